From an optimization exercise on the open Yosys and OpenROAD flow, aimed at small area and few clock cycles; shortcuts taken in it are not production practice. Where RTL was checked, it was by simulation tests only, not by an equivalence proof against the original. The runs stand in the order in which they began. Some may have run side by side, so a run need not build on the results above it, and the first need not be the original design. The series may have gaps, and a smaller design here may also do less where the tests do not look. No functional check of the RTL was part of run 14.

--- flow/config.mk ---
export PLATFORM = sky130hd
export DESIGN_NAME = frame_codec_tx
export DESIGN_NICKNAME = frame_codec_tx
export VERILOG_FILES = /design/flow/design.v
export SDC_FILE = /design/flow/constraint.sdc
export NUM_CORES = 4
export LEC_CHECK = 0
export CAP_MARGIN = 20
export CORE_MARGIN = 2
export CORE_UTILIZATION = 40
export PLACE_DENSITY = 0.6
export SLEW_MARGIN = 20
--- flow/constraint.sdc ---
create_clock -name core_clock -period 5.0 [get_ports {clk}]
set_input_delay 1.0000 -clock core_clock [delete_from_list [all_inputs] [get_ports {clk}]]
set_output_delay 1.0000 -clock core_clock [all_outputs]
set_load 0.01 [all_outputs]
--- flow/design.v ---
module frame_codec_tx (
    input  wire        clk,
    input  wire        rst,
    input  wire        in_valid,
    input  wire [7:0]  in_data,
    output reg         in_ready,
    output reg         tx_valid,
    output reg  [7:0]  tx_data,
    output reg         tx_last,
    input  wire        tx_ready,
    output reg         rsp_valid,
    output wire [31:0] rsp_data,
    input  wire        rsp_ready
);
    localparam [7:0] DEFAULT_FRAG_SIZE = 8'd16;
    localparam [1:0] CLASS_CTRL     = 2'd0;
    localparam [1:0] CLASS_DATA     = 2'd1;
    localparam [5:0] SUB_DATA_NEG   = 6'h00;
    localparam [5:0] SUB_DATA_ERROR = 6'h12;
    localparam       SECMODE_CTRL_CHECK = 4;
    localparam       SECMODE_DATA_CHECK = 0;
    localparam [7:0] ST_OK          = 8'h00;
    localparam [7:0] ST_NOT_ENABLED = 8'h06;
    localparam [7:0] ST_BAD_PARAM   = 8'h07;
    localparam [7:0] ST_BAD_OP      = 8'h08;
    localparam [3:0] OP_ATTACH  = 4'h1;
    localparam [3:0] OP_DETACH  = 4'h2;
    localparam [3:0] OP_SETFRAG = 4'h3;
    localparam [3:0] OP_SETSEC  = 4'h4;
    localparam [3:0] OP_SEND    = 4'h5;
    localparam [3:0] OP_RECV    = 4'h6;
    localparam [3:0] OP_RDREG   = 4'h7;
    localparam [3:0] S_CMD     = 4'd0;   
    localparam [3:0] S_EXEC    = 4'd1;   
    localparam [3:0] S_DISCARD = 4'd2;   
    localparam [3:0] S_HDR     = 4'd3;   
    localparam [3:0] S_ENV     = 4'd4;   
    localparam [3:0] S_PAY     = 4'd5;   
    localparam [3:0] S_CRC     = 4'd6;   
    localparam [3:0] S_NEXT    = 4'd7;   
    localparam [3:0] S_RSP     = 4'd8;   
    function [15:0] crc16_byte;
        input [15:0] crc_in;
        input [7:0]  b;
        integer k;
        reg [15:0] c;
        begin
            c = crc_in ^ {b, 8'h00};
            for (k = 0; k < 8; k = k + 1)
                c = c[15] ? ((c << 1) ^ 16'h1021) : (c << 1);
            crc16_byte = c;
        end
    endfunction
    reg        enabled;
    reg [7:0]  send_seq;
    reg [7:0]  sec_mode;
    reg [7:0]  frag_size;
    reg [3:0]  state;
    reg [31:0] cmd;
    reg [1:0]  byte_idx;
    reg [15:0] rem;         
    reg [15:0] cnt;         
    reg        frame_frag;  
    reg        frame_chk;   
    reg [7:0]  frame_len;   
    reg [7:0]  frame_take;  
    reg [15:0] crc;
    reg [7:0]  rsp_status;
    reg [15:0] rsp_value;
    wire [3:0]  cmd_op    = cmd[3:0];
    wire [3:0]  cmd_rsvd  = cmd[7:4];
    wire [7:0]  cmd_arg   = cmd[15:8];
    wire [15:0] cmd_len   = cmd[31:16];
    assign rsp_data = {rsp_value, 8'h00, rsp_status};
    wire [1:0] type_cls = cmd_arg[1:0];
    wire [5:0] type_sub = cmd_arg[7:2];
    wire       chk_req  = (type_cls == CLASS_CTRL) ? sec_mode[SECMODE_CTRL_CHECK] :
                          (type_cls == CLASS_DATA && type_sub != SUB_DATA_NEG &&
                           type_sub != SUB_DATA_ERROR) ? sec_mode[SECMODE_DATA_CHECK] :
                          1'b0;
    wire       next_frag = rem > {8'h00, frag_size};
    wire [7:0] next_take = next_frag ? frag_size : rem[7:0];
    wire [7:0] next_len  = next_frag ? frag_size + 8'd2 : rem[7:0];
    wire [7:0] frame_fc = {3'b000, frame_frag, 1'b0, 1'b1, frame_chk, 1'b0};
    reg [7:0] gen_byte;
    always @(*) begin
        gen_byte = 8'h00;
        case (state)
            S_HDR: case (byte_idx)
                2'd0: gen_byte = cmd_arg;
                2'd1: gen_byte = frame_fc;
                2'd2: gen_byte = send_seq;
                default: gen_byte = frame_len;
            endcase
            S_ENV: gen_byte = byte_idx[0] ? rem[15:8] : rem[7:0];
            S_CRC: gen_byte = byte_idx[0] ? crc[15:8] : crc[7:0];
            default: gen_byte = 8'h00;
        endcase
    end
    always @(*) begin
        in_ready  = 1'b0;
        tx_valid  = 1'b0;
        tx_data   = 8'h00;
        tx_last   = 1'b0;
        rsp_valid = 1'b0;
        case (state)
            S_CMD:     in_ready = 1'b1;
            S_DISCARD: in_ready = 1'b1;
            S_HDR: begin
                tx_valid = 1'b1;
                tx_data  = gen_byte;
                tx_last  = (byte_idx == 2'd3) && (frame_len == 8'd0) && !frame_chk;
            end
            S_ENV: begin
                tx_valid = 1'b1;
                tx_data  = gen_byte;
                tx_last  = 1'b0;
            end
            S_PAY: begin
                in_ready = tx_ready;
                tx_valid = in_valid;
                tx_data  = in_data;
                tx_last  = (cnt == 16'd1) && !frame_chk;
            end
            S_CRC: begin
                tx_valid = 1'b1;
                tx_data  = gen_byte;
                tx_last  = byte_idx[0];
            end
            S_RSP:     rsp_valid = 1'b1;
            default: ;
        endcase
    end
    wire in_fire = in_valid && in_ready;
    wire tx_fire = tx_valid && tx_ready;
    always @(posedge clk) begin
        if (rst) begin
            enabled    <= 1'b0;
            send_seq   <= 8'h00;
            sec_mode   <= 8'h00;
            frag_size  <= DEFAULT_FRAG_SIZE;
            state      <= S_CMD;
            cmd        <= 32'h0;
            byte_idx   <= 2'd0;
            rem        <= 16'h0;
            cnt        <= 16'h0;
            frame_frag <= 1'b0;
            frame_chk  <= 1'b0;
            frame_len  <= 8'h00;
            frame_take <= 8'h00;
            crc        <= 16'h0;
            rsp_status <= 8'h00;
            rsp_value  <= 16'h0;
        end else begin
            case (state)
                S_CMD: if (in_fire) begin
                    cmd      <= {in_data, cmd[31:8]};
                    byte_idx <= byte_idx + 2'd1;
                    if (byte_idx == 2'd3)
                        state <= S_EXEC;
                end
                S_EXEC: begin
                    rsp_status <= ST_OK;
                    rsp_value  <= 16'h0;
                    state      <= S_RSP;
                    if (cmd_rsvd != 4'h0 || cmd_op == 4'h0 || cmd_op == OP_RECV ||
                        cmd_op[3]) begin
                        rsp_status <= ST_BAD_OP;
                        if (cmd_op == OP_SEND || cmd_op == OP_RECV) begin
                            cnt   <= cmd_len;
                            state <= (cmd_len != 16'h0) ? S_DISCARD : S_RSP;
                        end
                    end else begin
                        case (cmd_op)
                            OP_ATTACH: begin
                                enabled   <= 1'b1;
                                send_seq  <= 8'h00;
                                sec_mode  <= 8'h00;
                                frag_size <= DEFAULT_FRAG_SIZE;
                            end
                            OP_DETACH: begin
                                if (!enabled) begin
                                    rsp_status <= ST_NOT_ENABLED;
                                end else begin
                                    enabled   <= 1'b0;
                                    send_seq  <= 8'h00;
                                    sec_mode  <= 8'h00;
                                    frag_size <= DEFAULT_FRAG_SIZE;
                                end
                            end
                            OP_SETFRAG: begin
                                if (!enabled)
                                    rsp_status <= ST_NOT_ENABLED;
                                else if (cmd_arg == 8'd0 || cmd_arg > 8'd250)
                                    rsp_status <= ST_BAD_PARAM;
                                else
                                    frag_size <= cmd_arg;
                            end
                            OP_SETSEC: begin
                                if (!enabled)
                                    rsp_status <= ST_NOT_ENABLED;
                                else
                                    sec_mode <= cmd_arg;
                            end
                            OP_SEND: begin
                                if (!enabled) begin
                                    rsp_status <= ST_NOT_ENABLED;
                                    cnt        <= cmd_len;
                                    state      <= (cmd_len != 16'h0) ? S_DISCARD : S_RSP;
                                end else begin
                                    rem   <= cmd_len;
                                    state <= S_NEXT;
                                end
                            end
                            OP_RDREG: begin
                                case (cmd_arg)
                                    8'h00: rsp_value <= {15'h0, enabled};
                                    8'h01: rsp_value <= {8'h00, send_seq};
                                    8'h02: rsp_value <= 16'h0;
                                    8'h03: rsp_value <= {8'h00, sec_mode};
                                    8'h04: rsp_value <= {8'h00, frag_size};
                                    8'h05: rsp_value <= 16'h0;
                                    8'h06: rsp_value <= 16'h0;
                                    8'h07: rsp_value <= 16'h0;
                                    default: rsp_status <= ST_BAD_PARAM;
                                endcase
                            end
                            default: rsp_status <= ST_BAD_OP;
                        endcase
                    end
                end
                S_DISCARD: if (in_fire) begin
                    cnt <= cnt - 16'd1;
                    if (cnt == 16'd1)
                        state <= S_RSP;
                end
                S_NEXT: begin
                    frame_frag <= next_frag;
                    frame_chk  <= chk_req;
                    frame_len  <= next_len;
                    frame_take <= next_take;
                    crc        <= {8'h00, send_seq};
                    byte_idx   <= 2'd0;
                    state      <= S_HDR;
                end
                S_HDR: if (tx_fire) begin
                    byte_idx <= byte_idx + 2'd1;
                    if (byte_idx == 2'd2 || byte_idx == 2'd3)
                        crc <= crc16_byte(crc, gen_byte);
                    if (byte_idx == 2'd3) begin
                        byte_idx <= 2'd0;
                        cnt      <= {8'h00, frame_take};
                        if (frame_frag)
                            state <= S_ENV;
                        else if (frame_take != 8'd0)
                            state <= S_PAY;
                        else if (frame_chk)
                            state <= S_CRC;
                        else begin
                            send_seq <= send_seq + 8'd1;
                            state    <= S_RSP;
                        end
                    end
                end
                S_ENV: if (tx_fire) begin
                    crc      <= crc16_byte(crc, gen_byte);
                    byte_idx <= byte_idx + 2'd1;
                    if (byte_idx[0]) begin
                        byte_idx <= 2'd0;
                        state    <= S_PAY;
                    end
                end
                S_PAY: if (tx_fire) begin
                    crc <= crc16_byte(crc, in_data);
                    cnt <= cnt - 16'd1;
                    if (cnt == 16'd1) begin
                        if (frame_chk) begin
                            byte_idx <= 2'd0;
                            state    <= S_CRC;
                        end else begin
                            send_seq <= send_seq + 8'd1;
                            rem      <= rem - {8'h00, frame_take};
                            state    <= frame_frag ? S_NEXT : S_RSP;
                        end
                    end
                end
                S_CRC: if (tx_fire) begin
                    byte_idx <= byte_idx + 2'd1;
                    if (byte_idx[0]) begin
                        byte_idx <= 2'd0;
                        send_seq <= send_seq + 8'd1;
                        rem      <= rem - {8'h00, frame_take};
                        state    <= frame_frag ? S_NEXT : S_RSP;
                    end
                end
                S_RSP: if (rsp_ready) begin
                    byte_idx <= 2'd0;
                    state    <= S_CMD;
                end
                default: state <= S_CMD;
            endcase
        end
    end
endmodule
--- flow/run.sh ---
#!/bin/bash
# synth_recipe.tcl (not shown) runs the flow's synth.tcl, then flattens the netlist and writes it again
# the make line also repeats each setting of config.mk as NAME=value (left out here)
make -C /OpenROAD-flow-scripts/flow DESIGN_CONFIG=/design/flow/config.mk WORK_HOME=/design/flow/orfs CLKGATE_MAP_FILE= SYNTH_SCRIPT=/design/flow/synth_recipe.tcl finish
==> impl_metrics.env, run 1 <==
export IMPL_run_status="complete, no violations"
export IMPL_cts_setup_buffers=0
export IMPL_grt_pass1_wl_um=47500
export IMPL_rrSetupSlack_ps=1290
export IMPL_initial_core_util_pct=40.8
export IMPL_finalCritPeriodShare_pct=84.7
export IMPL_nets=1252
export IMPL_hold_buffers=0
export IMPL_yosys_top_cells_area="dfxtp_1 30%, a21oi_1 6.6%, nand2_1 6.1%, nor2_1 5.0%, xnor2_1 3.5%"
export IMPL_path_cells="inv_1 > nor3_1 > buf_4 > a21oi_1 > o211ai_1 > clkdlybuf4s50_1"
export IMPL_hp_class="reg -> reg"
export IMPL_grt_start_max_net_pins=83
export IMPL_cp_slowest_cell="dfxtp_1"
export IMPL_drt_initial_drc_count=847
export IMPL_die_y_um=156
export IMPL_synth_cell_type_count=79
export IMPL_insertion_delay_ps=430
export IMPL_syn_mean_instance_area_um2=7.47
export IMPL_synth_edf_count=0
export IMPL_clockRootBuffer="clkbuf_16"
export IMPL_cts_resized=0
export IMPL_critPathTopFamily="buffers and inverters"
export IMPL_antenna_cells=0
export IMPL_gp_congestion=0.907
export IMPL_wl_per_cell_um=20.0
export IMPL_io_buffers=36
export IMPL_tightest_slew_ps=1080
export IMPL_ys_seq_area_share_pct=30.1
export IMPL_max_cap_viol_count=0
export IMPL_yosys_area_top_type="dfxtp_1"
export IMPL_grt_usage_pct=24.8
export IMPL_io_pins=57
export IMPL_vias=9205
export IMPL_synth_top_area_share_pct=30.1
export IMPL_rsz0062_at_grt="false"
export IMPL_fmax_ghz=0.236
export IMPL_relSlewSlack_pct=27.3
export IMPL_start_kind="register"
export IMPL_rows=55
export IMPL_crit_buf_inv=3
export IMPL_grt_ovfl_total=0
export IMPL_setup_violations=0
export IMPL_wl_um=30300
export IMPL_final_min_clock_period_ps=4240
export IMPL_antenna_found_initial=0
export IMPL_drcViolationCount=0
export IMPL_yosysMostFrequentCell="nand2_1"
export IMPL_crit_required_ps=4000
export IMPL_core_area_um2=22600
export IMPL_hpwl_um=20900
export IMPL_crit_fanout=27
export IMPL_path_class="reg -> out"
export IMPL_dr_pass1_iters=5
export IMPL_path_clk_slew_ps=60
export IMPL_h_tree_depth=4
export IMPL_syn_area_um2=9250
export IMPL_synthToLayoutAreaGrowth_pct=11.1
export IMPL_synth_seq_cells=139
export IMPL_yosys_warnings=1
export IMPL_die_w_um=156
export IMPL_endpoint_kind="output port"
export IMPL_synthCells=1238
export IMPL_cts_buffers=17
export IMPL_synthFlopType="dfxtp_1"
export IMPL_detail_route_antenna_nets=0
export IMPL_cts_tree="built"
export IMPL_via_per_inst=6.09
export IMPL_skew_ps=12.0
export IMPL_fin_tns_setup_ps=0
export IMPL_arrival_ps=3240
export IMPL_die_area_um2=24400
export IMPL_max_stage_delay_ps=970
export IMPL_drive_gt1_share_pct=6.68
export IMPL_async_flop_share_pct=0
export IMPL_fillCellCount=2301
export IMPL_grt_pass1_vias=8342
export IMPL_cts_path_max_buffers=2
export IMPL_synth_common_cells="151 x nand2_1, 139 x dfxtp_1, 123 x nor2_1"
export IMPL_clock_sinks=139
export IMPL_slew_viol_final=0
export IMPL_finalHoldViolCount=0
-- layout make-up --
| class | count | area (um2) | area share (%) |
|---|---|---|---|
| clock buffers | 19 | 443 | 4.31 |
| clock inverters | 13 | 166 | 1.62 |
| inverters | 36 | 135 | 1.32 |
| multi-input cells | 965 | 5880 | 57.2 |
| flip-flops and latches | 139 | 2780 | 27.1 |
| well taps | 285 | 357 | 3.47 |
| repair buffers | 55 | 513 | 4.99 |
-- worst reg2reg max path, cell delays in order (launching register included) --
cell	delay, ps
dfxtp_1	940
or4b_1	820
a2111oi_4	640
and2_1	250
o211ai_1	390
or2_2	450
a21oi_1	150
-- state kept, by name, summed over array words and instances (netlist names), 2 cells and up --
name / count
frag_size: 8
rsp_status: 3
crc: 16
rem: 16
cnt: 16
rsp_value: 8
sec_mode: 8
byte_idx: 2
state: 4
frame_len: 7
cmd: 32
send_seq: 8
frame_take: 8
-- final timing paths --
kind,end,start,cells after the start
hold reg to reg,cmd[6],cmd[6],2
hold / removal,cmd[6],cmd[6],2
setup / recovery,tx_data[4],state[1],6
setup reg to reg,frag_size[7],state[0],6
-- layer usage --
layer / vias up / routed length [um] / global-route usage [%] / part of all wire, %
met5: - / 0 / 0 / 0
met4: 0 / 734 / 8.78 / 2.4
met3: 48 / 1790 / 4.25 / 5.9
met2: 322 / 13700 / 38.7 / 45
met1: 4431 / 14100 / 34.5 / 46
li1: 4404 / - / - / -
-- stage by stage --
step / area (um2) / setup slack, ps / utilization (%) / hold WS [ps] / std cells
global placement: 9660 / 1130 / 42.7 / 441 / 1480
CTS: 10300 / 797 / 45.4 / 455 / 1512
global route: 10300 / 576 / 45.4 / 467 / 1512
floorplan: 9320 / 1500 / - / 431 / 1257
finish: 10300 / 763 / 45.4 / 452 / 1512
detailed placement: 9660 / 1050 / 42.7 / 446 / 1480
-- cells in the final DEF, fill, tap and decap left out, types with 7 or more instances in the layout --
cell type and instances:
or3_1 10, dfxtp_1 139, o211ai_1 7, or2_2 11, a221oi_1 12, mux2_2 8
nand2_1 151, o32ai_1 11, inv_1 36, ha_1 24, a21oi_1 122, clkdlybuf4s50_1 35
and3_1 10, buf_4 19, mux2i_1 25, nor2b_1 14, nor4_1 16, a22oi_1 22
xnor2_1 37, nor2_1 123, a311oi_1 16, nand3_1 40, a31oi_1 9, o22ai_1 8
xor2_1 10, clkbuf_16 17, nand2b_1 20, a211oi_1 25, o31ai_1 11, nor3_1 34
conb_1 20, o21a_1 11, o21ai_0 60
-- kinds of logic (layout without fill, tap and decap cells) --
logic type | count (synthesis) | count (layout) | share of synthesized area, %
AND/OR/NAND/NOR | 463 | 463 | 23.6
AO/OA/AOI/OAI | 376 | 376 | 27.2
other | 1 | 20 | 0.0406
XOR/XNOR | 48 | 48 | 4.71
flip-flops | 139 | 139 | 30.1
adder cells (fa/ha/maj) | 25 | 25 | 3.46
buffers and inverters | 153 | 123 | 7.24
multiplexers | 33 | 33 | 3.68
Testbench counts, summed over its fixed seeds: cycles 64,372.
Power of run 1 is not shown: the default activity estimate is doubtful for this run.
==> run 2: changes to the inputs <==
==> flow/design.v (replaced) <==
module frame_codec_tx (
    input  wire        clk,
    input  wire        rst,
    input  wire        in_valid,
    input  wire [7:0]  in_data,
    output reg         in_ready,
    output reg         tx_valid,
    output reg  [7:0]  tx_data,
    output reg         tx_last,
    input  wire        tx_ready,
    output wire        rsp_valid,
    output wire [31:0] rsp_data,
    input  wire        rsp_ready
);
    localparam [3:0] S_C0  = 4'd0;    
    localparam [3:0] S_C1  = 4'd1;    
    localparam [3:0] S_C2  = 4'd2;    
    localparam [3:0] S_C3  = 4'd3;    
    localparam [3:0] S_TY  = 4'd4;    
    localparam [3:0] S_FC  = 4'd5;    
    localparam [3:0] S_SQ  = 4'd6;    
    localparam [3:0] S_LN  = 4'd7;    
    localparam [3:0] S_E0  = 4'd8;    
    localparam [3:0] S_E1  = 4'd9;    
    localparam [3:0] S_PY  = 4'd10;   
    localparam [3:0] S_K0  = 4'd11;   
    localparam [3:0] S_K1  = 4'd12;   
    localparam [3:0] S_DS  = 4'd13;   
    function [15:0] crc16_byte;
        input [15:0] crc_in;
        input [7:0]  b;
        integer k;
        reg [15:0] c;
        begin
            c = crc_in ^ {b, 8'h00};
            for (k = 0; k < 8; k = k + 1)
                c = c[15] ? ((c << 1) ^ 16'h1021) : (c << 1);
            crc16_byte = c;
        end
    endfunction
    reg        enabled;
    reg [7:0]  send_seq;
    reg [7:0]  sec_mode;
    reg [7:0]  frag_size;
    reg [3:0]  state;
    reg [2:0]  opc;         
    reg [7:0]  arg;
    reg [15:0] rem;         
    reg [7:0]  cnt;         
    reg        frag;        
    reg [15:0] crc;
    reg        rsp_pend;
    reg [1:0]  rsp_code;    
    reg        rsp_rd;      
    reg [7:0] rd_val;
    always @(*) begin
        case (arg[2:0])
            3'd0:    rd_val = {7'h00, enabled};
            3'd1:    rd_val = send_seq;
            3'd3:    rd_val = sec_mode;
            3'd4:    rd_val = frag_size;
            default: rd_val = 8'h00;
        endcase
        if (!rsp_rd) rd_val = 8'h00;
    end
    assign rsp_valid = rsp_pend;
    assign rsp_data  = {8'h00, rd_val, 12'h000,
                        rsp_code == 2'd3, rsp_code[1] ^ rsp_code[0],
                        rsp_code[1] ^ rsp_code[0], rsp_code == 2'd2};
    wire chk = (arg[1:0] == 2'd0) ? sec_mode[4] :
               (arg[1:0] == 2'd1 && arg[7:2] != 6'h00 && arg[7:2] != 6'h12) ? sec_mode[0] :
               1'b0;
    wire send_go  = (opc == 3'd5) && enabled;
    wire in_c3    = (state == S_C3);
    wire frag_now = ((in_c3 ? in_data : rem[15:8]) != 8'h00) || (rem[7:0] > frag_size);
    wire [7:0] fc = {3'b000, (state == S_LN) ? 1'b0 : frag_now, 1'b0, 1'b1, chk, 1'b0};
    always @(*) begin
        in_ready = 1'b0;
        tx_valid = 1'b0;
        tx_data  = 8'h00;
        tx_last  = 1'b0;
        case (state)
            S_C0: in_ready = 1'b1;
            S_C1: in_ready = !rsp_pend;
            S_C2: begin
                in_ready = !rsp_pend && (!send_go || tx_ready);
                tx_valid = !rsp_pend && send_go && in_valid;
                tx_data  = arg;
            end
            S_C3: begin
                in_ready = !rsp_pend && (!send_go || tx_ready);
                tx_valid = !rsp_pend && send_go && in_valid;
                tx_data  = fc;
            end
            S_TY: begin tx_valid = 1'b1; tx_data = arg; end
            S_FC: begin tx_valid = 1'b1; tx_data = fc; end
            S_SQ: begin tx_valid = 1'b1; tx_data = send_seq; end
            S_LN: begin
                tx_valid = 1'b1;
                tx_data  = frag ? frag_size + 8'd2 : rem[7:0];
                tx_last  = !frag && (rem[7:0] == 8'h00) && !chk;
            end
            S_E0: begin tx_valid = 1'b1; tx_data = rem[7:0]; end
            S_E1: begin tx_valid = 1'b1; tx_data = rem[15:8]; end
            S_PY: begin
                in_ready = tx_ready;
                tx_valid = in_valid;
                tx_data  = in_data;
                tx_last  = (cnt == 8'd1) && !chk;
            end
            S_K0: begin tx_valid = 1'b1; tx_data = crc[7:0]; end
            S_K1: begin tx_valid = 1'b1; tx_data = crc[15:8]; tx_last = 1'b1; end
            S_DS: in_ready = 1'b1;
            default: ;
        endcase
    end
    wire in_fire = in_valid && in_ready;
    wire tx_fire = tx_valid && tx_ready;
    wire [15:0] crc_next = crc16_byte(crc, tx_data);
    wire [15:0] len = {in_data, rem[7:0]};
    always @(posedge clk) begin
        if (rst) begin
            enabled   <= 1'b0;
            send_seq  <= 8'h00;
            sec_mode  <= 8'h00;
            frag_size <= 8'd16;
            state     <= S_C0;
            rsp_pend  <= 1'b0;
        end else begin
            if (rsp_pend && rsp_ready)
                rsp_pend <= 1'b0;
            case (state)
                S_C0: if (in_fire) begin
                    if (in_data[7:4] == 4'h0 && in_data[3] == 1'b0 && in_data[2:0] != 3'd0 &&
                        in_data[2:0] != 3'd6)
                        opc <= in_data[2:0];
                    else if (in_data[3:0] == 4'h5 || in_data[3:0] == 4'h6)
                        opc <= 3'd6;
                    else
                        opc <= 3'd0;
                    state <= S_C1;
                end
                S_C1: if (in_fire) begin
                    arg   <= in_data;
                    state <= S_C2;
                end
                S_C2: if (in_fire) begin
                    rem[7:0] <= in_data;
                    state    <= S_C3;
                end
                S_C3: if (in_fire) begin
                    rem[15:8] <= in_data;
                    rsp_code  <= 2'd0;
                    rsp_rd    <= 1'b0;
                    state     <= S_C0;
                    rsp_pend  <= 1'b1;
                    case (opc)
                        3'd1: begin
                            enabled   <= 1'b1;
                            send_seq  <= 8'h00;
                            sec_mode  <= 8'h00;
                            frag_size <= 8'd16;
                        end
                        3'd2: begin
                            if (!enabled)
                                rsp_code <= 2'd1;
                            enabled   <= 1'b0;
                            send_seq  <= 8'h00;
                            sec_mode  <= 8'h00;
                            frag_size <= 8'd16;
                        end
                        3'd3: begin
                            if (!enabled)
                                rsp_code <= 2'd1;
                            else if (arg == 8'd0 || arg > 8'd250)
                                rsp_code <= 2'd2;
                            else
                                frag_size <= arg;
                        end
                        3'd4: begin
                            if (!enabled)
                                rsp_code <= 2'd1;
                            else
                                sec_mode <= arg;
                        end
                        3'd5: begin
                            if (!enabled) begin
                                rsp_code <= 2'd1;
                                if (len != 16'h0) begin
                                    rsp_pend <= 1'b0;
                                    state    <= S_DS;
                                end
                            end else begin
                                frag     <= frag_now;
                                crc      <= {8'h00, send_seq};
                                rsp_pend <= 1'b0;
                                state    <= S_SQ;
                            end
                        end
                        3'd7: begin
                            if (arg[7:3] != 5'h00)
                                rsp_code <= 2'd2;
                            else
                                rsp_rd <= 1'b1;
                        end
                        default: begin
                            rsp_code <= 2'd3;
                            if (opc == 3'd6 && len != 16'h0) begin
                                rsp_pend <= 1'b0;
                                state    <= S_DS;
                            end
                        end
                    endcase
                end
                S_TY: if (tx_fire) state <= S_FC;
                S_FC: if (tx_fire) begin
                    frag  <= frag_now;
                    crc   <= {8'h00, send_seq};
                    state <= S_SQ;
                end
                S_SQ: if (tx_fire) begin
                    crc   <= crc_next;
                    state <= S_LN;
                end
                S_LN: if (tx_fire) begin
                    crc <= crc_next;
                    cnt <= tx_data;
                    if (frag)
                        state <= S_E0;
                    else if (rem[7:0] != 8'h00)
                        state <= S_PY;
                    else if (chk)
                        state <= S_K0;
                    else begin
                        send_seq <= send_seq + 8'd1;
                        rsp_pend <= 1'b1;
                        state    <= S_C0;
                    end
                end
                S_E0: if (tx_fire) begin
                    crc   <= crc_next;
                    cnt   <= cnt - 8'd1;
                    state <= S_E1;
                end
                S_E1: if (tx_fire) begin
                    crc   <= crc_next;
                    cnt   <= cnt - 8'd1;
                    state <= S_PY;
                end
                S_PY: if (tx_fire) begin
                    crc <= crc_next;
                    cnt <= cnt - 8'd1;
                    rem <= rem - 16'd1;
                    if (cnt == 8'd1) begin
                        if (chk)
                            state <= S_K0;
                        else begin
                            send_seq <= send_seq + 8'd1;
                            if (frag)
                                state <= S_TY;
                            else begin
                                rsp_pend <= 1'b1;
                                state    <= S_C0;
                            end
                        end
                    end
                end
                S_K0: if (tx_fire) state <= S_K1;
                S_K1: if (tx_fire) begin
                    send_seq <= send_seq + 8'd1;
                    if (frag)
                        state <= S_TY;
                    else begin
                        rsp_pend <= 1'b1;
                        state    <= S_C0;
                    end
                end
                S_DS: if (in_fire) begin
                    rem <= rem - 16'd1;
                    if (rem == 16'd1) begin
                        rsp_pend <= 1'b1;
                        state    <= S_C0;
                    end
                end
                default: state <= S_C0;
            endcase
        end
    end
endmodule
==> run 2 against run 1 <==
Effect of this change: highest routed layer unchanged; global-route usage is 0.39 points higher; worst setup slack worse by 59 ps; sequential share of layout area is 3.6 points higher.
==> impl_metrics.env, run 2 <==
export IMPL_drcViolationCount=0
export IMPL_skew_ps=6.03
export IMPL_drt_initial_drc_count=704
export IMPL_ys_seq_area_share_pct=34.5
export IMPL_io_buffers=36
export IMPL_rows=46
export IMPL_hpwl_um=16100
export IMPL_tightest_slew_ps=943
export IMPL_arrival_ps=3300
export IMPL_antenna_found_initial=0
export IMPL_grt_start_max_net_pins=38
export IMPL_cts_resized=0
export IMPL_yosysMostFrequentCell="nor2_1"
export IMPL_crit_required_ps=4000
export IMPL_finalCritPeriodShare_pct=85.9
export IMPL_multi_input_area_um2=3820
export IMPL_synth_common_cells="81 x nor2_1, 73 x a21oi_1, 59 x nand2_1"
export IMPL_h_tree_depth=3
export IMPL_finalHoldViolCount=0
export IMPL_setup_violations=0
export IMPL_wl_per_cell_um=21.6
export IMPL_largestRegisters="crc: 16 flops, rem: 16 flops"
export IMPL_initial_core_util_pct=41.0
export IMPL_yosys_area_share_adder_pct=3.07
export IMPL_cts_setup_buffers=0
export IMPL_pre_cts_slack_ps=728
export IMPL_fillCellCount=1603
export IMPL_core_area_um2=15900
export IMPL_detail_route_antenna_nets=0
export IMPL_dr_pass1_iters=5
export IMPL_syn_mean_instance_area_um2=8.62
export IMPL_synth_comb_area_leader="simple AND/OR/NAND/NOR gates"
export IMPL_crit_path_end="tx_data[4]"
export IMPL_crit_start="in_data[4]"
export IMPL_nets=813
export IMPL_grt_pass1_vias=5778
export IMPL_grt_pass1_wl_um=33800
export IMPL_run_status="complete, no violations"
export IMPL_wl_um=21700
export IMPL_rrSetupSlack_ps=1510
export IMPL_grt_usage_pct=25.2
export IMPL_clockRootBuffer="clkbuf_16"
export IMPL_synth_compound_gate_area_share_pct=19.0
export IMPL_fin_ws_ps=704
export IMPL_synth_cell_type_count=83
export IMPL_yosys_area_top_type="edfxtp_1"
export IMPL_synth_edf_count=55
export IMPL_start_kind="primary input"
export IMPL_io_pins=57
export IMPL_synth_seq_cells=85
export IMPL_synth_xor_area_share_pct=8.60
export IMPL_max_cap_viol_count=0
export IMPL_reg2reg_to="send_seq[3]"
export IMPL_die_w_um=132
export IMPL_grt_ovfl_total=0
export IMPL_async_flop_share_pct=0
export IMPL_path_clk_slew_ps=60
export IMPL_rsz0062_at_grt="false"
export IMPL_clock_sinks=85
export IMPL_rr_startpoint="rem[0]"
export IMPL_die_area_um2=17300
export IMPL_gp_congestion=0.989
export IMPL_relSlewSlack_pct=37.1
export IMPL_insertion_delay_ps=360
export IMPL_drive_gt1_share_pct=7.73
export IMPL_syn_area_um2=6520
export IMPL_vias=6041
export IMPL_yosys_warnings=1
export IMPL_fin_tns_setup_ps=0
export IMPL_synthToLayoutAreaGrowth_pct=12.4
export IMPL_final_min_clock_period_ps=4300
export IMPL_hold_buffers=0
export IMPL_die_y_um=132
export IMPL_cts_tree="built"
export IMPL_endpoint_kind="output port"
export IMPL_path_class="in -> out"
export IMPL_slew_viol_final=0
export IMPL_final_cell_mix="81 x nor2_1, 73 x a21oi_1, 59 x nand2_1"
export IMPL_synthFlopType="edfxtp_1"
export IMPL_synthSimpleGateAreaFrac_pct=23.0
export IMPL_crit_fanout=6
export IMPL_via_per_inst=6.01
export IMPL_hp_class="reg -> reg"
export IMPL_antenna_cells=0
export IMPL_yosys_top_cells_area="edfxtp_1 25%, dfxtp_1 9.2%, a21oi_1 5.6%, nor2_1 4.7%, xnor2_1 4.0%"
export IMPL_cts_buffers=9
export IMPL_fmax_ghz=0.233
export IMPL_mostFrequentLayoutCell="nor2_1"
export IMPL_r2r_cells=9
export IMPL_synth_top_area_share_pct=25.3
export IMPL_regArea_um2=2250
export IMPL_muxShareOfSynthArea_pct=3.78
export IMPL_cts_path_max_buffers=2
export IMPL_synthCells=756
[run 2: changes by cell type after synthesis, sizes merged, moves of 20 or more]
| cell | delta |
|---|---|
| dfxtp | -109 |
| nand2 | -92 |
| edfxtp | +55 |
| clkbuf | -53 |
| a21oi | -48 |
| nor2 | -42 |
| o21ai | -39 |
| a211oi | -20 |
[run 2: routing by layer]
metal / vias to the layer above / wire (um) / share of wire (%) / global-route usage (%)
met5: - / 0 / 0 / 0
met4: 0 / 766 / 3.5 / 11.5
met3: 47 / 1520 / 7.0 / 3.86
met2: 279 / 9810 / 45 / 38.5
met1: 2933 / 9650 / 44 / 35.1
li1: 2782 / - / - / -
[run 2: per-stage QoR]
step | hold slack, ps | cells | util (%) | cell area [um2]
floorplan | 445 | 775 | - | 6590
global placement | 454 | 989 | 44.4 | 7060
detailed placement | 463 | 989 | 44.4 | 7060
CTS | 472 | 1005 | 46.1 | 7330
global route | 492 | 1005 | 46.1 | 7330
finish | 472 | 1005 | 46.1 | 7330
[run 2: cell families after synthesis]
| kind of cell | count (synthesis) |
|---|---|
| AO/OA/AOI/OAI | 185 |
| XOR/XNOR | 52 |
| buffers and inverters | 100 |
| other | 1 |
| adder cells (fa/ha/maj) | 16 |
| flip-flops | 85 |
| AND/OR/NAND/NOR | 294 |
| multiplexers | 23 |
[run 2: area by class of cell]
cell class              count  share of cell area, %
multi-input cells         590                   52.2
clock buffers               9                   3.07
well taps                 216                   3.69
clock inverters             7                  0.683
repair buffers             67                   8.09
flip-flops and latches     85                   30.7
inverters                  31                   1.59
[run 2: worst max-delay path, stage by stage]
cell	delay, ps
clkdlybuf4s50_1	480
nor4_1	420
buf_4	220
nand3_1	70
a211o_1	320
a21oi_2	250
inv_1	60
clkdlybuf4s50_1	480
[run 2: worst min path at each step]
stage               cells past startpoint           to         from
global route                            2  sec_mode[2]  sec_mode[2]
CTS                                     2  sec_mode[7]  sec_mode[7]
floorplan                               2  sec_mode[5]  sec_mode[5]
global placement                        2  sec_mode[3]  sec_mode[3]
detailed placement                      2  sec_mode[7]  sec_mode[7]
finish                                  2  sec_mode[3]  sec_mode[3]
Testbench counts for the RTL of run 2, summed over its fixed seeds: cycles 61,323.
Power of run 2 is not shown: the default activity estimate is doubtful for this run.
==> run 3: changes to the inputs <==
--- a/flow/config.mk
+++ b/flow/config.mk
@@ -8,5 +8,7 @@
 export CAP_MARGIN = 20
 export CORE_MARGIN = 2
 export CORE_UTILIZATION = 40
+export CTS_BUF_LIST = sky130_fd_sc_hd__clkbuf_4 sky130_fd_sc_hd__clkbuf_8
+export GPL_TIMING_DRIVEN = 0
 export PLACE_DENSITY = 0.6
 export SLEW_MARGIN = 20
==> run 3 against run 2 <==
Effect of this change: global-route usage is 1.4 points higher; worst setup slack got worse by 400 ps; highest routed layer unchanged; register-to-register slack got worse by 160 ps; critical endpoint is now tx_last; area after synthesis is the same; clock skew up 5.8 ps; core utilization up 1.1 points; still clean; sequential share of layout area fell by 0.73 points; flip-flop and latch count unchanged; hold slack better by 1.9 ps.
==> impl_metrics.env, run 3 <==
export IMPL_cp_slowest_cell="nor3b_1"
export IMPL_synthToLayoutAreaGrowth_pct=15.2
export IMPL_cts_resized=0
export IMPL_fmax_ghz=0.213
export IMPL_pre_cts_slack_ps=80.9
export IMPL_whs_endpoint="sec_mode[3]"
export IMPL_syn_area_um2=6520
export IMPL_reg2reg_to="send_seq[7]"
export IMPL_grt_pass1_vias=5927
export IMPL_core_area_um2=15900
export IMPL_rrSetupSlack_ps=1350
export IMPL_mostFrequentLayoutCell="nor2_1"
export IMPL_yosys_top_cells_area="edfxtp_1 25%, dfxtp_1 9.2%, a21oi_1 5.6%, nor2_1 4.7%, xnor2_1 4.0%"
export IMPL_antenna_found_initial=0
export IMPL_crit_fanout=7
export IMPL_final_min_clock_period_ps=4690
export IMPL_fin_ws_ps=308
export IMPL_wl_um=23000
export IMPL_grt_ovfl_total=0
export IMPL_rsz0062_at_grt="false"
export IMPL_r2r_cells=9
export IMPL_crit_required_ps=4000
export IMPL_drive_gt1_share_pct=9.29
export IMPL_dp_cells=1029
export IMPL_rr_startpoint="rem[0]"
export IMPL_nets=853
export IMPL_yosys_area_top_type="edfxtp_1"
export IMPL_die_area_um2=17300
export IMPL_io_pins=57
export IMPL_tightest_slew_ps=981
export IMPL_wl_per_cell_um=22.0
export IMPL_hp_class="reg -> reg"
export IMPL_gp_congestion=0.991
export IMPL_dr_pass1_iters=7
export IMPL_vias=6167
export IMPL_slew_viol_final=0
export IMPL_synth_edf_count=55
export IMPL_initial_core_util_pct=41.0
export IMPL_synth_common_cells="81 x nor2_1, 73 x a21oi_1, 59 x nand2_1"
export IMPL_antenna_cells=0
export IMPL_path_class="reg -> out"
export IMPL_fin_tns_setup_ps=0
export IMPL_drcViolationCount=0
export IMPL_cts_setup_buffers=0
export IMPL_grt_usage_pct=26.6
export IMPL_hold_buffers=0
export IMPL_synthFlopType="edfxtp_1"
export IMPL_yosysMostFrequentCell="nor2_1"
export IMPL_holdWs_ps=474
export IMPL_synth_top_area_share_pct=25.3
export IMPL_die_y_um=132
export IMPL_max_stage_delay_ps=620
export IMPL_relSlewSlack_pct=34.2
export IMPL_async_flop_share_pct=0
export IMPL_clockRootBuffer="clkbuf_8"
export IMPL_finalHoldViolCount=0
export IMPL_insertion_delay_ps=380
export IMPL_largestRegisters="crc: 16 flops, rem: 16 flops"
export IMPL_via_per_inst=5.90
export IMPL_setup_violations=0
export IMPL_syn_mean_instance_area_um2=8.62
export IMPL_synthCells=756
export IMPL_h_tree_depth=3
export IMPL_cts_tree="built"
export IMPL_rows=46
export IMPL_detail_route_antenna_nets=0
export IMPL_synth_cell_type_count=83
export IMPL_path_cells="inv_1 > ha_1 > nor3b_1 > nand2_1 > o32a_1 > o22ai_1 > clkdlybuf4s50_1"
export IMPL_run_status="complete, no violations"
export IMPL_hold_start="sec_mode[3]"
export IMPL_grt_pass1_wl_um=35200
export IMPL_die_w_um=132
export IMPL_arrival_ps=3690
export IMPL_start_kind="register"
export IMPL_clock_sinks=85
export IMPL_final_cell_count_no_fill=1045
export IMPL_skew_ps=11.8
export IMPL_endpoint_kind="output port"
export IMPL_holdPathStages=2
export IMPL_cts_buffers=9
export IMPL_final_cell_mix="81 x nor2_1, 73 x a21oi_1, 59 x nand2_1"
export IMPL_path_clk_slew_ps=90
export IMPL_hpwl_um=17400
export IMPL_drt_initial_drc_count=621
export IMPL_ys_seq_area_share_pct=34.5
export IMPL_grt_start_max_net_pins=15
export IMPL_finalCritPeriodShare_pct=93.8
export IMPL_cts_path_max_buffers=2
export IMPL_io_buffers=35
export IMPL_yosys_warnings=1
export IMPL_max_cap_viol_count=0
export IMPL_synth_seq_cells=85
run 3: cell counts after synthesis:
No cell type changed its count.
run 3: worst max path at each step:
stage               start    endpoint  cells past startpoint  slack, ps
2_1_floorplan    tx_ready      crc[0]                      7       1470
3_3_place_gp   in_data[4]  tx_data[4]                      7         90
3_5_place_dp   in_data[4]  tx_data[4]                      7         80
4_1_cts        in_data[4]  tx_data[4]                      7         80
5_1_grt            rem[0]     tx_last                      7        190
6_report           rem[0]     tx_last                      7        310
run 3: metal layers:
layer / up-vias / global-route usage [%] / routed length [um]
li1: 2854 / - / -
met1: 2904 / 34.4 / 9430
met2: 335 / 43.0 / 10600
met3: 74 / 4.67 / 2020
met4: 0 / 12.9 / 1010
met5: - / 0 / 0
run 3: per-stage QoR:
stage | util, % | cell area, um2
floorplan | - | 6590
CTS | 47.2 | 7500
finish | 47.3 | 7510
detailed placement | 45.7 | 7260
global route | 47.3 | 7510
global placement | 45.4 | 7210
run 3: worst max-delay path, delay by kind of cell, from the launching register on:
kind	cells	cell delay, ps
adders and majority gates	1	200
buffers and inverters	2	820
DFF	1	500
AOI/OAI and AO/OA	2	650
and+or+nand+nor	2	1130
run 3: logic make-up (layout without fill, tap and decap cells):
logic type / Yosys count / in the layout / share of synthesized area [%]
fa+ha+maj: 16 / 16 / 3.07
simple gates: 294 / 294 / 23.0
buf+inv: 100 / 154 / 7.98
xor+xnor: 52 / 52 / 8.60
other cells: 1 / 20 / 0.0575
compound gates: 185 / 185 / 19.0
flops: 85 / 85 / 34.5
mux: 23 / 23 / 3.78
run 3: cell type report:
class | count | area, um2
Buffer | 69 | 404
Clock buffer | 10 | 131
Clock inverter | 6 | 111
Fill cell | 1585 | 8380
Inverter | 31 | 116
Multi-Input combinational cell | 590 | 3850
Sequential cell | 85 | 2250
Tap cell | 216 | 270
Timing Repair Buffer | 38 | 377
Power of run 3 is not shown: the default activity estimate is doubtful for this run.
==> run 4: changes to the inputs <==
--- a/flow/config.mk
+++ b/flow/config.mk
@@ -5,10 +5,10 @@
 export SDC_FILE = /design/flow/constraint.sdc
 export NUM_CORES = 4
 export LEC_CHECK = 0
+export ABC_AREA = 1
 export CAP_MARGIN = 20
 export CORE_MARGIN = 2
 export CORE_UTILIZATION = 40
 export CTS_BUF_LIST = sky130_fd_sc_hd__clkbuf_4 sky130_fd_sc_hd__clkbuf_8
-export GPL_TIMING_DRIVEN = 0
 export PLACE_DENSITY = 0.6
 export SLEW_MARGIN = 20
==> run 4 against run 3 <==
Effect of this change: still clean on timing, DRC and antenna; clock skew grew 4.8 ps; core utilization shrank 1.7 points; final cell count grew 15%; critical endpoint unchanged; sequential share of layout area grew 0.89 points; area after synthesis grew 0.98%; clock-buffer cell count grew 2; register-to-register slack gained 460 ps; flip-flop and latch count is the same.
==> impl_metrics.env, run 4 <==
export IMPL_gr_usage_met2_pct=36.3
export IMPL_grt_use_met3_pct=4.00
export IMPL_initial_core_util_pct=41.1
export IMPL_antenna_cells=0
export IMPL_cts_resized=0
export IMPL_core_area_um2=16000
export IMPL_hold_buffers=0
export IMPL_setup_violations=0
export IMPL_synth_edf_count=55
export IMPL_insertion_delay_ps=380
export IMPL_grt_util_met1_pct=34.2
export IMPL_h_tree_depth=3
export IMPL_endpoint_kind="output port"
export IMPL_async_flop_share_pct=0
export IMPL_mostFrequentLayoutCell="nand2_1"
export IMPL_synth_cell_type_count=44
export IMPL_synthFlopType="edfxtp_1"
export IMPL_gp_congestion=1.00
export IMPL_largestRegisters="crc: 16 flops, rem: 16 flops"
export IMPL_crit_required_ps=4000
export IMPL_grt_pass1_vias=5992
export IMPL_path_clk_slew_ps=90
export IMPL_antenna_found_initial=0
export IMPL_crit_fanout=5
export IMPL_io_pins=57
export IMPL_syn_area_um2=6580
export IMPL_ys_seq_area_share_pct=34.2
export IMPL_grt_ovfl_total=0
export IMPL_synth_top_area_share_pct=25.1
export IMPL_fillCellCount=1685
export IMPL_syn_mean_instance_area_um2=6.97
export IMPL_vias=6444
export IMPL_start_kind="register"
export IMPL_die_y_um=132
export IMPL_finalCritPeriodShare_pct=80.1
export IMPL_yosys_area_top_type="edfxtp_1"
export IMPL_die_area_um2=17500
export IMPL_arrival_ps=3010
export IMPL_dr_pass1_iters=6
export IMPL_relSlewSlack_pct=26.8
export IMPL_placed_area_um2=7110
export IMPL_yosys_warnings=1
export IMPL_grt_usage_pct=24.0
export IMPL_via_per_inst=5.36
export IMPL_hpwl_um=16400
export IMPL_yosysMostFrequentCell="nand2_1"
export IMPL_synth_common_cells="244 x nand2_1, 106 x nor2_1, 101 x inv_1"
export IMPL_wl_per_cell_um=17.2
export IMPL_rsz0062_at_grt="false"
export IMPL_finalHoldViolCount=0
export IMPL_cts_path_max_buffers=2
export IMPL_cts_tree="built"
export IMPL_grt_pass1_wl_um=32600
export IMPL_grt_start_max_net_pins=30
export IMPL_cts_setup_buffers=0
export IMPL_detail_route_antenna_nets=0
export IMPL_drt_initial_drc_count=539
export IMPL_rows=46
export IMPL_fin_tns_setup_ps=0
export IMPL_slew_viol_final=0
export IMPL_final_min_clock_period_ps=4010
export IMPL_yosys_top_cells_area="edfxtp_1 25%, nand2_1 14%, dfxtp_1 9.1%, nor2_1 6.0%, inv_1 5.8%"
export IMPL_nets=1011
export IMPL_skew_ps=16.6
export IMPL_fmax_ghz=0.250
export IMPL_final_cell_mix="244 x nand2_1, 106 x nor2_1, 101 x inv_1"
export IMPL_final_util_pct=45.6
export IMPL_wl_um=20700
export IMPL_run_status="complete, no violations"
export IMPL_synthToLayoutAreaGrowth_pct=10.8
export IMPL_hp_class="reg -> reg"
export IMPL_synth_seq_cells=85
export IMPL_clock_sinks=85
export IMPL_tightest_slew_ps=1090
export IMPL_max_cap_viol_count=0
export IMPL_path_class="reg -> out"
export IMPL_cts_buffers=9
export IMPL_top_usage_layer="met2"
export IMPL_synthCells=945
export IMPL_clockRootBuffer="clkbuf_8"
export IMPL_drcViolationCount=0
export IMPL_fin_area_um2=7290
export IMPL_io_buffers=36
export IMPL_die_w_um=132
export IMPL_drive_gt1_share_pct=9.22
-- run 4: cell types whose count changed in the layout (fill, tap and decap cells not counted), moves of 22 or more --
cell | before | now
xnor2_1 | 30 | 8
nand2_1 | 59 | 244
o21ai_0 | 23 | 60
buf_4 | 28 | 6
nor2_1 | 81 | 106
nand3_1 | 35 | 65
clkbuf_1 | 27 | 0
inv_1 | 30 | 101
mux2i_1 | 22 | 0
-- run 4: path summary, 6_finish.rpt --
check	from	slack, ps	end	cells after the start
hold / removal	sec_mode[7]	470	sec_mode[7]	2
hold reg to reg	sec_mode[7]	470	sec_mode[7]	2
setup reg to reg	state[3]	1810	rem[10]	9
setup / recovery	rem[0]	990	tx_last	9
-- run 4: kinds of logic after synthesis --
group           after synthesis  share of synthesized area [%]
xor+xnor                     21                           2.91
flops                        85                           34.2
fa+ha+maj                    16                           3.04
compound gates              161                           13.4
buf+inv                     145                           9.75
simple gates                516                           36.7
other cells                   1                         0.0570
-- run 4: per-stage QoR --
step / setup slack, ps / hold WS, ps / std cells
3_3_place_gp: 1090 / 452 / 1187
3_5_place_dp: 1080 / 461 / 1187
2_1_floorplan: 1710 / 441 / 964
4_1_cts: 1030 / 474 / 1203
5_1_grt: 830 / 499 / 1203
6_report: 993 / 475 / 1203
-- run 4: per-layer routing --
| metal | wire [um] | share of wire, % |
|---|---|---|
| met1 | 9410 | 46 |
| met2 | 9010 | 44 |
| met3 | 1610 | 7.8 |
| met4 | 649 | 3.1 |
| met5 | 0 | 0 |
-- run 4: cell type report --
class	count	area [um2]	share of cell area, %
timing repair buffer	42	405	5.56
inverter	110	418	5.73
multi-input combinational	734	3770	51.6
clock buffer	12	159	2.18
tap	216	270	3.71
sequential	85	2250	30.9
clock inverter	4	21.3	0.292
-- run 4: worst max-delay path, cell delays in order, from the launching register on --
cell and delay, ps:
edfxtp_1 440, inv_1 160, ha_1 250, nand2_1 120
nor3_2 320, inv_1 190, o21ai_0 250, o21ai_0 120
o21ai_0 210, clkdlybuf4s50_1 580
Power of run 4 is not shown: the default activity estimate is doubtful for this run.
==> run 5: changes to the inputs <==
==> flow/flow/run.sh (new file) <==
#!/bin/bash
# The standard layout (standard.sh), with one change to synthesis: every abc
# call of synth_recipe.tcl maps with flow/abc_area.script, an area-oriented
# script without buffering, instead of ORFS's speed script.  Flip-flops are
# mapped before abc, so the registers are the standard synthesis's.
set -euo pipefail
here=$(pwd)
{
  head -1 synth_recipe.tcl
  cat <<TCL
proc abc {args} {
  set new {}
  set skip 0
  foreach a \$args {
    if {\$skip} { set skip 0; continue }
    if {\$a eq "-script"} { set skip 1; continue }
    lappend new \$a
  }
  yosys abc -script $here/flow/abc_area.script {*}\$new
}
TCL
  tail -n +2 synth_recipe.tcl
} > area_synth.tcl
sed -e "s#SYNTH_SCRIPT=[^ ]*#SYNTH_SCRIPT=$here/area_synth.tcl#" standard.sh > area_standard.sh
bash area_standard.sh > flow_make.log 2>&1
==> flow/flow/abc_area.script (new file) <==
strash
balance -l
resub -K 6 -l
rewrite -l
resub -K 6 -N 2 -l
refactor -l
resub -K 8 -l
balance -l
resub -K 8 -N 2 -l
rewrite -l
resub -K 10 -l
rewrite -z -l
resub -K 10 -N 2 -l
balance -l
resub -K 12 -l
refactor -z -l
resub -K 12 -N 2 -l
rewrite -z -l
balance -l
&get -n
&dch -f
&nf -R 1000
&put
topo
==> flow/standard.sh (new file) <==
#!/bin/bash
# synth_recipe.tcl (not shown) runs the flow's synth.tcl, then flattens the netlist and writes it again
# the make line also repeats each setting of config.mk as NAME=value (left out here)
make -C /OpenROAD-flow-scripts/flow DESIGN_CONFIG=/design/flow/config.mk WORK_HOME=/design/flow/orfs CLKGATE_MAP_FILE= SYNTH_SCRIPT=/design/flow/synth_recipe.tcl "${@:-finish}"
--- a/flow/config.mk
+++ b/flow/config.mk
@@ -5,10 +5,10 @@
 export SDC_FILE = /design/flow/constraint.sdc
 export NUM_CORES = 4
 export LEC_CHECK = 0
-export ABC_AREA = 1
 export CAP_MARGIN = 20
 export CORE_MARGIN = 2
 export CORE_UTILIZATION = 40
 export CTS_BUF_LIST = sky130_fd_sc_hd__clkbuf_4 sky130_fd_sc_hd__clkbuf_8
+export GPL_TIMING_DRIVEN = 0
 export PLACE_DENSITY = 0.6
 export SLEW_MARGIN = 20
removed: flow/run.sh
==> run 5 against run 4 <==
Effect of this change: highest routed layer unchanged; sequential share of layout area up 5.0 points; area after synthesis down 18%; via count down 21%.
==> impl_metrics.env, run 5 <==
export IMPL_run_status="complete, no violations"
export IMPL_yosys_top_cells_area="edfxtp_1 31%, dfxtp_1 11%, nor2_1 6.1%, nand2_1 5.7%, a21oi_1 4.4%"
export IMPL_setup_violations=0
export IMPL_h_tree_depth=3
export IMPL_yosys_warnings=1
export IMPL_die_w_um=120
export IMPL_synth_seq_cells=85
export IMPL_tightest_slew_ps=1130
export IMPL_start_kind="primary input"
export IMPL_io_buffers=36
export IMPL_path_clk_slew_ps=90
export IMPL_initial_core_util_pct=40.8
export IMPL_via_per_inst=5.80
export IMPL_die_y_um=120
export IMPL_path_class="in -> out"
export IMPL_ys_seq_area_share_pct=41.7
export IMPL_largestRegisters="crc: 16 flops, rem: 16 flops"
export IMPL_synth_cell_type_count=49
export IMPL_crit_fanout=5
export IMPL_synth_common_cells="88 x nor2_1, 82 x nand2_1, 55 x edfxtp_1"
export IMPL_insertion_delay_ps=380
export IMPL_r2r_cells=13
export IMPL_rows=42
export IMPL_wl_per_cell_um=18.9
export IMPL_endpoint_kind="output port"
export IMPL_mostFrequentLayoutCell="nor2_1"
export IMPL_fin_tns_setup_ps=0
export IMPL_arrival_ps=3670
export IMPL_synthToLayoutAreaGrowth_pct=16.1
export IMPL_rsz0062_at_grt="false"
export IMPL_cts_setup_buffers=0
export IMPL_yosys_area_top_type="edfxtp_1"
export IMPL_skew_ps=12.0
export IMPL_drcViolationCount=0
export IMPL_yosysMostFrequentCell="nor2_1"
export IMPL_detail_route_antenna_nets=0
export IMPL_holdPathStages=2
export IMPL_finalCritPeriodShare_pct=93.4
export IMPL_synthCells=631
export IMPL_vias=5112
export IMPL_slew_viol_final=0
export IMPL_io_pins=57
export IMPL_die_area_um2=14500
export IMPL_relSlewSlack_pct=24.7
export IMPL_async_flop_share_pct=0
export IMPL_cts_buffers=9
export IMPL_nets=729
export IMPL_grt_ovfl_total=0
export IMPL_grt_pass1_wl_um=26200
export IMPL_hpwl_um=12600
export IMPL_crit_required_ps=4000
export IMPL_fmax_ghz=0.214
export IMPL_cts_resized=0
export IMPL_core_area_um2=13200
export IMPL_drive_gt1_share_pct=6.81
export IMPL_max_cap_viol_count=0
export IMPL_drt_initial_drc_count=437
export IMPL_syn_area_um2=5410
export IMPL_clockRootBuffer="clkbuf_8"
export IMPL_hp_class="reg -> reg"
export IMPL_antenna_found_initial=0
export IMPL_final_min_clock_period_ps=4670
export IMPL_cts_tree="built"
export IMPL_final_cell_mix="86 x nor2_1, 82 x nand2_1, 55 x edfxtp_1"
export IMPL_dr_pass1_iters=7
export IMPL_grt_usage_pct=23.8
export IMPL_wl_um=16700
export IMPL_antenna_cells=0
export IMPL_syn_mean_instance_area_um2=8.57
export IMPL_cts_path_max_buffers=2
export IMPL_clock_sinks=85
export IMPL_holdWs_ps=507
export IMPL_synth_edf_count=55
export IMPL_synthFlopType="edfxtp_1"
export IMPL_gp_congestion=0.913
export IMPL_hold_buffers=0
export IMPL_grt_start_max_net_pins=28
export IMPL_grt_pass1_vias=4699
export IMPL_synth_top_area_share_pct=30.5
export IMPL_finalHoldViolCount=0
[run 5: cell types whose count changed after synthesis, moves of 13 or more]
cell,change
a22oi_1,+17
clkinv_1,+22
nor2_1,-18
a211oi_1,+13
nor2_2,-14
nand2_2,-15
xnor2_1,+17
nand2_1,-162
nor3_1,+20
o21ai_0,-21
inv_1,-101
nand3_1,-44
nand4_1,-19
a21oi_1,-14
[run 5: worst paths after layout]
path | startpoint | end | slack (ps)
max | in_data[3] | tx_data[4] | 330
min reg2reg | sec_mode[3] | sec_mode[3] | 510
min | sec_mode[3] | sec_mode[3] | 510
max reg2reg | state[1] | send_seq[7] | 390
[run 5: kinds of logic after synthesis]
group | share of synthesized area (%)
flip-flops | 41.7
AND/OR/NAND/NOR | 23.1
XOR/XNOR | 6.48
AO/OA/AOI/OAI | 20.6
adder cells (fa/ha/maj) | 3.70
other | 0.0694
buffers and inverters | 4.44
[run 5: area by class of cell]
type | count | area, um2
plain buffers | 21 | 158
clock buffers | 13 | 154
clock inverters | 3 | 15.0
fillers | 1342 | 6960
inverters | 22 | 82.6
multi-input cells | 522 | 3020
flip-flops and latches | 85 | 2250
well taps | 176 | 220
repair buffers | 39 | 382
[run 5: worst max-delay path, cell delays in order]
cell and delay [ps]:
clkdlybuf4s50_1 550, or3_1 400, nor3_1 420, nand2_1 190, nand2_1 110, o221ai_1 160
o21ai_0 140, nand2_1 170, clkdlybuf4s50_1 520
[run 5: metal layers]
layer	global-route usage, %	wire, um
met4	7.49	420
met2	37.4	7480
met1	32.5	7350
met5	0	0
met3	5.80	1440
[run 5: metrics by stage]
step / setup WS [ps] / utilization, % / instances / area [um2]
floorplan: 1430 / - / 650 / 5480
global placement: 367 / 45.7 / 862 / 6060
detailed placement: 437 / 46.1 / 865 / 6110
CTS: 415 / 47.4 / 881 / 6280
global route: 17.6 / 47.4 / 881 / 6280
finish: 329 / 47.4 / 881 / 6280
Power of run 5 is not shown: the default activity estimate is doubtful for this run.
==> run 6: changes to the inputs <==
==> flow/flow/run.sh (replaced) <==
#!/bin/bash
# The standard layout (standard.sh) with these changes:
#  - synthesis: every abc call of synth_recipe.tcl maps with flow/abc_area.script,
#    an area-oriented script without buffering, instead of ORFS's speed script.
#    Flip-flops are mapped before abc, so the registers are the standard
#    synthesis's.
#  - the extra ORFS make variables in flow/make_args.txt (one per line), e.g.
#    removing yosys's pass-through buffers at floorplan, the port buffer cell,
#    and the clock tree options.
set -euo pipefail
here=$(pwd)
{
  head -1 synth_recipe.tcl
  cat <<TCL
proc abc {args} {
  set new {}
  set skip 0
  foreach a \$args {
    if {\$skip} { set skip 0; continue }
    if {\$a eq "-script"} { set skip 1; continue }
    lappend new \$a
  }
  yosys abc -script $here/flow/abc_area.script {*}\$new
}
TCL
  tail -n +2 synth_recipe.tcl
} > area_synth.tcl
# standard.sh's make line, with our synthesis script and extra variables
python3 - "$here" <<'PY'
import re, shlex, sys
here = sys.argv[1]
extra = []
try:
    for line in open('flow/make_args.txt'):
        line = line.rstrip('\n')
        if line and not line.startswith('#'):
            extra.append(shlex.quote(line))
except FileNotFoundError:
    pass
s = open('standard.sh').read()
new = 'SYNTH_SCRIPT=' + here + '/area_synth.tcl ' + ' '.join(extra)
s = re.sub(r'SYNTH_SCRIPT=\S+', lambda m: new, s, count=1)
open('area_standard.sh', 'w').write(s)
PY
bash area_standard.sh > flow_make.log 2>&1
==> flow/flow/make_args.txt (new file) <==
REMOVE_ABC_BUFFERS=1
BUFFER_PORTS_ARGS=-buffer_cell sky130_fd_sc_hd__buf_1
CTS_ARGS=-sink_clustering_enable -repair_clock_nets -buf_list {sky130_fd_sc_hd__clkbuf_4 sky130_fd_sc_hd__clkbuf_8} -dont_use_dummy_load
==> run 6 against run 5 <==
Effect of this change: still clean on timing, DRC and antenna; worst setup slack improved by 370 ps; clock skew increased by 6.0 ps; via count decreased by 1.7%; sequential share of layout area increased by 2.6 points; hold slack got worse by 0.88 ps; area after synthesis unchanged; maximum frequency increased by 8.7%; first-iteration DRC count increased by 20%; critical path depth increased by 4; critical path type is now reg -> reg.
==> impl_metrics.env, run 6 <==
export IMPL_antenna_found_initial=0
export IMPL_endpoint_kind="register"
export IMPL_h_tree_depth=3
export IMPL_rrSetupSlack_ps=700
export IMPL_arrival_ps=4600
export IMPL_path_clk_slew_ps=80
export IMPL_slew_viol_final=0
export IMPL_max_stage_delay_ps=620
export IMPL_path_common_cell="a21oi_1"
export IMPL_initial_core_util_pct=40.8
export IMPL_setup_violations=0
export IMPL_synth_common_cells="88 x nor2_1, 82 x nand2_1, 55 x edfxtp_1"
export IMPL_max_cap_viol_count=0
export IMPL_skew_ps=18.0
export IMPL_io_pins=57
export IMPL_cts_buffers=9
export IMPL_crit_fanout=14
export IMPL_cts_setup_buffers=0
export IMPL_fillCellCount=1348
export IMPL_rr_startpoint="state[1]"
export IMPL_regArea_um2=2250
export IMPL_synth_top_area_share_pct=30.5
export IMPL_yosys_warnings=1
export IMPL_dp_cells=844
export IMPL_cp_slowest_cell="a221oi_1"
export IMPL_drcViolationCount=0
export IMPL_syn_area_um2=5410
export IMPL_fin_ws_ps=704
export IMPL_die_area_um2=14500
export IMPL_synth_cell_type_count=49
export IMPL_hold_start="sec_mode[1]"
export IMPL_fin_area_um2=5860
export IMPL_holdPathStages=2
export IMPL_syn_mean_instance_area_um2=8.57
export IMPL_run_status="complete, no violations"
export IMPL_wl_per_cell_um=19.3
export IMPL_cts_tree="built"
export IMPL_finalHoldViolCount=0
export IMPL_cts_resized=0
export IMPL_grt_pass1_vias=4665
export IMPL_hpwl_um=12400
export IMPL_tightest_slew_ps=1100
export IMPL_via_per_inst=5.89
export IMPL_reg2reg_to="send_seq[7]"
export IMPL_drive_gt1_share_pct=3.10
export IMPL_whs_endpoint="sec_mode[1]"
export IMPL_rows=42
export IMPL_pre_cts_slack_ps=477
export IMPL_final_cell_count_no_fill=853
export IMPL_die_w_um=120
export IMPL_core_area_um2=13200
export IMPL_mostFrequentLayoutCell="nor2_1"
export IMPL_hold_buffers=0
export IMPL_cts_path_max_buffers=2
export IMPL_grt_usage_pct=23.4
export IMPL_yosys_top_cells_area="edfxtp_1 31%, dfxtp_1 11%, nor2_1 6.1%, nand2_1 5.7%, a21oi_1 4.4%"
export IMPL_path_class="reg -> reg"
export IMPL_grt_start_max_net_pins=28
export IMPL_insertion_delay_ps=380
export IMPL_fmax_ghz=0.233
export IMPL_final_cell_mix="85 x nor2_1, 82 x nand2_1, 55 x edfxtp_1"
export IMPL_grt_ovfl_total=0
export IMPL_detail_route_antenna_nets=0
export IMPL_r2r_cells=13
export IMPL_rsz0062_at_grt="false"
export IMPL_ys_seq_area_share_pct=41.7
export IMPL_die_y_um=120
export IMPL_multi_input_area_um2=3020
export IMPL_path_cells="nand2b_1 > nor2_2 > a21oi_1 > o211ai_1 > nand2_1 > a21oi_1 > o211ai_1 > a221oi_1 > and4_1 > and2_0 > and3_1 > a21oi_1 > nor3_1"
export IMPL_io_buffers=36
export IMPL_antenna_cells=0
export IMPL_start_kind="register"
export IMPL_synthToLayoutAreaGrowth_pct=8.38
export IMPL_synth_edf_count=55
export IMPL_wl_um=16400
export IMPL_gp_congestion=0.945
export IMPL_hp_class="reg -> reg"
export IMPL_finalCritPeriodShare_pct=85.9
export IMPL_crit_required_ps=5300
export IMPL_yosysMostFrequentCell="nor2_1"
export IMPL_relSlewSlack_pct=25.4
export IMPL_synthFlopType="edfxtp_1"
export IMPL_dr_pass1_iters=8
export IMPL_clock_sinks=85
export IMPL_fin_tns_setup_ps=0
export IMPL_synthCells=631
export IMPL_vias=5026
export IMPL_placed_area_um2=5730
export IMPL_drt_initial_drc_count=523
export IMPL_nets=708
export IMPL_yosys_area_top_type="edfxtp_1"
export IMPL_final_min_clock_period_ps=4300
export IMPL_grt_pass1_wl_um=25900
export IMPL_synth_seq_cells=85
export IMPL_clockRootBuffer="clkbuf_8"
export IMPL_async_flop_share_pct=0
export IMPL_largestRegisters="crc: 16 flops, rem: 16 flops"
-- run 6: cell types whose count changed in the layout (fill, tap and decap cells not counted), sizes merged --
cell	before	now
buf	25	39
clkbuf	13	9
clkdlybuf4s50	35	0
clkinv	25	22
-- run 6: kinds of logic after synthesis --
logic type / Yosys count / synth area share (%)
and+or+nand+nor: 275 / 23.1
AOI/OAI and AO/OA: 171 / 20.6
DFF: 85 / 41.7
buffers and inverters: 43 / 4.44
xor gates and xnor gates: 40 / 6.48
adders and majority gates: 16 / 3.70
other: 1 / 0.0694
-- run 6: worst max path at each step --
stage / from / slack (ps) / endpoint / cells after the start
5_1_grt: state[1] / 330 / send_seq[7] / 13
4_1_cts: state[1] / 460 / send_seq[7] / 13
3_3_place_gp: state[0] / 410 / send_seq[7] / 12
3_5_place_dp: state[1] / 480 / send_seq[7] / 13
6_report: state[1] / 700 / send_seq[7] / 13
2_1_floorplan: state[1] / 1430 / send_seq[7] / 13
-- run 6: stage by stage --
step	utilization, %	hold WS [ps]
after floorplan	-	473
after global placement	42.9	491
after detailed placement	43.3	498
after CTS	44.2	509
after global routing	44.2	540
final	44.2	506
-- run 6: metal layers --
metal / track usage [%] / routed length [um] / vias up
li1: - / - / 2400
met4: 7.05 / 342 / 0
met2: 35.9 / 7400 / 218
met3: 5.57 / 1550 / 29
met1: 32.8 / 7150 / 2379
met5: 0 / 0 / -
-- run 6: final cells by class --
class                      count  area share (%)
inverter                      22            1.41
timing repair buffer          39            2.78
clock buffer                   9            2.11
multi-input combinational    522            51.5
tap                          176            3.76
sequential                    85            38.4
-- run 6: worst max-delay path, delay by kind of cell, from the launching register on --
family,cells,cell delay [ps]
flops,1,600
compound gates,6,1630
simple gates,7,2000
Power of run 6 is not shown: the default activity estimate is doubtful for this run.
==> run 7: changes to the inputs <==
--- a/flow/flow/abc_area.script
+++ b/flow/flow/abc_area.script
@@ -1,4 +1,7 @@
 strash
+&get -n
+&deepsyn -J 50
+&put
 balance -l
 resub -K 6 -l
 rewrite -l
==> run 7 against run 6 <==
Effect of this change: via count shrank 9.5%; hold slack lost 20 ps; final cell count shrank 9.4%; sequential share of layout area grew 2.5 points; critical path depth shrank 2; non-clock buffer count shrank 2; register-to-register slack gained 140 ps; flip-flop and latch count is the same; clock skew shrank 0.80 ps; synthesized cell count shrank 12%; first-iteration DRC count shrank 18%.
==> impl_metrics.env, run 7 <==
export IMPL_crit_required_ps=4000
export IMPL_finalHoldViolCount=0
export IMPL_grt_pass1_wl_um=23400
export IMPL_muxShareOfSynthArea_pct=0.813
export IMPL_setup_violations=0
export IMPL_run_status="complete, no violations"
export IMPL_rows=41
export IMPL_synthToLayoutAreaGrowth_pct=8.20
export IMPL_die_area_um2=13600
export IMPL_tightest_slew_ps=1010
export IMPL_hpwl_um=11400
export IMPL_synth_top_area_share_pct=32.5
export IMPL_syn_mean_instance_area_um2=9.12
export IMPL_vias=4551
export IMPL_finalCritPeriodShare_pct=85.2
export IMPL_synth_common_cells="66 x nand2_1, 55 x edfxtp_1, 53 x nor2_1"
export IMPL_fin_area_um2=5500
export IMPL_yosys_warnings=1
export IMPL_cts_tree="built"
export IMPL_io_pins=57
export IMPL_mostFrequentLayoutCell="nand2_1"
export IMPL_initial_core_util_pct=40.6
export IMPL_synth_comb_area_leader="compound AO/OA/AOI/OAI gates"
export IMPL_wl_per_cell_um=19.3
export IMPL_hold_start="sec_mode[7]"
export IMPL_hp_class="reg -> reg"
export IMPL_synth_seq_cells=85
export IMPL_drcViolationCount=0
export IMPL_clock_sinks=85
export IMPL_detail_route_antenna_nets=0
export IMPL_synth_xor_area_share_pct=5.52
export IMPL_antenna_cells=0
export IMPL_rr_startpoint="state[3]"
export IMPL_clockRootBuffer="clkbuf_8"
export IMPL_grt_pass1_vias=4268
export IMPL_nets=632
export IMPL_final_cell_mix="66 x nand2_1, 55 x edfxtp_1, 52 x nor2_1"
export IMPL_endpoint_kind="output port"
export IMPL_syn_area_um2=5080
export IMPL_fin_tns_setup_ps=0
export IMPL_async_flop_share_pct=0
export IMPL_cts_buffers=9
export IMPL_path_clk_slew_ps=80
export IMPL_relSlewSlack_pct=32.4
export IMPL_drive_gt1_share_pct=2.33
export IMPL_arrival_ps=3260
export IMPL_synthSimpleGateAreaFrac_pct=19.5
export IMPL_largestRegisters="crc: 16 flops, rem: 16 flops"
export IMPL_h_tree_depth=3
export IMPL_yosys_top_cells_area="edfxtp_1 33%, dfxtp_1 12%, nand2_1 4.9%, a21oi_1 4.3%, xnor2_1 4.0%"
export IMPL_path_class="reg -> out"
export IMPL_dr_pass1_iters=7
export IMPL_slew_viol_final=0
export IMPL_ys_seq_area_share_pct=44.3
export IMPL_max_cap_viol_count=0
export IMPL_synthFlopType="edfxtp_1"
export IMPL_drt_initial_drc_count=429
export IMPL_io_buffers=36
export IMPL_core_area_um2=12500
export IMPL_grt_usage_pct=22.9
export IMPL_yosys_area_top_type="edfxtp_1"
export IMPL_cts_resized=0
export IMPL_wl_um=14900
export IMPL_synthCells=557
export IMPL_via_per_inst=5.89
export IMPL_crit_start="state[2]"
export IMPL_grt_ovfl_total=0
export IMPL_synth_edf_count=55
export IMPL_gp_congestion=0.950
export IMPL_synth_compound_gate_area_share_pct=20.6
export IMPL_yosys_area_share_adder_pct=3.94
export IMPL_insertion_delay_ps=370
export IMPL_die_y_um=117
export IMPL_die_w_um=117
export IMPL_placed_area_um2=5370
export IMPL_grt_start_max_net_pins=21
export IMPL_cts_setup_buffers=0
export IMPL_yosysMostFrequentCell="nand2_1"
export IMPL_final_min_clock_period_ps=4260
export IMPL_hold_buffers=0
export IMPL_skew_ps=17.2
export IMPL_antenna_found_initial=0
export IMPL_rsz0062_at_grt="false"
export IMPL_cts_path_max_buffers=2
export IMPL_synth_cell_type_count=48
export IMPL_crit_fanout=9
export IMPL_fmax_ghz=0.235
export IMPL_start_kind="register"
[run 7: cell type report]
cell class | instances | area, um2
clock buffer | 9 | 124
fill | 1272 | 7020
inverter | 29 | 109
multi-input combinational | 441 | 2650
sequential | 85 | 2250
tap | 172 | 215
timing repair buffer | 37 | 146
[run 7: kinds of logic (layout without fill, tap and decap cells)]
logic type	after synthesis	count (layout)
other	1	20
buffers and inverters	50	75
AND/OR/NAND/NOR	209	209
adder cells (fa/ha/maj)	16	16
flip-flops	85	85
XOR/XNOR	32	32
multiplexers	4	4
AO/OA/AOI/OAI	160	160
[run 7: final timing paths]
check	endpoint	slack, ps	depth (start not counted)
max	tx_data[1]	740	11
min	sec_mode[7]	490	1
max reg2reg	sec_mode[1]	840	9
min reg2reg	sec_mode[7]	490	1
[run 7: worst max-delay path: stages, from the launching register on]
cell	delay (ps)
dfxtp_1	540
clkinv_1	270
nand2_1	290
nor2_1	210
a22o_1	220
a221oi_1	340
o21ai_0	150
a21oi_1	130
o21ai_0	120
a21oi_1	330
nand2_1	140
buf_1	150
[run 7: metrics by stage]
stage          cells  hold WS [ps]  setup slack, ps  utilization [%]
2_1_floorplan    555           443             1670                -
3_3_place_gp     763           459              961             42.7
3_5_place_dp     764           469              941             42.9
4_1_cts          773           488              849             43.9
5_1_grt          773           510              414             43.9
6_report         773           486              738             43.9
[run 7: routing by layer]
| metal | track usage (%) | wire length [um] | vias up |
|---|---|---|---|
| met5 | 0 | 0 | - |
| met4 | 9.02 | 542 | 0 |
| met3 | 5.09 | 1140 | 32 |
| met2 | 35.0 | 6540 | 208 |
| met1 | 31.7 | 6720 | 2169 |
| li1 | - | - | 2142 |
Power of run 7 is not shown: the default activity estimate is doubtful for this run.
==> run 8: changes to the inputs <==
--- a/flow/design.v
+++ b/flow/design.v
@@ -94,7 +94,7 @@
             end
             S_TY: begin tx_valid = 1'b1; tx_data = arg; end
             S_FC: begin tx_valid = 1'b1; tx_data = fc; end
-            S_SQ: begin tx_valid = 1'b1; tx_data = send_seq; end
+            S_SQ: begin tx_valid = 1'b1; tx_data = crc[7:0]; end
             S_LN: begin
                 tx_valid = 1'b1;
                 tx_data  = frag ? frag_size + 8'd2 : rem[7:0];
@@ -126,6 +126,14 @@
             frag_size <= 8'd16;
             state     <= S_C0;
             rsp_pend  <= 1'b0;
+            opc       <= 3'd0;
+            arg       <= 8'h00;
+            rem       <= 16'h0;
+            cnt       <= 8'h00;
+            frag      <= 1'b0;
+            crc       <= 16'h0;
+            rsp_code  <= 2'd0;
+            rsp_rd    <= 1'b0;
         end else begin
             if (rsp_pend && rsp_ready)
                 rsp_pend <= 1'b0;
==> run 8 against run 7 <==
Effect of this change: highest routed layer unchanged; critical path type is now reg -> reg; core utilization is 0.15 points higher; critical endpoint is now sec_mode[1]; global-route usage is 0.33 points higher; sequential share of layout area is 8.6 points lower; non-clock buffer count is 1 higher; flip-flop and latch count stayed put; area after synthesis is 4.8% lower; synthesized cell count is 5.7% higher.
==> impl_metrics.env, run 8 <==
export IMPL_crit_required_ps=5260
export IMPL_grt_pass1_wl_um=23500
export IMPL_async_flop_share_pct=0
export IMPL_largestRegisters="crc: 16 flops, rem: 16 flops"
export IMPL_cts_resized=0
export IMPL_path_clk_slew_ps=80
export IMPL_insertion_delay_ps=390
export IMPL_regArea_um2=1700
export IMPL_finalHoldViolCount=0
export IMPL_synthFlopType="dfxtp_1"
export IMPL_rsz0062_at_grt="false"
export IMPL_wl_per_cell_um=19.2
export IMPL_path_cells="or3_1 > nor4_1 > nand2_1 > or3_1 > a21boi_0 > a21oi_1 > a21boi_0 > and2_0 > or2_0 > nor2_1 > a22o_1"
export IMPL_drt_initial_drc_count=480
export IMPL_detail_route_antenna_nets=0
export IMPL_vias=4759
export IMPL_cts_setup_buffers=0
export IMPL_path_class="reg -> reg"
export IMPL_synth_top_area_share_pct=35.2
export IMPL_synth_seq_cells=85
export IMPL_synth_edf_count=0
export IMPL_io_buffers=36
export IMPL_drive_gt1_share_pct=2.68
export IMPL_h_tree_depth=3
export IMPL_tightest_slew_ps=1110
export IMPL_critPathTopFamily="simple AND/OR/NAND/NOR gates"
export IMPL_yosys_area_top_type="dfxtp_1"
export IMPL_syn_area_um2=4840
export IMPL_cts_path_max_buffers=2
export IMPL_start_kind="register"
export IMPL_final_min_clock_period_ps=4700
export IMPL_yosysMostFrequentCell="dfxtp_1"
export IMPL_via_per_inst=6.09
export IMPL_yosys_warnings=1
export IMPL_grt_ovfl_total=0
export IMPL_die_y_um=114
export IMPL_grt_start_max_net_pins=23
export IMPL_max_stage_delay_ps=880
export IMPL_clockRootBuffer="clkbuf_8"
export IMPL_drcViolationCount=0
export IMPL_dr_pass1_iters=6
export IMPL_die_area_um2=13000
export IMPL_crit_buf_inv=0
export IMPL_holdWs_ps=486
export IMPL_grt_usage_pct=23.2
export IMPL_synthCells=589
export IMPL_core_area_um2=11900
export IMPL_final_cell_mix="85 x dfxtp_1, 75 x nand2_1, 46 x nor2_1"
export IMPL_synthToLayoutAreaGrowth_pct=8.54
export IMPL_die_w_um=114
export IMPL_run_status="complete, no violations"
export IMPL_multi_input_area_um2=2980
export IMPL_placed_area_um2=5100
export IMPL_grt_pass1_vias=4441
export IMPL_relSlewSlack_pct=25.6
export IMPL_nets=665
export IMPL_fin_area_um2=5250
export IMPL_syn_mean_instance_area_um2=8.21
export IMPL_setup_violations=0
export IMPL_wl_um=15000
export IMPL_rows=40
export IMPL_antenna_cells=0
export IMPL_hp_class="reg -> reg"
export IMPL_io_pins=57
export IMPL_cp_slowest_cell="a21boi_0"
export IMPL_slew_viol_final=0
export IMPL_cts_buffers=9
export IMPL_antenna_found_initial=0
export IMPL_synth_cell_type_count=46
export IMPL_fillCellCount=1216
export IMPL_skew_ps=27.6
export IMPL_hpwl_um=11200
export IMPL_initial_core_util_pct=40.6
export IMPL_hold_buffers=0
export IMPL_endpoint_kind="register"
export IMPL_gp_congestion=0.884
export IMPL_clock_sinks=85
export IMPL_arrival_ps=4970
export IMPL_ys_seq_area_share_pct=35.2
export IMPL_synth_common_cells="85 x dfxtp_1, 75 x nand2_1, 46 x nor2_1"
export IMPL_fmax_ghz=0.213
export IMPL_mostFrequentLayoutCell="dfxtp_1"
export IMPL_crit_fanout=9
export IMPL_finalCritPeriodShare_pct=94.0
export IMPL_fin_tns_setup_ps=0
export IMPL_max_cap_viol_count=0
export IMPL_yosys_top_cells_area="dfxtp_1 35%, a22o_1 6.7%, nand2_1 5.8%, ha_1 4.1%, o21ai_0 3.7%"
export IMPL_cts_tree="built"
[run 8: kinds of logic after synthesis]
| group | count (synthesis) | synth area share [%] |
|---|---|---|
| AOI/OAI and AO/OA | 186 | 27.2 |
| xor gates and xnor gates | 30 | 5.43 |
| DFF | 85 | 35.2 |
| adders and majority gates | 16 | 4.14 |
| muxes | 4 | 0.828 |
| buffers and inverters | 48 | 5.35 |
| and+or+nand+nor | 219 | 21.8 |
| other | 1 | 0.0775 |
[run 8: final cells by class]
cell class,count,share of cell area (%)
Multi-Input combinational cell,475,56.8
Sequential cell,85,32.4
Timing Repair Buffer,38,3.00
Tap cell,147,3.50
Inverter,27,1.93
Clock buffer,9,2.36
[run 8: worst paths after layout]
path	from	endpoint	slack, ps	cells past startpoint
max	rem[4]	sec_mode[1]	300	11
min	sec_mode[6]	sec_mode[6]	490	1
max reg2reg	rem[4]	sec_mode[1]	300	11
min reg2reg	sec_mode[6]	sec_mode[6]	490	1
[run 8: metrics by stage]
stage	utilization (%)	instances	worst slack, ps
3_5_place_dp	42.9	771	366
5_1_grt	44.1	781	21.6
3_3_place_gp	42.6	770	161
6_report	44.1	781	298
4_1_cts	43.9	780	367
2_1_floorplan	-	587	1370
[run 8: worst register-to-register path, stage by stage (launching register included)]
cell and delay (ps):
dfxtp_1 370, or3_1 440, nor4_1 500, nand2_1 260
or3_1 410, a21boi_0 190, a21oi_1 160, a21boi_0 880
and2_0 290, or2_0 510, nor2_1 300, a22o_1 280
[run 8: metal layers]
| metal | global-route usage [%] | vias up | share of wire, % |
|---|---|---|---|
| met4 | 8.05 | 0 | 2.1 |
| met5 | 0 | - | 0 |
| met3 | 5.15 | 22 | 6.4 |
| met2 | 36.3 | 183 | 45 |
| met1 | 31.7 | 2293 | 46 |
| li1 | - | 2261 | - |
Testbench counts for the RTL of run 8, summed over its fixed seeds: cycles 61,323.
Power of run 8 is not shown: the default activity estimate is doubtful for this run.
==> run 9: changes to the inputs <==
==> flow/flow/make_args.txt (replaced) <==
REMOVE_ABC_BUFFERS=1
SKIP_REPAIR_TIE_FANOUT=1
BUFFER_PORTS_ARGS=-buffer_cell sky130_fd_sc_hd__buf_1
CTS_ARGS=-sink_clustering_enable -repair_clock_nets -buf_list {sky130_fd_sc_hd__clkbuf_8} -sink_clustering_size 22 -sink_clustering_max_diameter 60 -dont_use_dummy_load
==> run 9 against run 8 <==
Effect of this change: still clean; die area stayed put; worst setup slack worse by 43 ps; clock skew is 2.1 ps lower; via count is 1.4% lower; wire length is 0.80% lower; design area is 1.5% lower; synthesized cell count stayed put; maximum frequency is 0.90% lower; area after synthesis stayed put; register-to-register slack worse by 40 ps; critical endpoint is now sec_mode[3]; largest cell class unchanged; highest routed layer unchanged.
==> impl_metrics.env, run 9 <==
export IMPL_grt_use_met3_pct=3.67
export IMPL_rr_startpoint="rem[5]"
export IMPL_gp_congestion=0.959
export IMPL_cts_resized=0
export IMPL_grt_usage_pct=23.6
export IMPL_cp_slowest_cell="a21boi_0"
export IMPL_finalCritPeriodShare_pct=94.9
export IMPL_path_class="reg -> reg"
export IMPL_synth_top_area_share_pct=35.2
export IMPL_via_per_inst=6.16
export IMPL_die_area_um2=13000
export IMPL_antenna_found_initial=0
export IMPL_endpoint_kind="register"
export IMPL_initial_core_util_pct=40.6
export IMPL_yosys_warnings=1
export IMPL_synth_edf_count=0
export IMPL_skew_ps=25.5
export IMPL_clock_sinks=85
export IMPL_synth_cell_type_count=46
export IMPL_wl_um=14800
export IMPL_cts_path_max_buffers=2
export IMPL_wl_per_cell_um=19.5
export IMPL_cts_buffers=9
export IMPL_hold_buffers=0
export IMPL_path_clk_slew_ps=70
export IMPL_vias=4693
export IMPL_drt_initial_drc_count=587
export IMPL_die_w_um=114
export IMPL_slew_viol_final=0
export IMPL_core_area_um2=11900
export IMPL_crit_required_ps=5260
export IMPL_rows=40
export IMPL_mostFrequentLayoutCell="dfxtp_1"
export IMPL_cts_setup_buffers=0
export IMPL_final_min_clock_period_ps=4740
export IMPL_yosys_top_cells_area="dfxtp_1 35%, a22o_1 6.7%, nand2_1 5.8%, ha_1 4.1%, o21ai_0 3.7%"
export IMPL_synth_common_cells="85 x dfxtp_1, 75 x nand2_1, 46 x nor2_1"
export IMPL_synthCells=589
export IMPL_io_buffers=36
export IMPL_cts_tree="built"
export IMPL_async_flop_share_pct=0
export IMPL_grt_util_met1_pct=34.3
export IMPL_drive_gt1_share_pct=2.93
export IMPL_synthToLayoutAreaGrowth_pct=6.93
export IMPL_top_usage_layer="met2"
export IMPL_gr_usage_met2_pct=35.3
export IMPL_relSlewSlack_pct=29.4
export IMPL_yosys_area_top_type="dfxtp_1"
export IMPL_synthFlopType="dfxtp_1"
export IMPL_fin_tns_setup_ps=0
export IMPL_path_cells="or3_1 > nor4_1 > nand2_1 > or3_1 > a21boi_0 > a21oi_1 > a21boi_0 > and2_0 > or2_0 > nor2_1 > a22o_1"
export IMPL_finalHoldViolCount=0
export IMPL_fmax_ghz=0.211
export IMPL_ys_seq_area_share_pct=35.2
export IMPL_yosysMostFrequentCell="dfxtp_1"
export IMPL_die_y_um=114
export IMPL_insertion_delay_ps=380
export IMPL_dr_pass1_iters=8
export IMPL_syn_mean_instance_area_um2=8.21
export IMPL_hpwl_um=11200
export IMPL_io_pins=57
export IMPL_final_cell_mix="85 x dfxtp_1, 75 x nand2_1, 46 x nor2_1"
export IMPL_detail_route_antenna_nets=0
export IMPL_max_cap_viol_count=0
export IMPL_start_kind="register"
export IMPL_h_tree_depth=3
export IMPL_grt_pass1_wl_um=23900
export IMPL_hp_class="reg -> reg"
export IMPL_rsz0062_at_grt="false"
export IMPL_nets=646
export IMPL_crit_start="rem[5]"
export IMPL_crit_fanout=9
export IMPL_hold_start="sec_mode[7]"
export IMPL_drcViolationCount=0
export IMPL_synth_seq_cells=85
export IMPL_arrival_ps=5000
export IMPL_syn_area_um2=4840
export IMPL_antenna_cells=0
export IMPL_largestRegisters="crc: 16 flops, rem: 16 flops"
export IMPL_setup_violations=0
export IMPL_grt_ovfl_total=0
export IMPL_max_stage_delay_ps=840
export IMPL_run_status="complete, no violations"
export IMPL_grt_pass1_vias=4330
export IMPL_crit_buf_inv=0
export IMPL_clockRootBuffer="clkbuf_8"
export IMPL_critPathTopFamily="simple AND/OR/NAND/NOR gates"
export IMPL_tightest_slew_ps=1050
export IMPL_grt_start_max_net_pins=23
## run 9: cell counts after synthesis
No cell type changed its count.
## run 9: per-layer routing
layer	up-vias	part of all wire (%)
met5	-	0
met4	0	2.2
met3	25	6.9
met2	202	45
met1	2217	46
li1	2249	-
## run 9: through the flow
stage	area, um2	util (%)	hold WS (ps)	cells	worst slack [ps]
2_1_floorplan	4680	-	443	568	1370
3_3_place_gp	5000	42.0	459	751	118
3_5_place_dp	5040	42.3	462	753	357
4_1_cts	5160	43.4	482	762	360
6_report	5170	43.4	486	762	255
5_1_grt	5170	43.4	496	762	4.30
## run 9: worst paths after layout
| check | slack [ps] | depth (start not counted) | end |
|---|---|---|---|
| max | 260 | 11 | sec_mode[3] |
| max reg2reg | 260 | 11 | sec_mode[3] |
| min reg2reg | 490 | 1 | sec_mode[7] |
| min | 490 | 1 | sec_mode[7] |
## run 9: worst register-to-register path: cells and delay by family, from the launching register on
kind	cells	cell delay, ps
AO/OA/AOI/OAI	4	1460
flip-flops	1	380
AND/OR/NAND/NOR	7	2810
## run 9: cell type report
cell class | instances | area [um2]
flip-flops and latches | 85 | 1700
clock buffers | 9 | 124
inverters | 27 | 101
fillers | 1260 | 6740
well taps | 147 | 184
repair buffers | 38 | 151
multi-input cells | 456 | 2910
## run 9: cell families after synthesis
logic type                 after synthesis  synth area share, %
xor gates and xnor gates                30                 5.43
other                                    1               0.0775
buffers and inverters                   48                 5.35
AOI/OAI and AO/OA                      186                 27.2
muxes                                    4                0.828
DFF                                     85                 35.2
and+or+nand+nor                        219                 21.8
adders and majority gates               16                 4.14
Power of run 9 is not shown: the default activity estimate is doubtful for this run.
==> run 10: changes to the inputs <==
==> flow/flow/make_args.txt (replaced) <==
REMOVE_ABC_BUFFERS=1
SKIP_REPAIR_TIE_FANOUT=1
BUFFER_PORTS_ARGS=-buffer_cell sky130_fd_sc_hd__buf_1
CTS_ARGS=-sink_clustering_enable -repair_clock_nets -buf_list {sky130_fd_sc_hd__clkbuf_4 sky130_fd_sc_hd__clkbuf_8} -dont_use_dummy_load
==> run 10 against run 9 <==
Effect of this change: highest routed layer unchanged; die area unchanged; core utilization did not move; still clean; maximum frequency unchanged; critical path depth did not move; via count unchanged; wire length unchanged.
==> impl_metrics.env, run 10 <==
export IMPL_setup_violations=0
export IMPL_max_cap_viol_count=0
export IMPL_yosys_area_share_adder_pct=4.14
export IMPL_run_status="complete, no violations"
export IMPL_io_buffers=36
export IMPL_critPathTopFamily="simple AND/OR/NAND/NOR gates"
export IMPL_synthToLayoutAreaGrowth_pct=6.93
export IMPL_skew_ps=25.5
export IMPL_wl_per_cell_um=19.5
export IMPL_async_flop_share_pct=0
export IMPL_multi_input_area_um2=2910
export IMPL_yosys_top_cells_area="dfxtp_1 35%, a22o_1 6.7%, nand2_1 5.8%, ha_1 4.1%, o21ai_0 3.7%"
export IMPL_cts_buffers=9
export IMPL_crit_buf_inv=0
export IMPL_fmax_ghz=0.211
export IMPL_gp_congestion=0.959
export IMPL_max_stage_delay_ps=840
export IMPL_tightest_slew_ps=1050
export IMPL_endpoint_kind="register"
export IMPL_h_tree_depth=3
export IMPL_largestRegisters="crc: 16 flops, rem: 16 flops"
export IMPL_drive_gt1_share_pct=2.93
export IMPL_die_w_um=114
export IMPL_core_area_um2=11900
export IMPL_finalCritPeriodShare_pct=94.9
export IMPL_detail_route_antenna_nets=0
export IMPL_vias=4693
export IMPL_initial_core_util_pct=40.6
export IMPL_synth_cell_type_count=46
export IMPL_yosys_area_top_type="dfxtp_1"
export IMPL_path_clk_slew_ps=70
export IMPL_arrival_ps=5000
export IMPL_cts_tree="built"
export IMPL_dr_pass1_iters=8
export IMPL_synthFlopType="dfxtp_1"
export IMPL_ys_seq_area_share_pct=35.2
export IMPL_hp_class="reg -> reg"
export IMPL_crit_fanout=9
export IMPL_die_y_um=114
export IMPL_cp_slowest_cell="a21boi_0"
export IMPL_rsz0062_at_grt="false"
export IMPL_synth_compound_gate_area_share_pct=27.2
export IMPL_crit_required_ps=5260
export IMPL_synth_comb_area_leader="compound AO/OA/AOI/OAI gates"
export IMPL_rows=40
export IMPL_syn_mean_instance_area_um2=8.21
export IMPL_synth_seq_cells=85
export IMPL_synth_top_area_share_pct=35.2
export IMPL_grt_usage_pct=23.6
export IMPL_muxShareOfSynthArea_pct=0.828
export IMPL_synth_edf_count=0
export IMPL_mostFrequentLayoutCell="dfxtp_1"
export IMPL_synthCells=589
export IMPL_fin_tns_setup_ps=0
export IMPL_antenna_cells=0
export IMPL_antenna_found_initial=0
export IMPL_clock_sinks=85
export IMPL_wl_um=14800
export IMPL_synth_common_cells="85 x dfxtp_1, 75 x nand2_1, 46 x nor2_1"
export IMPL_grt_ovfl_total=0
export IMPL_hold_buffers=0
export IMPL_io_pins=57
export IMPL_drt_initial_drc_count=587
export IMPL_path_class="reg -> reg"
export IMPL_path_cells="or3_1 > nor4_1 > nand2_1 > or3_1 > a21boi_0 > a21oi_1 > a21boi_0 > and2_0 > or2_0 > nor2_1 > a22o_1"
export IMPL_synthSimpleGateAreaFrac_pct=21.8
export IMPL_fillCellCount=1260
export IMPL_clockRootBuffer="clkbuf_8"
export IMPL_cts_setup_buffers=0
export IMPL_yosysMostFrequentCell="dfxtp_1"
export IMPL_final_min_clock_period_ps=4740
export IMPL_slew_viol_final=0
export IMPL_grt_start_max_net_pins=23
export IMPL_hpwl_um=11200
export IMPL_cts_resized=0
export IMPL_die_area_um2=13000
export IMPL_grt_pass1_wl_um=23900
export IMPL_synth_xor_area_share_pct=5.43
export IMPL_start_kind="register"
export IMPL_finalHoldViolCount=0
export IMPL_relSlewSlack_pct=29.4
export IMPL_yosys_warnings=1
export IMPL_insertion_delay_ps=380
export IMPL_drcViolationCount=0
export IMPL_final_cell_mix="85 x dfxtp_1, 75 x nand2_1, 46 x nor2_1"
export IMPL_regArea_um2=1700
export IMPL_cts_path_max_buffers=2
export IMPL_grt_pass1_vias=4330
export IMPL_nets=646
export IMPL_via_per_inst=6.16
export IMPL_syn_area_um2=4840
## run 10: final cells by class
class                           instances  area share [%]
Tap cell                              147            3.56
Inverter                               27            1.96
Multi-Input combinational cell        456            56.3
Timing Repair Buffer                   38            2.93
Sequential cell                        85            32.9
Clock buffer                            9            2.39
## run 10: stage by stage
stage | worst slack, ps | area, um2 | hold slack (ps) | util (%) | cells
floorplan | 1370 | 4680 | 443 | - | 568
global placement | 118 | 5000 | 459 | 42.0 | 751
detailed placement | 357 | 5040 | 462 | 42.3 | 753
CTS | 360 | 5160 | 482 | 43.4 | 762
global route | 4.30 | 5170 | 496 | 43.4 | 762
finish | 255 | 5170 | 486 | 43.4 | 762
## run 10: logic make-up (layout without fill, tap and decap cells)
logic type | after synthesis | count (layout)
compound gates | 186 | 186
xor+xnor | 30 | 30
fa+ha+maj | 16 | 16
buf+inv | 48 | 74
flops | 85 | 85
mux | 4 | 4
other cells | 1 | 1
simple gates | 219 | 219
## run 10: worst paths after layout
check                            startpoint          end  slack, ps  depth (start not counted)
worst min register to register  sec_mode[7]  sec_mode[7]        490                          1
worst min-delay path            sec_mode[7]  sec_mode[7]        490                          1
worst max-delay path                 rem[5]  sec_mode[3]        260                         11
worst max register to register       rem[5]  sec_mode[3]        260                         11
## run 10: per-layer routing
metal	up-vias	GRT usage (%)	wire [um]
met3	25	3.67	1020
met2	202	35.3	6640
met5	-	0	0
met1	2217	34.3	6860
li1	2249	-	-
met4	0	9.02	326
## run 10: worst register-to-register path, delay by kind of cell (launching register included)
kind,cells,cell delay [ps]
AO/OA/AOI/OAI,4,1460
flip-flops,1,380
AND/OR/NAND/NOR,7,2810
Power of run 10 is not shown: the default activity estimate is doubtful for this run.
==> run 11: changes to the inputs <==
==> flow/flow/make_args.txt (replaced) <==
REMOVE_ABC_BUFFERS=1
SKIP_REPAIR_TIE_FANOUT=1
BUFFER_PORTS_ARGS=-buffer_cell sky130_fd_sc_hd__buf_1
CTS_ARGS=-sink_clustering_enable -repair_clock_nets -root_buf sky130_fd_sc_hd__clkbuf_8 -buf_list {sky130_fd_sc_hd__clkbuf_4} -dont_use_dummy_load
==> run 11 against run 10 <==
Effect of this change: die area is the same; design area stayed put; hold slack unchanged; area after synthesis stayed put; still clean on timing, DRC and antenna; core utilization stayed put; clock skew stayed put; global-route usage did not move; final cell count is the same.
==> impl_metrics.env, run 11 <==
export IMPL_run_status="complete, no violations"
export IMPL_syn_area_um2=4840
export IMPL_cts_path_max_buffers=2
export IMPL_synth_common_cells="85 x dfxtp_1, 75 x nand2_1, 46 x nor2_1"
export IMPL_grt_pass1_vias=4330
export IMPL_grt_pass1_wl_um=23900
export IMPL_synth_comb_area_leader="compound AO/OA/AOI/OAI gates"
export IMPL_wl_um=14800
export IMPL_relSlewSlack_pct=29.4
export IMPL_hp_class="reg -> reg"
export IMPL_max_stage_delay_ps=840
export IMPL_synthFlopType="dfxtp_1"
export IMPL_die_y_um=114
export IMPL_async_flop_share_pct=0
export IMPL_grt_ovfl_total=0
export IMPL_die_area_um2=13000
export IMPL_yosys_warnings=1
export IMPL_h_tree_depth=3
export IMPL_mostFrequentLayoutCell="dfxtp_1"
export IMPL_cts_resized=0
export IMPL_path_class="reg -> reg"
export IMPL_grt_usage_pct=23.6
export IMPL_yosysMostFrequentCell="dfxtp_1"
export IMPL_start_kind="register"
export IMPL_final_cell_mix="85 x dfxtp_1, 75 x nand2_1, 46 x nor2_1"
export IMPL_arrival_ps=5000
export IMPL_cts_buffers=9
export IMPL_antenna_found_initial=0
export IMPL_synthCells=589
export IMPL_fmax_ghz=0.211
export IMPL_final_min_clock_period_ps=4740
export IMPL_skew_ps=25.5
export IMPL_synthToLayoutAreaGrowth_pct=6.93
export IMPL_endpoint_kind="register"
export IMPL_syn_mean_instance_area_um2=8.21
export IMPL_synth_top_area_share_pct=35.2
export IMPL_drt_initial_drc_count=587
export IMPL_synth_edf_count=0
export IMPL_synth_compound_gate_area_share_pct=27.2
export IMPL_final_util_pct=43.4
export IMPL_drive_gt1_share_pct=2.93
export IMPL_tightest_slew_ps=1050
export IMPL_via_per_inst=6.16
export IMPL_core_area_um2=11900
export IMPL_cp_slowest_cell="a21boi_0"
export IMPL_initial_core_util_pct=40.6
export IMPL_synth_seq_cells=85
export IMPL_rows=40
export IMPL_max_cap_viol_count=0
export IMPL_hold_buffers=0
export IMPL_clockRootBuffer="clkbuf_8"
export IMPL_crit_required_ps=5260
export IMPL_crit_fanout=9
export IMPL_setup_violations=0
export IMPL_largestRegisters="crc: 16 flops, rem: 16 flops"
export IMPL_cts_setup_buffers=0
export IMPL_cts_tree="built"
export IMPL_yosys_area_top_type="dfxtp_1"
export IMPL_nets=646
export IMPL_path_clk_slew_ps=70
export IMPL_clock_sinks=85
export IMPL_synthSimpleGateAreaFrac_pct=21.8
export IMPL_dr_pass1_iters=8
export IMPL_ys_seq_area_share_pct=35.2
export IMPL_insertion_delay_ps=380
export IMPL_yosys_top_cells_area="dfxtp_1 35%, a22o_1 6.7%, nand2_1 5.8%, ha_1 4.1%, o21ai_0 3.7%"
export IMPL_synth_xor_area_share_pct=5.43
export IMPL_hpwl_um=11200
export IMPL_io_buffers=36
export IMPL_die_w_um=114
export IMPL_vias=4693
export IMPL_path_cells="or3_1 > nor4_1 > nand2_1 > or3_1 > a21boi_0 > a21oi_1 > a21boi_0 > and2_0 > or2_0 > nor2_1 > a22o_1"
export IMPL_slew_viol_final=0
export IMPL_synth_cell_type_count=46
export IMPL_yosys_area_share_adder_pct=4.14
export IMPL_gp_congestion=0.959
export IMPL_fin_tns_setup_ps=0
export IMPL_muxShareOfSynthArea_pct=0.828
export IMPL_finalHoldViolCount=0
export IMPL_detail_route_antenna_nets=0
export IMPL_io_pins=57
export IMPL_wl_per_cell_um=19.5
export IMPL_grt_start_max_net_pins=23
export IMPL_finalCritPeriodShare_pct=94.9
export IMPL_antenna_cells=0
export IMPL_drcViolationCount=0
export IMPL_rsz0062_at_grt="false"
[run 11: cell counts after synthesis]
No cell type changed its count.
[run 11: metrics by stage]
step / setup slack, ps / hold slack (ps) / instances / area [um2]
after floorplan: 1370 / 443 / 568 / 4680
after global placement: 118 / 459 / 751 / 5000
after detailed placement: 357 / 462 / 753 / 5040
after CTS: 360 / 482 / 762 / 5160
after global routing: 4.30 / 496 / 762 / 5170
final: 255 / 486 / 762 / 5170
[run 11: layer usage]
layer	vias up	GRT usage, %	share of wire, %	wire length (um)
met1	2217	34.3	46	6860
met5	-	0	0	0
li1	2249	-	-	-
met2	202	35.3	45	6640
met4	0	9.02	2.2	326
met3	25	3.67	6.9	1020
[run 11: worst paths after layout]
check / slack, ps / cells after the start / to / from
worst max-delay path: 260 / 11 / sec_mode[3] / rem[5]
worst min-delay path: 490 / 1 / sec_mode[7] / sec_mode[7]
worst max register to register: 260 / 11 / sec_mode[3] / rem[5]
worst min register to register: 490 / 1 / sec_mode[7] / sec_mode[7]
[run 11: kinds of logic after synthesis]
group	count (synthesis)
other cells	1
buf+inv	48
mux	4
xor+xnor	30
fa+ha+maj	16
flops	85
compound gates	186
simple gates	219
[run 11: area by class of cell]
type,count,area [um2]
clock buffers,9,124
fillers,1260,6740
inverters,27,101
multi-input cells,456,2910
flip-flops and latches,85,1700
well taps,147,184
repair buffers,38,151
[run 11: critical path: cells and delay by family (launching register included)]
kind            cells  cell delay [ps]
compound gates      4             1450
flops               1              380
simple gates        7             2790
Power of run 11 is not shown: the default activity estimate is doubtful for this run.
==> run 12: changes to the inputs <==
--- a/flow/design.v
+++ b/flow/design.v
@@ -50,8 +50,8 @@
     reg        frag;        
     reg [15:0] crc;
     reg        rsp_pend;
-    reg [1:0]  rsp_code;    
-    reg        rsp_rd;      
+    wire [1:0] rsp_code = cnt[1:0];
+    wire       rsp_rd   = cnt[2];
     reg [7:0] rd_val;
     always @(*) begin
         case (arg[2:0])
@@ -132,8 +132,6 @@
             cnt       <= 8'h00;
             frag      <= 1'b0;
             crc       <= 16'h0;
-            rsp_code  <= 2'd0;
-            rsp_rd    <= 1'b0;
         end else begin
             if (rsp_pend && rsp_ready)
                 rsp_pend <= 1'b0;
@@ -158,8 +156,7 @@
                 end
                 S_C3: if (in_fire) begin
                     rem[15:8] <= in_data;
-                    rsp_code  <= 2'd0;
-                    rsp_rd    <= 1'b0;
+                    cnt       <= 8'h00;
                     state     <= S_C0;
                     rsp_pend  <= 1'b1;
                     case (opc)
@@ -171,7 +168,7 @@
                         end
                         3'd2: begin
                             if (!enabled)
-                                rsp_code <= 2'd1;
+                                cnt[1:0] <= 2'd1;
                             enabled   <= 1'b0;
                             send_seq  <= 8'h00;
                             sec_mode  <= 8'h00;
@@ -179,21 +176,21 @@
                         end
                         3'd3: begin
                             if (!enabled)
-                                rsp_code <= 2'd1;
+                                cnt[1:0] <= 2'd1;
                             else if (arg == 8'd0 || arg > 8'd250)
-                                rsp_code <= 2'd2;
+                                cnt[1:0] <= 2'd2;
                             else
                                 frag_size <= arg;
                         end
                         3'd4: begin
                             if (!enabled)
-                                rsp_code <= 2'd1;
+                                cnt[1:0] <= 2'd1;
                             else
                                 sec_mode <= arg;
                         end
                         3'd5: begin
                             if (!enabled) begin
-                                rsp_code <= 2'd1;
+                                cnt[1:0] <= 2'd1;
                                 if (len != 16'h0) begin
                                     rsp_pend <= 1'b0;
                                     state    <= S_DS;
@@ -207,12 +204,12 @@
                         end
                         3'd7: begin
                             if (arg[7:3] != 5'h00)
-                                rsp_code <= 2'd2;
+                                cnt[1:0] <= 2'd2;
                             else
-                                rsp_rd <= 1'b1;
+                                cnt[2] <= 1'b1;
                         end
                         default: begin
-                            rsp_code <= 2'd3;
+                            cnt[1:0] <= 2'd3;
                             if (opc == 3'd6 && len != 16'h0) begin
                                 rsp_pend <= 1'b0;
                                 state    <= S_DS;
==> flow/flow/make_args.txt (replaced) <==
REMOVE_ABC_BUFFERS=1
SKIP_REPAIR_TIE_FANOUT=1
BUFFER_PORTS_ARGS=-buffer_cell sky130_fd_sc_hd__buf_1
CTS_ARGS=-sink_clustering_enable -repair_clock_nets -buf_list {sky130_fd_sc_hd__clkbuf_4 sky130_fd_sc_hd__clkbuf_8} -dont_use_dummy_load
==> run 12 against run 11 <==
Effect of this change: flip-flop and latch count decreased by 3; worst setup slack improved by 390 ps; critical path type unchanged; critical path depth unchanged; critical endpoint is now frag_size[0]; wire length increased by 1.3%; final cell count increased by 0.66%; clock-buffer cell count unchanged; non-clock buffer count decreased by 1; synthesized cell count increased by 1.0%; area after synthesis decreased by 0.62%.
==> impl_metrics.env, run 12 <==
export IMPL_run_status="complete, no violations"
export IMPL_crit_fanout=20
export IMPL_die_w_um=114
export IMPL_wl_um=15000
export IMPL_rrSetupSlack_ps=650
export IMPL_max_stage_delay_ps=790
export IMPL_grt_ovfl_total=0
export IMPL_yosys_top_cells_area="dfxtp_1 34%, a22o_1 6.6%, nand2_1 6.0%, ha_1 4.2%, nor2_1 4.1%"
export IMPL_grt_pass1_wl_um=23900
export IMPL_grt_pass1_vias=4361
export IMPL_vias=4784
export IMPL_drt_initial_drc_count=647
export IMPL_rows=40
export IMPL_final_cell_mix="82 x dfxtp_1, 77 x nand2_1, 52 x nor2_1"
export IMPL_tightest_slew_ps=865
export IMPL_hold_start="crc[11]"
export IMPL_hpwl_um=11500
export IMPL_h_tree_depth=3
export IMPL_clock_sinks=82
export IMPL_yosysMostFrequentCell="dfxtp_1"
export IMPL_drcViolationCount=0
export IMPL_critPathTopFamily="simple AND/OR/NAND/NOR gates"
export IMPL_pre_cts_slack_ps=115
export IMPL_finalHoldViolCount=0
export IMPL_fin_ws_ps=646
export IMPL_grt_usage_pct=23.7
export IMPL_synthCells=595
export IMPL_nets=651
export IMPL_relSlewSlack_pct=42.0
export IMPL_crit_buf_inv=0
export IMPL_cts_setup_buffers=0
export IMPL_cts_path_max_buffers=2
export IMPL_io_pins=57
export IMPL_antenna_cells=0
export IMPL_yosys_warnings=1
export IMPL_wl_per_cell_um=19.6
export IMPL_path_cells="nor2_1 > a221oi_1 > o221ai_1 > nand2_1 > and2_0 > nand3_1 > nor2_2 > nand4_1 > nor2_1 > nor2_1 > a22o_1"
export IMPL_syn_mean_instance_area_um2=8.08
export IMPL_mostFrequentLayoutCell="dfxtp_1"
export IMPL_setup_violations=0
export IMPL_hold_buffers=0
export IMPL_syn_area_um2=4810
export IMPL_reg2reg_to="frag_size[0]"
export IMPL_crit_required_ps=5280
export IMPL_slew_viol_final=0
export IMPL_io_buffers=36
export IMPL_fin_tns_setup_ps=0
export IMPL_yosys_area_top_type="dfxtp_1"
export IMPL_synth_top_area_share_pct=34.1
export IMPL_finalCritPeriodShare_pct=87.1
export IMPL_synth_common_cells="82 x dfxtp_1, 77 x nand2_1, 53 x nor2_1"
export IMPL_start_kind="register"
export IMPL_dp_cells=758
export IMPL_fmax_ghz=0.230
export IMPL_cts_buffers=9
export IMPL_synthToLayoutAreaGrowth_pct=6.90
export IMPL_drive_gt1_share_pct=2.74
export IMPL_insertion_delay_ps=380
export IMPL_final_cell_count_no_fill=767
export IMPL_grt_start_max_net_pins=21
export IMPL_die_area_um2=12900
export IMPL_largestRegisters="crc: 16 flops, rem: 16 flops"
export IMPL_synth_seq_cells=82
export IMPL_die_y_um=114
export IMPL_gp_congestion=0.920
export IMPL_path_common_cell="nor2_1"
export IMPL_path_clk_slew_ps=80
export IMPL_arrival_ps=4630
export IMPL_skew_ps=19.4
export IMPL_hp_class="reg -> reg"
export IMPL_ys_seq_area_share_pct=34.1
export IMPL_async_flop_share_pct=0
export IMPL_path_class="reg -> reg"
export IMPL_dr_pass1_iters=8
export IMPL_regArea_um2=1640
export IMPL_detail_route_antenna_nets=0
export IMPL_multi_input_area_um2=2950
export IMPL_antenna_found_initial=0
export IMPL_rsz0062_at_grt="false"
export IMPL_final_util_pct=43.3
export IMPL_synthFlopType="dfxtp_1"
export IMPL_holdPathStages=2
export IMPL_cp_slowest_cell="dfxtp_1"
export IMPL_via_per_inst=6.24
export IMPL_whs_endpoint="crc[11]"
export IMPL_synth_cell_type_count=52
export IMPL_cts_tree="built"
export IMPL_endpoint_kind="register"
export IMPL_core_area_um2=11900
export IMPL_max_cap_viol_count=0
export IMPL_fillCellCount=1208
export IMPL_final_min_clock_period_ps=4350
export IMPL_initial_core_util_pct=40.5
export IMPL_r2r_cells=11
export IMPL_clockRootBuffer="clkbuf_8"
export IMPL_rr_startpoint="state[1]"
export IMPL_synth_edf_count=0
## run 12: cell types whose count changed after synthesis, sizes merged, moves of 3 or more
| cell | before | now |
|---|---|---|
| a41oi | 0 | 3 |
| dfxtp | 85 | 82 |
| o31ai | 0 | 7 |
| a21o | 15 | 8 |
| clkinv | 27 | 23 |
| and3 | 10 | 13 |
| nand3 | 12 | 18 |
| nor2 | 46 | 53 |
| nor3 | 21 | 30 |
| xor2 | 14 | 9 |
| nor4 | 11 | 5 |
| o22ai | 3 | 0 |
## run 12: stage by stage
stage | hold slack (ps) | instance area, um2
finish | 468 | 5140
global route | 501 | 5140
CTS | 470 | 5120
detailed placement | 459 | 5000
global placement | 450 | 4970
floorplan | 443 | 4650
## run 12: what timing repair did
| item | in CTS | in global routing |
|---|---|---|
| gates resized for setup | 0 | 1 |
| endpoints found under the hold margin | 0 | 0 |
| setup endpoints to repair | 0 | 15 |
## run 12: logic make-up (layout without fill, tap and decap cells)
logic type | after synthesis | in the layout | share of synthesized area (%)
adders and majority gates | 16 | 16 | 4.16
xor gates and xnor gates | 25 | 25 | 4.55
muxes | 2 | 2 | 0.416
buffers and inverters | 44 | 69 | 5.08
and+or+nand+nor | 237 | 237 | 23.4
AOI/OAI and AO/OA | 188 | 188 | 28.2
DFF | 82 | 82 | 34.1
other | 1 | 1 | 0.0780
## run 12: worst max-delay path by stage
stage                          start  cells past startpoint      endpoint  slack [ps]
after CTS                   state[1]                     11   sec_mode[3]         110
after global routing        state[1]                     11  frag_size[5]         200
after global placement      state[1]                     11   sec_mode[1]         180
after detailed placement    state[1]                     11   sec_mode[3]         120
final                       state[1]                     11  frag_size[0]         650
after floorplan           in_data[3]                     11        crc[5]        1350
## run 12: layer usage
layer / routed length [um] / track usage, % / vias up
li1: - / - / 2302
met1: 7070 / 33.0 / 2259
met4: 485 / 11.5 / 0
met5: 0 / 0 / -
met3: 817 / 3.61 / 36
met2: 6660 / 36.0 / 187
## run 12: final cells by class
class	instances	share of cell area (%)
clock buffer	9	2.41
inverter	23	1.68
multi-input combinational	469	57.5
sequential	82	31.9
tap	147	3.58
timing repair buffer	37	2.92
## run 12: tightest hold or removal path, cell delays in order, from the launching register on
cell and delay, ps:
dfxtp_1 330, nand2_1 60, nand2_1 40
Testbench counts for the RTL of run 12, summed over its fixed seeds: cycles 61,323.
Power of run 12 is not shown: the default activity estimate is doubtful for this run.
==> run 13: changes to the inputs <==
--- a/flow/flow/run.sh
+++ b/flow/flow/run.sh
@@ -4,7 +4,8 @@
 #    an area-oriented script without buffering, instead of ORFS's speed script.
 #    Flip-flops are mapped before abc, so the registers are the standard
 #    synthesis's.
-#  - the extra ORFS make variables in flow/make_args.txt (one per line), e.g.
+#  - the extra ORFS make variables in flow/make_args.txt (one per line):
+#    no adder pre-mapping (abc maps the arithmetic too),
 #    removing yosys's pass-through buffers at floorplan, the port buffer cell,
 #    and the clock tree options.
 set -euo pipefail
--- a/flow/flow/make_args.txt
+++ b/flow/flow/make_args.txt
@@ -1,3 +1,4 @@
+ADDER_MAP_FILE=
 REMOVE_ABC_BUFFERS=1
 SKIP_REPAIR_TIE_FANOUT=1
 BUFFER_PORTS_ARGS=-buffer_cell sky130_fd_sc_hd__buf_1
==> run 13 against run 12 <==
Effect of this change: first-iteration DRC count decreased by 8.8%; hold slack better by 3.8 ps; critical path depth is 4 lower; clock-buffer cell count unchanged; core utilization is 0.26 points higher; wire length down 1.3%; register-to-register slack gained 120 ps; design area shrank 4.0%; clock skew shrank 0.85 ps; non-clock buffer count rose by 1; final cell count is 1.4% lower; sequential share of layout area up 1.3 points; largest cell class unchanged.
==> impl_metrics.env, run 13 <==
export IMPL_clockRootBuffer="clkbuf_8"
export IMPL_slew_viol_final=0
export IMPL_drive_gt1_share_pct=3.43
export IMPL_tightest_slew_ps=1060
export IMPL_cts_tree="built"
export IMPL_synth_comb_area_leader="compound AO/OA/AOI/OAI gates"
export IMPL_rrSetupSlack_ps=770
export IMPL_rsz0062_at_grt="false"
export IMPL_final_min_clock_period_ps=4370
export IMPL_grt_usage_pct=23.8
export IMPL_arrival_ps=3370
export IMPL_synth_common_cells="93 x nand2_1, 82 x dfxtp_1, 54 x nor2_1"
export IMPL_wl_um=14800
export IMPL_async_flop_share_pct=0
export IMPL_synth_xor_area_share_pct=5.72
export IMPL_path_common_cell="or4_1"
export IMPL_synthSimpleGateAreaFrac_pct=25.5
export IMPL_wl_per_cell_um=19.6
export IMPL_fmax_ghz=0.229
export IMPL_antenna_cells=0
export IMPL_path_class="reg -> out"
export IMPL_cts_resized=0
export IMPL_fillCellCount=1221
export IMPL_core_area_um2=11300
export IMPL_synth_edf_count=0
export IMPL_finalHoldViolCount=0
export IMPL_insertion_delay_ps=370
export IMPL_yosys_warnings=1
export IMPL_mostFrequentLayoutCell="nand2_1"
export IMPL_grt_pass1_vias=4287
export IMPL_synth_seq_cells=82
export IMPL_h_tree_depth=3
export IMPL_synth_top_area_share_pct=35.8
export IMPL_max_stage_delay_ps=630
export IMPL_io_buffers=36
export IMPL_die_area_um2=12300
export IMPL_initial_core_util_pct=40.6
export IMPL_drt_initial_drc_count=590
export IMPL_cp_slowest_cell="or4_1"
export IMPL_grt_pass1_wl_um=23100
export IMPL_fin_tns_setup_ps=0
export IMPL_grt_start_max_net_pins=22
export IMPL_finalCritPeriodShare_pct=87.4
export IMPL_crit_fanout=8
export IMPL_gp_congestion=0.958
export IMPL_nets=628
export IMPL_vias=4705
export IMPL_fin_area_um2=4930
export IMPL_crit_required_ps=4000
export IMPL_syn_mean_instance_area_um2=7.82
export IMPL_synth_cell_type_count=47
export IMPL_io_pins=57
export IMPL_final_cell_mix="93 x nand2_1, 82 x dfxtp_1, 54 x nor2_1"
export IMPL_dr_pass1_iters=6
export IMPL_skew_ps=18.6
export IMPL_grt_ovfl_total=0
export IMPL_yosys_top_cells_area="dfxtp_1 36%, nand2_1 7.6%, a22o_1 5.3%, o21ai_0 5.1%, nor2_1 4.4%"
export IMPL_rows=39
export IMPL_detail_route_antenna_nets=0
export IMPL_critPathTopFamily="simple AND/OR/NAND/NOR gates"
export IMPL_start_kind="register"
export IMPL_path_clk_slew_ps=70
export IMPL_via_per_inst=6.22
export IMPL_ys_seq_area_share_pct=35.8
export IMPL_placed_area_um2=4800
export IMPL_hold_buffers=0
export IMPL_hp_class="reg -> reg"
export IMPL_cts_path_max_buffers=2
export IMPL_yosys_area_top_type="dfxtp_1"
export IMPL_relSlewSlack_pct=29.0
export IMPL_setup_violations=0
export IMPL_synthCells=587
export IMPL_antenna_found_initial=0
export IMPL_yosys_area_share_adder_pct=0
export IMPL_endpoint_kind="output port"
export IMPL_drcViolationCount=0
export IMPL_syn_area_um2=4590
export IMPL_synthFlopType="dfxtp_1"
export IMPL_max_cap_viol_count=0
export IMPL_hpwl_um=11100
export IMPL_die_y_um=111
export IMPL_yosysMostFrequentCell="nand2_1"
export IMPL_largestRegisters="crc: 16 flops, rem: 16 flops"
export IMPL_cts_buffers=9
export IMPL_crit_buf_inv=1
export IMPL_die_w_um=111
export IMPL_muxShareOfSynthArea_pct=0.218
export IMPL_path_cells="or4_1 > or4_1 > nor2_1 > a21oi_1 > or2_0 > o21bai_1 > buf_1"
export IMPL_synthToLayoutAreaGrowth_pct=7.47
export IMPL_synth_compound_gate_area_share_pct=27.6
export IMPL_cts_setup_buffers=0
export IMPL_run_status="complete, no violations"
export IMPL_clock_sinks=82
run 13: cell count changes after synthesis, sizes merged, moves of 5 or more:
cell	delta
o31ai	-6
ha	-16
nand3	-6
and2	+5
a31oi	-8
o21ai	+13
nand2	+16
a22o	-8
nor3	-5
run 13: metrics by stage:
step | hold slack, ps | setup WS (ps) | utilization, % | std cells
global placement | 454 | 236 | 41.9 | 745
finish | 472 | 632 | 43.6 | 756
global route | 489 | 320 | 43.6 | 756
floorplan | 443 | 1480 | - | 566
detailed placement | 464 | 895 | 42.4 | 747
CTS | 475 | 689 | 43.5 | 756
run 13: logic make-up (layout without fill, tap and decap cells):
kind of cell    Yosys count  after routing
mux                       1              1
compound gates          182            182
flops                    82             82
buf+inv                  42             68
xor+xnor                 30             30
other cells               1              1
simple gates            249            249
run 13: area by class of cell:
cell class / count / area [um2] / area share (%)
multi-input combinational: 463 / 2760 / 56.0
sequential: 82 / 1640 / 33.3
tap: 143 / 179 / 3.63
timing repair buffer: 38 / 149 / 3.02
clock buffer: 9 / 124 / 2.51
inverter: 21 / 78.8 / 1.60
run 13: path summary, 6_finish.rpt:
path	start	end	cells past startpoint
hold / removal	crc[9]	crc[9]	2
setup reg to reg	state[3]	frag_size[1]	10
hold reg to reg	crc[9]	crc[9]	2
setup / recovery	rem[1]	tx_last	7
run 13: tightest hold or removal path: cells and delay by family, from the launching register on:
| family | cells | cell delay (ps) |
|---|---|---|
| flops | 1 | 330 |
| simple gates | 2 | 100 |
run 13: routing by layer:
layer  GRT usage, %  part of all wire [%]  vias up
li1               -                     -     2214
met1           32.2                    44     2232
met2           36.5                    45      211
met3           4.65                   7.4       48
met4           11.2                   4.2        0
met5              0                     0        -
Power of run 13 is not shown: the default activity estimate is doubtful for this run.
==> run 14: changes to the inputs <==
--- a/flow/design.v
+++ b/flow/design.v
@@ -61,10 +61,10 @@
             3'd4:    rd_val = frag_size;
             default: rd_val = 8'h00;
         endcase
-        if (!rsp_rd) rd_val = 8'h00;
+        if (opc != 3'd7 || arg[7:3] != 5'h00) rd_val = 8'h00;
     end
     assign rsp_valid = rsp_pend;
-    assign rsp_data  = {8'h00, rd_val, 12'h000,
+    assign rsp_data  = {8'h00, crc[7:0], 12'h000,
                         rsp_code == 2'd3, rsp_code[1] ^ rsp_code[0],
                         rsp_code[1] ^ rsp_code[0], rsp_code == 2'd2};
     wire chk = (arg[1:0] == 2'd0) ? sec_mode[4] :
@@ -157,6 +157,7 @@
                 S_C3: if (in_fire) begin
                     rem[15:8] <= in_data;
                     cnt       <= 8'h00;
+                    crc       <= {8'h00, rd_val};
                     state     <= S_C0;
                     rsp_pend  <= 1'b1;
                     case (opc)
@@ -205,8 +206,6 @@
                         3'd7: begin
                             if (arg[7:3] != 5'h00)
                                 cnt[1:0] <= 2'd2;
-                            else
-                                cnt[2] <= 1'b1;
                         end
                         default: begin
                             cnt[1:0] <= 2'd3;
@@ -238,6 +237,7 @@
                         state <= S_K0;
                     else begin
                         send_seq <= send_seq + 8'd1;
+                        crc      <= 16'h0;
                         rsp_pend <= 1'b1;
                         state    <= S_C0;
                     end
@@ -261,6 +261,7 @@
                             state <= S_K0;
                         else begin
                             send_seq <= send_seq + 8'd1;
+                            crc      <= 16'h0;
                             if (frag)
                                 state <= S_TY;
                             else begin
@@ -273,6 +274,7 @@
                 S_K0: if (tx_fire) state <= S_K1;
                 S_K1: if (tx_fire) begin
                     send_seq <= send_seq + 8'd1;
+                    crc      <= 16'h0;
                     if (frag)
                         state <= S_TY;
                     else begin
==> run 14 against run 13 <==
Effect of this change: critical path depth grew 6; register-to-register slack lost 240 ps; highest routed layer unchanged; design area shrank 1.5%; sequential share of layout area grew 0.50 points.
==> impl_metrics.env, run 14 <==
export IMPL_synth_edf_count=0
export IMPL_synth_top_area_share_pct=35.5
export IMPL_cts_setup_buffers=0
export IMPL_rows=39
export IMPL_synth_seq_cells=82
export IMPL_grt_usage_pct=24.3
export IMPL_reg2reg_to="crc[6]"
export IMPL_hp_class="reg -> reg"
export IMPL_grt_pass1_vias=4212
export IMPL_cts_resized=0
export IMPL_final_util_pct=42.9
export IMPL_wl_um=15000
export IMPL_skew_ps=33.4
export IMPL_initial_core_util_pct=40.8
export IMPL_syn_area_um2=4620
export IMPL_tightest_slew_ps=877
export IMPL_rrSetupSlack_ps=530
export IMPL_final_cell_mix="82 x dfxtp_1, 77 x nand2_1, 61 x nor2_1"
export IMPL_core_area_um2=11300
export IMPL_crit_start="state[3]"
export IMPL_path_class="reg -> reg"
export IMPL_yosys_top_cells_area="dfxtp_1 36%, nand2_1 6.3%, a22o_1 5.9%, nor2_1 5.0%, buf_4 4.7%"
export IMPL_synthFlopType="dfxtp_1"
export IMPL_io_buffers=36
export IMPL_crit_path_end="crc[6]"
export IMPL_crit_fanout=13
export IMPL_finalCritPeriodShare_pct=89.3
export IMPL_rr_startpoint="state[3]"
export IMPL_grt_pass1_wl_um=23600
export IMPL_antenna_found_initial=0
export IMPL_setup_violations=0
export IMPL_grt_start_max_net_pins=24
export IMPL_drt_initial_drc_count=633
export IMPL_detail_route_antenna_nets=0
export IMPL_h_tree_depth=3
export IMPL_yosys_warnings=1
export IMPL_die_y_um=111
export IMPL_final_min_clock_period_ps=4470
export IMPL_die_area_um2=12400
export IMPL_finalHoldViolCount=0
export IMPL_endpoint_kind="register"
export IMPL_fin_tns_setup_ps=0
export IMPL_gp_congestion=1.00
export IMPL_relSlewSlack_pct=40.9
export IMPL_synth_common_cells="82 x dfxtp_1, 77 x nand2_1, 62 x nor2_1"
export IMPL_cts_tree="built"
export IMPL_path_clk_slew_ps=90
export IMPL_wl_per_cell_um=20.2
export IMPL_mostFrequentLayoutCell="dfxtp_1"
export IMPL_max_cap_viol_count=0
export IMPL_crit_buf_inv=0
export IMPL_slew_viol_final=0
export IMPL_ys_seq_area_share_pct=35.5
export IMPL_fillCellCount=1211
export IMPL_max_stage_delay_ps=620
export IMPL_rsz0062_at_grt="false"
export IMPL_nets=616
export IMPL_async_flop_share_pct=0
export IMPL_yosysMostFrequentCell="dfxtp_1"
export IMPL_cts_buffers=9
export IMPL_syn_mean_instance_area_um2=7.91
export IMPL_yosys_area_top_type="dfxtp_1"
export IMPL_insertion_delay_ps=380
export IMPL_synth_cell_type_count=50
export IMPL_clock_sinks=82
export IMPL_path_cells="nor2b_1 > and2_1 > a21oi_1 > o21ai_0 > nand2_1 > nor2_1 > a21oi_1 > nor3_2 > nand4_1 > nor2_1 > and3_1 > a222oi_1 > nand3_1"
export IMPL_io_pins=57
export IMPL_cts_path_max_buffers=2
export IMPL_via_per_inst=6.20
export IMPL_drive_gt1_share_pct=2.33
export IMPL_antenna_cells=0
export IMPL_crit_cells=13
export IMPL_hold_buffers=0
export IMPL_arrival_ps=4790
export IMPL_hpwl_um=11200
export IMPL_synthCells=584
export IMPL_start_kind="register"
export IMPL_critPathTopFamily="simple AND/OR/NAND/NOR gates"
export IMPL_die_w_um=111
export IMPL_largestRegisters="crc: 16 flops, rem: 16 flops"
export IMPL_grt_ovfl_total=0
export IMPL_crit_required_ps=5320
export IMPL_clockRootBuffer="clkbuf_8"
export IMPL_fmax_ghz=0.224
export IMPL_run_status="complete, no violations"
export IMPL_dr_pass1_iters=9
export IMPL_r2r_cells=13
export IMPL_cp_slowest_cell="dfxtp_1"
export IMPL_vias=4616
export IMPL_drcViolationCount=0
export IMPL_synthToLayoutAreaGrowth_pct=5.26
==> run 14: changes by cell type in the layout (fill, tap and decap cells not counted), moves of 5 or more <==
cell	previous run	this run
nand2_1	93	77
o21ai_0	46	33
nor2_1	54	61
a22oi_1	17	4
and2_0	11	6
nand3_1	12	20
o22ai_1	4	11
a222oi_1	17	9
nor3_1	20	27
a221o_1	2	12
==> run 14: worst reg2reg max path, cell delays in order, from the launching register on <==
cell	delay, ps
dfxtp_1	620
nor2b_1	350
and2_1	470
a21oi_1	70
o21ai_0	310
nand2_1	120
nor2_1	490
a21oi_1	200
nor3_2	530
nand4_1	340
nor2_1	210
and3_1	380
a222oi_1	220
nand3_1	140
==> run 14: logic make-up after synthesis <==
family	Yosys count	synth area share, %
flops	82	35.5
simple gates	247	24.9
mux	2	0.434
other cells	1	0.0812
compound gates	173	26.8
buf+inv	47	6.18
fa+ha+maj	1	0.217
xor+xnor	31	5.88
==> run 14: cell type report <==
cell class,count,area (um2),share of cell area (%)
clock buffers,9,124,2.55
inverters,18,67.6,1.39
multi-input cells,455,2710,55.6
flip-flops and latches,82,1640,33.8
well taps,143,179,3.68
repair buffers,37,144,2.96
==> run 14: through the flow <==
| step | cells | cell area, um2 | worst slack [ps] | hold WS (ps) |
|---|---|---|---|---|
| 6_report | 744 | 4860 | 533 | 469 |
| 3_5_place_dp | 735 | 4730 | 167 | 459 |
| 4_1_cts | 744 | 4850 | 153 | 469 |
| 3_3_place_gp | 734 | 4710 | 194 | 453 |
| 5_1_grt | 744 | 4860 | 100 | 504 |
| 2_1_floorplan | 555 | 4400 | 1500 | 431 |
==> run 14: worst min path at each step <==
| stage | cells after the start | from | end |
|---|---|---|---|
| finish | 2 | crc[9] | crc[9] |
| global route | 2 | send_seq[7] | crc[7] |
| CTS | 2 | crc[9] | crc[9] |
| detailed placement | 2 | crc[9] | crc[9] |
| global placement | 2 | crc[9] | crc[9] |
| floorplan | 2 | cnt[7] | cnt[7] |
==> run 14: metal layers <==
metal  wire (um)  track usage (%)
met3        1390             5.17
met5           0                0
met1        6770             34.6
met2        6560             36.8
met4         305             7.90
Power of run 14 is not shown: the default activity estimate is doubtful for this run.
==> run 15: changes to the inputs <==
--- a/flow/design.v
+++ b/flow/design.v
@@ -50,8 +50,9 @@
     reg        frag;        
     reg [15:0] crc;
     reg        rsp_pend;
-    wire [1:0] rsp_code = cnt[1:0];
-    wire       rsp_rd   = cnt[2];
+    localparam [2:0] RS_NE = 3'b010;
+    localparam [2:0] RS_BP = 3'b011;
+    localparam [2:0] RS_BO = 3'b100;
     reg [7:0] rd_val;
     always @(*) begin
         case (arg[2:0])
@@ -64,9 +65,7 @@
         if (opc != 3'd7 || arg[7:3] != 5'h00) rd_val = 8'h00;
     end
     assign rsp_valid = rsp_pend;
-    assign rsp_data  = {8'h00, crc[7:0], 12'h000,
-                        rsp_code == 2'd3, rsp_code[1] ^ rsp_code[0],
-                        rsp_code[1] ^ rsp_code[0], rsp_code == 2'd2};
+    assign rsp_data  = {8'h00, crc[7:0], 12'h000, cnt[2], cnt[1], cnt[1], cnt[0]};
     wire chk = (arg[1:0] == 2'd0) ? sec_mode[4] :
                (arg[1:0] == 2'd1 && arg[7:2] != 6'h00 && arg[7:2] != 6'h12) ? sec_mode[0] :
                1'b0;
@@ -169,7 +168,7 @@
                         end
                         3'd2: begin
                             if (!enabled)
-                                cnt[1:0] <= 2'd1;
+                                cnt[2:0] <= RS_NE;
                             enabled   <= 1'b0;
                             send_seq  <= 8'h00;
                             sec_mode  <= 8'h00;
@@ -177,21 +176,21 @@
                         end
                         3'd3: begin
                             if (!enabled)
-                                cnt[1:0] <= 2'd1;
+                                cnt[2:0] <= RS_NE;
                             else if (arg == 8'd0 || arg > 8'd250)
-                                cnt[1:0] <= 2'd2;
+                                cnt[2:0] <= RS_BP;
                             else
                                 frag_size <= arg;
                         end
                         3'd4: begin
                             if (!enabled)
-                                cnt[1:0] <= 2'd1;
+                                cnt[2:0] <= RS_NE;
                             else
                                 sec_mode <= arg;
                         end
                         3'd5: begin
                             if (!enabled) begin
-                                cnt[1:0] <= 2'd1;
+                                cnt[2:0] <= RS_NE;
                                 if (len != 16'h0) begin
                                     rsp_pend <= 1'b0;
                                     state    <= S_DS;
@@ -205,10 +204,10 @@
                         end
                         3'd7: begin
                             if (arg[7:3] != 5'h00)
-                                cnt[1:0] <= 2'd2;
+                                cnt[2:0] <= RS_BP;
                         end
                         default: begin
-                            cnt[1:0] <= 2'd3;
+                            cnt[2:0] <= RS_BO;
                             if (opc == 3'd6 && len != 16'h0) begin
                                 rsp_pend <= 1'b0;
                                 state    <= S_DS;
==> run 15 against run 14 <==
Effect of this change: flip-flop and latch count unchanged; first-iteration DRC count fell by 6.0%; still clean on timing, DRC and antenna; largest cell class unchanged; die area down 0.68%; critical path type unchanged; synthesized cell count fell by 0.17%.
==> impl_metrics.env, run 15 <==
export IMPL_yosys_top_cells_area="dfxtp_1 36%, nand2_1 6.4%, buf_4 5.2%, o21ai_0 4.8%, a22o_1 4.4%"
export IMPL_fin_ws_ps=401
export IMPL_tightest_slew_ps=1100
export IMPL_nets=613
export IMPL_max_stage_delay_ps=840
export IMPL_wl_um=15000
export IMPL_relSlewSlack_pct=26.1
export IMPL_synth_cell_type_count=45
export IMPL_crit_fanout=17
export IMPL_synthFlopType="dfxtp_1"
export IMPL_rows=39
export IMPL_syn_area_um2=4590
export IMPL_endpoint_kind="register"
export IMPL_yosys_area_top_type="dfxtp_1"
export IMPL_drt_initial_drc_count=595
export IMPL_grt_start_max_net_pins=21
export IMPL_via_per_inst=6.11
export IMPL_run_status="complete, no violations"
export IMPL_path_cells="nor2_1 > nand2b_1 > o21ai_0 > nor2b_1 > a21oi_1 > o21ai_0 > and2_0 > nand3_1 > a21boi_0 > a211oi_1 > clkinv_1 > nor2_1 > a222oi_1 > o211ai_1"
export IMPL_gp_congestion=0.935
export IMPL_holdWs_ps=475
export IMPL_fin_tns_setup_ps=0
export IMPL_async_flop_share_pct=0
export IMPL_detail_route_antenna_nets=0
export IMPL_drcViolationCount=0
export IMPL_rsz0062_at_grt="false"
export IMPL_arrival_ps=4890
export IMPL_placed_area_um2=4680
export IMPL_cts_buffers=9
export IMPL_final_min_clock_period_ps=4600
export IMPL_finalCritPeriodShare_pct=92.0
export IMPL_ys_seq_area_share_pct=35.8
export IMPL_grt_usage_pct=24.3
export IMPL_synthCells=583
export IMPL_dr_pass1_iters=7
export IMPL_wl_per_cell_um=20.2
export IMPL_antenna_cells=0
export IMPL_grt_ovfl_total=0
export IMPL_io_pins=57
export IMPL_hpwl_um=11200
export IMPL_cts_tree="built"
export IMPL_die_y_um=111
export IMPL_pre_cts_slack_ps=391
export IMPL_yosysMostFrequentCell="dfxtp_1"
export IMPL_cp_slowest_cell="a211oi_1"
export IMPL_io_buffers=36
export IMPL_path_clk_slew_ps=80
export IMPL_yosys_warnings=1
export IMPL_die_area_um2=12300
export IMPL_drive_gt1_share_pct=2.68
export IMPL_antenna_found_initial=0
export IMPL_path_class="reg -> reg"
export IMPL_hp_class="reg -> reg"
export IMPL_fmax_ghz=0.217
export IMPL_clock_sinks=82
export IMPL_largestRegisters="crc: 16 flops, rem: 16 flops"
export IMPL_skew_ps=23.9
export IMPL_synthToLayoutAreaGrowth_pct=5.05
export IMPL_fillCellCount=1172
export IMPL_h_tree_depth=3
export IMPL_cts_path_max_buffers=2
export IMPL_crit_required_ps=5290
export IMPL_insertion_delay_ps=380
export IMPL_synth_seq_cells=82
export IMPL_fin_area_um2=4820
export IMPL_clockRootBuffer="clkbuf_8"
export IMPL_die_w_um=111
export IMPL_synth_edf_count=0
export IMPL_mostFrequentLayoutCell="dfxtp_1"
export IMPL_initial_core_util_pct=40.5
export IMPL_grt_pass1_vias=4077
export IMPL_vias=4524
export IMPL_syn_mean_instance_area_um2=7.87
export IMPL_synth_common_cells="82 x dfxtp_1, 78 x nand2_1, 53 x nor2_1"
export IMPL_finalHoldViolCount=0
export IMPL_slew_viol_final=0
export IMPL_grt_pass1_wl_um=23300
export IMPL_start_kind="register"
export IMPL_final_cell_mix="82 x dfxtp_1, 78 x nand2_1, 52 x nor2_1"
export IMPL_core_area_um2=11300
export IMPL_max_cap_viol_count=0
export IMPL_synth_top_area_share_pct=35.8
export IMPL_setup_violations=0
==> run 15: changes by cell type after synthesis, moves of 4 or more <==
| cell | change |
|---|---|
| o21ai_0 | +11 |
| a21oi_1 | +8 |
| a22o_1 | -8 |
| nand3_1 | -6 |
| a22oi_1 | +11 |
| nor2_1 | -9 |
| o22ai_1 | -4 |
==> run 15: through the flow <==
step                utilization [%]  cells
floorplan                         -    551
global placement               41.2    730
detailed placement             41.3    731
CTS                            42.4    740
global route                   42.6    741
finish                         42.6    741
==> run 15: cell families after synthesis <==
| logic type | count (synthesis) | share of synthesized area, % |
|---|---|---|
| simple gates | 232 | 23.8 |
| compound gates | 180 | 26.5 |
| flops | 82 | 35.8 |
| buf+inv | 52 | 6.88 |
| xor+xnor | 34 | 6.49 |
| fa+ha+maj | 1 | 0.218 |
| other cells | 1 | 0.0818 |
| mux | 1 | 0.218 |
==> run 15: critical path, delay by kind of cell, from the launching register on <==
kind	cells	cell delay, ps
flip-flops	1	770
AO/OA/AOI/OAI	7	1950
AND/OR/NAND/NOR	6	1390
buffers and inverters	1	410
==> run 15: timing repair <==
action,CTS,global route
setup buffers,0,0
endpoints found under the setup margin,0,8
hold buffers,0,0
hold endpoints to repair,0,0
resized for setup,0,2
==> run 15: metal layers <==
metal / wire length (um) / GRT usage, % / up-vias
li1: - / - / 2147
met1: 7020 / 35.6 / 2164
met2: 6420 / 34.8 / 181
met3: 1130 / 4.37 / 32
met4: 430 / 10.8 / 0
met5: 0 / 0 / -
==> run 15: final cells by class <==
cell class	count	area [um2]	area share [%]
repair buffers	38	148	3.06
clock buffers	9	124	2.57
flip-flops and latches	82	1640	34.1
multi-input cells	449	2650	55.0
inverters	20	75.1	1.56
well taps	143	179	3.71
==> run 15: path summary, 6_finish.rpt <==
| check | startpoint | end | slack (ps) | depth (start not counted) |
|---|---|---|---|---|
| worst min register to register | cnt[7] | cnt[7] | 470 | 2 |
| worst max-delay path | state[2] | crc[5] | 400 | 14 |
| worst max register to register | state[2] | crc[5] | 400 | 14 |
| worst min-delay path | cnt[7] | cnt[7] | 470 | 2 |
Testbench counts for the RTL of run 15, summed over its fixed seeds: cycles 61,323.
Power of run 15 is not shown: the default activity estimate is doubtful for this run.
==> run 16: changes to the inputs <==
--- a/flow/flow/run.sh
+++ b/flow/flow/run.sh
@@ -1,13 +1,19 @@
 #!/bin/bash
-# The standard layout (standard.sh) with these changes:
-#  - synthesis: every abc call of synth_recipe.tcl maps with flow/abc_area.script,
-#    an area-oriented script without buffering, instead of ORFS's speed script.
-#    Flip-flops are mapped before abc, so the registers are the standard
-#    synthesis's.
+# The standard layout (standard.sh) with these changes, all on ORFS's own
+# make variables; floorplan, power grid, tap cells, placement, routing and
+# fill are the standard steps:
+#  - synthesis: every abc call of synth_recipe.tcl maps with
+#    flow/abc_area.script, an area-oriented script without buffering, instead
+#    of ORFS's speed script.  Flip-flops are mapped before abc, so the
+#    registers are the standard synthesis's (same names, count and cells).
 #  - the extra ORFS make variables in flow/make_args.txt (one per line):
-#    no adder pre-mapping (abc maps the arithmetic too),
-#    removing yosys's pass-through buffers at floorplan, the port buffer cell,
-#    and the clock tree options.
+#    ADDER_MAP_FILE= lets abc map the arithmetic instead of half-adder cells;
+#    REMOVE_ABC_BUFFERS=1 removes yosys's pass-through buffers at floorplan;
+#    SKIP_REPAIR_TIE_FANOUT=1 keeps one tie cell for the constant outputs;
+#    BUFFER_PORTS_ARGS gives every input and output port a buf_1 buffer;
+#    CTS_ARGS builds the clock tree from clkbuf_4/clkbuf_8 without dummy loads.
+# Every tool's output goes to ORFS's logs under orfs/logs, and make's own
+# output to flow_make.log.
 set -euo pipefail
 here=$(pwd)
 {
==> run 16 against run 15 <==
Effect of this change: flip-flop and latch count did not move; clock skew did not move; via count did not move; critical path type unchanged; first-iteration DRC count did not move; core utilization did not move; critical endpoint unchanged; synthesized cell count did not move; maximum frequency did not move; global-route usage did not move; worst setup slack did not move; register-to-register slack barely moved; non-clock buffer count did not move; clock-buffer cell count did not move.
==> impl_metrics.env, run 16 <==
export IMPL_yosys_warnings=1
export IMPL_yosys_top_cells_area="dfxtp_1 36%, nand2_1 6.4%, buf_4 5.2%, o21ai_0 4.8%, a22o_1 4.4%"
export IMPL_yosys_area_top_type="dfxtp_1"
export IMPL_drive_gt1_share_pct=2.68
export IMPL_regArea_um2=1640
export IMPL_cts_setup_buffers=0
export IMPL_placed_area_um2=4680
export IMPL_antenna_cells=0
export IMPL_synthFlopType="dfxtp_1"
export IMPL_path_class="reg -> reg"
export IMPL_drcViolationCount=0
export IMPL_synth_seq_cells=82
export IMPL_synth_xor_area_share_pct=6.49
export IMPL_max_cap_viol_count=0
export IMPL_vias=4524
export IMPL_synth_compound_gate_area_share_pct=26.5
export IMPL_crit_required_ps=5290
export IMPL_initial_core_util_pct=40.5
export IMPL_critPathTopFamily="compound AO/OA/AOI/OAI gates"
export IMPL_grt_start_max_net_pins=21
export IMPL_path_clk_slew_ps=80
export IMPL_final_cell_mix="82 x dfxtp_1, 78 x nand2_1, 52 x nor2_1"
export IMPL_max_stage_delay_ps=840
export IMPL_grt_pass1_vias=4077
export IMPL_cts_tree="built"
export IMPL_clockRootBuffer="clkbuf_8"
export IMPL_hp_class="reg -> reg"
export IMPL_die_w_um=111
export IMPL_antenna_found_initial=0
export IMPL_arrival_ps=4890
export IMPL_async_flop_share_pct=0
export IMPL_final_min_clock_period_ps=4600
export IMPL_multi_input_area_um2=2650
export IMPL_path_cells="nor2_1 > nand2b_1 > o21ai_0 > nor2b_1 > a21oi_1 > o21ai_0 > and2_0 > nand3_1 > a21boi_0 > a211oi_1 > clkinv_1 > nor2_1 > a222oi_1 > o211ai_1"
export IMPL_syn_area_um2=4590
export IMPL_synth_comb_area_leader="compound AO/OA/AOI/OAI gates"
export IMPL_io_buffers=36
export IMPL_cts_buffers=9
export IMPL_synth_cell_type_count=45
export IMPL_crit_buf_inv=1
export IMPL_rsz0062_at_grt="false"
export IMPL_yosysMostFrequentCell="dfxtp_1"
export IMPL_gp_congestion=0.935
export IMPL_synth_top_area_share_pct=35.8
export IMPL_hpwl_um=11200
export IMPL_muxShareOfSynthArea_pct=0.218
export IMPL_io_pins=57
export IMPL_drt_initial_drc_count=595
export IMPL_clock_sinks=82
export IMPL_setup_violations=0
export IMPL_start_kind="register"
export IMPL_finalHoldViolCount=0
export IMPL_grt_ovfl_total=0
export IMPL_syn_mean_instance_area_um2=7.87
export IMPL_cp_slowest_cell="a211oi_1"
export IMPL_finalCritPeriodShare_pct=92.0
export IMPL_wl_um=15000
export IMPL_relSlewSlack_pct=26.1
export IMPL_nets=613
export IMPL_die_area_um2=12300
export IMPL_die_y_um=111
export IMPL_cts_path_max_buffers=2
export IMPL_synthToLayoutAreaGrowth_pct=5.05
export IMPL_fmax_ghz=0.217
export IMPL_fillCellCount=1172
export IMPL_grt_usage_pct=24.3
export IMPL_dr_pass1_iters=7
export IMPL_largestRegisters="crc: 16 flops, rem: 16 flops"
export IMPL_insertion_delay_ps=380
export IMPL_detail_route_antenna_nets=0
export IMPL_slew_viol_final=0
export IMPL_ys_seq_area_share_pct=35.8
export IMPL_h_tree_depth=3
export IMPL_core_area_um2=11300
export IMPL_wl_per_cell_um=20.2
export IMPL_yosys_area_share_adder_pct=0.218
export IMPL_synthCells=583
export IMPL_synth_common_cells="82 x dfxtp_1, 78 x nand2_1, 53 x nor2_1"
export IMPL_via_per_inst=6.11
export IMPL_synthSimpleGateAreaFrac_pct=23.8
export IMPL_endpoint_kind="register"
export IMPL_rows=39
export IMPL_fin_tns_setup_ps=0
export IMPL_skew_ps=23.9
export IMPL_run_status="complete, no violations"
export IMPL_mostFrequentLayoutCell="dfxtp_1"
export IMPL_synth_edf_count=0
export IMPL_grt_pass1_wl_um=23300
export IMPL_crit_fanout=17
export IMPL_fin_area_um2=4820
export IMPL_tightest_slew_ps=1100
==> run 16: cell counts after synthesis <==
No cell type changed its count.
==> run 16: final timing paths <==
check,cells after the start,slack [ps],end,start
min reg2reg,2,470,cnt[7],cnt[7]
min,2,470,cnt[7],cnt[7]
max reg2reg,14,400,crc[5],state[2]
max,14,400,crc[5],state[2]
==> run 16: cell families after synthesis <==
group	after synthesis
XOR/XNOR	34
flip-flops	82
AO/OA/AOI/OAI	180
buffers and inverters	52
AND/OR/NAND/NOR	232
multiplexers	1
other	1
adder cells (fa/ha/maj)	1
==> run 16: cell type report <==
class | count | area share, %
Inverter | 20 | 1.56
Multi-Input combinational cell | 449 | 55.0
Sequential cell | 82 | 34.1
Tap cell | 143 | 3.71
Clock buffer | 9 | 2.57
Timing Repair Buffer | 38 | 3.06
==> run 16: metal layers <==
| metal | share of wire, % | routed length (um) | vias to the layer above | track usage [%] |
|---|---|---|---|---|
| li1 | - | - | 2147 | - |
| met1 | 47 | 7020 | 2164 | 35.6 |
| met2 | 43 | 6420 | 181 | 34.8 |
| met3 | 7.5 | 1130 | 32 | 4.37 |
| met4 | 2.9 | 430 | 0 | 10.8 |
| met5 | 0 | 0 | - | 0 |
==> run 16: what timing repair did <==
action,in CTS,in global routing
setup endpoints to repair,0,8
hold buffers,0,0
resized for setup,0,2
==> run 16: tightest hold or removal path: cells and delay by family, from the launching register on <==
family / cells / cell delay (ps)
AO/OA/AOI/OAI: 1 / 50
flip-flops: 1 / 310
buffers and inverters: 1 / 60
==> run 16: metrics by stage <==
step / instances / utilization [%] / hold slack [ps] / setup slack (ps)
6_report: 741 / 42.6 / 475 / 401
5_1_grt: 741 / 42.6 / 497 / 138
4_1_cts: 740 / 42.4 / 473 / 382
3_5_place_dp: 731 / 41.3 / 466 / 391
3_3_place_gp: 730 / 41.2 / 459 / 328
2_1_floorplan: 551 / - / 434 / 1410
Power of run 16 is not shown: the default activity estimate is doubtful for this run.
==> run 17: changes to the inputs <==
--- a/flow/flow/abc_area.script
+++ b/flow/flow/abc_area.script
@@ -1,6 +1,6 @@
 strash
 &get -n
-&deepsyn -J 50
+&deepsyn -I 4 -J 50
 &put
 balance -l
 resub -K 6 -l
==> run 17 against run 16 <==
Effect of this change: still clean on timing, DRC and antenna; via count did not move; hold slack did not move; wire length did not move; die area did not move; maximum frequency did not move; clock-buffer cell count did not move; flip-flop and latch count did not move; non-clock buffer count did not move; global-route usage did not move.
==> impl_metrics.env, run 17 <==
export IMPL_run_status="complete, no violations"
export IMPL_io_buffers=36
export IMPL_drive_gt1_share_pct=2.68
export IMPL_grt_start_max_net_pins=21
export IMPL_slew_viol_final=0
export IMPL_rsz0062_at_grt="false"
export IMPL_antenna_found_initial=0
export IMPL_path_cells="nor2_1 > nand2b_1 > o21ai_0 > nor2b_1 > a21oi_1 > o21ai_0 > and2_0 > nand3_1 > a21boi_0 > a211oi_1 > clkinv_1 > nor2_1 > a222oi_1 > o211ai_1"
export IMPL_nets=613
export IMPL_hold_start="cnt[7]"
export IMPL_syn_mean_instance_area_um2=7.87
export IMPL_cts_tree="built"
export IMPL_skew_ps=23.9
export IMPL_crit_start="state[2]"
export IMPL_h_tree_depth=3
export IMPL_cts_buffers=9
export IMPL_die_y_um=111
export IMPL_drt_initial_drc_count=595
export IMPL_fmax_ghz=0.217
export IMPL_insertion_delay_ps=380
export IMPL_synth_top_area_share_pct=35.8
export IMPL_path_class="reg -> reg"
export IMPL_async_flop_share_pct=0
export IMPL_synthFlopType="dfxtp_1"
export IMPL_met2_length_um=6420
export IMPL_max_stage_delay_ps=840
export IMPL_finalHoldViolCount=0
export IMPL_wl_met3_um=1130
export IMPL_arrival_ps=4890
export IMPL_mostFrequentLayoutCell="dfxtp_1"
export IMPL_cts_setup_buffers=0
export IMPL_syn_area_um2=4590
export IMPL_cp_slowest_cell="a211oi_1"
export IMPL_fin_tns_setup_ps=0
export IMPL_highest_layer="met4"
export IMPL_largestRegisters="crc: 16 flops, rem: 16 flops"
export IMPL_rows=39
export IMPL_grt_ovfl_total=0
export IMPL_relSlewSlack_pct=26.1
export IMPL_clockRootBuffer="clkbuf_8"
export IMPL_synth_edf_count=0
export IMPL_die_w_um=111
export IMPL_finalCritPeriodShare_pct=92.0
export IMPL_start_kind="register"
export IMPL_initial_core_util_pct=40.5
export IMPL_endpoint_kind="register"
export IMPL_dr_pass1_iters=7
export IMPL_final_min_clock_period_ps=4600
export IMPL_final_cell_mix="82 x dfxtp_1, 78 x nand2_1, 52 x nor2_1"
export IMPL_io_pins=57
export IMPL_hp_class="reg -> reg"
export IMPL_yosys_warnings=1
export IMPL_ys_seq_area_share_pct=35.8
export IMPL_synthCells=583
export IMPL_grt_usage_pct=24.3
export IMPL_antenna_cells=0
export IMPL_clock_sinks=82
export IMPL_yosys_area_top_type="dfxtp_1"
export IMPL_hpwl_um=11200
export IMPL_wl_per_cell_um=20.2
export IMPL_synthToLayoutAreaGrowth_pct=5.05
export IMPL_detail_route_antenna_nets=0
export IMPL_synth_common_cells="82 x dfxtp_1, 78 x nand2_1, 53 x nor2_1"
export IMPL_die_area_um2=12300
export IMPL_setup_violations=0
export IMPL_max_cap_viol_count=0
export IMPL_crit_fanout=17
export IMPL_drcViolationCount=0
export IMPL_via_per_inst=6.11
export IMPL_path_clk_slew_ps=80
export IMPL_gp_congestion=0.935
export IMPL_yosys_top_cells_area="dfxtp_1 36%, nand2_1 6.4%, buf_4 5.2%, o21ai_0 4.8%, a22o_1 4.4%"
export IMPL_wl_um=15000
export IMPL_synth_seq_cells=82
export IMPL_cts_path_max_buffers=2
export IMPL_grt_pass1_wl_um=23300
export IMPL_vias=4524
export IMPL_rr_startpoint="state[2]"
export IMPL_crit_required_ps=5290
export IMPL_yosysMostFrequentCell="dfxtp_1"
export IMPL_drt_met1_wl_um=7020
export IMPL_core_area_um2=11300
export IMPL_hold_buffers=0
export IMPL_synth_cell_type_count=45
export IMPL_tightest_slew_ps=1100
export IMPL_grt_pass1_vias=4077
==> run 17: final cells by class <==
type                       instances  area (um2)
timing repair buffer              38         148
tap                              143         179
clock buffer                       9         124
fill                            1172        6500
sequential                        82        1640
inverter                          20        75.1
multi-input combinational        449        2650
==> run 17: kinds of logic (layout without fill, tap and decap cells) <==
logic type	Yosys count	in the layout	share of synthesized area, %
multiplexers	1	1	0.218
buffers and inverters	52	67	6.88
XOR/XNOR	34	34	6.49
flip-flops	82	82	35.8
adder cells (fa/ha/maj)	1	1	0.218
AO/OA/AOI/OAI	180	180	26.5
other	1	1	0.0818
AND/OR/NAND/NOR	232	232	23.8
==> run 17: worst paths after layout <==
| check | end | slack (ps) | cells past startpoint |
|---|---|---|---|
| worst max-delay path | crc[5] | 400 | 14 |
| worst min-delay path | cnt[7] | 470 | 2 |
| worst max register to register | crc[5] | 400 | 14 |
| worst min register to register | cnt[7] | 470 | 2 |
==> run 17: timing repair <==
action | 4_1_cts | 5_1_grt
gates resized for setup | 0 | 2
setup endpoints to repair | 0 | 8
hold endpoints to repair | 0 | 0
==> run 17: critical path: cells and delay by family, from the launching register on <==
kind | cells | cell delay [ps]
simple gates | 6 | 1390
buf+inv | 1 | 410
compound gates | 7 | 1950
flops | 1 | 770
==> run 17: metal layers <==
metal  GRT usage (%)  vias to the layer above
met4            10.8                        0
li1                -                     2147
met3            4.37                       32
met1            35.6                     2164
met2            34.8                      181
met5               0                        -
==> run 17: per-stage QoR <==
stage / hold slack (ps) / util, % / instance area (um2) / cells / setup slack, ps
after CTS: 473 / 42.4 / 4800 / 740 / 382
after detailed placement: 466 / 41.3 / 4680 / 731 / 391
after global routing: 497 / 42.6 / 4820 / 741 / 138
final: 475 / 42.6 / 4820 / 741 / 401
after floorplan: 434 / - / 4350 / 551 / 1410
after global placement: 459 / 41.2 / 4660 / 730 / 328
Power of run 17 is not shown: the default activity estimate is doubtful for this run.
==> run 18: changes to the inputs <==
--- a/flow/flow/abc_area.script
+++ b/flow/flow/abc_area.script
@@ -1,6 +1,6 @@
 strash
 &get -n
-&deepsyn -I 4 -J 50
+&deepsyn -J 50
 &put
 balance -l
 resub -K 6 -l
--- a/flow/config.mk
+++ b/flow/config.mk
@@ -7,8 +7,8 @@
 export LEC_CHECK = 0
 export CAP_MARGIN = 20
 export CORE_MARGIN = 2
-export CORE_UTILIZATION = 40
+export CORE_UTILIZATION = 65
 export CTS_BUF_LIST = sky130_fd_sc_hd__clkbuf_4 sky130_fd_sc_hd__clkbuf_8
 export GPL_TIMING_DRIVEN = 0
-export PLACE_DENSITY = 0.6
+export PLACE_DENSITY = 0.8
 export SLEW_MARGIN = 20
==> run 18 against run 17 <==
Effect of this change: still clean on timing, DRC and antenna; first-iteration DRC count increased by 5.7%; design area decreased by 1.2%; critical endpoint is now crc[6]; global-route usage increased by 13 points.
==> impl_metrics.env, run 18 <==
export IMPL_drcViolationCount=0
export IMPL_grt_ovfl_total=0
export IMPL_pre_cts_slack_ps=576
export IMPL_crit_required_ps=5290
export IMPL_cts_buffers=9
export IMPL_largestRegisters="crc: 16 flops, rem: 16 flops"
export IMPL_cts_tree="built"
export IMPL_relSlewSlack_pct=30.6
export IMPL_syn_mean_instance_area_um2=7.87
export IMPL_wl_met3_um=1580
export IMPL_yosys_area_top_type="dfxtp_1"
export IMPL_vias=4705
export IMPL_clockRootBuffer="clkbuf_8"
export IMPL_final_cell_mix="82 x dfxtp_1, 78 x nand2_1, 52 x nor2_1"
export IMPL_detail_route_antenna_nets=0
export IMPL_synth_common_cells="82 x dfxtp_1, 78 x nand2_1, 53 x nor2_1"
export IMPL_endpoint_kind="register"
export IMPL_gp_congestion=1.02
export IMPL_synth_seq_cells=82
export IMPL_fin_ws_ps=405
export IMPL_drive_gt1_share_pct=2.68
export IMPL_fmax_ghz=0.218
export IMPL_clock_sinks=82
export IMPL_antenna_cells=0
export IMPL_nets=612
export IMPL_wl_um=14400
export IMPL_ys_seq_area_share_pct=35.8
export IMPL_rows=30
export IMPL_synth_edf_count=0
export IMPL_cts_path_max_buffers=2
export IMPL_max_stage_delay_ps=820
export IMPL_yosys_top_cells_area="dfxtp_1 36%, nand2_1 6.4%, buf_4 5.2%, o21ai_0 4.8%, a22o_1 4.4%"
export IMPL_run_status="complete, no violations"
export IMPL_critPathTopFamily="compound AO/OA/AOI/OAI gates"
export IMPL_rsz0062_at_grt="false"
export IMPL_path_class="reg -> reg"
export IMPL_yosys_warnings=1
export IMPL_slew_viol_final=0
export IMPL_wl_per_cell_um=20.7
export IMPL_crit_buf_inv=1
export IMPL_cts_resized=0
export IMPL_tightest_slew_ps=1030
export IMPL_path_cells="nor2_1 > nand2b_1 > o21ai_0 > nor2b_1 > a21oi_1 > o21ai_0 > and2_0 > nand3_1 > a21boi_0 > a211oi_1 > clkinv_1 > nor2_1 > a22oi_1 > nand2_1 > a221o_1"
export IMPL_io_buffers=36
export IMPL_die_y_um=88.0
export IMPL_fillCellCount=591
export IMPL_drt_initial_drc_count=629
export IMPL_synth_cell_type_count=45
export IMPL_start_kind="register"
export IMPL_yosysMostFrequentCell="dfxtp_1"
export IMPL_synth_top_area_share_pct=35.8
export IMPL_path_clk_slew_ps=70
export IMPL_fin_tns_setup_ps=0
export IMPL_hp_class="reg -> reg"
export IMPL_skew_ps=34.5
export IMPL_insertion_delay_ps=370
export IMPL_grt_pass1_wl_um=22100
export IMPL_die_w_um=88.0
export IMPL_async_flop_share_pct=0
export IMPL_highest_layer="met4"
export IMPL_initial_core_util_pct=67.5
export IMPL_hpwl_um=10500
export IMPL_arrival_ps=4880
export IMPL_antenna_found_initial=0
export IMPL_io_pins=57
export IMPL_via_per_inst=6.79
export IMPL_die_area_um2=7740
export IMPL_grt_usage_pct=37.7
export IMPL_mostFrequentLayoutCell="dfxtp_1"
export IMPL_synthFlopType="dfxtp_1"
export IMPL_max_cap_viol_count=0
export IMPL_synthToLayoutAreaGrowth_pct=3.77
export IMPL_cp_slowest_cell="a211oi_1"
export IMPL_met2_length_um=6220
export IMPL_hold_buffers=0
export IMPL_h_tree_depth=3
export IMPL_cts_setup_buffers=0
export IMPL_syn_area_um2=4590
export IMPL_setup_violations=0
export IMPL_synthCells=583
export IMPL_core_area_um2=6790
export IMPL_final_min_clock_period_ps=4600
export IMPL_crit_fanout=17
export IMPL_finalCritPeriodShare_pct=91.9
export IMPL_grt_pass1_vias=4202
export IMPL_dr_pass1_iters=6
export IMPL_grt_start_max_net_pins=21
export IMPL_drt_met1_wl_um=6040
export IMPL_finalHoldViolCount=0
run 18: worst register-to-register path, cell delays in order, from the launching register on:
cell and delay, ps:
dfxtp_1 750, nor2_1 240, nand2b_1 200, o21ai_0 190, nor2b_1 170, a21oi_1 50, o21ai_0 300, and2_0 220
nand3_1 290, a21boi_0 270, a211oi_1 820, clkinv_1 410, nor2_1 250, a22oi_1 90, nand2_1 150, a221o_1 130
run 18: cell families (layout without fill, tap and decap cells):
| group | after synthesis | after routing | share of synthesized area (%) |
|---|---|---|---|
| other | 1 | 1 | 0.0818 |
| XOR/XNOR | 34 | 34 | 6.49 |
| multiplexers | 1 | 1 | 0.218 |
| flip-flops | 82 | 82 | 35.8 |
| AO/OA/AOI/OAI | 180 | 180 | 26.5 |
| AND/OR/NAND/NOR | 232 | 232 | 23.8 |
| buffers and inverters | 52 | 66 | 6.88 |
| adder cells (fa/ha/maj) | 1 | 1 | 0.218 |
run 18: stage by stage:
step                area, um2  hold slack, ps  util, %  cells
floorplan                4350             434        -    551
global placement         4600             457     67.7    683
detailed placement       4620             471     68.0    684
CTS                      4740             486     69.8    693
global route             4760             500     70.0    693
finish                   4760             487     70.0    693
run 18: worst paths after layout:
check	from	end	slack [ps]	cells after the start
worst min register to register	cnt[7]	cnt[7]	490	2
worst min-delay path	cnt[7]	cnt[7]	490	2
worst max register to register	state[2]	crc[6]	400	15
worst max-delay path	state[2]	crc[6]	400	15
run 18: routing by layer:
metal | vias up | track usage (%)
met5 | - | 0
met4 | 0 | 12.0
met3 | 66 | 6.41
met2 | 347 | 58.0
met1 | 2145 | 54.0
li1 | 2147 | -
run 18: layout make-up:
cell class | count | area, um2 | area share, %
repair buffers | 37 | 143 | 3.00
flip-flops and latches | 82 | 1640 | 34.5
multi-input cells | 449 | 2660 | 55.8
well taps | 96 | 120 | 2.52
inverters | 20 | 75.1 | 1.58
clock buffers | 9 | 124 | 2.60
Power of run 18 is not shown: the default activity estimate is doubtful for this run.

==> separate check: timing with driven ports <==
How much do the figures lean on ideal ports? The routed layouts below were timed once more, with nothing changed but the port constraints.
Step 1 (the two cells are an assumption about what drives the block):
set clk [get_ports {clk}]
set_driving_cell -lib_cell sky130_fd_sc_hd__clkbuf_16 $clk
set_driving_cell -lib_cell sky130_fd_sc_hd__buf_2 [delete_from_list [all_inputs] $clk]
Step 2 adds t to the input delays and takes it off the output delays; t is the mean of the earliest and latest rising clock arrival at the registers after step 1. Input paths then give back, and output paths get back, about the clock's delay inside the block.
Slacks: ideal / step 1 / step 2; pairs: ideal / step 1.
| run | t, ns | setup WS [ns] | worst setup path after step 2 | worst register clock-pin slew, ns | cell pins on the clock port's net |
|---|---|---|---|---|---|
| run 1 | 0.469 | 0.763 / 0.720 / 0.967 | input to register | 0.07 / 0.07 | 1 |
| run 2 | 0.400 | 0.704 / 0.681 / 0.681 | input to output | 0.07 / 0.07 | 1 |
| run 3 | 0.417 | 0.308 / 0.270 / 0.296 | input to output | 0.09 / 0.09 | 1 |
| run 4 | 0.410 | 0.993 / 0.955 / 0.995 | input to output | 0.09 / 0.09 | 1 |
| run 5 | 0.409 | 0.329 / 0.307 / 0.307 | input to output | 0.09 / 0.09 | 1 |
| run 6 | 0.403 | 0.704 / 0.704 / 0.704 | register to register | 0.08 / 0.08 | 1 |
| run 7 | 0.391 | 0.738 / 0.706 / 0.837 | register to register | 0.09 / 0.09 | 1 |
| run 8 | 0.411 | 0.298 / 0.298 / 0.298 | register to register | 0.10 / 0.10 | 1 |
| run 9 | 0.400 | 0.255 / 0.255 / 0.255 | register to register | 0.09 / 0.09 | 1 |
| run 10 | 0.400 | 0.255 / 0.255 / 0.255 | register to register | 0.09 / 0.09 | 1 |
| run 11 | 0.400 | 0.255 / 0.255 / 0.255 | register to register | 0.09 / 0.09 | 1 |
| run 12 | 0.402 | 0.646 / 0.624 / 0.634 | input to register | 0.08 / 0.08 | 1 |
| run 13 | 0.398 | 0.632 / 0.596 / 0.768 | register to register | 0.08 / 0.08 | 1 |
| run 14 | 0.397 | 0.533 / 0.532 / 0.532 | register to register | 0.09 / 0.09 | 1 |
| run 15 | 0.403 | 0.401 / 0.401 / 0.401 | register to register | 0.09 / 0.09 | 1 |
| run 16 | 0.403 | 0.401 / 0.401 / 0.401 | register to register | 0.09 / 0.09 | 1 |
| run 17 | 0.403 | 0.401 / 0.401 / 0.401 | register to register | 0.09 / 0.09 | 1 |
| run 18 | 0.382 | 0.405 / 0.405 / 0.405 | register to register | 0.10 / 0.10 | 1 |
After both steps setup and hold are still met in every run listed. The setup slack of run 2, which loses most, moves by -0.023 ns with the drivers and by -0.023 ns with both steps.
